This design comes from an exercise in tuning for small area on the open sky130 flow, not from production work. RTL that was checked went through simulation tests only; none was proved equivalent to the original. Runs are listed by start time; runs that overlapped did not see each other's results, and the first one shown may already differ from the original design. Not every run is shown, and edits may drop behaviour that the tests do not exercise. Function not checked in run 14: the RTL went through the layout flow alone. Power and IR drop assume default switching activity.

<file path="flow/run.sh">
#!/bin/bash
# synth_recipe.tcl (not shown) runs the flow's synth.tcl, then flattens the netlist and writes it again
# the make line also repeats each setting of config.mk as NAME=value (left out here)
make -C /OpenROAD-flow-scripts/flow DESIGN_CONFIG=/design/flow/config.mk WORK_HOME=/design/flow/orfs CLKGATE_MAP_FILE= SYNTH_SCRIPT=/design/flow/synth_recipe.tcl finish
</file>
<file path="flow/config.mk">
export PLATFORM = sky130hd
export DESIGN_NAME = vesc_can_codec
export DESIGN_NICKNAME = vesc_can_codec
export VERILOG_FILES = /design/flow/design.v
export SDC_FILE = /design/flow/constraint.sdc
export NUM_CORES = 4
export LEC_CHECK = 0
export CAP_MARGIN = 20
export CORE_MARGIN = 2
export CORE_UTILIZATION = 40
export SLEW_MARGIN = 20
</file>
<file path="flow/constraint.sdc">
create_clock -name core_clock -period 25.0 [get_ports {clk}]
set_input_delay 5.0000 -clock core_clock [delete_from_list [all_inputs] [get_ports {clk}]]
set_output_delay 5.0000 -clock core_clock [all_outputs]
set_load 0.01 [all_outputs]
</file>
<file path="flow/design.v">
module vesc_can_codec (
    input  wire        clk,
    input  wire        rst,
    input  wire        req_valid,
    output wire        req_ready,
    input  wire [1:0]  req_op,           
    input  wire [15:0] req_node,         
    input  wire [15:0] req_type_id,      
    input  wire [31:0] req_identifier,
    input  wire [7:0]  req_kind,
    input  wire [63:0] req_param,        
    input  wire [63:0] req_vel,          
    input  wire        req_vel_present,
    input  wire        req_store,
    input  wire [3:0]  req_len,
    input  wire [63:0] req_payload,      
    output wire        rsp_valid,
    input  wire        rsp_ready,
    output wire [3:0]  rsp_code,
    output wire [28:0] rsp_identifier,
    output wire [7:0]  rsp_node,
    output wire [7:0]  rsp_type_id,
    output wire [3:0]  rsp_len,
    output wire [63:0] rsp_payload,      
    output wire [31:0] rsp_field0,
    output wire [31:0] rsp_field1,
    output wire [31:0] rsp_field2,
    output wire [31:0] rsp_field3,
    output wire [16:0] rsp_info
);
    localparam [3:0] C_IDENT  = 4'd0, C_FIELDS = 4'd1, C_FRAME = 4'd2,
                     C_RECORD = 4'd3, C_NOREC  = 4'd4, C_RANGE = 4'd8,
                     C_FORMAT = 4'd9, C_VALUE  = 4'd10, C_ILLEGAL = 4'd11;
    localparam [2:0] P_IDLE = 3'd0, P_MUL = 3'd1, P_MACC = 3'd2, P_SHF = 3'd3,
                     P_FIN  = 3'd4, P_VACC = 3'd5;
    reg        rv;           
    reg [2:0]  ph;           
    reg        pre;          
    reg [63:0] D;            
    reg [15:0] A;            
    reg [3:0]  code;
    reg        X;            
    reg        l5, l8;       
    reg [4:0]  cnt;          
    reg        flag;         
    reg        g;            
    reg        sgn;          
    reg        imode;        
    reg        vovf;         
    wire [7:0] kind = req_kind;
    wire k1  = (kind == 8'd1);
    wire k3  = (kind == 8'd3);
    wire k4  = (kind == 8'd4);
    wire k68 = (kind == 8'd68);
    wire k72 = (kind == 8'd72);
    wire ki  = k1 | k3 | k4;
    wire kf  = (kind == 8'd64) | (kind == 8'd65) | (kind == 8'd66) | k68 |
               (kind == 8'd69) | (kind == 8'd70) | (kind == 8'd71) | k72;
    wire node_ok = (req_node[15:8] == 8'd0);
    wire type_ok = (req_type_id[15:8] == 8'd0);
    wire enc_go  = (req_op == 2'd2) & (ki | kf) & node_ok;
    wire [10:0] pe  = req_param[62:52];
    wire [52:0] sig = {1'b1, req_param[51:0]};
    wire i_ovf  = k4 ? (pe > 11'd1034) : k1 ? (pe > 11'd1044) : (pe > 11'd1054);
    wire i_zero = k4 ? (pe < 11'd1003) : k1 ? (pe < 11'd1013) : (pe < 11'd1023);
    wire [4:0] i_k = (k4 ? 5'd10 : k1 ? 5'd20 : 5'd30) - pe[4:0];
    wire mul_need = (k1 | k4) & ~i_ovf & ~i_zero;
    wire vel_pos = ~req_vel[63] && (req_vel[62:0] != 63'b0) &&
                   !(req_vel[62:52] == 11'h7FF && req_vel[51:0] != 52'b0);
    wire vel_need = k68 & req_vel_present & vel_pos;
    wire        use_vel = (ph == P_IDLE) & vel_need;
    wire [63:0] fv  = use_vel ? req_vel : req_param;
    wire        fs  = fv[63];
    wire [10:0] fe  = fv[62:52];
    wire [51:0] fm  = fv[51:0];
    reg  [30:0] fl_val;
    reg         fl_g, fl_flag, fl_sgn;
    reg  [4:0]  fl_cnt;
    always @(*) begin
        fl_sgn  = fs;
        fl_g    = fm[28];
        fl_flag = |fm[27:0];
        fl_cnt  = 5'd0;
        if (fe == 11'h7FF) begin
            fl_val  = {8'hFF, (fm != 52'b0), 22'b0};
            fl_g    = 1'b0;
            fl_flag = 1'b0;
            if (fm != 52'b0) fl_sgn = 1'b0;
        end else if (fe >= 11'd1151) begin
            fl_val  = {8'hFE, 23'h7FFFFF};
            fl_g    = 1'b1;
            fl_flag = 1'b1;
        end else if (fe >= 11'd897) begin
            fl_val  = {~fe[7], fe[6:0], fm[51:29]};
        end else if (fe >= 11'd872) begin
            fl_val  = {7'b0, 1'b1, fm[51:29]};
            fl_cnt  = 5'd1 - fe[4:0];
        end else begin
            fl_val  = 31'b0;
            fl_g    = 1'b0;
            fl_flag = 1'b0;
        end
    end
    wire bstep = (ph == P_MUL) & (k4 ? ((cnt == 5'd4) | (cnt == 5'd9) | (cnt >= 5'd11))
                                     : (cnt >= 5'd3));
    wire [53:0] sum = {1'b0, D[63:11]} + (bstep ? {1'b0, sig} : 54'd0);
    wire [31:0] fx   = D[63:32] ^ {32{imode & sgn}};
    wire        famt = imode ? (flag ^ sgn) : (g & (flag | D[32]));
    wire [32:0] r    = {1'b0, fx} + {32'b0, famt};
    wire        fin_ovf = imode ? (sgn ^ (r[32] | r[31])) : (famt & (&r[30:23]));
    reg [3:0] fld;
    always @(*) begin
        case (A[15:8])
            8'd1:    fld = 4'd0;
            8'd3:    fld = 4'd1;
            8'd64:   fld = 4'd3;
            8'd65:   fld = 4'd4;
            8'd66:   fld = 4'd5;
            8'd69:   fld = 4'd6;
            8'd70:   fld = 4'd7;
            8'd71:   fld = 4'd8;
            default: fld = 4'd2;         
        endcase
        if (!fin_ovf) fld = 4'd6;        
    end
    reg [3:0]  im_code;
    reg [15:0] im_A;
    reg        im_X;
    reg [3:0]  need;
    reg        known;
    always @(*) begin
        im_code = C_FIELDS;
        im_A    = req_identifier[15:0];
        im_X    = 1'b0;
        need    = 4'd8;
        known   = 1'b1;
        case (req_identifier[15:8])
            8'd9, 8'd14, 8'd15, 8'd16, 8'd28: need = 4'd8;
            8'd27:   need = 4'd6;
            default: known = 1'b0;
        endcase
        case (req_op)
        2'd0: begin
            if (!node_ok) begin
                im_code = C_RANGE; im_A = req_node;
            end else if (!type_ok) begin
                im_code = C_RANGE; im_A = req_type_id; im_X = 1'b1;
            end else begin
                im_code = C_IDENT; im_A = {req_type_id[7:0], req_node[7:0]};
            end
        end
        2'd1: ;
        2'd2: begin
            if (!(ki | kf)) begin
                im_code = C_ILLEGAL; im_A = {8'b0, kind};
            end else begin
                im_code = C_RANGE; im_A = req_node;
            end
        end
        default: begin
            if (!known)
                im_code = C_NOREC;
            else if (req_len < need) begin
                im_code = C_FORMAT; im_A = {req_identifier[15:8], req_len, need};
            end else
                im_code = C_RECORD;
        end
        endcase
    end
    assign req_ready = ~rv & ((ph == P_IDLE) ? ~(enc_go & (mul_need | vel_need))
                                             : ((ph == P_MACC) | (ph == P_VACC)));
    always @(posedge clk) begin
        if (rst) begin
            rv  <= 1'b0;
            ph  <= P_IDLE;
            pre <= 1'b0;
        end else begin
            if (rv && rsp_ready) rv <= 1'b0;
            case (ph)
            P_IDLE: if (req_valid && !rv) begin
                if (enc_go) begin
                    A     <= {kind, req_node[7:0]};
                    code  <= C_FRAME;
                    X     <= 1'b0;
                    l5    <= k72;
                    l8    <= 1'b0;
                    vovf  <= 1'b0;
                    if (ki) begin
                        imode    <= 1'b1;
                        sgn      <= req_param[63];
                        D[63:11] <= sig;
                        D[10]    <= 1'b0;
                        flag     <= 1'b0;
                        cnt      <= i_k;
                        ph       <= (i_k != 5'd0) ? P_SHF : P_FIN;
                        pre      <= 1'b0;
                        if (i_ovf) begin
                            D[63:32] <= 32'hFFFFFFFF;
                            flag     <= 1'b1;
                            cnt      <= 5'd0;
                            ph       <= P_FIN;
                        end else if (i_zero) begin
                            D[63:32] <= 32'd0;
                            cnt      <= 5'd0;
                            ph       <= P_FIN;
                        end else if (mul_need) begin
                            cnt      <= 5'd1;
                            ph       <= P_MUL;
                            pre      <= 1'b1;
                        end
                    end else begin
                        imode    <= 1'b0;
                        D[63:32] <= {1'b0, fl_val};
                        D[31:24] <= {7'b0, req_store};
                        g        <= fl_g;
                        flag     <= fl_flag;
                        sgn      <= fl_sgn;
                        cnt      <= fl_cnt;
                        pre      <= vel_need;
                        ph       <= (fl_cnt != 5'd0) ? P_SHF : P_FIN;
                    end
                end else begin
                    code <= im_code;
                    A    <= im_A;
                    X    <= im_X;
                    D    <= req_payload;
                    l5   <= 1'b0;
                    l8   <= 1'b0;
                    rv   <= 1'b1;
                end
            end
            P_MUL: begin
                D   <= {sum, D[10:1]};
                cnt <= cnt + 5'd1;
                if (cnt == (k4 ? 5'd14 : 5'd7)) ph <= P_MACC;
                if (!req_valid) ph <= P_IDLE;
            end
            P_MACC: begin
                flag <= (&D[31:10]) & (D[63] | D[9]);
                cnt  <= i_k;
                pre  <= 1'b0;
                ph   <= (i_k != 5'd0) ? P_SHF : P_FIN;
                if (!req_valid) ph <= P_IDLE;
            end
            P_SHF: begin
                D[63:32] <= sum[53:22];
                g        <= D[32];
                flag     <= imode ? (flag & D[32]) : (flag | g);
                cnt      <= cnt - 5'd1;
                if (cnt == 5'd1) ph <= P_FIN;
                if (pre && !req_valid) ph <= P_IDLE;
            end
            P_FIN: begin
                D[63:32] <= imode ? r[31:0] : {sgn, r[30:0]};
                if (pre) begin
                    vovf <= fin_ovf;
                    ph   <= P_VACC;
                    if (!req_valid) ph <= P_IDLE;
                end else begin
                    ph <= P_IDLE;
                    rv <= 1'b1;
                    if (fin_ovf || vovf) begin
                        code <= C_VALUE;
                        A    <= {12'b0, fld};
                    end
                end
            end
            P_VACC: begin
                D[31:0]  <= D[63:32];
                D[63:32] <= {1'b0, fl_val};
                g        <= fl_g;
                flag     <= fl_flag;
                sgn      <= fl_sgn;
                cnt      <= fl_cnt;
                l8       <= 1'b1;
                pre      <= 1'b0;
                ph       <= (fl_cnt != 5'd0) ? P_SHF : P_FIN;
                if (!req_valid) ph <= P_IDLE;
            end
            default: ph <= P_IDLE;
            endcase
        end
    end
    wire is_frame = (code == C_FRAME);
    wire is_id    = (code == C_IDENT) | is_frame;
    wire is_nt    = (code == C_FIELDS) | (code == C_RECORD) | (code == C_NOREC);
    wire is_rec   = (code == C_RECORD);
    wire [7:0] ty = A[15:8];
    wire c9  = is_rec & (ty == 8'd9);
    wire c14 = is_rec & ((ty == 8'd14) | (ty == 8'd15));
    wire c16 = is_rec & ((ty == 8'd16) | (ty == 8'd28));
    wire c27 = is_rec & (ty == 8'd27);
    wire c32 = c9 | c14 | c27;
    assign rsp_valid      = rv;
    assign rsp_code       = code;
    assign rsp_identifier = {13'b0, A & {16{is_id}}};
    assign rsp_node       = A[7:0]  & {8{is_nt}};
    assign rsp_type_id    = A[15:8] & {8{is_nt}};
    assign rsp_len        = is_frame ? (l8 ? 4'd8 : l5 ? 4'd5 : 4'd4) : 4'd0;
    assign rsp_payload    = {D[63:32] & {32{is_frame}},
                             D[31:24] & {8{is_frame & (l5 | l8)}},
                             D[23:0]  & {24{is_frame & l8}}};
    assign rsp_info       = {X, A & {16{code[3]}}};
    assign rsp_field0 = ({32{c32}} & D[63:32]) |
                        ({32{c16}} & {{16{D[63]}}, D[63:48]});
    assign rsp_field1 = ({32{c14}} & D[31:0]) |
                        ({32{c9 | c27}} & {{16{D[31]}}, D[31:16]}) |
                        ({32{c16}} & {{16{D[47]}}, D[47:32]});
    assign rsp_field2 = ({32{c9}} & {{16{D[15]}}, D[15:0]}) |
                        ({32{c16}} & {{16{D[31]}}, D[31:16]});
    assign rsp_field3 = ({32{c16}} & {{16{D[15]}}, D[15:0]});
endmodule
</file>
==> results of run 1 <==
## cells in the final DEF (no fill, tap or decap), types with 26 or more instances in the layout
master,count
a21o_1,30
clkdlybuf4s50_1,509
nor2_1,133
nor3_1,42
xnor2_1,61
nor4_1,48
and3_1,54
o21ai_0,171
ha_1,66
nand2_1,266
xor2_1,33
edfxtp_1,97
a31oi_1,36
nand4_1,31
o211ai_1,34
nand3_1,51
mux2i_1,57
and2_1,161
a221oi_1,26
buf_4,41
a21oi_1,193
a211oi_1,38
inv_1,59
a22o_1,36
## logic make-up (layout without fill, tap and decap cells)
kind of cell / count (synthesis) / count (layout)
simple gates: 908 / 908
compound gates: 749 / 749
buf+inv: 284 / 628
flops: 102 / 102
xor+xnor: 94 / 94
mux: 69 / 69
fa+ha+maj: 68 / 68
other cells: 1 / 15
## worst min-delay path by stage
stage               from  endpoint  depth (start not counted)
global route          rv        rv                          2
CTS                   rv        rv                          2
detailed placement    rv        rv                          2
global placement      rv        rv                          2
finish                rv        rv                          2
floorplan            pre       pre                          2
## state kept, by name (all words and copies together), names as in the netlist
signal  count
A          16
D          64
X           1
cnt         5
code        4
flag        1
g           1
imode       1
l5          1
l8          1
ph          3
pre         1
rv          1
sgn         1
vovf        1
## report_power, final
group / leakage [nW] / switching [W] / internal, W
registers: 0.931 / 0.0000196 / 0.000196
logic: 7.28 / 0.0000815 / 0.0000763
clock network: 0.138 / 0.0000798 / 0.0000692
## metrics by stage
stage          setup WS (ns)  total power, W  utilization [%]
6_report               11.22        0.000522             54.3
5_1_grt                11.03        0.000537             54.3
4_1_cts                11.25        0.000516             54.2
3_5_place_dp           11.27        0.000372             53.5
3_3_place_gp           11.26        0.000371             53.5
2_1_floorplan          12.71        0.000277                -
## metal layers
metal	wire, um	vias to the layer above	GRT usage [%]	part of all wire [%]
met1	32200	9788	49.6	39
met4	3510	0	15.3	4.2
met3	9310	192	6.86	11
li1	-	9132	-	-
met2	38500	1324	61.8	46
met5	0	-	0	0
## layout make-up
class	instances	area, um2
fill	3857	18300
multi-input combinational	1902	12100
timing repair buffer	551	5410
sequential	102	3010
tap	525	657
inverter	61	229
clock buffer	9	225
clock inverter	7	55.1
antenna	1	2.50
## worst min-delay path: cells and delay by family, from the launching register on
family          cells  cell delay [ns]
compound gates      2             0.21
flops               1             0.34
## synthesized netlist by cell type (all sizes together), types with 51 or more instances
library cell / instances
edfxtp: 97
and2: 163
inv: 59
ha: 66
o21ai: 188
nand3: 51
nor2: 135
mux2i: 58
nor4: 51
nand2: 268
xnor2: 61
a21oi: 195
and3: 54
clkbuf: 150
buf: 73
==> results.txt, run 1 <==
Status
The run finished with no timing, DRC or antenna violations.

Synthesis
The post-synthesis cell type with the largest combined area is edfxtp_1. The synthesized netlist devotes 30.0% of its cell area to compound gates. The largest family of logic cells by synthesized area is compound AO/OA/AOI/OAI gates.

The synthesized design contains 102 register bits. After Yosys synthesis, full adders, half adders and majority gates account for 5.33% of the synthesized area. By area the synthesized netlist is led by edfxtp_1, and2_1, nand2_1. The synthesized-area fraction occupied by xor and xnor cells is 5.07%. The count of distinct cell types in the synthesized netlist is 92. Counting flops with a built-in enable in the synthesized netlist gives 97. The dominant synthesized flop cell is edfxtp_1. For this run, the number of Yosys warnings is 1. The cell count after synthesis is 2275. The post-synthesis area per instance is 7.14 um2. The combined area of all synthesized cells is 16200 um2.

After synthesis, flip-flops and latches occupy 18.5% of the total area. In the synthesized netlist the async set-or-reset flop fraction comes to 0%. The share of cell area taken by muxes after synthesis is 4.36%. The basic-gate share of the synthesized area counting and, or, nand and nor cells is 28.8%. The fraction of post-synthesis cell area in the top cell type by area is 17.9%.

Timing
The final-report hold violation count is 0. Setup violations remaining at the end of the flow were counted as 0. Setup repair after global routing left no endpoint under its margin. The count of pins over their slew limit is 0.

The headroom to the max-slew limit is 18.0%. The worst setup skew after layout is 0.0178 ns. The worst hold-check slack is 0.603 ns. The total negative slack for setup checks is 0 ns. The shortest period the worst path allows is 13.78 ns.

The share of the clock period used by the worst path is 55.1%. The maximum achievable frequency is 72.6 MHz. At the pin with the least slew margin, the transition time is 1.22 ns.

Min path
The class of the tightest hold or removal check is reg -> reg.

Final layout
Cells with a size suffix above 1 make up 3.99% of the layout. The net count reported at finish is 2971. Summing all non-filler instances in the final layout gives an area of 21700 um2. The final non-filler cell total is 3158. The area growth from synthesis to layout is 33.3%.

Critical path
The worst setup path startpoint is req_kind[0]. Walking the worst path, the cells encountered are clkdlybuf4s50_1 -> or4b_4 -> nand2b_1 -> o221ai_2 -> o41a_2 -> nor2_1 -> a21oi_1 -> o31ai_1 -> a21oi_1 -> clkdlybuf4s50_1. The required time of the critical path is 20.00 ns. Grouping stages by cell kind, the critical path spends the most delay in compound AO/OA/AOI/OAI gates. The critical path runs through a total of 10 cells. The worst flop-to-flop path endpoint is D[62].

Data arrives at the worst endpoint at 8.78 ns. The slowest library cell on the worst path is o41a_2. The category of the most critical setup path is in -> out. The kind of start point of the critical path is an input pin. In this design, the stage delay of the slowest critical-path cell is 0.75 ns.

The buffering stage count on the worst path with inverters included is 2. The timing endpoint of the critical path is req_ready. The length in cells of the worst reg-to-reg path is 19. Along the worst path, the maximum fanout reaches 35. The setup slack of the worst register-to-register path is 18.81 ns.

STA classifies the critical path endpoint as a primary output. The startpoint identified for the worst register-to-register timing path is ph[1].

Die
The die outline width is 206 um. The number of ports placed on the die boundary is 540. In this run the vertical extent of the chip is 206 um. The initial core utilization is 40.7%. The number of standard-cell rows in the floorplan is 73. The area inside the core boundary is 39900 um2. The die area is 42200 um2.

Placed design
Summing all placed instances gives a cell area of 21400 um2. The wire-length estimate of the detail-placed layout is 62500 um. The count of input and output buffers is 509.

The cell count after placement is 3140. At the end of routability-driven placement, the weighted congestion stood at 0.965.

Drt
Before antenna repair, the detailed router went through 8 iterations. The average wire per standard cell is 26.4 um. The number of violations reported at the end of detailed-routing iteration 0 is 2693.

The final route contains 20400 vias. In the routed layout, each cell is associated on average with a via count of 6.47. The number of nets still failing antenna checks after routing is 0. The DRC violations left is 0. The routed wire length is 83500 um.

Power and ir drop
In this run the static leakage power is 8.35 nW. The power density over cell area is 24.1 nW/um2. The worst vdd rail ir drop is 0.0270 mV.

Clock tree
After clock tree synthesis, the clock-pin slew on the worst setup and hold paths is 0.08 ns. The root cell of the clock tree is clkbuf_16. The number of hold buffers added after CTS was 0.

The number of buffers inserted by post-CTS setup repair is 0. In this run the number of H-tree levels came out at 3. The clock net in this run drives a total of 102 sinks.

The number of buffers inserted during clock tree synthesis is 9. The TritonCTS clock tree is built. The number of gates resized after cts is 0. The clock insertion delay at the later pin of the skew report is 0.38 ns. The clock passes through at most 2 buffers.

Global routing
After global routing the overflow that remains totals 0. The wire length of the first global-routing pass is 120000 um. The total routing usage reported by global routing is 38.0%.

Entering global routing, the biggest net connects 79 pins. The initial antenna violation count is 4. The via count of the first global-routing pass is 18700.

Flow run
Max-cap violations in this run came to 0.
==> run 2: changes to the inputs <==
==> flow/flow/run.sh (new file) <==
#!/bin/bash
# Standard layout, except that the port buffers are the platform's smallest
# buffer (sky130_fd_sc_hd__buf_1) instead of the one buffer_ports picks.
set -euo pipefail
export BUFFER_PORTS_ARGS="-buffer_cell sky130_fd_sc_hd__buf_1"
bash standard.sh > standard.log 2>&1
==> flow/standard.sh (new file) <==
#!/bin/bash
# synth_recipe.tcl (not shown) runs the flow's synth.tcl, then flattens the netlist and writes it again
# the make line also repeats each setting of config.mk as NAME=value (left out here)
make -C /OpenROAD-flow-scripts/flow DESIGN_CONFIG=/design/flow/config.mk WORK_HOME=/design/flow/orfs CLKGATE_MAP_FILE= SYNTH_SCRIPT=/design/flow/synth_recipe.tcl "${@:-finish}"
--- a/flow/config.mk
+++ b/flow/config.mk
@@ -5,6 +5,7 @@
 export SDC_FILE = /design/flow/constraint.sdc
 export NUM_CORES = 4
 export LEC_CHECK = 0
+export ABC_AREA = 1
 export CAP_MARGIN = 20
 export CORE_MARGIN = 2
 export CORE_UTILIZATION = 40
removed: flow/run.sh
==> run 2 against run 1 <==
  * First-iteration DRC count is 12% lower
  * Total power down 5.4%
  * Hold slack worse by 0.082 ns
  * Count of clock-buffer cells in the layout stayed put
  * Critical path depth grew 5
  * Sequential share of layout area up 2.5 points
  * Clock skew fell by 0.0068 ns
  * Combinational power is 14% lower
  * Setup slack got worse by 0.25 ns
  * Core utilization decreased by 8.0 points
  * Via count rose by 2.4%
  * Synthesized cell count up 15%
  * Critical path type unchanged
  * Largest power group unchanged
==> results.txt, run 2 <==
Final layout
Registers with the most flip-flops: D (64), A (16), cnt (5) (unchanged). The area of the multi-input gates is 10800 um2 (was 12100 um2). The area occupied by registers came to 3010 um2 (about the same). The number of filler cells placed in the layout is 4428 (was 3857). The largest register by flop count is D (unchanged). The fraction of layout cells with a size suffix above 1 is 4.98% (was 3.99%). The synthesis-to-layout area growth is 14.4% (was 33.3%). The number of flip-flops under the largest register name is 64 (unchanged). Most used cells in the layout excluding fill and tap cells: buf_1, nor2_1, nand2_1, inv_1, o21ai_0 (was clkdlybuf4s50_1, nand2_1, a21oi_1, o21ai_0, and2_1). The most common cell after layout, fill and taps aside was buf_1 (was clkdlybuf4s50_1).

The final non-filler cell total was 3558 (was 3158). The net count reported at finish is 3370 (was 2971).

Critical path
Crit path cell chain: buf_1 -> nor2_1 -> inv_1 -> nor3_1 -> o21ai_2 -> buf_4 -> inv_2 -> nor3_2 -> inv_1 -> nand2_1 -> nor2_4 -> inv_2 -> nor2_1 -> a211oi_1 -> buf_1 (was clkdlybuf4s50_1 -> or4b_4 -> nand2b_1 -> o221ai_2 -> o41a_2 -> nor2_1 -> a21oi_1 -> o31ai_1 -> a21oi_1 -> clkdlybuf4s50_1). The required time of the critical path is 20.00 ns (about the same). The buffering stage count on the worst path with inverters included is 7 (was 2). The critical path data arrival time is 9.03 ns (was 8.78 ns). The setup slack of the worst register-to-register path is 18.51 ns (was 18.81 ns).

The category of the worst setup path capture point was a primary output (unchanged). The category of the most critical setup path is in -> out (unchanged). The length in cells of the worst reg-to-reg path came to 26 (was 19). The stage delay of the slowest cell on the critical path came to 0.66 ns (was 0.75 ns).

The critical-path maximum fanout is 40 (was 35). The worst setup path startpoint was req_kind[4] (was req_kind[0]). The critical path depth is 15 (was 10). The kind of cell with the highest combined delay on the critical path was simple AND/OR/NAND/NOR gates (was compound AO/OA/AOI/OAI gates).

The kind of start point of the critical path is an input pin (unchanged). The startpoint of the worst-slack reg-to-reg timing path is ph[0] (was ph[1]). The slowest library cell on the worst path is nor2_4 (was o41a_2). The worst flop-to-flop path endpoint was D[60] (was D[62]).

Min path
The count of cells along the worst hold path is 2 (unchanged). The worst min-delay path endpoint was pre (was rv). The class of the tightest hold or removal check is reg -> reg (unchanged). The start point of the worst hold path is pre (was rv).

Synthesis
The fraction of post-synthesis cell area in the top cell type by area came to 18.2% (was 17.9%). The adder-cell share of the synthesized area is 5.40% (was 5.33%). The cell count after synthesis was 2614 (was 2275). The complex-gate fraction of the synthesized area is 25.7% (was 30.0%). The sequential-to-total area share from yosys stat is 18.8% (was 18.5%). Cell types with the largest area share after synthesis: edfxtp_1, nor2_1, nand2_1 (was edfxtp_1, and2_1, nand2_1). The number of enable flip-flop cells after synthesis was 97 (unchanged). Most frequent cells after synthesis: nor2_1, nand2_1, inv_1, o21ai_0, nand3_1 (was nand2_1, a21oi_1, o21ai_0, and2_1, clkbuf_1). The post-synthesis cell type with the largest combined area is edfxtp_1 (unchanged). The largest family of logic cells by synthesized area was simple AND/OR/NAND/NOR gates (was compound AO/OA/AOI/OAI gates).

The dominant synthesized flop cell is edfxtp_1 (unchanged). The synthesized-area fraction occupied by xor and xnor cells is 3.99% (was 5.07%). The basic-gate share of the synthesized area counting and, or, nand and nor cells was 31.6% (was 28.8%).

The most frequent cell after synthesis is nor2_1 (was nand2_1). The combined area of all synthesized cells is 16000 um2 (was 16200 um2). The post-synthesis area per instance is 6.13 um2 (was 7.14 um2). The async set-or-reset flop fraction in the synthesized netlist is 0% (unchanged). The count of distinct cell types in the synthesized netlist is 74 (was 92). The total of flip-flops plus latches after synthesis is 102 (unchanged). The count of yosys warnings during synthesis is 1 (unchanged).

The share of cell area taken by muxes after synthesis was 0% (was 4.36%).

Die
The die area was 41700 um2 (was 42200 um2). The number of ports placed on the die boundary is 540 (unchanged). The initial core utilization was 40.4% (was 40.7%). The height of the die came to 204 um (was 206 um). The area inside the core boundary is 39600 um2 (was 39900 um2).

The number of standard-cell rows in the floorplan is 73 (unchanged). The die outline width is 204 um (was 206 um).

Timing
The final-report hold violation count is 0 (unchanged). The maximum achievable frequency is 71.3 MHz (was 72.6 MHz). Setup repair after global routing missed its margin: false (unchanged). The worst setup skew after layout is 0.0110 ns (was 0.0178 ns).

The count of pins over their slew limit came to 0 (unchanged). The headroom to the max-slew limit came to 20.6% (was 18.0%). The shortest period the worst path allows was 14.03 ns (was 13.78 ns).

The transition at the pin with the smallest max-transition slack is 1.18 ns (was 1.22 ns). The share of the clock period used by the worst path came to 56.1% (was 55.1%). The total negative slack for setup checks is 0 ns (unchanged). The count of endpoints failing setup in the final report is 0 (unchanged).

Clock tree
The count of clock tree sinks was 102 (unchanged). The number of buffers inserted by post-CTS setup repair is 0 (unchanged). The H-tree depth reported by CTS is 3 (unchanged).

The clock insertion delay at the later pin of the skew report came to 0.39 ns (was 0.38 ns). The hold-fix buffer count after cts is 0 (unchanged). The TritonCTS clock tree is built (unchanged). The number of gates resized after cts is 0 (unchanged). The number of buffers inserted during clock tree synthesis is 9 (unchanged).

The maximum number of buffers from clock root to sink came to 2 (unchanged). The root cell of the clock tree is clkbuf_16 (unchanged). The clock transition at the registers of the reported paths is 0.08 ns (about the same).

Placed design
The half-perimeter wire length of the detailed placement result came to 70400 um (was 62500 um). The global placement routability congestion was 1.05 (was 0.965). The count of input and output buffers is 509 (unchanged). The cell count after placement is 3538 (was 3140).

Power and ir drop
The reported net switching power is 0.000189 W (was 0.000181 W). The clock power share is 30.7% (was 28.5%). The proportion of total power due to net switching is 38.2% (was 34.6%). The internal power of the cells is 0.000305 W (was 0.000341 W). The leakage power is 7.87 nW (was 8.35 nW). The power density over cell area is 26.9 nW/um2 (was 24.1 nW/um2). The share of total power in combinational logic came to 27.6% (was 30.2%). The worst vdd rail ir drop is 0.0299 mV (was 0.0270 mV). The part of the power in registers is 41.7% (was 41.2%).

Drt
The average via count per standard cell is 5.88 (was 6.47). The number of nets still failing antenna checks after routing is 0 (unchanged). The detailed-routing iteration count for the pre-antenna-repair pass came to 8 (unchanged). The average wire per standard cell was 24.2 um (was 26.4 um). The number of violations reported at the end of detailed-routing iteration 0 came to 2367 (was 2693). The total vias in the final route is 20900 (was 20400). The routed wire length is 86000 um (was 83500 um). The DRC violations left was 0 (unchanged).

Global routing
The total routing usage reported by global routing was 40.0% (was 38.0%). The via count of the first global-routing pass is 19000 (was 18700). The wire length of the first global-routing pass is 122000 um (was 120000 um). The initial antenna violation count came to 5 (was 4). The maximum number of pins on one net before global-route repair is 64 (was 79). The residual overflow from global routing is 0 (unchanged).

Flow run
The number of max-cap violations is 0 (unchanged).

Status
Status: timing/DRC/antenna clean (unchanged).
## run 2: changes by cell type after synthesis, moves of 51 or more
cell	previous run	this run
nand2_1	267	413
nor2_1	135	436
and2_1	162	2
inv_1	59	372
mux2i_1	57	0
clkbuf_1	149	61
nand3_1	51	156
o21ai_0	171	226
and3_1	54	3
## run 2: kinds of logic after synthesis
logic type	after synthesis
AO/OA/AOI/OAI	673
XOR/XNOR	67
adder cells (fa/ha/maj)	68
buffers and inverters	536
flip-flops	102
other	1
AND/OR/NAND/NOR	1167
## run 2: worst register-to-register path, cell delays in order (launching register included)
cell	delay, ns
dfxtp_1	0.36
inv_1	0.12
nor2_2	0.27
buf_4	0.36
clkinv_1	0.14
nor2_1	0.19
and3_1	0.29
clkinv_1	0.84
nor2_1	0.33
ha_1	0.39
fa_1	0.29
nand3_1	0.08
nand3_1	0.12
inv_1	0.05
nor2_1	0.09
nor2_1	0.07
o21ai_0	0.38
nand3_1	0.12
nand2_1	0.18
a21oi_1	0.19
o21ai_0	0.47
nand2_1	0.10
nand2_1	0.20
nand2_1	0.09
a22oi_1	0.18
xor2_1	0.22
o211ai_1	0.11
## run 2: stage by stage
step           hold slack, ns  util, %  power, W  setup WS [ns]  cell area (um2)
3_5_place_dp            0.502     45.4  0.000341          11.15            18000
5_1_grt                 0.523     46.2  0.000510          10.87            18300
3_3_place_gp            0.501     45.4  0.000340          11.19            18000
2_1_floorplan           0.474        -  0.000280          13.36            16100
6_report                0.521     46.3  0.000494          10.97            18300
4_1_cts                 0.517     46.1  0.000490          11.14            18300
## run 2: power by group through the flow
stage	clock network, W	registers (W)	logic [W]
2_1_floorplan	0	0.000204	0.0000759
3_3_place_gp	0	0.000209	0.000130
3_5_place_dp	0	0.000209	0.000131
4_1_cts	0.000152	0.000205	0.000132
5_1_grt	0.000157	0.000206	0.000147
6_report	0.000152	0.000206	0.000136
## run 2: worst max path at each step
stage	endpoint	slack, ns
2_1_floorplan	req_ready	13.36
3_3_place_gp	req_ready	11.19
3_5_place_dp	req_ready	11.15
4_1_cts	req_ready	11.14
5_1_grt	req_ready	10.87
6_report	req_ready	10.97
## run 2: final cells by class
| class | instances | share of cell area, % |
|---|---|---|
| inverter | 394 | 8.11 |
| timing repair buffer | 530 | 11.4 |
| clock buffer | 9 | 1.23 |
| sequential | 102 | 16.4 |
| clock inverter | 7 | 0.348 |
| multi-input combinational | 1989 | 58.8 |
| antenna | 2 | 0.0273 |
| tap | 525 | 3.58 |
## run 2: layer usage
| layer | track usage [%] | share of wire [%] | up-vias |
|---|---|---|---|
| met4 | 22.9 | 6.3 | 4 |
| li1 | - | - | 9649 |
| met2 | 65.2 | 45 | 1295 |
| met3 | 7.17 | 10 | 232 |
| met1 | 49.5 | 39 | 9751 |
| met5 | 0 | 0.028 | - |
==> run 3: changes to the inputs <==
--- a/flow/design.v
+++ b/flow/design.v
@@ -101,9 +101,38 @@
             fl_flag = 1'b0;
         end
     end
-    wire bstep = (ph == P_MUL) & (k4 ? ((cnt == 5'd4) | (cnt == 5'd9) | (cnt >= 5'd11))
-                                     : (cnt >= 5'd3));
-    wire [53:0] sum = {1'b0, D[63:11]} + (bstep ? {1'b0, sig} : 54'd0);
+    wire bstep = (ph == P_MUL) & (A[10] ? ((cnt == 5'd4) | (cnt == 5'd9) | (cnt >= 5'd11))
+                                        : (cnt >= 5'd3));
+    localparam integer ADD_LO = 44;
+    wire [52:0] add_a = D[63:11];
+    wire [52:0] add_b = sig & {53{bstep}};
+    wire [53:0] add_c;
+    wire [53:0] sum0;
+    wire [53:ADD_LO] inc_p;
+    wire [53:0] sum;
+    assign add_c[0] = 1'b0;
+    assign add_c[ADD_LO] = 1'b0;
+    genvar gi;
+    generate
+        for (gi = 0; gi < 53; gi = gi + 1) begin : g_add
+            assign sum0[gi] = add_a[gi] ^ add_b[gi] ^ add_c[gi];
+            if (gi + 1 != ADD_LO)
+                assign add_c[gi+1] = (add_a[gi] & add_b[gi]) | (add_a[gi] & add_c[gi]) |
+                                     (add_b[gi] & add_c[gi]);
+        end
+        for (gi = ADD_LO; gi < 54; gi = gi + 1) begin : g_inc
+            if (gi == ADD_LO) begin : g_first
+                assign inc_p[gi] = 1'b1;
+            end else begin : g_next
+                assign inc_p[gi] = inc_p[gi-1] & sum0[gi-1];
+            end
+            assign sum[gi] = sum0[gi] ^ (cl & inc_p[gi]);
+        end
+    endgenerate
+    wire cl = (add_a[ADD_LO-1] & add_b[ADD_LO-1]) | (add_a[ADD_LO-1] & add_c[ADD_LO-1]) |
+              (add_b[ADD_LO-1] & add_c[ADD_LO-1]);
+    assign sum0[53] = add_c[53];
+    assign sum[ADD_LO-1:0] = sum0[ADD_LO-1:0];
     wire [31:0] fx   = D[63:32] ^ {32{imode & sgn}};
     wire        famt = imode ? (flag ^ sgn) : (g & (flag | D[32]));
     wire [32:0] r    = {1'b0, fx} + {32'b0, famt};
==> run 3 against run 2 <==
  * Die area decreased by 13%
  * Non-clock buffer count shrank 2
  * Hold slack improved by 0.056 ns
  * Combinational power shrank 5%
  * Synthesized cell count decreased by 19%
  * Sequential cell count did not move
  * First-iteration DRC count is 13% lower
  * Wire length is 16% lower
  * Register-to-register slack got worse by 14 ns
  * Critical path type is now in -> reg
  * Largest power group unchanged
==> results.txt, run 3 <==
Power and ir drop
The share of total power in combinational logic is 26.5% (was 27.6%). The power density over cell area is 30.0 nW/um2 (was 26.9 nW/um2). The reported net switching power is 0.000175 W (was 0.000189 W). The part of the power in registers was 41.7% (about the same).

The proportion of total power due to net switching is 36.0% (was 38.2%). The worst vdd rail ir drop is 0.0284 mV (was 0.0299 mV). The leakage power is 6.47 nW (was 7.87 nW). The total power of the final layout is 0.000486 W (was 0.000494 W). The internal power of the cells came to 0.000311 W (was 0.000305 W). The clock power share was 31.7% (was 30.7%).

Placed design
The placed instance area is 15800 um2 (was 18000 um2). The global placement routability congestion is 1.05 (about the same). The post-placement worst setup slack is 1.19 ns (was 11.15 ns).

The half-perimeter wire length of the detailed placement result is 57600 um (was 70400 um). The count of input and output buffers came to 509 (unchanged). The cell count after placement is 2961 (was 3538).

Die
The initial core utilization is 40.4% (about the same). The die outline width is 190 um (was 204 um). The die area is 36200 um2 (was 41700 um2). The number of standard-cell rows in the floorplan is 68 (was 73). The number of ports placed on the die boundary was 540 (unchanged). The height of the die is 190 um (was 204 um). The area inside the core boundary came to 34400 um2 (was 39600 um2).

Timing
Setup repair after global routing missed its margin: false (unchanged). The shortest period the worst path allows is 23.58 ns (was 14.03 ns). The transition at the pin with the smallest max-transition slack is 1.07 ns (was 1.18 ns).

The share of the clock period used by the worst path is 94.3% (was 56.1%). The final-report hold violation count is 0 (unchanged). The total negative slack for setup checks is 0 ns (unchanged). The count of endpoints failing setup in the final report was 0 (unchanged). The setup slack after layout is 1.42 ns (was 10.97 ns). The headroom to the max-slew limit was 28.3% (was 20.6%).

The worst setup skew after layout was 0.0177 ns (was 0.0110 ns). The count of pins over their slew limit is 0 (unchanged). The maximum achievable frequency came to 42.4 MHz (was 71.3 MHz).

Synthesis
The dominant synthesized flop cell is edfxtp_1 (unchanged). The fraction of post-synthesis cell area in the top cell type by area is 21.0% (was 18.2%). Cell types with the largest area share after synthesis: edfxtp_1, nand2_1, nor2_1 (was edfxtp_1, nor2_1, nand2_1). Most frequent cells after synthesis: nand2_1, nor2_1, inv_1, o21ai_0, nand3_1 (was nor2_1, nand2_1, inv_1, o21ai_0, nand3_1).

The count of distinct cell types in the synthesized netlist is 69 (was 74). The number of enable flip-flop cells after synthesis is 97 (unchanged). The async set-or-reset flop fraction in the synthesized netlist is 0% (unchanged). The total of flip-flops plus latches after synthesis came to 102 (unchanged).

The count of yosys warnings during synthesis is 1 (unchanged). The post-synthesis cell type with the largest combined area is edfxtp_1 (unchanged). The combined area of all synthesized cells is 13900 um2 (was 16000 um2).

The cell count after synthesis is 2110 (was 2614). The post-synthesis area per instance came to 6.58 um2 (was 6.13 um2). The sequential-to-total area share from yosys stat came to 21.7% (was 18.8%). The most frequent cell after synthesis is nand2_1 (was nor2_1).

Global routing
The met2 track demand over resource in global routing was 59.7% (was 65.2%). The met3 global-route usage came to 6.77% (was 7.17%). The most crowded layer after global routing is met2 (unchanged). The total routing usage reported by global routing is 38.5% (was 40.0%). The residual overflow from global routing is 0 (unchanged).

The wire length of the first global-routing pass was 103000 um (was 122000 um). The met1 routing resource usage after global routing is 53.7% (was 49.5%). The maximum number of pins on one net before global-route repair is 84 (was 64). The via count of the first global-routing pass is 15600 (was 19000). The initial antenna violation count is 2 (was 5).

Final layout
The largest register by flop count is D (unchanged). The area of the multi-input gates was 9100 um2 (was 10800 um2). The final non-filler cell total is 2982 (was 3558). Most used cells in the layout excluding fill and tap cells: buf_1, nand2_1, nor2_1, inv_1, o21ai_0 (was buf_1, nor2_1, nand2_1, inv_1, o21ai_0).

The area occupied by registers is 3010 um2 (unchanged). The net count reported at finish is 2864 (was 3370). The number of flip-flops under the largest register name is 64 (unchanged). Registers with the most flip-flops: D (64), A (16), cnt (5) (unchanged). The fraction of layout cells with a size suffix above 1 came to 4.32% (was 4.98%). The most common cell after layout, fill and taps aside is buf_1 (unchanged). The synthesis-to-layout area growth is 16.6% (was 14.4%). The final instance area is 16200 um2 (was 18300 um2). The number of filler cells placed in the layout was 3759 (was 4428).

Status
Status: timing/DRC/antenna clean (unchanged).

Clock tree
The TritonCTS clock tree is built (unchanged). The maximum number of buffers from clock root to sink was 2 (unchanged). The hold-fix buffer count after cts came to 0 (unchanged).

The H-tree depth reported by CTS was 3 (unchanged). The number of buffers inserted by post-CTS setup repair came to 0 (unchanged). The root cell of the clock tree is clkbuf_16 (unchanged). The number of buffers inserted during clock tree synthesis was 9 (unchanged). The clock transition at the registers of the reported paths came to 0.08 ns (about the same). The count of clock tree sinks is 102 (unchanged). The clock insertion delay at the later pin of the skew report is 0.37 ns (was 0.39 ns). The number of gates resized after cts is 0 (unchanged).

Min path
The count of cells along the worst hold path came to 2 (unchanged). The class of the tightest hold or removal check was reg -> reg (unchanged).

Drt
The routed wire length was 72300 um (was 86000 um). The number of violations reported at the end of detailed-routing iteration 0 is 2069 (was 2367). The total vias in the final route came to 17600 (was 20900). The DRC violations left is 0 (unchanged). The detailed-routing iteration count for the pre-antenna-repair pass is 6 (was 8).

The average wire per standard cell is 24.2 um (about the same). The average via count per standard cell came to 5.91 (was 5.88). The number of nets still failing antenna checks after routing is 0 (unchanged).

Critical path
The critical path depth was 64 (was 15). The kind of start point of the critical path is an input pin (unchanged). The critical-path maximum fanout is 3 (was 40). The required time of the critical path is 25.20 ns (was 20.00 ns). The category of the worst setup path capture point is a flop (was primary output). The stage delay of the slowest cell on the critical path is 0.44 ns (was 0.66 ns). The cell repeated most along the worst path is fa_1.

The slowest library cell on the worst path is fa_1 (was nor2_4). The buffering stage count on the worst path with inverters included came to 8 (was 7). The critical path data arrival time was 23.79 ns (was 9.03 ns). The kind of cell with the highest combined delay on the critical path is adder cells (was simple AND/OR/NAND/NOR gates). The length in cells of the worst reg-to-reg path is 68 (was 26). The category of the most critical setup path is in -> reg (was in -> out).

Flow run
The number of max-cap violations is 0 (unchanged).
[run 3: cell types whose count changed after synthesis, moves of 11 or more]
cell | before | now
nand2_1 | 413 | 369
a21oi_1 | 148 | 64
fa_1 | 2 | 52
o21ai_0 | 226 | 178
ha_1 | 66 | 17
a31oi_1 | 32 | 8
nor2_1 | 436 | 308
nor4_1 | 28 | 17
inv_1 | 372 | 284
nand3_1 | 156 | 141
[run 3: final cells by class]
| type | instances | share of cell area, % |
|---|---|---|
| clock buffer | 10 | 1.41 |
| inverter | 297 | 6.89 |
| timing repair buffer | 528 | 12.9 |
| multi-input combinational | 1581 | 56.2 |
| antenna | 3 | 0.0464 |
| tap | 455 | 3.52 |
| clock inverter | 6 | 0.410 |
| sequential | 102 | 18.6 |
[run 3: cells by family (layout without fill, tap and decap cells)]
group                      after synthesis  after routing  synth area share [%]
muxes                                   10             10                 0.721
and+or+nand+nor                        946            946                  29.6
buffers and inverters                  440            841                  13.6
adders and majority gates               69             69                  9.03
AOI/OAI and AO/OA                      496            496                  22.4
other                                    1             17                0.0270
xor gates and xnor gates                46             46                  2.90
DFF                                    102            102                  21.7
[run 3: routing by layer]
| layer | share of wire (%) | up-vias | routed length [um] |
|---|---|---|---|
| met1 | 42 | 8455 | 30100 |
| met5 | 0 | - | 0 |
| met2 | 44 | 1096 | 32100 |
| met3 | 10 | 148 | 7300 |
| met4 | 3.8 | 0 | 2760 |
| li1 | - | 7922 | - |
[run 3: stage by stage]
stage               utilization, %  hold slack [ns]
finish                        47.1            0.577
global route                  47.1            0.613
CTS                           46.9            0.574
detailed placement            46.0            0.562
global placement              46.0            0.551
floorplan                        -            0.504
[run 3: path summary, 6_finish.rpt]
check	from	endpoint	slack [ns]
max	req_param[0]	D[63]	1.42
min	pre	pre	0.58
max reg2reg	ph[0]	D[63]	4.41
min reg2reg	pre	pre	0.58
[run 3: power groups by stage]
stage / combinational [W] / clock (W) / sequential, W
6_report: 0.000129 / 0.000154 / 0.000203
5_1_grt: 0.000139 / 0.000160 / 0.000203
4_1_cts: 0.000125 / 0.000154 / 0.000202
3_5_place_dp: 0.000124 / 0 / 0.000206
3_3_place_gp: 0.000124 / 0 / 0.000206
2_1_floorplan: 0.0000671 / 0 / 0.000203
[run 3: worst min-delay path, stage by stage (launching register included)]
cell	delay (ns)
dfxtp_1	0.37
o21ai_0	0.10
a21oi_1	0.07
==> run 4: changes to the inputs <==
--- a/flow/design.v
+++ b/flow/design.v
@@ -198,116 +198,103 @@
     end
     assign req_ready = ~rv & ((ph == P_IDLE) ? ~(enc_go & (mul_need | vel_need))
                                              : ((ph == P_MACC) | (ph == P_VACC)));
+    wire s_idle = (ph == P_IDLE);
+    wire s_mul  = (ph == P_MUL);
+    wire s_macc = (ph == P_MACC);
+    wire s_shf  = (ph == P_SHF);
+    wire s_fin  = (ph == P_FIN);
+    wire s_vacc = (ph == P_VACC);
+    wire go     = s_idle & req_valid & ~rv;    
+    wire t_imm  = go & ~enc_go;                
+    wire t_enc  = go & enc_go;                 
+    wire t_ild  = t_enc & ki;                  
+    wire t_fid  = t_enc & ~ki;                 
+    wire t_fld  = t_fid | s_vacc;              
+    wire t_done = s_fin & ~pre;                
+    wire t_vovf = t_done & (fin_ovf | vovf);   
+    wire mul_last = (cnt == (A[10] ? 5'd14 : 5'd7));
+    reg [2:0] ph_n;
+    always @(*) begin
+        case (ph)
+        P_IDLE: begin
+            ph_n = P_IDLE;
+            if (t_ild)
+                ph_n = mul_need ? P_MUL : ((i_k != 5'd0) & ~i_ovf & ~i_zero) ? P_SHF : P_FIN;
+            else if (t_fid)
+                ph_n = (fl_cnt != 5'd0) ? P_SHF : P_FIN;
+        end
+        P_MUL:   ph_n = !req_valid ? P_IDLE : mul_last ? P_MACC : P_MUL;
+        P_MACC:  ph_n = !req_valid ? P_IDLE : (i_k != 5'd0) ? P_SHF : P_FIN;
+        P_SHF:   ph_n = (pre & !req_valid) ? P_IDLE : (cnt == 5'd1) ? P_FIN : P_SHF;
+        P_FIN:   ph_n = (pre & req_valid) ? P_VACC : P_IDLE;
+        P_VACC:  ph_n = !req_valid ? P_IDLE : (fl_cnt != 5'd0) ? P_SHF : P_FIN;
+        default: ph_n = P_IDLE;
+        endcase
+    end
+    wire d_hhold = ~(t_imm | t_ild | t_fld | s_mul | s_shf | s_fin);
+    wire d_lhold = ~(t_imm | t_ild | t_fid | s_vacc | s_mul);
+    wire [31:0] d_hi_n =
+        ({32{d_hhold}} & D[63:32]) |
+        ({32{s_mul | s_shf}} & sum[53:22]) |
+        ({32{t_ild & ~i_zero}} & sig[52:21]) |
+        {32{t_ild & i_ovf}} |
+        ({32{t_fld}} & {1'b0, fl_val}) |
+        ({32{s_fin}} & (imode ? r[31:0] : {sgn, r[30:0]})) |
+        ({32{t_imm}} & req_payload[63:32]);
+    wire [31:0] d_lo_n =
+        ({32{d_lhold}} & D[31:0]) |
+        ({32{s_mul}} & {sum[21:0], D[10:1]}) |
+        ({32{t_ild}} & {sig[20:0], 11'b0}) |
+        ({32{t_fid}} & {7'b0, req_store, 24'b0}) |
+        ({32{s_vacc}} & D[63:32]) |
+        ({32{t_imm}} & req_payload[31:0]);
+    wire a_hold = ~(t_imm | t_enc | t_vovf);
+    wire [15:0] a_n = ({16{a_hold}} & A) |
+                      ({16{t_imm}} & im_A) |
+                      ({16{t_enc}} & {kind, req_node[7:0]}) |
+                      ({16{t_vovf}} & {12'b0, fld});
+    wire [3:0] code_n = ({4{a_hold}} & code) |
+                        ({4{t_imm}} & im_code) |
+                        ({4{t_enc}} & C_FRAME) |
+                        ({4{t_vovf}} & C_VALUE);
+    wire x_n   = (~(t_imm | t_enc) & X) | (t_imm & im_X);
+    wire l5_n  = (~(t_imm | t_enc) & l5) | (t_enc & k72);
+    wire l8_n  = (~(t_imm | t_enc | s_vacc) & l8) | s_vacc;
+    wire [4:0] cnt_n = s_mul ? (cnt + 5'd1) :
+                       s_shf ? (cnt - 5'd1) :
+                       (t_ild & mul_need) ? 5'd1 :
+                       (t_ild | s_macc) ? i_k : fl_cnt;
+    wire flag_n = s_shf  ? (imode ? (flag & D[32]) : (flag | g)) :
+                  s_macc ? ((&D[31:10]) & (D[63] | D[9])) :
+                  t_ild  ? i_ovf : fl_flag;
+    wire g_n    = s_shf ? D[32] : fl_g;
+    wire sgn_n  = s_shf ? sgn : t_fld ? fl_sgn : req_param[63];
+    wire imode_n = (t_ild | s_mul | s_macc) | (~t_fld & imode);
+    wire pre_n  = (t_ild & mul_need) | (t_fid & vel_need) |
+                  (~(t_ild | t_fid | s_macc | s_vacc) & pre);
+    wire vovf_n = (s_fin & pre) ? fin_ovf : (~t_enc & vovf);
+    wire rv_n   = t_imm | t_done | (rv & ~rsp_ready);
     always @(posedge clk) begin
+        D     <= {d_hi_n, d_lo_n};
+        A     <= a_n;
+        code  <= code_n;
+        X     <= x_n;
+        l5    <= l5_n;
+        l8    <= l8_n;
+        cnt   <= cnt_n;
+        flag  <= flag_n;
+        g     <= g_n;
+        sgn   <= sgn_n;
+        imode <= imode_n;
+        vovf  <= vovf_n;
         if (rst) begin
             rv  <= 1'b0;
             ph  <= P_IDLE;
             pre <= 1'b0;
         end else begin
-            if (rv && rsp_ready) rv <= 1'b0;
-            case (ph)
-            P_IDLE: if (req_valid && !rv) begin
-                if (enc_go) begin
-                    A     <= {kind, req_node[7:0]};
-                    code  <= C_FRAME;
-                    X     <= 1'b0;
-                    l5    <= k72;
-                    l8    <= 1'b0;
-                    vovf  <= 1'b0;
-                    if (ki) begin
-                        imode    <= 1'b1;
-                        sgn      <= req_param[63];
-                        D[63:11] <= sig;
-                        D[10]    <= 1'b0;
-                        flag     <= 1'b0;
-                        cnt      <= i_k;
-                        ph       <= (i_k != 5'd0) ? P_SHF : P_FIN;
-                        pre      <= 1'b0;
-                        if (i_ovf) begin
-                            D[63:32] <= 32'hFFFFFFFF;
-                            flag     <= 1'b1;
-                            cnt      <= 5'd0;
-                            ph       <= P_FIN;
-                        end else if (i_zero) begin
-                            D[63:32] <= 32'd0;
-                            cnt      <= 5'd0;
-                            ph       <= P_FIN;
-                        end else if (mul_need) begin
-                            cnt      <= 5'd1;
-                            ph       <= P_MUL;
-                            pre      <= 1'b1;
-                        end
-                    end else begin
-                        imode    <= 1'b0;
-                        D[63:32] <= {1'b0, fl_val};
-                        D[31:24] <= {7'b0, req_store};
-                        g        <= fl_g;
-                        flag     <= fl_flag;
-                        sgn      <= fl_sgn;
-                        cnt      <= fl_cnt;
-                        pre      <= vel_need;
-                        ph       <= (fl_cnt != 5'd0) ? P_SHF : P_FIN;
-                    end
-                end else begin
-                    code <= im_code;
-                    A    <= im_A;
-                    X    <= im_X;
-                    D    <= req_payload;
-                    l5   <= 1'b0;
-                    l8   <= 1'b0;
-                    rv   <= 1'b1;
-                end
-            end
-            P_MUL: begin
-                D   <= {sum, D[10:1]};
-                cnt <= cnt + 5'd1;
-                if (cnt == (k4 ? 5'd14 : 5'd7)) ph <= P_MACC;
-                if (!req_valid) ph <= P_IDLE;
-            end
-            P_MACC: begin
-                flag <= (&D[31:10]) & (D[63] | D[9]);
-                cnt  <= i_k;
-                pre  <= 1'b0;
-                ph   <= (i_k != 5'd0) ? P_SHF : P_FIN;
-                if (!req_valid) ph <= P_IDLE;
-            end
-            P_SHF: begin
-                D[63:32] <= sum[53:22];
-                g        <= D[32];
-                flag     <= imode ? (flag & D[32]) : (flag | g);
-                cnt      <= cnt - 5'd1;
-                if (cnt == 5'd1) ph <= P_FIN;
-                if (pre && !req_valid) ph <= P_IDLE;
-            end
-            P_FIN: begin
-                D[63:32] <= imode ? r[31:0] : {sgn, r[30:0]};
-                if (pre) begin
-                    vovf <= fin_ovf;
-                    ph   <= P_VACC;
-                    if (!req_valid) ph <= P_IDLE;
-                end else begin
-                    ph <= P_IDLE;
-                    rv <= 1'b1;
-                    if (fin_ovf || vovf) begin
-                        code <= C_VALUE;
-                        A    <= {12'b0, fld};
-                    end
-                end
-            end
-            P_VACC: begin
-                D[31:0]  <= D[63:32];
-                D[63:32] <= {1'b0, fl_val};
-                g        <= fl_g;
-                flag     <= fl_flag;
-                sgn      <= fl_sgn;
-                cnt      <= fl_cnt;
-                l8       <= 1'b1;
-                pre      <= 1'b0;
-                ph       <= (fl_cnt != 5'd0) ? P_SHF : P_FIN;
-                if (!req_valid) ph <= P_IDLE;
-            end
-            default: ph <= P_IDLE;
-            endcase
+            rv  <= rv_n;
+            ph  <= ph_n;
+            pre <= pre_n;
         end
     end
     wire is_frame = (code == C_FRAME);
==> run 4 against run 3 <==
  * Critical path depth rose by 4
  * Maximum frequency down 0.28%
  * Core utilization grew 0.75 points
  * Area after synthesis is 6.5% lower
  * Largest cell class unchanged
==> results.txt, run 4 <==
Drt
The total vias in the final route was 17200 (was 17600). The detailed-routing iteration count for the pre-antenna-repair pass is 7 (was 6). The routed wire length is 68200 um (was 72300 um). The average via count per standard cell came to 5.84 (was 5.91). The average wire per standard cell came to 23.1 um (was 24.2 um). The number of nets still failing antenna checks after routing came to 0 (unchanged). The number of violations reported at the end of detailed-routing iteration 0 is 1767 (was 2069).

The DRC violations left is 0 (unchanged).

Min path
The class of the tightest hold or removal check is reg -> reg (unchanged). The start point of the worst hold path was D[7] (was pre). The count of cells along the worst hold path is 2 (unchanged).

The worst min-delay path endpoint was D[6] (was pre).

Clock tree
The root cell of the clock tree is clkbuf_16 (unchanged). The hold-fix buffer count after cts is 0 (unchanged). The TritonCTS clock tree is built (unchanged). The clock transition at the registers of the reported paths is 0.08 ns (about the same). The number of gates resized after cts came to 0 (unchanged). The maximum number of buffers from clock root to sink is 2 (unchanged). The number of buffers inserted by post-CTS setup repair was 0 (unchanged). The count of clock tree sinks is 102 (unchanged).

The number of buffers inserted during clock tree synthesis is 9 (unchanged). The clock insertion delay at the later pin of the skew report is 0.37 ns (about the same). The H-tree depth reported by CTS is 3 (unchanged).

Global routing
The initial antenna violation count is 3 (was 2). The total routing usage reported by global routing is 39.1% (was 38.5%). The via count of the first global-routing pass is 15800 (was 15600). The wire length of the first global-routing pass is 98900 um (was 103000 um). The maximum number of pins on one net before global-route repair is 65 (was 84).

The residual overflow from global routing came to 0 (unchanged).

Die
The number of ports placed on the die boundary is 540 (unchanged). The number of standard-cell rows in the floorplan came to 65 (was 68). The initial core utilization was 40.9% (was 40.4%). The height of the die is 184 um (was 190 um). The die area was 33900 um2 (was 36200 um2). The area inside the core boundary is 31700 um2 (was 34400 um2). The die outline width was 184 um (was 190 um).

Critical path
The kind of start point of the critical path was an input pin (unchanged). The startpoint of the worst-slack reg-to-reg timing path is ph[0] (unchanged). The category of the worst setup path capture point is a flop (unchanged). The worst flop-to-flop path endpoint is D[63] (unchanged). The required time of the critical path is 25.22 ns (was 25.20 ns). The critical path depth is 68 (was 64). The setup slack of the worst register-to-register path is 2.73 ns (was 4.41 ns). The length in cells of the worst reg-to-reg path is 73 (was 68). The critical path data arrival time is 23.86 ns (was 23.79 ns).

The cell repeated most along the worst path is fa_1 (unchanged). The buffering stage count on the worst path with inverters included is 10 (was 8). The stage delay of the slowest cell on the critical path is 0.43 ns (was 0.44 ns). The category of the most critical setup path was in -> reg (unchanged).

The kind of cell with the highest combined delay on the critical path is adder cells (unchanged). The critical-path maximum fanout is 4 (was 3). The slowest library cell on the worst path was fa_1 (unchanged).

Final layout
The most common cell after layout, fill and taps aside is buf_1 (unchanged). The largest register by flop count is D (unchanged). The number of flip-flops under the largest register name is 64 (unchanged). The synthesis-to-layout area growth is 16.9% (was 16.6%).

The net count reported at finish is 2884 (was 2864). Registers with the most flip-flops: D (64), A (16), cnt (5) (unchanged). The fraction of layout cells with a size suffix above 1 came to 4.40% (was 4.32%). Most used cells in the layout excluding fill and tap cells: buf_1, nand2_1, nor2_1, inv_1, o21ai_0 (unchanged).

Timing
The share of the clock period used by the worst path is 94.6% (was 94.3%). The worst setup skew after layout was 0.0171 ns (was 0.0177 ns). Setup repair after global routing missed its margin: false (unchanged). The shortest period the worst path allows is 23.65 ns (was 23.58 ns). The headroom to the max-slew limit is 28.1% (was 28.3%). The transition at the pin with the smallest max-transition slack is 1.08 ns (was 1.07 ns).

The count of endpoints failing setup in the final report came to 0 (unchanged). The total negative slack for setup checks is 0 ns (unchanged). The count of pins over their slew limit was 0 (unchanged).

The final-report hold violation count is 0 (unchanged). The maximum achievable frequency is 42.3 MHz (was 42.4 MHz). The worst hold-check slack was 0.511 ns (was 0.577 ns).

Synthesis
The sequential-to-total area share from yosys stat is 15.8% (was 21.7%). The post-synthesis area per instance is 6.14 um2 (was 6.58 um2). The count of distinct cell types in the synthesized netlist is 72 (was 69). The async set-or-reset flop fraction in the synthesized netlist is 0% (unchanged). The fraction of post-synthesis cell area in the top cell type by area is 15.6% (was 21.0%).

The most frequent cell after synthesis is nand2_1 (unchanged). The count of yosys warnings during synthesis came to 1 (unchanged). The total of flip-flops plus latches after synthesis is 102 (unchanged). The number of enable flip-flop cells after synthesis is 1 (was 97). Cell types with the largest area share after synthesis: dfxtp_1, nand2_1, nor2_1 (was edfxtp_1, nand2_1, nor2_1).

The post-synthesis cell type with the largest combined area is dfxtp_1 (was edfxtp_1). The dominant synthesized flop cell is dfxtp_1 (was edfxtp_1). The combined area of all synthesized cells is 13000 um2 (was 13900 um2). The cell count after synthesis is 2116 (was 2110).

Most frequent cells after synthesis: nand2_1, nor2_1, inv_1, o21ai_0, nand3_1 (unchanged).

Power and ir drop
The power density over cell area is 40.6 nW/um2 (was 30.0 nW/um2). The worst vdd rail ir drop is 0.0352 mV (was 0.0284 mV). The leakage power was 6.10 nW (was 6.47 nW).

Placed design
The global placement routability congestion is 1.01 (was 1.05). The count of input and output buffers came to 509 (unchanged). The half-perimeter wire length of the detailed placement result is 55600 um (was 57600 um).

Status
Status: timing/DRC/antenna clean (unchanged).

Flow run
The number of max-cap violations was 0 (unchanged).
==> run 4: changes by cell type in the layout (fill, tap and decap cells not counted), sizes merged, moves of 9 or more <==
cell     delta
o22ai      +28
o221ai     -23
o2111ai    +30
nor3        +9
dfxtp      +96
nand3      -29
o21ai      -67
nand2      +77
o211ai     -13
a22oi       -9
a21oi      +23
edfxtp     -96
==> run 4: logic make-up after synthesis <==
kind of cell | share of synthesized area, %
mux | 0.540
simple gates | 32.9
fa+ha+maj | 9.66
xor+xnor | 3.76
compound gates | 22.9
flops | 15.8
other cells | 0.0289
buf+inv | 14.4
==> run 4: power breakdown <==
group	switching [W]	leakage, nW	internal [W]	total [W]
combinational	0.000187	5.10	0.0000728	0.000260
clock	0.0000797	0.145	0.0000708	0.000150
sequential	0.0000218	0.855	0.000184	0.000206
total	0.000289	6.10	0.000327	0.000616
==> run 4: stage by stage <==
stage | worst slack (ns) | instance area, um2 | std cells | total power [W] | util [%]
after floorplan | 2.46 | 13000 | 2129 | 0.000356 | -
after global placement | 1.38 | 14800 | 2928 | 0.000458 | 46.7
after detailed placement | 1.21 | 14800 | 2928 | 0.000459 | 46.7
after CTS | 1.56 | 15100 | 2944 | 0.000608 | 47.6
after global routing | 0.900 | 15200 | 2948 | 0.000649 | 47.8
final | 1.35 | 15200 | 2950 | 0.000616 | 47.9
==> run 4: layout make-up <==
class                   instances  area [um2]
clock buffers                   9         225
flip-flops and latches        102        2050
repair buffers                523        2060
inverters                     304        1140
clock inverters                 7        62.6
multi-input cells            1599        9130
fillers                      3593       16500
well taps                     402         503
diodes                          4        10.0
==> run 4: layer usage <==
layer	GRT usage, %	vias up	share of wire (%)	wire, um
li1	-	7878	-	-
met1	51.2	8152	41	27900
met2	63.2	1021	45	30900
met3	6.34	178	8.9	6050
met4	17.7	0	4.9	3340
met5	0	-	0	0
==> run 4: how the worst max path moves through the flow <==
stage	from	to	slack, ns
floorplan	req_param[0]	D[62]	2.46
global placement	req_param[0]	D[63]	1.38
detailed placement	req_param[0]	D[63]	1.21
CTS	req_param[0]	D[63]	1.56
global route	req_param[0]	D[63]	0.90
finish	req_param[0]	D[63]	1.35
==> run 4: worst register-to-register path, delay by kind of cell, from the launching register on <==
kind                       cells  cell delay, ns
adders and majority gates     44           16.63
DFF                            1            0.35
AOI/OAI and AO/OA              4            0.49
buffers and inverters         11            2.02
and+or+nand+nor               14            2.64
==> run 5: changes to the inputs <==
--- a/flow/design.v
+++ b/flow/design.v
@@ -43,7 +43,6 @@
     reg        l5, l8;       
     reg [4:0]  cnt;          
     reg        flag;         
-    reg        g;            
     reg        sgn;          
     reg        imode;        
     reg        vovf;         
@@ -61,10 +60,12 @@
     wire enc_go  = (req_op == 2'd2) & (ki | kf) & node_ok;
     wire [10:0] pe  = req_param[62:52];
     wire [52:0] sig = {1'b1, req_param[51:0]};
-    wire i_ovf  = k4 ? (pe > 11'd1034) : k1 ? (pe > 11'd1044) : (pe > 11'd1054);
+    wire i_min  = k3 & (pe == 11'd1054) & req_param[63] & (req_param[51:21] == 31'd0);
+    wire i_ovf  = k4 ? (pe > 11'd1034) : k1 ? (pe > 11'd1044) :
+                  ((pe > 11'd1054) | ((pe == 11'd1054) & ~i_min));
     wire i_zero = k4 ? (pe < 11'd1003) : k1 ? (pe < 11'd1013) : (pe < 11'd1023);
-    wire [4:0] i_k = (k4 ? 5'd10 : k1 ? 5'd20 : 5'd30) - pe[4:0];
-    wire mul_need = (k1 | k4) & ~i_ovf & ~i_zero;
+    wire [4:0] i_k = (k4 ? 5'd10 : k1 ? 5'd20 : 5'd29) - pe[4:0];
+    wire mul_need = ki & ~i_ovf & ~i_zero & ~i_min;
     wire vel_pos = ~req_vel[63] && (req_vel[62:0] != 63'b0) &&
                    !(req_vel[62:52] == 11'h7FF && req_vel[51:0] != 52'b0);
     wire vel_need = k68 & req_vel_present & vel_pos;
@@ -101,8 +102,9 @@
             fl_flag = 1'b0;
         end
     end
-    wire bstep = (ph == P_MUL) & (A[10] ? ((cnt == 5'd4) | (cnt == 5'd9) | (cnt >= 5'd11))
-                                        : (cnt >= 5'd3));
+    wire bstep = (ph == P_MUL) & ((cnt == 5'd0) |
+                 (A[10] & ((cnt == 5'd3) | (cnt == 5'd8) | (cnt >= 5'd10))) |
+                 (~A[10] & ~A[9] & (cnt >= 5'd2)));
     localparam integer ADD_LO = 44;
     wire [52:0] add_a = D[63:11];
     wire [52:0] add_b = sig & {53{bstep}};
@@ -116,7 +118,10 @@
     generate
         for (gi = 0; gi < 53; gi = gi + 1) begin : g_add
             assign sum0[gi] = add_a[gi] ^ add_b[gi] ^ add_c[gi];
-            if (gi + 1 != ADD_LO)
+            if (gi + 1 == 22)
+                assign add_c[gi+1] = (add_a[gi] & add_b[gi]) | (add_a[gi] & add_c[gi]) |
+                                     (add_b[gi] & add_c[gi]) | f_inj;
+            else if (gi + 1 != ADD_LO)
                 assign add_c[gi+1] = (add_a[gi] & add_b[gi]) | (add_a[gi] & add_c[gi]) |
                                      (add_b[gi] & add_c[gi]);
         end
@@ -133,10 +138,12 @@
               (add_b[ADD_LO-1] & add_c[ADD_LO-1]);
     assign sum0[53] = add_c[53];
     assign sum[ADD_LO-1:0] = sum0[ADD_LO-1:0];
-    wire [31:0] fx   = D[63:32] ^ {32{imode & sgn}};
-    wire        famt = imode ? (flag ^ sgn) : (g & (flag | D[32]));
-    wire [32:0] r    = {1'b0, fx} + {32'b0, famt};
-    wire        fin_ovf = imode ? (sgn ^ (r[32] | r[31])) : (famt & (&r[30:23]));
+    wire f_inc = D[32] & (flag | D[33]);
+    wire f_inj = (ph == P_FIN) & ~imode & f_inc;
+    wire rot_out = D[32] ^ flag;
+    wire rot_f   = sgn ? (D[32] | flag) : (D[32] & flag);
+    wire fin_ovf = imode ? (sgn ^ ((rot_f ^ sgn) | rot_out))
+                         : (f_inc & (D[63:56] == 8'hFE) & (&D[55:33]));
     reg [3:0] fld;
     always @(*) begin
         case (A[15:8])
@@ -210,23 +217,24 @@
     wire t_ild  = t_enc & ki;                  
     wire t_fid  = t_enc & ~ki;                 
     wire t_fld  = t_fid | s_vacc;              
-    wire t_done = s_fin & ~pre;                
+    wire fin_end = ~imode | (cnt == 5'd1);    
+    wire t_done = s_fin & ~pre & fin_end;      
     wire t_vovf = t_done & (fin_ovf | vovf);   
-    wire mul_last = (cnt == (A[10] ? 5'd14 : 5'd7));
+    wire mul_last = (cnt == (A[10] ? 5'd13 : A[9] ? 5'd0 : 5'd6));
     reg [2:0] ph_n;
     always @(*) begin
         case (ph)
         P_IDLE: begin
             ph_n = P_IDLE;
             if (t_ild)
-                ph_n = mul_need ? P_MUL : ((i_k != 5'd0) & ~i_ovf & ~i_zero) ? P_SHF : P_FIN;
+                ph_n = mul_need ? P_MUL : P_FIN;
             else if (t_fid)
                 ph_n = (fl_cnt != 5'd0) ? P_SHF : P_FIN;
         end
         P_MUL:   ph_n = !req_valid ? P_IDLE : mul_last ? P_MACC : P_MUL;
         P_MACC:  ph_n = !req_valid ? P_IDLE : (i_k != 5'd0) ? P_SHF : P_FIN;
         P_SHF:   ph_n = (pre & !req_valid) ? P_IDLE : (cnt == 5'd1) ? P_FIN : P_SHF;
-        P_FIN:   ph_n = (pre & req_valid) ? P_VACC : P_IDLE;
+        P_FIN:   ph_n = !fin_end ? P_FIN : (pre & req_valid) ? P_VACC : P_IDLE;
         P_VACC:  ph_n = !req_valid ? P_IDLE : (fl_cnt != 5'd0) ? P_SHF : P_FIN;
         default: ph_n = P_IDLE;
         endcase
@@ -236,15 +244,14 @@
     wire [31:0] d_hi_n =
         ({32{d_hhold}} & D[63:32]) |
         ({32{s_mul | s_shf}} & sum[53:22]) |
-        ({32{t_ild & ~i_zero}} & sig[52:21]) |
+        ({32{s_fin}} & {imode ? rot_out : sgn, sum[52:22]}) |
         {32{t_ild & i_ovf}} |
-        ({32{t_fld}} & {1'b0, fl_val}) |
-        ({32{s_fin}} & (imode ? r[31:0] : {sgn, r[30:0]})) |
+        {t_ild & i_min, 31'b0} |
+        ({32{t_fld}} & {fl_val, fl_g}) |
         ({32{t_imm}} & req_payload[63:32]);
     wire [31:0] d_lo_n =
         ({32{d_lhold}} & D[31:0]) |
         ({32{s_mul}} & {sum[21:0], D[10:1]}) |
-        ({32{t_ild}} & {sig[20:0], 11'b0}) |
         ({32{t_fid}} & {7'b0, req_store, 24'b0}) |
         ({32{s_vacc}} & D[63:32]) |
         ({32{t_imm}} & req_payload[31:0]);
@@ -261,14 +268,14 @@
     wire l5_n  = (~(t_imm | t_enc) & l5) | (t_enc & k72);
     wire l8_n  = (~(t_imm | t_enc | s_vacc) & l8) | s_vacc;
     wire [4:0] cnt_n = s_mul ? (cnt + 5'd1) :
-                       s_shf ? (cnt - 5'd1) :
-                       (t_ild & mul_need) ? 5'd1 :
-                       (t_ild | s_macc) ? i_k : fl_cnt;
-    wire flag_n = s_shf  ? (imode ? (flag & D[32]) : (flag | g)) :
+                       (s_shf | s_fin) ? (cnt - 5'd1) :
+                       t_ild ? 5'd0 :
+                       s_macc ? i_k : fl_cnt;
+    wire flag_n = s_shf  ? (imode ? (flag & D[32]) : (flag | D[32])) :
+                  s_fin  ? rot_f :
                   s_macc ? ((&D[31:10]) & (D[63] | D[9])) :
                   t_ild  ? i_ovf : fl_flag;
-    wire g_n    = s_shf ? D[32] : fl_g;
-    wire sgn_n  = s_shf ? sgn : t_fld ? fl_sgn : req_param[63];
+    wire sgn_n  = (s_shf | s_fin) ? sgn : t_fld ? fl_sgn : req_param[63];
     wire imode_n = (t_ild | s_mul | s_macc) | (~t_fld & imode);
     wire pre_n  = (t_ild & mul_need) | (t_fid & vel_need) |
                   (~(t_ild | t_fid | s_macc | s_vacc) & pre);
@@ -283,7 +290,6 @@
         l8    <= l8_n;
         cnt   <= cnt_n;
         flag  <= flag_n;
-        g     <= g_n;
         sgn   <= sgn_n;
         imode <= imode_n;
         vovf  <= vovf_n;
==> run 5 against run 4 <==
  * Still clean
  * Sequential cell count shrank 1
  * First-iteration DRC count is 12% lower
  * Wire length decreased by 13%
  * Global-route usage down 1.5 points
  * Synthesized cell count down 12%
  * Via count decreased by 12%
  * Non-clock buffer count shrank 3
  * Clock power barely moved
  * Core utilization is 0.13 points higher
  * Setup slack got worse by 0.41 ns
  * Critical endpoint unchanged
==> results.txt, run 5 <==
Status
Status: timing/DRC/antenna clean (unchanged).

Die
The initial core utilization came to 40.6% (was 40.9%). The height of the die is 174 um (was 184 um). The number of ports placed on the die boundary is 540 (unchanged). The area inside the core boundary is 28600 um2 (was 31700 um2). The number of standard-cell rows in the floorplan came to 62 (was 65). The die area is 30400 um2 (was 33900 um2). The die outline width came to 174 um (was 184 um).

Global routing
The wire length of the first global-routing pass is 86700 um (was 98900 um). The total routing usage reported by global routing is 37.6% (was 39.1%). The via count of the first global-routing pass came to 13900 (was 15800). The initial antenna violation count is 0 (was 3).

The residual overflow from global routing is 0 (unchanged). The maximum number of pins on one net before global-route repair is 81 (was 65).

Final layout
The final instance area was 13700 um2 (was 15200 um2). The synthesis-to-layout area growth was 18.2% (was 16.9%). The largest register by flop count is D (unchanged). Most used cells in the layout excluding fill and tap cells: buf_1, nand2_1, nor2_1, inv_1, o21ai_0 (unchanged).

The post-route core utilization was 48.0% (was 47.9%). The number of filler cells placed in the layout came to 3244 (was 3593). Registers with the most flip-flops: D (64), A (16), cnt (5) (unchanged).

The fraction of layout cells with a size suffix above 1 is 4.45% (was 4.40%). The area occupied by registers came to 2030 um2 (was 2050 um2). The area of the multi-input gates was 7990 um2 (was 9130 um2). The net count reported at finish came to 2632 (was 2884). The diode insertion count for antenna repair was 0 (was 4). The number of flip-flops under the largest register name is 64 (unchanged). The most common cell after layout, fill and taps aside is buf_1 (unchanged).

Synthesis
The combined area of all synthesized cells is 11600 um2 (was 13000 um2). The post-synthesis area per instance is 6.22 um2 (was 6.14 um2). The sequential-to-total area share from yosys stat came to 17.5% (was 15.8%).

The dominant synthesized flop cell is dfxtp_1 (unchanged). The number of enable flip-flop cells after synthesis is 1 (unchanged). Cell types with the largest area share after synthesis: dfxtp_1, nand2_1, fa_1 (was dfxtp_1, nand2_1, nor2_1). The most frequent cell after synthesis is nand2_1 (unchanged). The cell count after synthesis is 1867 (was 2116). The count of distinct cell types in the synthesized netlist was 65 (was 72). The post-synthesis cell type with the largest combined area was dfxtp_1 (unchanged). The total of flip-flops plus latches after synthesis is 101 (was 102). The count of yosys warnings during synthesis is 1 (unchanged).

Most frequent cells after synthesis: nand2_1, nor2_1, inv_1, o21ai_0, dfxtp_1 (was nand2_1, nor2_1, inv_1, o21ai_0, nand3_1). The fraction of post-synthesis cell area in the top cell type by area is 17.2% (was 15.6%). The async set-or-reset flop fraction in the synthesized netlist was 0% (unchanged).

Timing
The transition at the pin with the smallest max-transition slack came to 1.18 ns (was 1.08 ns). Setup repair after global routing missed its margin: false (unchanged). The setup slack after layout came to 0.939 ns (was 1.35 ns). The headroom to the max-slew limit is 20.9% (was 28.1%).

The share of the clock period used by the worst path is 96.2% (was 94.6%). The worst setup skew after layout is 0.0169 ns (was 0.0171 ns). The worst hold-check slack is 0.486 ns (was 0.511 ns). The count of pins over their slew limit is 0 (unchanged). The maximum achievable frequency is 41.6 MHz (was 42.3 MHz).

The shortest period the worst path allows is 24.06 ns (was 23.65 ns). The total negative slack for setup checks is 0 ns (unchanged). The count of endpoints failing setup in the final report came to 0 (unchanged). The final-report hold violation count is 0 (unchanged).

Critical path
The critical-path maximum fanout is 5 (was 4). The length in cells of the worst reg-to-reg path was 65 (was 73). The kind of start point of the critical path is an input pin (unchanged). The category of the worst setup path capture point is a flop (unchanged).

The category of the most critical setup path is in -> reg (unchanged). The slowest library cell on the worst path was fa_1 (unchanged). The kind of cell with the highest combined delay on the critical path is adder cells (unchanged). The required time of the critical path is 25.25 ns (was 25.22 ns). The startpoint of the worst-slack reg-to-reg timing path is cnt[0] (was ph[0]). The worst flop-to-flop path endpoint is D[63] (unchanged). The cell repeated most along the worst path is fa_1 (unchanged). The buffering stage count on the worst path with inverters included is 6 (was 10). The critical path data arrival time came to 24.31 ns (was 23.86 ns). The setup slack of the worst register-to-register path came to 4.19 ns (was 2.73 ns). The stage delay of the slowest cell on the critical path is 0.49 ns (was 0.43 ns).

Min path
The count of cells along the worst hold path came to 2 (unchanged). The start point of the worst hold path is D[8] (was D[7]). The worst min-delay path endpoint is D[7] (was D[6]). The class of the tightest hold or removal check is reg -> reg (unchanged).

Drt
The total vias in the final route is 15200 (was 17200). The average wire per standard cell is 22.3 um (was 23.1 um). The number of violations reported at the end of detailed-routing iteration 0 was 1558 (was 1767).

The DRC violations left was 0 (unchanged). The routed wire length is 59600 um (was 68200 um). The number of nets still failing antenna checks after routing is 0 (unchanged). The average via count per standard cell is 5.67 (was 5.84).

The detailed-routing iteration count for the pre-antenna-repair pass is 6 (was 7).

Clock tree
The TritonCTS clock tree is built (unchanged). The number of buffers inserted during clock tree synthesis is 9 (unchanged). The number of buffers inserted by post-CTS setup repair is 0 (unchanged). The maximum number of buffers from clock root to sink came to 2 (unchanged). The clock insertion delay at the later pin of the skew report is 0.37 ns (about the same). The clock transition at the registers of the reported paths came to 0.09 ns (was 0.08 ns).

The root cell of the clock tree is clkbuf_16 (unchanged). The hold-fix buffer count after cts is 0 (unchanged). The count of clock tree sinks is 101 (was 102). The H-tree depth reported by CTS is 3 (unchanged). The number of gates resized after cts was 0 (unchanged).

Placed design
The global placement routability congestion is 0.987 (was 1.01). The placed instance area is 13500 um2 (was 14800 um2). The count of input and output buffers was 509 (unchanged).

The half-perimeter wire length of the detailed placement result was 49000 um (was 55600 um). The post-placement worst setup slack is 0.597 ns (was 1.21 ns).

Power and ir drop
The leakage power came to 5.51 nW (was 6.10 nW). The worst vdd rail ir drop came to 0.0356 mV (was 0.0352 mV). The power density over cell area is 40.6 nW/um2 (about the same).

Flow run
The number of max-cap violations is 0 (unchanged).
## run 5: changes by cell type after synthesis, moves of 11 or more
| cell | previous run | this run |
|---|---|---|
| xor2_1 | 41 | 10 |
| o21ai_1 | 14 | 25 |
| o21ai_0 | 140 | 107 |
| nand3_1 | 110 | 65 |
| o22ai_1 | 67 | 33 |
| o2111ai_1 | 36 | 65 |
| nor2_1 | 297 | 260 |
| inv_1 | 277 | 225 |
| o211ai_1 | 37 | 16 |
## run 5: how the worst max path moves through the flow
| stage | start | endpoint | slack [ns] | depth (start not counted) |
|---|---|---|---|---|
| 4_1_cts | req_param[0] | D[63] | 0.98 | 63 |
| 2_1_floorplan | req_param[0] | D[63] | 1.63 | 62 |
| 6_report | req_param[0] | D[63] | 0.94 | 63 |
| 3_3_place_gp | req_param[0] | D[63] | 0.72 | 63 |
| 5_1_grt | req_param[0] | D[63] | 0.19 | 63 |
| 3_5_place_dp | req_param[0] | D[63] | 0.60 | 63 |
## run 5: per-layer routing
metal	GRT usage [%]	wire length [um]
met4	11.8	1870
met3	5.88	5200
met1	49.9	24500
met5	0	0
met2	62.5	28000
## run 5: cell families after synthesis
kind of cell | count (synthesis) | share of synthesized area, %
and+or+nand+nor | 915 | 34.4
buffers and inverters | 374 | 14.3
DFF | 101 | 17.5
muxes | 5 | 0.431
xor gates and xnor gates | 14 | 1.06
AOI/OAI and AO/OA | 387 | 21.4
other | 1 | 0.0323
adders and majority gates | 70 | 10.9
## run 5: worst reg2reg max path: cells and delay by family (launching register included)
family,cells,cell delay (ns)
buffers and inverters,4,0.27
AND/OR/NAND/NOR,8,1.50
adder cells (fa/ha/maj),45,17.47
XOR/XNOR,1,0.08
flip-flops,1,0.44
AO/OA/AOI/OAI,7,0.94
## run 5: stage by stage
step / total power [W] / instances
after floorplan: 0.000317 / 1880
after global placement: 0.000406 / 2658
after detailed placement: 0.000408 / 2659
after CTS: 0.000551 / 2675
after global routing: 0.000583 / 2675
final: 0.000558 / 2675
## run 5: power by group
group | leakage, nW | switching [W] | internal, W
Clock | 0.138 | 0.0000748 | 0.0000720
Sequential | 0.847 | 0.0000228 | 0.000182
Combinational | 4.52 | 0.000147 | 0.0000585
## run 5: area by class of cell
| class | count | area share [%] |
|---|---|---|
| Multi-Input combinational cell | 1405 | 58.2 |
| Sequential cell | 101 | 14.8 |
| Timing Repair Buffer | 520 | 14.7 |
| Inverter | 249 | 6.83 |
| Tap cell | 384 | 3.50 |
| Clock buffer | 11 | 1.77 |
| Clock inverter | 5 | 0.301 |
==> run 6: changes to the inputs <==
--- a/flow/config.mk
+++ b/flow/config.mk
@@ -8,5 +8,5 @@
 export ABC_AREA = 1
 export CAP_MARGIN = 20
 export CORE_MARGIN = 2
-export CORE_UTILIZATION = 40
+export CORE_UTILIZATION = 65
 export SLEW_MARGIN = 20
==> run 6 against run 5 <==
  * The flow now stops in I/O pin placement (3_2_place_iop)
  * Area after synthesis did not move
  * Synthesized cell count did not move
==> results.txt, run 6 <==
Status
Status: aborted with a tool error (was timing/DRC/antenna clean). The flow halted during I/O pin placement (3_2_place_iop). The tool reported: "[ERROR PPL-0024] Number of IO pins (540) exceeds maximum number of available positions (490). Increase the die perimeter from 550.84um to 734.40um".

Synthesis
The count of yosys warnings during synthesis came to 1 (unchanged). The dominant synthesized flop cell is dfxtp_1 (unchanged). The total of flip-flops plus latches after synthesis was 101 (unchanged). The async set-or-reset flop fraction in the synthesized netlist was 0% (unchanged). The post-synthesis cell type with the largest combined area is dfxtp_1 (unchanged). Most frequent cells after synthesis: nand2_1, nor2_1, inv_1, o21ai_0, dfxtp_1 (unchanged).

Cell types with the largest area share after synthesis: dfxtp_1, nand2_1, fa_1 (unchanged). The sequential-to-total area share from yosys stat is 17.5% (unchanged). The combined area of all synthesized cells is 11600 um2 (unchanged).

The count of distinct cell types in the synthesized netlist came to 65 (unchanged). The most frequent cell after synthesis is nand2_1 (unchanged). The cell count after synthesis is 1867 (unchanged). The post-synthesis area per instance is 6.22 um2 (unchanged). The fraction of post-synthesis cell area in the top cell type by area was 17.2% (unchanged). The number of enable flip-flop cells after synthesis was 1 (unchanged).

Die
The number of standard-cell rows in the floorplan is 48 (was 62). The die outline width came to 138 um (was 174 um). The height of the die is 138 um (was 174 um). The initial core utilization is 66.7% (was 40.6%).
==> run 6: logic make-up after synthesis <==
logic type,synth area share [%]
other,0.0323
flip-flops,17.5
AO/OA/AOI/OAI,21.4
AND/OR/NAND/NOR,34.4
adder cells (fa/ha/maj),10.9
buffers and inverters,14.3
XOR/XNOR,1.06
multiplexers,0.431
==> run 7: changes to the inputs <==
--- a/flow/design.v
+++ b/flow/design.v
@@ -44,7 +44,6 @@
     reg [4:0]  cnt;          
     reg        flag;         
     reg        sgn;          
-    reg        imode;        
     reg        vovf;         
     wire [7:0] kind = req_kind;
     wire k1  = (kind == 8'd1);
@@ -60,11 +59,12 @@
     wire enc_go  = (req_op == 2'd2) & (ki | kf) & node_ok;
     wire [10:0] pe  = req_param[62:52];
     wire [52:0] sig = {1'b1, req_param[51:0]};
-    wire i_min  = k3 & (pe == 11'd1054) & req_param[63] & (req_param[51:21] == 31'd0);
-    wire i_ovf  = k4 ? (pe > 11'd1034) : k1 ? (pe > 11'd1044) :
-                  ((pe > 11'd1054) | ((pe == 11'd1054) & ~i_min));
-    wire i_zero = k4 ? (pe < 11'd1003) : k1 ? (pe < 11'd1013) : (pe < 11'd1023);
-    wire [4:0] i_k = (k4 ? 5'd10 : k1 ? 5'd20 : 5'd29) - pe[4:0];
+    wire [10:0] i_c = kind[2] ? 11'd1034 : kind[1] ? 11'd1053 : 11'd1044;
+    wire [11:0] i_d = {1'b0, i_c} - {1'b0, pe};
+    wire i_min  = kind[1] & (&i_d) & req_param[63] & (req_param[51:21] == 31'd0);
+    wire i_ovf  = i_d[11] & ~i_min;
+    wire i_zero = ~i_d[11] & (i_d[10:5] != 6'd0);
+    wire [4:0] i_k = i_d[4:0];
     wire mul_need = ki & ~i_ovf & ~i_zero & ~i_min;
     wire vel_pos = ~req_vel[63] && (req_vel[62:0] != 63'b0) &&
                    !(req_vel[62:52] == 11'h7FF && req_vel[51:0] != 52'b0);
@@ -102,6 +102,7 @@
             fl_flag = 1'b0;
         end
     end
+    wire imode = ~A[14];
     wire bstep = (ph == P_MUL) & ((cnt == 5'd0) |
                  (A[10] & ((cnt == 5'd3) | (cnt == 5'd8) | (cnt >= 5'd10))) |
                  (~A[10] & ~A[9] & (cnt >= 5'd2)));
@@ -276,7 +277,6 @@
                   s_macc ? ((&D[31:10]) & (D[63] | D[9])) :
                   t_ild  ? i_ovf : fl_flag;
     wire sgn_n  = (s_shf | s_fin) ? sgn : t_fld ? fl_sgn : req_param[63];
-    wire imode_n = (t_ild | s_mul | s_macc) | (~t_fld & imode);
     wire pre_n  = (t_ild & mul_need) | (t_fid & vel_need) |
                   (~(t_ild | t_fid | s_macc | s_vacc) & pre);
     wire vovf_n = (s_fin & pre) ? fin_ovf : (~t_enc & vovf);
@@ -291,7 +291,6 @@
         cnt   <= cnt_n;
         flag  <= flag_n;
         sgn   <= sgn_n;
-        imode <= imode_n;
         vovf  <= vovf_n;
         if (rst) begin
             rv  <= 1'b0;
--- a/flow/config.mk
+++ b/flow/config.mk
@@ -8,5 +8,5 @@
 export ABC_AREA = 1
 export CAP_MARGIN = 20
 export CORE_MARGIN = 2
-export CORE_UTILIZATION = 65
+export CORE_UTILIZATION = 40
 export SLEW_MARGIN = 20
==> run 7 against run 6 <==
  * Synthesized cell count rose by 0.96%
  * Area after synthesis fell by 2.0%
  * The run now finishes clean
==> results.txt, run 7 <==
Status
Status: timing/DRC/antenna clean (was aborted with a tool error).

Clock tree
The clock transition at the registers of the reported paths is 0.07 ns. In this run the number of H-tree levels came out at 3. The maximum number of buffers from clock root to sink is 2. Clock tree synthesis selected as its root buffer the cell clkbuf_16.

In this run the post-CTS setup repair buffer count came out at 0. The clock insertion delay at the later pin of the skew report is 0.36 ns. The count of clock tree sinks is 100. The number of gates resized after cts is 0.

The TritonCTS clock tree is built. The number of buffers inserted during clock tree synthesis is 9. The number of hold buffers added after CTS was 0.

Global routing
The initial antenna violation count was 3. The total routing usage reported by global routing is 36.7%. Global routing finished with a remaining overflow of 0.

The maximum number of pins on one net before global-route repair is 80. The first global-routing pass estimated 84400 um of wire. The via count of the first global-routing pass is 14000.

Critical path
The setup slack of the worst register-to-register path is 3.83 ns. The category of the worst setup path capture point is a flop. The kind of start point of the critical path is an input pin. In this run the worst path has a maximum fanout of 3. Data on the critical path is required at its endpoint by 25.21 ns.

The cell repeated most along the worst path is fa_1. The stage delay of the slowest cell on the critical path is 0.45 ns. STA puts the critical path data arrival time at 24.45 ns. The slowest library cell on the worst path is fa_1. The worst setup path is of the in -> reg kind.

Final layout
With fillers left out, the area of the finished cells amounts to 13600 um2. The most common cell after layout, fill and taps aside is buf_1. In the final design database the tool counted 2660 nets.

Fill cells in the final layout number 3178. The area of the multi-input gates is 7820 um2. In the layout the commonest cells are buf_1, nand2_1, inv_1, nor2_1, o21ai_0.

The number of flip-flops under the largest register name is 64. The register with the most flip-flops in the final layout is D. The area occupied by registers is 2010 um2. The fraction of layout cells with a size suffix above 1 is 3.75%. In the final layout, the registers with the most flip-flops are D (64), A (16), cnt (5). Compared with the post-synthesis result, the final layout area differs by 19.6%.

Timing
Derived from the worst setup path, the maximum achievable clock frequency is 41.3 MHz. The total negative slack for setup checks is 0 ns. The count of pins over their slew limit came to 0.

Setup slack on the critical path of the routed design comes to 0.760 ns. Headroom to the max-slew limit came out at 17.8%. The worst hold-check slack is 0.487 ns. The worst setup skew after layout is 0.0144 ns. Setup violations remaining at the end of the flow were counted as 0.

The final-report hold violation count was 0. The routed design could run at a clock period as short as 24.24 ns. For the pin with the worst max-slew slack, the measured transition is 1.22 ns. The worst path uses 97.0% of the clock period.

Synthesis
Cell types with the largest area share after synthesis: dfxtp_1, nand2_1, fa_1 (unchanged). The count of distinct cell types in the synthesized netlist is 63 (was 65). The post-synthesis area per instance is 6.04 um2 (was 6.22 um2). The combined area of all synthesized cells was 11400 um2 (was 11600 um2). The number of enable flip-flop cells after synthesis came to 1 (unchanged). The dominant synthesized flop cell is dfxtp_1 (unchanged). Most frequent cells after synthesis: nand2_1, inv_1, nor2_1, o21ai_0, dfxtp_1 (was nand2_1, nor2_1, inv_1, o21ai_0, dfxtp_1). The sequential-to-total area share from yosys stat is 17.7% (was 17.5%). The total of flip-flops plus latches after synthesis is 100 (was 101). The count of yosys warnings during synthesis is 1 (unchanged).

The fraction of post-synthesis cell area in the top cell type by area is 17.4% (was 17.2%). The post-synthesis cell type with the largest combined area is dfxtp_1 (unchanged). The most frequent cell after synthesis is nand2_1 (unchanged). The async set-or-reset flop fraction in the synthesized netlist is 0% (unchanged). The cell count after synthesis is 1885 (was 1867).

Die
The initial core utilization is 40.8% (was 66.7%). The number of ports placed on the die boundary is 540. The floorplan step defined a die boundary enclosing 29800 um2. The core region is 27900 um2. The die outline width is 173 um (was 138 um). The number of standard-cell rows in the floorplan came to 61 (was 48).

The height of the die was 173 um (was 138 um).

Drt
Summed over all layers, the routed wires come to 57400 um. In the routed design, unresolved DRC markers number 0. In this run the remaining antenna-violating nets after routing total 0. After detailed routing, the number of vias per cell comes to 5.62. After detailed routing, the average wire length per cell comes to 21.3 um. The total vias in the final route is 15200. The first routing iteration left 1618 violations.

The detailed-routing iteration count for the pre-antenna-repair pass is 5.

Placed design
Summing all placed instances gives a cell area of 13300 um2. The global placement routability congestion is 0.983. The count of input and output buffers is 509. The post-placement worst setup slack is -0.362 ns. The half-perimeter wire length of the detailed placement result is 46700 um.

Power and ir drop
The proportion of total power due to net switching is 43.1%. The worst vdd rail ir drop is 0.0303 mV. Of the total power, the clock network draws 26.0%.

The internal power of the cells is 0.000310 W. Dividing total power by cell area gives a power density of 40.0 nW/um2. The share of total power in combinational logic is 37.2%. The analysis attributes to cell leakage a power of 5.61 nW. In this run, flip-flops and latches consume 36.8% of the power.

For this design the total switching power over the nets is 0.000235 W.

Flow run
Across the run, the number of max-cap violations was 0.

Min path
The worst hold path belongs to the class reg -> reg.
run 7: power by group through the flow:
stage               logic [W]  clock network (W)  registers [W]
floorplan            0.000117                  0       0.000196
global placement     0.000195                  0       0.000203
detailed placement   0.000196                  0       0.000203
CTS                  0.000197           0.000141       0.000200
global route         0.000220           0.000147       0.000203
finish               0.000203           0.000142       0.000200
run 7: logic make-up (layout without fill, tap and decap cells):
kind of cell,after synthesis,after routing,synth area share [%]
mux,3,3,0.264
simple gates,975,975,36.5
buf+inv,385,805,14.6
other cells,1,17,0.0329
fa+ha+maj,71,71,11.2
flops,100,100,17.7
compound gates,340,340,19.0
xor+xnor,10,10,0.769
run 7: path summary, 6_finish.rpt:
check / start / depth (start not counted) / endpoint
worst max register to register: cnt[0] / 72 / D[63]
worst min-delay path: X / 1 / X
worst max-delay path: req_param[0] / 69 / D[63]
worst min register to register: X / 1 / X
run 7: routing by layer:
metal	wire [um]	track usage, %
met1	23500	48.1
met3	5150	6.64
met5	0	0
met2	26700	60.9
met4	1990	12.6
run 7: final cells by class:
| type | instances | area share (%) |
|---|---|---|
| Antenna cell | 3 | 0.0551 |
| Sequential cell | 100 | 14.8 |
| Tap cell | 378 | 3.47 |
| Inverter | 262 | 7.22 |
| Clock inverter | 5 | 0.294 |
| Timing Repair Buffer | 527 | 15.0 |
| Clock buffer | 11 | 1.78 |
| Multi-Input combinational cell | 1413 | 57.4 |
run 7: metrics by stage:
stage                     total power [W]  util, %  cells
after floorplan                  0.000313        -   1898
after global placement           0.000398     47.6   2679
after detailed placement         0.000399     47.6   2679
after CTS                        0.000538     48.6   2695
after global routing             0.000570     48.8   2699
final                            0.000545     48.8   2699
run 7: worst max-delay path, delay by kind of cell:
kind | cells | cell delay, ns
adder cells (fa/ha/maj) | 44 | 17.25
buffers and inverters | 11 | 0.74
AND/OR/NAND/NOR | 9 | 0.90
AO/OA/AOI/OAI | 5 | 0.52
==> run 8: changes to the inputs <==
--- a/flow/design.v
+++ b/flow/design.v
@@ -57,36 +57,42 @@
     wire node_ok = (req_node[15:8] == 8'd0);
     wire type_ok = (req_type_id[15:8] == 8'd0);
     wire enc_go  = (req_op == 2'd2) & (ki | kf) & node_ok;
+    wire p_lo = |req_param[27:0];
+    wire p_hi = |req_param[51:28];
+    wire v_lo = |req_vel[27:0];
+    wire v_hi = |req_vel[51:28];
     wire [10:0] pe  = req_param[62:52];
     wire [52:0] sig = {1'b1, req_param[51:0]};
     wire [10:0] i_c = kind[2] ? 11'd1034 : kind[1] ? 11'd1053 : 11'd1044;
     wire [11:0] i_d = {1'b0, i_c} - {1'b0, pe};
-    wire i_min  = kind[1] & (&i_d) & req_param[63] & (req_param[51:21] == 31'd0);
+    wire i_min  = kind[1] & (&i_d) & req_param[63] & ~p_hi & (req_param[27:21] == 7'd0);
     wire i_ovf  = i_d[11] & ~i_min;
     wire i_zero = ~i_d[11] & (i_d[10:5] != 6'd0);
     wire [4:0] i_k = i_d[4:0];
     wire mul_need = ki & ~i_ovf & ~i_zero & ~i_min;
-    wire vel_pos = ~req_vel[63] && (req_vel[62:0] != 63'b0) &&
-                   !(req_vel[62:52] == 11'h7FF && req_vel[51:0] != 52'b0);
+    wire vel_pos = ~req_vel[63] && ((req_vel[62:52] != 11'b0) | v_lo | v_hi) &&
+                   !(req_vel[62:52] == 11'h7FF && (v_lo | v_hi));
     wire vel_need = k68 & req_vel_present & vel_pos;
     wire        use_vel = (ph == P_IDLE) & vel_need;
     wire [63:0] fv  = use_vel ? req_vel : req_param;
     wire        fs  = fv[63];
     wire [10:0] fe  = fv[62:52];
     wire [51:0] fm  = fv[51:0];
+    wire        f_lo = use_vel ? v_lo : p_lo;              
+    wire        f_nz = use_vel ? (v_lo | v_hi) : (p_lo | p_hi);    
     reg  [30:0] fl_val;
     reg         fl_g, fl_flag, fl_sgn;
     reg  [4:0]  fl_cnt;
     always @(*) begin
         fl_sgn  = fs;
         fl_g    = fm[28];
-        fl_flag = |fm[27:0];
+        fl_flag = f_lo;
         fl_cnt  = 5'd0;
         if (fe == 11'h7FF) begin
-            fl_val  = {8'hFF, (fm != 52'b0), 22'b0};
+            fl_val  = {8'hFF, f_nz, 22'b0};
             fl_g    = 1'b0;
             fl_flag = 1'b0;
-            if (fm != 52'b0) fl_sgn = 1'b0;
+            if (f_nz) fl_sgn = 1'b0;
         end else if (fe >= 11'd1151) begin
             fl_val  = {8'hFE, 23'h7FFFFF};
             fl_g    = 1'b1;
--- a/flow/config.mk
+++ b/flow/config.mk
@@ -8,5 +8,5 @@
 export ABC_AREA = 1
 export CAP_MARGIN = 20
 export CORE_MARGIN = 2
-export CORE_UTILIZATION = 40
+export CORE_UTILIZATION = 35
 export SLEW_MARGIN = 20
==> run 8 against run 7 <==
  * Critical path type unchanged
  * Critical path depth is 2 lower
  * Register-to-register slack better by 0.28 ns
  * Hold slack better by 0.0093 ns
  * Non-clock buffer count is 3 higher
  * Sequential share of layout area is 0.20 points higher
  * Clock skew is 0.0021 ns lower
  * Synthesized cell count is 3.4% lower
  * Setup slack better by 0.14 ns
  * Clock power is 3% higher
  * Total power hardly changed
  * Maximum frequency is 0.60% higher
  * Die area is 11% higher
  * Still clean
==> results.txt, run 8 <==
Flow run
The number of max-cap violations came to 0 (unchanged).

Synthesis
The total of flip-flops plus latches after synthesis was 100 (unchanged). The combined area of all synthesized cells is 11100 um2 (was 11400 um2). The post-synthesis area per instance is 6.12 um2 (was 6.04 um2).

Cell types with the largest area share after synthesis: dfxtp_1, nand2_1, fa_1 (unchanged). The most frequent cell after synthesis is nand2_1 (unchanged). The count of yosys warnings during synthesis is 1 (unchanged). The dominant synthesized flop cell was dfxtp_1 (unchanged). The number of enable flip-flop cells after synthesis came to 1 (unchanged). The fraction of post-synthesis cell area in the top cell type by area came to 17.8% (was 17.4%). The cell count after synthesis is 1820 (was 1885). The count of distinct cell types in the synthesized netlist came to 59 (was 63). The post-synthesis cell type with the largest combined area is dfxtp_1 (unchanged). The sequential-to-total area share from yosys stat is 18.1% (was 17.7%).

The async set-or-reset flop fraction in the synthesized netlist is 0% (unchanged). Most frequent cells after synthesis: nand2_1, nor2_1, inv_1, o21ai_0, dfxtp_1 (was nand2_1, inv_1, nor2_1, o21ai_0, dfxtp_1).

Timing
The maximum achievable frequency came to 41.5 MHz (was 41.3 MHz). The count of endpoints failing setup in the final report is 0 (unchanged). The transition at the pin with the smallest max-transition slack was 0.990 ns (was 1.22 ns).

The headroom to the max-slew limit was 33.9% (was 17.8%). The shortest period the worst path allows was 24.09 ns (was 24.24 ns). The setup slack after layout came to 0.905 ns (was 0.760 ns). The count of pins over their slew limit is 0 (unchanged).

The share of the clock period used by the worst path is 96.4% (was 97.0%). The final-report hold violation count is 0 (unchanged). The worst setup skew after layout came to 0.0123 ns (was 0.0144 ns).

Drt
The total vias in the final route is 14800 (was 15200). The number of nets still failing antenna checks after routing is 0 (unchanged). The detailed-routing iteration count for the pre-antenna-repair pass is 5 (unchanged).

The average via count per standard cell is 5.58 (was 5.62). The DRC violations left came to 0 (unchanged). The number of violations reported at the end of detailed-routing iteration 0 is 1631 (was 1618). The average wire per standard cell is 21.4 um (was 21.3 um). The routed wire length came to 56800 um (was 57400 um).

Placed design
The half-perimeter wire length of the detailed placement result is 46400 um (was 46700 um). The placed instance area is 13100 um2 (was 13300 um2). The post-placement worst setup slack is -0.332 ns (was -0.362 ns). The count of input and output buffers is 509 (unchanged). The global placement routability congestion is 1.02 (was 0.983).

Clock tree
The number of buffers inserted by post-CTS setup repair was 0 (unchanged). The hold-fix buffer count after cts is 0 (unchanged). The number of buffers inserted during clock tree synthesis is 9 (unchanged). The clock insertion delay at the later pin of the skew report is 0.36 ns (about the same). The H-tree depth reported by CTS is 3 (unchanged). The count of clock tree sinks is 100 (unchanged). The root cell of the clock tree is clkbuf_16 (unchanged). The TritonCTS clock tree is built (unchanged). The maximum number of buffers from clock root to sink is 2 (unchanged). The clock transition at the registers of the reported paths came to 0.08 ns (was 0.07 ns). The number of gates resized after cts came to 0 (unchanged).

Power and ir drop
The power density over cell area was 40.5 nW/um2 (was 40.0 nW/um2). The total power of the final layout is 0.000545 W (about the same). The worst vdd rail ir drop came to 0.0326 mV (was 0.0303 mV). The leakage power is 5.43 nW (was 5.61 nW).

Critical path
The category of the worst setup path capture point is a flop (unchanged). The required time of the critical path is 25.25 ns (was 25.21 ns). The kind of start point of the critical path is an input pin (unchanged). The slowest library cell on the worst path is fa_1 (unchanged). The cell repeated most along the worst path is fa_1 (unchanged).

The stage delay of the slowest cell on the critical path came to 0.44 ns (was 0.45 ns). The critical-path maximum fanout is 3 (unchanged). The worst setup path startpoint is req_param[0] (unchanged). The critical path data arrival time was 24.34 ns (was 24.45 ns). The category of the most critical setup path is in -> reg (unchanged). The startpoint of the worst-slack reg-to-reg timing path is ph[0] (was cnt[0]).

Final layout
The area occupied by registers came to 2010 um2 (unchanged). The fraction of layout cells with a size suffix above 1 came to 3.86% (was 3.75%). Registers with the most flip-flops: D (64), A (16), cnt (5) (unchanged). The most common cell after layout, fill and taps aside was buf_1 (unchanged).

The synthesis-to-layout area growth is 20.7% (was 19.6%). Most used cells in the layout excluding fill and tap cells: buf_1, nand2_1, nor2_1, inv_1, o21ai_0 (was buf_1, nand2_1, inv_1, nor2_1, o21ai_0). The number of flip-flops under the largest register name was 64 (unchanged). The largest register by flop count is D (unchanged). The post-route core utilization is 42.7% (was 48.8%). The final instance area is 13400 um2 (was 13600 um2). The number of filler cells placed in the layout is 3564 (was 3178). The area of the multi-input gates was 7610 um2 (was 7820 um2). The net count reported at finish came to 2594 (was 2660).

Global routing
The residual overflow from global routing was 0 (unchanged). The via count of the first global-routing pass was 13500 (was 14000). The maximum number of pins on one net before global-route repair is 65 (was 80). The total routing usage reported by global routing was 32.6% (was 36.7%). The wire length of the first global-routing pass came to 82300 um (was 84400 um). The initial antenna violation count is 2 (was 3).

Die
The area inside the core boundary came to 31500 um2 (was 27900 um2). The number of standard-cell rows in the floorplan is 65 (was 61). The die outline width is 182 um (was 173 um). The height of the die is 182 um (was 173 um). The number of ports placed on the die boundary came to 540 (unchanged). The die area came to 33300 um2 (was 29800 um2). The initial core utilization is 35.4% (was 40.8%).

Min path
The class of the tightest hold or removal check is reg -> reg (unchanged). The start point of the worst hold path was vovf (was X).

Status
Status: timing/DRC/antenna clean (unchanged).
run 8: cell types whose count changed in the layout (fill, tap and decap cells not counted), moves of 7 or more:
cell and delta:
nand4_1 +13, o311ai_0 +7, o221ai_1 -12, o22ai_1 -7, a21oi_1 +14, nand2_1 -82
or3b_1 -8, o21ai_1 +14, inv_1 -15
run 8: worst paths after layout:
check / end / slack, ns / depth (start not counted)
max reg2reg: D[62] / 4.11 / 71
min: vovf / 0.50 / 2
max: D[62] / 0.91 / 67
min reg2reg: vovf / 0.50 / 2
run 8: logic make-up after synthesis:
group / count (synthesis) / share of synthesized area, %
flops: 100 / 18.1
compound gates: 368 / 20.7
xor+xnor: 10 / 0.786
other cells: 1 / 0.0337
mux: 9 / 0.809
fa+ha+maj: 71 / 11.5
buf+inv: 381 / 14.6
simple gates: 880 / 33.5
run 8: metrics by stage:
stage,instances,TNS [ns],hold slack [ns]
final,2656,0,0.496
after global routing,2655,-0.0204,0.516
after CTS,2654,0,0.493
after detailed placement,2638,-0.815,0.476
after global placement,2638,-0.290,0.466
after floorplan,1833,0,0.441
run 8: power breakdown:
| part | leakage, nW | switching, W | internal (W) |
|---|---|---|---|
| registers | 0.839 | 0.0000241 | 0.000180 |
| clock network | 0.140 | 0.0000714 | 0.0000745 |
| logic | 4.45 | 0.000140 | 0.0000560 |
run 8: metal layers:
layer	global-route usage, %	part of all wire [%]	vias up
met3	6.73	8.8	112
met2	53.1	47	821
met4	12.4	3.5	0
li1	-	-	6878
met5	0	0	-
met1	42.6	41	7001
run 8: worst max-delay path, delay by kind of cell:
| kind | cells | cell delay [ns] |
|---|---|---|
| simple gates | 10 | 1.23 |
| fa+ha+maj | 44 | 17.29 |
| compound gates | 2 | 0.13 |
| buf+inv | 11 | 0.68 |
run 8: cell type report:
cell class,instances,share of cell area [%]
Multi-Input combinational cell,1352,56.6
Timing Repair Buffer,530,15.4
Sequential cell,100,15.0
Inverter,254,7.09
Tap cell,402,3.74
Clock buffer,11,1.88
Clock inverter,5,0.326
Antenna cell,2,0.0372
==> run 9: changes to the inputs <==
--- a/flow/config.mk
+++ b/flow/config.mk
@@ -9,4 +9,5 @@
 export CAP_MARGIN = 20
 export CORE_MARGIN = 2
 export CORE_UTILIZATION = 35
+export CTS_BUF_LIST = sky130_fd_sc_hd__clkbuf_8 sky130_fd_sc_hd__clkbuf_16
 export SLEW_MARGIN = 20
==> run 9 against run 8 <==
  * Largest cell class unchanged
  * Still clean on timing, DRC and antenna
  * Area after synthesis unchanged
  * Count of clock-buffer cells in the layout stayed put
  * Maximum frequency is the same
  * Register-to-register slack about the same
==> results.txt, run 9 <==
Placed design
The post-placement worst setup slack was -0.332 ns (unchanged). The half-perimeter wire length of the detailed placement result is 46400 um (unchanged). The count of input and output buffers is 509 (unchanged).

The global placement routability congestion is 1.02 (unchanged). The cell count after placement is 2638 (unchanged). The placed instance area is 13100 um2 (unchanged).

Final layout
The most common cell after layout, fill and taps aside is buf_1 (unchanged). The largest register by flop count is D (unchanged). The area of the multi-input gates is 7610 um2 (unchanged). The final instance area came to 13400 um2 (unchanged). The number of flip-flops under the largest register name was 64 (unchanged). The synthesis-to-layout area growth is 20.7% (unchanged). Most used cells in the layout excluding fill and tap cells: buf_1, nand2_1, nor2_1, inv_1, o21ai_0 (unchanged).

The number of filler cells placed in the layout is 3564 (unchanged). The net count reported at finish was 2594 (unchanged). Registers with the most flip-flops: D (64), A (16), cnt (5) (unchanged). The fraction of layout cells with a size suffix above 1 came to 3.86% (unchanged).

The area occupied by registers is 2010 um2 (unchanged). The final non-filler cell total is 2656 (unchanged).

Synthesis
The most frequent cell after synthesis was nand2_1 (unchanged). The post-synthesis area per instance is 6.12 um2 (unchanged). The dominant synthesized flop cell is dfxtp_1 (unchanged). The count of distinct cell types in the synthesized netlist was 59 (unchanged).

The combined area of all synthesized cells is 11100 um2 (unchanged). The number of enable flip-flop cells after synthesis is 1 (unchanged). Cell types with the largest area share after synthesis: dfxtp_1, nand2_1, fa_1 (unchanged). The post-synthesis cell type with the largest combined area is dfxtp_1 (unchanged). Most frequent cells after synthesis: nand2_1, nor2_1, inv_1, o21ai_0, dfxtp_1 (unchanged). The cell count after synthesis is 1820 (unchanged). The async set-or-reset flop fraction in the synthesized netlist is 0% (unchanged). The sequential-to-total area share from yosys stat is 18.1% (unchanged).

The total of flip-flops plus latches after synthesis is 100 (unchanged). The count of yosys warnings during synthesis is 1 (unchanged). The fraction of post-synthesis cell area in the top cell type by area was 17.8% (unchanged).

Clock tree
The clock insertion delay at the later pin of the skew report was 0.36 ns (about the same). The maximum number of buffers from clock root to sink is 2 (unchanged). The number of buffers inserted by post-CTS setup repair is 0 (unchanged). The number of buffers inserted during clock tree synthesis is 9 (unchanged). The root cell of the clock tree is clkbuf_16 (unchanged). The hold-fix buffer count after cts came to 0 (unchanged). The count of clock tree sinks is 100 (unchanged). The H-tree depth reported by CTS came to 3 (unchanged). The number of gates resized after cts came to 0 (unchanged).

The TritonCTS clock tree was built (unchanged). The clock transition at the registers of the reported paths is 0.08 ns (about the same).

Drt
The number of violations reported at the end of detailed-routing iteration 0 came to 1631 (unchanged). The routed wire length is 56800 um (unchanged). The detailed-routing iteration count for the pre-antenna-repair pass came to 5 (unchanged). The DRC violations left was 0 (unchanged). The total vias in the final route is 14800 (unchanged). The number of nets still failing antenna checks after routing came to 0 (unchanged).

The average wire per standard cell came to 21.4 um (unchanged). The average via count per standard cell was 5.58 (unchanged).

Critical path
The worst flop-to-flop path endpoint is D[62] (unchanged). The timing endpoint of the critical path is D[62] (unchanged). The category of the most critical setup path is in -> reg (unchanged). The critical-path maximum fanout was 3 (unchanged). The required time of the critical path came to 25.25 ns (about the same). The stage delay of the slowest cell on the critical path is 0.44 ns (about the same). The length in cells of the worst reg-to-reg path was 71 (unchanged). The critical path data arrival time is 24.34 ns (about the same). The setup slack of the worst register-to-register path is 4.11 ns (about the same). The category of the worst setup path capture point is a flop (unchanged). The kind of start point of the critical path is an input pin (unchanged). The slowest library cell on the worst path is fa_1 (unchanged). The cell repeated most along the worst path is fa_1 (unchanged).

The worst setup path startpoint is req_param[0] (unchanged). The startpoint of the worst-slack reg-to-reg timing path was ph[0] (unchanged).

Status
Status: timing/DRC/antenna clean (unchanged).

Power and ir drop
The worst vdd rail ir drop is 0.0326 mV (unchanged). The leakage power is 5.43 nW (unchanged). The power density over cell area is 40.5 nW/um2 (unchanged). The total power of the final layout was 0.000545 W (unchanged).

Timing
The share of the clock period used by the worst path was 96.4% (unchanged). The transition at the pin with the smallest max-transition slack was 0.990 ns (unchanged). The total negative slack for setup checks is 0 ns (unchanged). The maximum achievable frequency was 41.5 MHz (unchanged).

The shortest period the worst path allows is 24.09 ns (unchanged). The worst setup skew after layout is 0.0123 ns (unchanged). The count of endpoints failing setup in the final report came to 0 (unchanged).

The headroom to the max-slew limit is 33.9% (unchanged). The final-report hold violation count is 0 (unchanged). The setup slack after layout is 0.905 ns (unchanged). The count of pins over their slew limit came to 0 (unchanged).

Die
The height of the die is 182 um (unchanged). The initial core utilization is 35.4% (unchanged). The number of standard-cell rows in the floorplan is 65 (unchanged). The die area is 33300 um2 (unchanged). The area inside the core boundary was 31500 um2 (unchanged).

The number of ports placed on the die boundary is 540 (unchanged). The die outline width is 182 um (unchanged).

Global routing
The total routing usage reported by global routing is 32.6% (unchanged). The via count of the first global-routing pass is 13500 (unchanged). The maximum number of pins on one net before global-route repair is 65 (unchanged). The initial antenna violation count is 2 (unchanged). The residual overflow from global routing is 0 (unchanged). The wire length of the first global-routing pass is 82300 um (unchanged).

Flow run
The number of max-cap violations is 0 (unchanged).

Min path
The class of the tightest hold or removal check is reg -> reg (unchanged).
## run 9: final cells by class
cell class	count	share of cell area, %
flip-flops and latches	100	15.0
inverters	254	7.09
repair buffers	530	15.4
multi-input cells	1352	56.6
clock inverters	5	0.326
well taps	402	3.74
clock buffers	11	1.88
diodes	2	0.0372
## run 9: per-stage QoR
step / utilization [%] / hold slack (ns)
4_1_cts: 42.5 / 0.493
3_5_place_dp: 41.6 / 0.476
5_1_grt: 42.7 / 0.516
6_report: 42.7 / 0.496
2_1_floorplan: - / 0.441
3_3_place_gp: 41.6 / 0.466
## run 9: critical path, delay by kind of cell
| kind | cells | cell delay [ns] |
|---|---|---|
| AOI/OAI and AO/OA | 2 | 0.13 |
| adders and majority gates | 44 | 17.29 |
| buffers and inverters | 11 | 0.68 |
| and+or+nand+nor | 10 | 1.23 |
## run 9: how the worst min path moves through the flow
stage               slack (ns)  depth (start not counted)  from   end
finish                    0.50                          2  vovf  vovf
global route              0.52                          2  D[4]  D[4]
CTS                       0.49                          2  vovf  vovf
detailed placement        0.48                          2  vovf  vovf
global placement          0.47                          2  vovf  vovf
floorplan                 0.44                          1     X     X
## run 9: where the power goes
part	internal (W)	leakage, nW	total, W	switching, W
combinational	0.0000560	4.45	0.000196	0.000140
sequential	0.000180	0.839	0.000204	0.0000241
clock	0.0000745	0.140	0.000146	0.0000714
## run 9: cells by family (layout without fill, tap and decap cells)
group / after synthesis / after routing / synth area share, %
simple gates: 880 / 880 / 33.5
flops: 100 / 100 / 18.1
xor+xnor: 10 / 10 / 0.786
other cells: 1 / 16 / 0.0337
mux: 9 / 9 / 0.809
buf+inv: 381 / 800 / 14.6
fa+ha+maj: 71 / 71 / 11.5
compound gates: 368 / 368 / 20.7
## run 9: per-layer routing
metal  wire [um]  vias up  share of wire, %  track usage [%]
met1       23300     7001                41             42.6
met5           0        -                 0                0
met2       26500      821                47             53.1
li1            -     6878                 -                -
met4        2010        0               3.5             12.4
met3        4980      112               8.8             6.73
==> run 10: changes to the inputs <==
--- a/flow/config.mk
+++ b/flow/config.mk
@@ -9,5 +9,6 @@
 export CAP_MARGIN = 20
 export CORE_MARGIN = 2
 export CORE_UTILIZATION = 35
-export CTS_BUF_LIST = sky130_fd_sc_hd__clkbuf_8 sky130_fd_sc_hd__clkbuf_16
+export CTS_BUF_LIST = sky130_fd_sc_hd__clkbuf_8
+export CTS_CLUSTER_SIZE = 10
 export SLEW_MARGIN = 20
==> run 10 against run 9 <==
  * Clock skew grew 0.0084 ns
  * Total power down 6.3%
  * Count of clock-buffer cells in the layout stayed put
  * Non-clock buffer count did not move
  * Combinational power about the same
  * Critical path type unchanged
  * Largest power group unchanged
  * Highest routed layer unchanged
==> results.txt, run 10 <==
Global routing
The total routing usage reported by global routing was 32.6% (about the same). The via count of the first global-routing pass came to 13500 (about the same). The residual overflow from global routing is 0 (unchanged). The maximum number of pins on one net before global-route repair was 65 (unchanged).

The wire length of the first global-routing pass came to 82200 um (was 82300 um). The initial antenna violation count was 2 (unchanged).

Die
The number of standard-cell rows in the floorplan is 65 (unchanged). The number of ports placed on the die boundary is 540 (unchanged). The die area is 33300 um2 (unchanged). The height of the die is 182 um (unchanged).

The die outline width is 182 um (unchanged). The area inside the core boundary is 31500 um2 (unchanged). The initial core utilization is 35.4% (unchanged).

Drt
The average wire per standard cell is 21.4 um (about the same). The total vias in the final route is 14800 (about the same). The routed wire length is 56800 um (about the same). The detailed-routing iteration count for the pre-antenna-repair pass is 6 (was 5). The number of violations reported at the end of detailed-routing iteration 0 was 1663 (was 1631). The average via count per standard cell is 5.58 (about the same). The number of nets still failing antenna checks after routing is 0 (unchanged). The DRC violations left is 0 (unchanged).

Placed design
The cell count after placement is 2638 (unchanged). The count of input and output buffers is 509 (unchanged). The half-perimeter wire length of the detailed placement result was 46400 um (unchanged). The global placement routability congestion is 1.02 (unchanged).

Final layout
Registers with the most flip-flops: D (64), A (16), cnt (5) (unchanged). The final non-filler cell total is 2656 (unchanged). The largest register by flop count was D (unchanged). Most used cells in the layout excluding fill and tap cells: buf_1, nand2_1, nor2_1, inv_1, o21ai_0 (unchanged).

The net count reported at finish is 2594 (unchanged). The most common cell after layout, fill and taps aside is buf_1 (unchanged). The fraction of layout cells with a size suffix above 1 is 3.82% (was 3.86%). The post-route core utilization is 42.4% (was 42.7%). The synthesis-to-layout area growth is 19.8% (was 20.7%). The number of flip-flops under the largest register name is 64 (unchanged).

The number of filler cells placed in the layout was 3579 (was 3564).

Timing
The maximum achievable frequency is 41.6 MHz (was 41.5 MHz). The count of endpoints failing setup in the final report was 0 (unchanged). The count of pins over their slew limit came to 0 (unchanged).

The shortest period the worst path allows is 24.06 ns (was 24.09 ns). The headroom to the max-slew limit is 35.2% (was 33.9%). The worst setup skew after layout came to 0.0207 ns (was 0.0123 ns). The worst hold-check slack is 0.498 ns (was 0.496 ns).

The final-report hold violation count is 0 (unchanged). The transition at the pin with the smallest max-transition slack is 0.966 ns (was 0.990 ns). Setup repair after global routing left no endpoint under its margin.

The share of the clock period used by the worst path came to 96.2% (was 96.4%).

Clock tree
The H-tree depth reported by CTS was 3 (unchanged). The count of clock tree sinks was 100 (unchanged). The hold-fix buffer count after cts was 0 (unchanged). The TritonCTS clock tree was built (unchanged).

The clock transition at the registers of the reported paths is 0.11 ns (was 0.08 ns). The clock insertion delay at the later pin of the skew report is 0.41 ns (was 0.36 ns). The root cell of the clock tree was clkbuf_8 (was clkbuf_16). The maximum number of buffers from clock root to sink is 2 (unchanged). The number of buffers inserted during clock tree synthesis is 9 (unchanged).

Critical path
The category of the most critical setup path is in -> reg (unchanged). The required time of the critical path came to 25.30 ns (was 25.25 ns). The kind of cell with the highest combined delay on the critical path is adder cells (unchanged). The startpoint of the worst-slack reg-to-reg timing path is ph[0] (unchanged). The critical path data arrival time was 24.35 ns (was 24.34 ns). The worst flop-to-flop path endpoint is D[62] (unchanged). The length in cells of the worst reg-to-reg path is 71 (unchanged). The slowest library cell on the worst path is fa_1 (unchanged). The setup slack of the worst register-to-register path is 4.10 ns (was 4.11 ns). The buffering stage count on the worst path with inverters included is 11 (unchanged).

The stage delay of the slowest cell on the critical path was 0.44 ns (about the same). The category of the worst setup path capture point is a flop (unchanged). The critical-path maximum fanout was 3 (unchanged). The kind of start point of the critical path is an input pin (unchanged).

The cell repeated most along the worst path is fa_1 (unchanged).

Synthesis
The async set-or-reset flop fraction in the synthesized netlist is 0% (unchanged). The count of distinct cell types in the synthesized netlist was 59 (unchanged). The sequential-to-total area share from yosys stat came to 18.1% (unchanged). Cell types with the largest area share after synthesis: dfxtp_1, nand2_1, fa_1 (unchanged). The post-synthesis area per instance is 6.12 um2 (unchanged).

The post-synthesis cell type with the largest combined area is dfxtp_1 (unchanged). The cell count after synthesis is 1820 (unchanged). The dominant synthesized flop cell is dfxtp_1 (unchanged). The fraction of post-synthesis cell area in the top cell type by area came to 17.8% (unchanged).

The most frequent cell after synthesis is nand2_1 (unchanged). The number of enable flip-flop cells after synthesis is 1 (unchanged). The combined area of all synthesized cells was 11100 um2 (unchanged). Most frequent cells after synthesis: nand2_1, nor2_1, inv_1, o21ai_0, dfxtp_1 (unchanged).

The count of yosys warnings during synthesis is 1 (unchanged). The total of flip-flops plus latches after synthesis is 100 (unchanged).

Status
Status: timing/DRC/antenna clean (unchanged).

Flow run
The number of max-cap violations is 0 (unchanged).

Power and ir drop
The leakage power was 5.38 nW (was 5.43 nW). The power density over cell area is 38.3 nW/um2 (was 40.5 nW/um2). The worst vdd rail ir drop came to 0.0249 mV (was 0.0326 mV).

Min path
The count of cells along the worst hold path is 2 (unchanged). The start point of the worst hold path is vovf (unchanged). The class of the tightest hold or removal check is reg -> reg (unchanged).

The worst min-delay path endpoint is vovf (unchanged).
==> run 10: cell counts after synthesis <==
No cell type changed its count.
==> run 10: area by class of cell <==
| cell class | count | area [um2] | share of cell area, % |
|---|---|---|---|
| Antenna cell | 2 | 5.00 | 0.0375 |
| Clock buffer | 11 | 151 | 1.13 |
| Clock inverter | 5 | 43.8 | 0.328 |
| Inverter | 254 | 953 | 7.15 |
| Multi-Input combinational cell | 1352 | 7610 | 57.0 |
| Sequential cell | 100 | 2010 | 15.1 |
| Tap cell | 402 | 503 | 3.77 |
| Timing Repair Buffer | 530 | 2070 | 15.5 |
==> run 10: through the flow <==
step | area (um2) | worst slack [ns] | total power (W) | TNS, ns
detailed placement | 13100 | -0.332 | 0.000396 | -0.815
CTS | 13300 | 0.101 | 0.000505 | 0
floorplan | 11200 | 0.659 | 0.000309 | 0
finish | 13300 | 0.944 | 0.000511 | 0
global route | 13300 | 0.00933 | 0.000536 | 0
global placement | 13100 | -0.156 | 0.000395 | -0.290
==> run 10: timing repair <==
| action | 4_1_cts | 5_1_grt |
|---|---|---|
| endpoints found under the setup margin | 0 | 5 |
| gates resized for setup | 0 | 15 |
| setup buffers | 0 | 0 |
==> run 10: how the worst max path moves through the flow <==
stage / startpoint / endpoint / cells after the start
finish: req_param[0] / D[62] / 67
global route: req_param[0] / D[63] / 70
CTS: req_param[0] / D[62] / 67
detailed placement: req_param[0] / D[62] / 67
global placement: req_param[0] / D[62] / 67
floorplan: req_param[0] / D[62] / 66
==> run 10: where the power goes <==
part | internal (W) | switching, W | total [W]
Sequential | 0.000180 | 0.0000242 | 0.000204
Clock | 0.0000430 | 0.0000687 | 0.000112
Combinational | 0.0000559 | 0.000139 | 0.000195
==> run 10: layer usage <==
layer / up-vias / GRT usage [%] / share of wire (%) / wire length, um
li1: 6871 / - / - / -
met1: 7010 / 42.6 / 41 / 23400
met2: 834 / 53.2 / 47 / 26500
met3: 107 / 6.79 / 8.8 / 5020
met4: 0 / 12.2 / 3.4 / 1920
met5: - / 0 / 0 / 0
==> run 10: cell families (layout without fill, tap and decap cells) <==
logic type | count (synthesis) | after routing | share of synthesized area [%]
XOR/XNOR | 10 | 10 | 0.786
buffers and inverters | 381 | 800 | 14.6
AND/OR/NAND/NOR | 880 | 880 | 33.5
flip-flops | 100 | 100 | 18.1
adder cells (fa/ha/maj) | 71 | 71 | 11.5
other | 1 | 16 | 0.0337
AO/OA/AOI/OAI | 368 | 368 | 20.7
multiplexers | 9 | 9 | 0.809
==> run 10: worst min-delay path: stages, from the launching register on <==
cell     delay, ns
dfxtp_1       0.33
nand3_1       0.07
o21ai_0       0.07
==> run 11: changes to the inputs <==
--- a/flow/config.mk
+++ b/flow/config.mk
@@ -6,9 +6,7 @@
 export NUM_CORES = 4
 export LEC_CHECK = 0
 export ABC_AREA = 1
-export CAP_MARGIN = 20
+export CAP_MARGIN = 0
 export CORE_MARGIN = 2
 export CORE_UTILIZATION = 35
-export CTS_BUF_LIST = sky130_fd_sc_hd__clkbuf_8
-export CTS_CLUSTER_SIZE = 10
-export SLEW_MARGIN = 20
+export SLEW_MARGIN = 0
==> run 11 against run 10 <==
  * Still clean on timing, DRC and antenna
  * Hold slack got worse by 0.0017 ns
  * Count of clock-buffer cells in the layout unchanged
  * Clock skew shrank 0.0083 ns
  * Via count barely moved
  * Global-route usage about the same
  * Wire length about the same
  * Sequential power about the same
  * Setup slack got worse by 0.041 ns
  * Clock power up about 30%
  * Critical path type unchanged
  * Critical endpoint unchanged
  * Largest cell class unchanged
==> results.txt, run 11 <==
Clock tree
The number of buffers inserted during clock tree synthesis is 9 (unchanged). The hold-fix buffer count after cts is 0 (unchanged). The TritonCTS clock tree is built (unchanged).

The count of clock tree sinks is 100 (unchanged). The clock transition at the registers of the reported paths is 0.08 ns (was 0.11 ns). The maximum number of buffers from clock root to sink was 2 (unchanged). The number of buffers inserted by post-CTS setup repair came to 0 (unchanged).

The clock insertion delay at the later pin of the skew report came to 0.36 ns (was 0.41 ns). The root cell of the clock tree is clkbuf_16 (was clkbuf_8). The H-tree depth reported by CTS is 3 (unchanged).

Critical path
The critical path data arrival time came to 24.35 ns (about the same). The category of the worst setup path capture point is a flop (unchanged). The required time of the critical path is 25.25 ns (was 25.30 ns). The kind of start point of the critical path was an input pin (unchanged). The cell repeated most along the worst path is fa_1 (unchanged). The stage delay of the slowest cell on the critical path is 0.44 ns (about the same).

The slowest library cell on the worst path is fa_1 (unchanged). The critical-path maximum fanout is 3 (unchanged). The category of the most critical setup path is in -> reg (unchanged).

Die
The number of standard-cell rows in the floorplan is 65 (unchanged). The number of ports placed on the die boundary is 540 (unchanged). The die outline width came to 182 um (unchanged). The height of the die is 182 um (unchanged).

The die area was 33300 um2 (unchanged). The area inside the core boundary is 31500 um2 (unchanged). The initial core utilization is 35.4% (unchanged).

Global routing
The via count of the first global-routing pass came to 13500 (about the same). The residual overflow from global routing is 0 (unchanged). The total routing usage reported by global routing is 32.6% (about the same).

The wire length of the first global-routing pass is 82300 um (was 82200 um). The maximum number of pins on one net before global-route repair is 65 (unchanged). The initial antenna violation count came to 2 (unchanged).

Drt
The detailed-routing iteration count for the pre-antenna-repair pass is 6 (unchanged). The number of nets still failing antenna checks after routing is 0 (unchanged). The average wire per standard cell is 21.4 um (about the same). The total vias in the final route is 14800 (about the same).

The average via count per standard cell is 5.58 (about the same). The number of violations reported at the end of detailed-routing iteration 0 is 1670 (was 1663). The routed wire length is 56800 um (about the same). The DRC violations left was 0 (unchanged).

Synthesis
The count of distinct cell types in the synthesized netlist is 59 (unchanged). Most frequent cells after synthesis: nand2_1, nor2_1, inv_1, o21ai_0, dfxtp_1 (unchanged). The number of enable flip-flop cells after synthesis was 1 (unchanged).

The async set-or-reset flop fraction in the synthesized netlist came to 0% (unchanged). The cell count after synthesis is 1820 (unchanged). The post-synthesis area per instance is 6.12 um2 (unchanged). The combined area of all synthesized cells is 11100 um2 (unchanged). The dominant synthesized flop cell is dfxtp_1 (unchanged). The post-synthesis cell type with the largest combined area is dfxtp_1 (unchanged). The most frequent cell after synthesis was nand2_1 (unchanged). The fraction of post-synthesis cell area in the top cell type by area is 17.8% (unchanged). The sequential-to-total area share from yosys stat is 18.1% (unchanged). Cell types with the largest area share after synthesis: dfxtp_1, nand2_1, fa_1 (unchanged). The total of flip-flops plus latches after synthesis came to 100 (unchanged).

The count of yosys warnings during synthesis is 1 (unchanged).

Placed design
The placed instance area was 13100 um2 (unchanged). The cell count after placement is 2638 (unchanged). The global placement routability congestion is 1.02 (unchanged). The count of input and output buffers is 509 (unchanged). The half-perimeter wire length of the detailed placement result is 46400 um (unchanged).

Final layout
The number of flip-flops under the largest register name is 64 (unchanged). The net count reported at finish came to 2594 (unchanged). Most used cells in the layout excluding fill and tap cells: buf_1, nand2_1, nor2_1, inv_1, o21ai_0 (unchanged). The final instance area came to 13400 um2 (was 13300 um2).

The synthesis-to-layout area growth is 20.6% (was 19.8%). The number of filler cells placed in the layout is 3566 (was 3579). The largest register by flop count is D (unchanged).

The final non-filler cell total is 2656 (unchanged). The most common cell after layout, fill and taps aside was buf_1 (unchanged). The fraction of layout cells with a size suffix above 1 is 3.77% (was 3.82%). Registers with the most flip-flops: D (64), A (16), cnt (5) (unchanged).

Timing
The count of pins over their slew limit came to 0 (unchanged). The count of endpoints failing setup in the final report is 0 (unchanged). The transition at the pin with the smallest max-transition slack is 1.12 ns (was 0.966 ns).

The final-report hold violation count was 0 (unchanged). The shortest period the worst path allows is 24.10 ns (was 24.06 ns). The maximum achievable frequency is 41.5 MHz (was 41.6 MHz). The share of the clock period used by the worst path is 96.4% (was 96.2%).

The headroom to the max-slew limit is 25.4% (was 35.2%). The worst setup skew after layout is 0.0124 ns (was 0.0207 ns).

Flow run
The number of max-cap violations is 0 (unchanged).

Power and ir drop
The reported net switching power is 0.000235 W (was 0.000232 W). The leakage power was 5.43 nW (was 5.38 nW). The power density over cell area is 40.6 nW/um2 (was 38.3 nW/um2). The clock power share came to 26.9% (was 21.9%). The worst vdd rail ir drop is 0.0327 mV (was 0.0249 mV). The proportion of total power due to net switching came to 43.1% (was 45.4%). The part of the power in registers came to 37.4% (was 39.9%). The share of total power in combinational logic came to 35.8% (was 38.2%). The internal power of the cells is 0.000310 W (was 0.000279 W). The total power of the final layout came to 0.000545 W (was 0.000511 W).

Status
Status: timing/DRC/antenna clean (unchanged).

Min path
The class of the tightest hold or removal check is reg -> reg (unchanged).
==> run 11: repair_timing <==
item	4_1_cts	5_1_grt
resized for setup	0	16
hold endpoints to repair	0	0
setup endpoints to repair	0	6
==> run 11: layout make-up <==
type	count	area (um2)	share of cell area, %
timing repair buffer	530	2070	15.4
antenna	2	5.00	0.0372
inverter	254	953	7.10
tap	402	503	3.74
multi-input combinational	1352	7600	56.6
clock inverter	5	43.8	0.326
sequential	100	2010	15.0
clock buffer	11	253	1.88
==> run 11: per-layer routing <==
layer  global-route usage, %  share of wire (%)
met1                    42.6                 41
met2                    53.1                 46
met3                    6.73                8.9
met4                    12.4                3.6
met5                       0                  0
==> run 11: cells by family (layout without fill, tap and decap cells) <==
kind of cell | Yosys count | count (layout) | synth area share (%)
and+or+nand+nor | 880 | 880 | 33.5
buffers and inverters | 381 | 800 | 14.6
AOI/OAI and AO/OA | 368 | 368 | 20.7
DFF | 100 | 100 | 18.1
adders and majority gates | 71 | 71 | 11.5
xor gates and xnor gates | 10 | 10 | 0.786
muxes | 9 | 9 | 0.809
other | 1 | 16 | 0.0337
==> run 11: through the flow <==
stage	hold WS [ns]	worst slack (ns)	setup TNS, ns	util (%)
6_report	0.497	0.903	0	42.7
5_1_grt	0.516	-0.0204	-0.0204	42.7
4_1_cts	0.493	0.0505	0	42.5
3_5_place_dp	0.476	-0.332	-0.815	41.6
3_3_place_gp	0.466	-0.156	-0.290	41.6
2_1_floorplan	0.441	0.659	0	-
==> run 11: path summary, 6_finish.rpt <==
path,start,slack (ns),cells past startpoint,end
setup / recovery,req_param[0],0.90,67,D[62]
hold / removal,vovf,0.50,2,vovf
setup reg to reg,ph[0],4.10,71,D[62]
hold reg to reg,vovf,0.50,2,vovf
==> run 11: power groups by stage <==
| stage | clock, W | sequential, W | combinational [W] |
|---|---|---|---|
| 5_1_grt | 0.000153 | 0.000206 | 0.000213 |
| 4_1_cts | 0.000147 | 0.000203 | 0.000191 |
| 3_3_place_gp | 0 | 0.000206 | 0.000189 |
| 3_5_place_dp | 0 | 0.000207 | 0.000189 |
| 6_report | 0.000146 | 0.000204 | 0.000195 |
| 2_1_floorplan | 0 | 0.000196 | 0.000113 |
==> run 11: critical path: cells and delay by family <==
kind	cells	cell delay (ns)
AOI/OAI and AO/OA	2	0.13
and+or+nand+nor	10	1.21
buffers and inverters	11	0.68
adders and majority gates	44	17.29
==> run 12: changes to the inputs <==
--- a/flow/config.mk
+++ b/flow/config.mk
@@ -5,8 +5,7 @@
 export SDC_FILE = /design/flow/constraint.sdc
 export NUM_CORES = 4
 export LEC_CHECK = 0
-export ABC_AREA = 1
-export CAP_MARGIN = 0
+export CAP_MARGIN = 20
 export CORE_MARGIN = 2
 export CORE_UTILIZATION = 35
-export SLEW_MARGIN = 0
+export SLEW_MARGIN = 20
==> run 12 against run 11 <==
  * Largest cell class unchanged
  * Clock power is 8% higher
  * Global-route usage fell by 0.53 points
  * Critical path depth fell by 10
  * Sequential power rose by about 20%
  * Count of clock-buffer cells in the layout unchanged
  * Highest routed layer unchanged
  * Core utilization barely moved
  * Wire length fell by 1.9%
  * Register-to-register slack worse by 0.92 ns
==> results.txt, run 12 <==
Status
Status: timing/DRC/antenna clean (unchanged).

Drt
The total vias in the final route came to 14000 (was 14800). The number of nets still failing antenna checks after routing is 0 (unchanged). The routed wire length is 55700 um (was 56800 um). The average wire per standard cell is 23.7 um (was 21.4 um). The DRC violations left is 0 (unchanged). The average via count per standard cell is 5.97 (was 5.58). The detailed-routing iteration count for the pre-antenna-repair pass came to 9 (was 6).

The number of violations reported at the end of detailed-routing iteration 0 came to 1797 (was 1670).

Final layout
The final instance area is 13400 um2 (about the same). The fraction of layout cells with a size suffix above 1 was 4.33% (was 3.77%). The net count reported at finish is 2282 (was 2594). The number of filler cells placed in the layout was 3380 (was 3566).

The largest register by flop count is D (unchanged). Most used cells in the layout excluding fill and tap cells: buf_1, nand2_1, and2_1, dfxtp_1, inv_1 (was buf_1, nand2_1, nor2_1, inv_1, o21ai_0). The number of flip-flops under the largest register name is 64 (unchanged). The most common cell after layout, fill and taps aside is buf_1 (unchanged). The final non-filler cell total is 2348 (was 2656).

The synthesis-to-layout area growth is 20.6% (about the same). Registers with the most flip-flops: D (64), A (16), cnt (5) (unchanged).

Die
The die area was 33300 um2 (about the same). The height of the die is 182 um (about the same). The initial core utilization came to 35.4% (about the same).

The number of standard-cell rows in the floorplan is 65 (unchanged). The area inside the core boundary was 31500 um2 (unchanged). The number of ports placed on the die boundary came to 540 (unchanged).

The die outline width came to 182 um (about the same).

Clock tree
The H-tree depth reported by CTS was 3 (unchanged). The root cell of the clock tree is clkbuf_16 (unchanged). The count of clock tree sinks is 100 (unchanged).

The number of buffers inserted by post-CTS setup repair came to 0 (unchanged). The clock transition at the registers of the reported paths is 0.07 ns (was 0.08 ns). The hold-fix buffer count after cts was 0 (unchanged). The maximum number of buffers from clock root to sink was 2 (unchanged). The clock insertion delay at the later pin of the skew report came to 0.37 ns (was 0.36 ns).

The TritonCTS clock tree is built (unchanged). The number of buffers inserted during clock tree synthesis is 9 (unchanged). The number of gates resized after cts came to 0 (unchanged).

Synthesis
The cell count after synthesis is 1535 (was 1820). The number of enable flip-flop cells after synthesis is 1 (unchanged). The async set-or-reset flop fraction in the synthesized netlist is 0% (unchanged). The total of flip-flops plus latches after synthesis is 100 (unchanged). The most frequent cell after synthesis is nand2_1 (unchanged). Cell types with the largest area share after synthesis: dfxtp_1, fa_1, nand2_1 (was dfxtp_1, nand2_1, fa_1). The count of distinct cell types in the synthesized netlist is 71 (was 59).

The sequential-to-total area share from yosys stat is 18.0% (was 18.1%). The fraction of post-synthesis cell area in the top cell type by area is 17.8% (about the same). The dominant synthesized flop cell was dfxtp_1 (unchanged). The count of yosys warnings during synthesis is 1 (unchanged). The combined area of all synthesized cells came to 11100 um2 (about the same). The post-synthesis cell type with the largest combined area is dfxtp_1 (unchanged). Most frequent cells after synthesis: nand2_1, and2_1, clkbuf_1, dfxtp_1, nor2_1 (was nand2_1, nor2_1, inv_1, o21ai_0, dfxtp_1). The post-synthesis area per instance is 7.26 um2 (was 6.12 um2).

Timing
The count of endpoints failing setup in the final report is 0 (unchanged). The maximum achievable frequency is 41.3 MHz (was 41.5 MHz). The worst setup skew after layout was 0.0171 ns (was 0.0124 ns).

The setup slack after layout came to 0.813 ns (was 0.903 ns). The shortest period the worst path allows is 24.19 ns (was 24.10 ns). The transition at the pin with the smallest max-transition slack is 1.11 ns (was 1.12 ns). The headroom to the max-slew limit is 25.5% (was 25.4%).

The count of pins over their slew limit is 0 (unchanged). The final-report hold violation count is 0 (unchanged). The share of the clock period used by the worst path is 96.7% (was 96.4%).

Critical path
The setup slack of the worst register-to-register path is 3.18 ns (was 4.10 ns). The category of the worst setup path capture point is a flop (unchanged). The kind of cell with the highest combined delay on the critical path is adder cells (unchanged). The length in cells of the worst reg-to-reg path was 60 (was 71). The worst flop-to-flop path endpoint was D[62] (unchanged). The kind of start point of the critical path is an input pin (unchanged).

The cell repeated most along the worst path is fa_1 (unchanged). The critical path data arrival time is 24.42 ns (was 24.35 ns). The buffering stage count on the worst path with inverters included was 3 (was 11).

The required time of the critical path is 25.23 ns (was 25.25 ns). The critical-path maximum fanout is 2 (was 3). The slowest library cell on the worst path is fa_1 (unchanged). The stage delay of the slowest cell on the critical path is 0.45 ns (was 0.44 ns).

The startpoint of the worst-slack reg-to-reg timing path is ph[0] (unchanged). The critical path depth was 57 (was 67). The category of the most critical setup path is in -> reg (unchanged).

Power and ir drop
The leakage power is 5.13 nW (was 5.43 nW). The total power of the final layout is 0.000573 W (was 0.000545 W). The worst vdd rail ir drop is 0.0336 mV (was 0.0327 mV). The power density over cell area came to 42.7 nW/um2 (was 40.6 nW/um2).

Global routing
The initial antenna violation count is 6 (was 2). The via count of the first global-routing pass is 12800 (was 13500). The wire length of the first global-routing pass is 81000 um (was 82300 um). The residual overflow from global routing is 0 (unchanged). The maximum number of pins on one net before global-route repair is 67 (was 65). The total routing usage reported by global routing is 32.1% (was 32.6%).

Min path
The worst min-delay path endpoint is X (was vovf). The class of the tightest hold or removal check is reg -> reg (unchanged). The start point of the worst hold path was X (was vovf). The count of cells along the worst hold path is 2 (unchanged).

Placed design
The half-perimeter wire length of the detailed placement result came to 43600 um (was 46400 um). The placed instance area is 13100 um2 (about the same). The post-placement worst setup slack was -0.192 ns (was -0.332 ns). The count of input and output buffers is 509 (unchanged).

The global placement routability congestion is 0.990 (was 1.02). The cell count after placement came to 2326 (was 2638).

Flow run
The number of max-cap violations was 0 (unchanged).
## run 12: cell types whose count changed after synthesis, moves of 35 or more
cell	previous run	this run
inv_1	241	86
nor2_1	255	87
nand2_1	416	248
o2111ai_1	36	0
and2_1	1	108
a22o_1	0	35
and3_1	0	38
a222oi_1	0	42
o21ai_0	121	60
## run 12: where the power goes
part	internal (W)	total (W)	switching, W
Combinational	0.0000682	0.000172	0.000104
Sequential	0.000182	0.000244	0.0000626
Clock	0.0000865	0.000157	0.0000707
## run 12: kinds of logic (layout without fill, tap and decap cells)
| kind of cell | after synthesis | count (layout) | synth area share [%] |
|---|---|---|---|
| simple gates | 686 | 686 | 31.1 |
| compound gates | 387 | 387 | 25.3 |
| buf+inv | 244 | 635 | 10.0 |
| flops | 100 | 100 | 18.0 |
| fa+ha+maj | 71 | 71 | 11.5 |
| mux | 26 | 26 | 2.47 |
| xor+xnor | 20 | 20 | 1.57 |
| other cells | 1 | 21 | 0.0336 |
## run 12: final cells by class
type	count	area, um2	share of cell area, %
clock buffer	11	264	1.96
timing repair buffer	533	2090	15.6
tap	402	503	3.74
clock inverter	4	53.8	0.400
multi-input combinational	1204	8170	60.8
sequential	100	2010	15.0
antenna	7	17.5	0.130
inverter	87	327	2.43
## run 12: metal layers
metal,part of all wire [%],global-route usage [%]
met1,42,43.8
met2,46,51.4
met3,8.4,4.47
met4,3.8,12.4
met5,0,0
## run 12: metrics by stage
stage	TNS, ns	utilization (%)	hold WS, ns
final	0	42.7	0.454
after detailed placement	-0.441	41.5	0.441
after CTS	0	42.5	0.452
after global placement	0	41.5	0.438
after floorplan	0	-	0.423
after global routing	-0.0548	42.7	0.497
## run 12: how the worst max path moves through the flow
stage                      start    end  slack, ns
finish              req_param[0]  D[62]       0.81
CTS                 req_param[0]  D[62]       0.21
global placement    req_param[0]  D[63]       0.06
detailed placement  req_param[0]  D[62]      -0.19
floorplan           req_param[0]  D[62]       0.63
global route        req_param[0]  D[62]      -0.05
## run 12: tightest hold or removal path, stage by stage (launching register included)
cell	delay (ns)
dfxtp_1	0.32
nand2_1	0.05
nand2_1	0.04
==> run 13: changes to the inputs <==
--- a/flow/config.mk
+++ b/flow/config.mk
@@ -5,7 +5,10 @@
 export SDC_FILE = /design/flow/constraint.sdc
 export NUM_CORES = 4
 export LEC_CHECK = 0
+export ABC_AREA = 1
 export CAP_MARGIN = 20
 export CORE_MARGIN = 2
-export CORE_UTILIZATION = 35
+export CORE_UTILIZATION = 40
+export CTS_BUF_LIST = sky130_fd_sc_hd__clkbuf_8
+export CTS_CLUSTER_DIAMETER = 50
 export SLEW_MARGIN = 20
==> run 13 against run 12 <==
  * Core utilization up 5.5 points
  * Clock power down 25%
  * Register-to-register slack better by 0.90 ns
  * Area after synthesis about the same
  * Die area down 12%
  * Wire length down 1.8%
  * Still clean on timing, DRC and antenna
  * Largest cell class unchanged
  * Sequential cell count unchanged
  * Final area down 0.96%
  * Non-clock buffer count down 5
  * Total power down 9.8%
  * Clock skew down 0.0013 ns
  * Highest routed layer unchanged
==> results.txt, run 13 <==
Drt
The DRC violations left is 0 (unchanged). The number of nets still failing antenna checks after routing is 0 (unchanged). The detailed-routing iteration count for the pre-antenna-repair pass is 6 (was 9). The average wire per standard cell came to 20.8 um (was 23.7 um). The average via count per standard cell is 5.55 (was 5.97). The routed wire length came to 54700 um (was 55700 um).

The total vias in the final route is 14600 (was 14000). The number of violations reported at the end of detailed-routing iteration 0 was 1622 (was 1797).

Final layout
Most used cells in the layout excluding fill and tap cells: buf_1, nand2_1, nor2_1, inv_1, o21ai_0 (was buf_1, nand2_1, and2_1, dfxtp_1, inv_1). The number of flip-flops under the largest register name is 64 (unchanged). The fraction of layout cells with a size suffix above 1 is 3.73% (was 4.33%).

The net count reported at finish is 2592 (was 2282). The post-route core utilization came to 48.2% (was 42.7%). The most common cell after layout, fill and taps aside is buf_1 (unchanged). The final instance area is 13300 um2 (was 13400 um2). Registers with the most flip-flops: D (64), A (16), cnt (5) (unchanged). The number of filler cells placed in the layout came to 3136 (was 3380). The largest register by flop count was D (unchanged). The synthesis-to-layout area growth came to 19.5% (was 20.6%).

Placed design
The global placement routability congestion is 0.993 (was 0.990). The placed instance area is 13000 um2 (was 13100 um2). The count of input and output buffers was 509 (unchanged). The half-perimeter wire length of the detailed placement result is 44100 um (was 43600 um).

Critical path
The critical path data arrival time is 24.41 ns (was 24.42 ns). The stage delay of the slowest cell on the critical path is 0.45 ns (about the same). The cell repeated most along the worst path is fa_1 (unchanged). The critical-path maximum fanout is 3 (was 2). The kind of start point of the critical path is an input pin (unchanged). The required time of the critical path came to 25.28 ns (was 25.23 ns). The category of the most critical setup path is in -> reg (unchanged). The startpoint of the worst-slack reg-to-reg timing path is ph[0] (unchanged). The slowest library cell on the worst path is fa_1 (unchanged). The category of the worst setup path capture point is a flop (unchanged). The worst setup path startpoint is req_param[0] (unchanged).

Global routing
The wire length of the first global-routing pass is 78400 um (was 81000 um). The initial antenna violation count is 0 (was 6). The residual overflow from global routing is 0 (unchanged). The total routing usage reported by global routing is 35.4% (was 32.1%).

The maximum number of pins on one net before global-route repair came to 64 (was 67). The via count of the first global-routing pass is 13400 (was 12800).

Synthesis
The combined area of all synthesized cells was 11100 um2 (about the same). The async set-or-reset flop fraction in the synthesized netlist is 0% (unchanged). The post-synthesis area per instance came to 6.12 um2 (was 7.26 um2).

The fraction of post-synthesis cell area in the top cell type by area is 17.8% (about the same). The cell count after synthesis is 1820 (was 1535). The number of enable flip-flop cells after synthesis is 1 (unchanged). The most frequent cell after synthesis is nand2_1 (unchanged).

Most frequent cells after synthesis: nand2_1, nor2_1, inv_1, o21ai_0, dfxtp_1 (was nand2_1, and2_1, clkbuf_1, dfxtp_1, nor2_1). The sequential-to-total area share from yosys stat was 18.1% (was 18.0%). The dominant synthesized flop cell is dfxtp_1 (unchanged).

The count of yosys warnings during synthesis came to 1 (unchanged). Cell types with the largest area share after synthesis: dfxtp_1, nand2_1, fa_1 (was dfxtp_1, fa_1, nand2_1). The post-synthesis cell type with the largest combined area is dfxtp_1 (unchanged). The count of distinct cell types in the synthesized netlist is 59 (was 71). The total of flip-flops plus latches after synthesis is 100 (unchanged).

Timing
The count of endpoints failing setup in the final report is 0 (unchanged). Setup repair after global routing left no endpoint under its margin. The headroom to the max-slew limit is 27.8% (was 25.5%). The count of pins over their slew limit was 0 (unchanged). The share of the clock period used by the worst path was 96.5% (was 96.7%). The maximum achievable frequency is 41.4 MHz (was 41.3 MHz). The shortest period the worst path allows was 24.13 ns (was 24.19 ns). The transition at the pin with the smallest max-transition slack came to 1.08 ns (was 1.11 ns). The final-report hold violation count is 0 (unchanged). The total negative slack for setup checks came to 0 ns (unchanged). The worst setup skew after layout is 0.0158 ns (was 0.0171 ns).

Clock tree
The count of clock tree sinks was 100 (unchanged). The number of buffers inserted during clock tree synthesis is 9 (unchanged). The hold-fix buffer count after cts is 0 (unchanged). The TritonCTS clock tree is built (unchanged).

The clock insertion delay at the later pin of the skew report came to 0.40 ns (was 0.37 ns). The root cell of the clock tree was clkbuf_8 (was clkbuf_16). The H-tree depth reported by CTS came to 3 (unchanged). The clock transition at the registers of the reported paths is 0.11 ns (was 0.07 ns). The maximum number of buffers from clock root to sink came to 2 (unchanged).

Die
The die outline width came to 171 um (was 182 um). The height of the die is 171 um (was 182 um). The number of ports placed on the die boundary was 540 (unchanged).

The number of standard-cell rows in the floorplan was 61 (was 65). The initial core utilization is 40.3% (was 35.4%). The die area is 29200 um2 (was 33300 um2). The area inside the core boundary is 27600 um2 (was 31500 um2).

Power and ir drop
The worst vdd rail ir drop is 0.0235 mV (was 0.0336 mV). The power density over cell area is 38.8 nW/um2 (was 42.7 nW/um2). The leakage power is 5.38 nW (was 5.13 nW).

Status
Status: timing/DRC/antenna clean (unchanged).

Min path
The class of the tightest hold or removal check was reg -> reg (unchanged). The start point of the worst hold path is X (unchanged).

Flow run
The number of max-cap violations is 0 (unchanged).
[run 13: changes by cell type after synthesis, sizes merged, moves of 35 or more]
cell     previous run  this run
nand2             248       419
a22o               35         0
nor2               87       263
and3               38         0
inv                86       249
o21ai              83       148
a222oi             42         0
and2              108         2
o2111ai             0        36
[run 13: metal layers]
layer	wire, um	vias up	share of wire, %	global-route usage (%)
met4	2330	0	4.3	15.1
li1	-	6860	-	-
met5	0	-	0	0
met1	21900	6828	40	45.1
met3	4760	109	8.7	5.20
met2	25700	787	47	59.7
[run 13: logic make-up after synthesis]
family                   after synthesis  synth area share, %
buffers and inverters                381                 14.6
AO/OA/AOI/OAI                        368                 20.7
multiplexers                           9                0.809
adder cells (fa/ha/maj)               71                 11.5
AND/OR/NAND/NOR                      880                 33.5
flip-flops                           100                 18.1
XOR/XNOR                              10                0.786
other                                  1               0.0337
[run 13: path summary, 6_finish.rpt]
check           to  slack (ns)  depth (start not counted)
max          D[62]        0.87                         67
min              X        0.49                          1
max reg2reg  D[62]        4.08                         71
min reg2reg      X        0.49                          1
[run 13: cell type report]
type | count | area (um2) | share of cell area, %
Antenna cell | 1 | 2.50 | 0.0188
Tap cell | 378 | 473 | 3.55
Clock inverter | 6 | 71.3 | 0.536
Timing Repair Buffer | 528 | 2060 | 15.5
Clock buffer | 10 | 138 | 1.03
Multi-Input combinational cell | 1352 | 7600 | 57.1
Inverter | 254 | 953 | 7.16
Sequential cell | 100 | 2010 | 15.1
[run 13: per-stage QoR]
stage / instances / power, W / hold WS (ns) / setup WS, ns
after floorplan: 1833 / 0.000309 / 0.441 / 0.659
after global placement: 2611 / 0.000394 / 0.466 / -0.193
after detailed placement: 2611 / 0.000395 / 0.461 / -0.407
after CTS: 2627 / 0.000510 / 0.496 / 0.00135
after global routing: 2628 / 0.000541 / 0.513 / 0.0193
final: 2629 / 0.000517 / 0.493 / 0.873
[run 13: where the power goes]
group	switching, W	internal [W]
Sequential	0.0000238	0.000180
Combinational	0.000139	0.0000558
Clock	0.0000683	0.0000500
[run 13: critical path: cells and delay by family]
kind	cells	cell delay, ns
adders and majority gates	44	17.32
and+or+nand+nor	10	1.24
buffers and inverters	11	0.68
AOI/OAI and AO/OA	2	0.15
[run 13: timing repair]
| item | CTS | global route |
|---|---|---|
| setup endpoints to repair | 0 | 6 |
| gates resized for setup | 0 | 16 |
| setup buffers | 0 | 0 |
==> run 14: changes to the inputs <==
--- a/flow/design.v
+++ b/flow/design.v
@@ -40,7 +40,7 @@
     reg [15:0] A;            
     reg [3:0]  code;
     reg        X;            
-    reg        l5, l8;       
+    reg        l8;           
     reg [4:0]  cnt;          
     reg        flag;         
     reg        sgn;          
@@ -109,9 +109,9 @@
         end
     end
     wire imode = ~A[14];
-    wire bstep = (ph == P_MUL) & ((cnt == 5'd0) |
-                 (A[10] & ((cnt == 5'd3) | (cnt == 5'd8) | (cnt >= 5'd10))) |
-                 (~A[10] & ~A[9] & (cnt >= 5'd2)));
+    wire bstep = (ph == P_MUL) & ((A[10] & ((cnt <= 5'd3) | (cnt == 5'd5) | (cnt == 5'd10) |
+                                            (cnt == 5'd13))) |
+                                  (~A[10] & (cnt != 5'd5)));
     localparam integer ADD_LO = 44;
     wire [52:0] add_a = D[63:11];
     wire [52:0] add_b = sig & {53{bstep}};
@@ -227,7 +227,7 @@
     wire fin_end = ~imode | (cnt == 5'd1);    
     wire t_done = s_fin & ~pre & fin_end;      
     wire t_vovf = t_done & (fin_ovf | vovf);   
-    wire mul_last = (cnt == (A[10] ? 5'd13 : A[9] ? 5'd0 : 5'd6));
+    wire mul_last = (cnt == 5'd0);
     reg [2:0] ph_n;
     always @(*) begin
         case (ph)
@@ -258,7 +258,7 @@
         ({32{t_imm}} & req_payload[63:32]);
     wire [31:0] d_lo_n =
         ({32{d_lhold}} & D[31:0]) |
-        ({32{s_mul}} & {sum[21:0], D[10:1]}) |
+        ({32{s_mul}} & {sum[21:0], D[10], 9'b0}) |    
         ({32{t_fid}} & {7'b0, req_store, 24'b0}) |
         ({32{s_vacc}} & D[63:32]) |
         ({32{t_imm}} & req_payload[31:0]);
@@ -272,11 +272,10 @@
                         ({4{t_enc}} & C_FRAME) |
                         ({4{t_vovf}} & C_VALUE);
     wire x_n   = (~(t_imm | t_enc) & X) | (t_imm & im_X);
-    wire l5_n  = (~(t_imm | t_enc) & l5) | (t_enc & k72);
     wire l8_n  = (~(t_imm | t_enc | s_vacc) & l8) | s_vacc;
-    wire [4:0] cnt_n = s_mul ? (cnt + 5'd1) :
-                       (s_shf | s_fin) ? (cnt - 5'd1) :
-                       t_ild ? 5'd0 :
+    wire [4:0] cnt_n = (s_mul | s_shf | s_fin) ? (cnt - 5'd1) :
+                       t_ild ? ((mul_need & kind[2]) ? 5'd13 :
+                                (mul_need & ~kind[1]) ? 5'd6 : 5'd0) :
                        s_macc ? i_k : fl_cnt;
     wire flag_n = s_shf  ? (imode ? (flag & D[32]) : (flag | D[32])) :
                   s_fin  ? rot_f :
@@ -292,7 +291,6 @@
         A     <= a_n;
         code  <= code_n;
         X     <= x_n;
-        l5    <= l5_n;
         l8    <= l8_n;
         cnt   <= cnt_n;
         flag  <= flag_n;
@@ -323,6 +321,7 @@
     assign rsp_identifier = {13'b0, A & {16{is_id}}};
     assign rsp_node       = A[7:0]  & {8{is_nt}};
     assign rsp_type_id    = A[15:8] & {8{is_nt}};
+    wire l5 = (A[15:8] == 8'd72);             
     assign rsp_len        = is_frame ? (l8 ? 4'd8 : l5 ? 4'd5 : 4'd4) : 4'd0;
     assign rsp_payload    = {D[63:32] & {32{is_frame}},
                              D[31:24] & {8{is_frame & (l5 | l8)}},
==> run 14 against run 13 <==
  * Maximum frequency fell by 0.28%
  * Register-to-register slack got worse by 0.34 ns
  * Combinational power rose by 6%
  * Via count up 1.7%
  * Total power rose by 1.9%
  * Critical path depth rose by 2
  * Sequential share of layout area fell by 0.45 points
  * Sequential power shrank 4%
  * Sequential cell count decreased by 1
==> results.txt, run 14 <==
Status
Status: timing/DRC/antenna clean (unchanged).

Min path
The class of the tightest hold or removal check is reg -> reg (unchanged). The count of cells along the worst hold path is 1 (unchanged).

Global routing
The wire length of the first global-routing pass was 81700 um (was 78400 um). The residual overflow from global routing is 0 (unchanged). The maximum number of pins on one net before global-route repair came to 64 (unchanged). The via count of the first global-routing pass is 14000 (was 13400). The total routing usage reported by global routing is 35.2% (was 35.4%).

The initial antenna violation count is 2 (was 0).

Final layout
The net count reported at finish is 2622 (was 2592). The number of filler cells placed in the layout is 3174 (was 3136). The fraction of layout cells with a size suffix above 1 is 4.61% (was 3.73%).

The largest register by flop count is D (unchanged). The synthesis-to-layout area growth is 18.6% (was 19.5%). Most used cells in the layout excluding fill and tap cells: buf_1, nand2_1, nor2_1, inv_1, o21ai_0 (unchanged).

The area of the multi-input gates is 7770 um2 (was 7600 um2). The area occupied by registers is 1990 um2 (was 2010 um2). Registers with the most flip-flops: D (64), A (16), cnt (5) (unchanged). The most common cell after layout, fill and taps aside is buf_1 (unchanged). The number of flip-flops under the largest register name is 64 (unchanged).

Placed design
The half-perimeter wire length of the detailed placement result came to 44500 um (was 44100 um). The global placement routability congestion is 0.959 (was 0.993). The count of input and output buffers was 509 (unchanged).

Synthesis
The post-synthesis cell type with the largest combined area was dfxtp_1 (unchanged). The async set-or-reset flop fraction in the synthesized netlist is 0% (unchanged). The number of enable flip-flop cells after synthesis is 1 (unchanged). The most frequent cell after synthesis is nand2_1 (unchanged).

The fraction of post-synthesis cell area in the top cell type by area is 17.1% (was 17.8%). The cell count after synthesis is 1851 (was 1820). The count of distinct cell types in the synthesized netlist was 65 (was 59). The total of flip-flops plus latches after synthesis was 99 (was 100).

Cell types with the largest area share after synthesis: dfxtp_1, nand2_1, nor2_1 (was dfxtp_1, nand2_1, fa_1). The count of yosys warnings during synthesis came to 1 (unchanged). The post-synthesis area per instance is 6.18 um2 (was 6.12 um2).

The combined area of all synthesized cells was 11400 um2 (was 11100 um2). The dominant synthesized flop cell is dfxtp_1 (unchanged). The sequential-to-total area share from yosys stat is 17.4% (was 18.1%). Most frequent cells after synthesis: nand2_1, nor2_1, inv_1, o21ai_0, dfxtp_1 (unchanged).

Drt
The average via count per standard cell came to 5.58 (was 5.55). The routed wire length is 55000 um (was 54700 um). The detailed-routing iteration count for the pre-antenna-repair pass is 6 (unchanged). The number of violations reported at the end of detailed-routing iteration 0 is 1346 (was 1622). The total vias in the final route is 14800 (was 14600).

The DRC violations left came to 0 (unchanged). The average wire per standard cell is 20.7 um (was 20.8 um). The number of nets still failing antenna checks after routing is 0 (unchanged).

Critical path
The stage delay of the slowest cell on the critical path came to 0.44 ns (was 0.45 ns). The critical path data arrival time is 24.46 ns (was 24.41 ns). The kind of start point of the critical path was an input pin (unchanged). The length in cells of the worst reg-to-reg path is 74 (was 71). The critical-path maximum fanout is 3 (unchanged). The cell repeated most along the worst path was fa_1 (unchanged). The category of the most critical setup path is in -> reg (unchanged). The slowest library cell on the worst path was fa_1 (unchanged).

The category of the worst setup path capture point is a flop (unchanged). The required time of the critical path was 25.27 ns (was 25.28 ns).

Timing
The worst hold-check slack is 0.495 ns (was 0.493 ns). The shortest period the worst path allows is 24.19 ns (was 24.13 ns). The headroom to the max-slew limit came to 28.9% (was 27.8%). The final-report hold violation count was 0 (unchanged). The maximum achievable frequency is 41.3 MHz (was 41.4 MHz).

The transition at the pin with the smallest max-transition slack is 1.07 ns (was 1.08 ns). The count of endpoints failing setup in the final report is 0 (unchanged). The share of the clock period used by the worst path is 96.8% (was 96.5%). The worst setup skew after layout is 0.0174 ns (was 0.0158 ns). The count of pins over their slew limit is 0 (unchanged).

Clock tree
The H-tree depth reported by CTS is 3 (unchanged). The number of buffers inserted during clock tree synthesis is 9 (unchanged). The clock transition at the registers of the reported paths is 0.11 ns (about the same). The number of gates resized after cts is 0 (unchanged).

The maximum number of buffers from clock root to sink is 2 (unchanged). The hold-fix buffer count after cts was 0 (unchanged). The number of buffers inserted by post-CTS setup repair came to 0 (unchanged). The count of clock tree sinks is 99 (was 100). The clock insertion delay at the later pin of the skew report is 0.41 ns (was 0.40 ns). The root cell of the clock tree is clkbuf_8 (unchanged). The TritonCTS clock tree is built (unchanged).

Flow run
The number of max-cap violations came to 0 (unchanged).

Power and ir drop
The power density over cell area was 38.8 nW/um2 (about the same). The total power of the final layout is 0.000527 W (was 0.000517 W). The leakage power is 5.50 nW (was 5.38 nW). The worst vdd rail ir drop is 0.0249 mV (was 0.0235 mV).

Die
The initial core utilization came to 40.9% (was 40.3%). The die area is 30000 um2 (was 29200 um2). The height of the die is 173 um (was 171 um). The number of standard-cell rows in the floorplan is 61 (unchanged). The area inside the core boundary is 28000 um2 (was 27600 um2). The die outline width is 173 um (was 171 um). The number of ports placed on the die boundary is 540 (unchanged).
run 14: cell types whose count changed in the layout (fill, tap and decap cells not counted), moves of 13 or more:
cell and delta:
a21oi_1 -27, inv_1 +28, nand2_1 -40, nor2_1 +45, nor3_1 +17, o21ai_0 -13, o221ai_1 +25, o22ai_1 +18
run 14: per-stage QoR:
stage / setup WS (ns) / TNS (ns) / instances / utilization, % / area [um2]
2_1_floorplan: 0.705 / 0 / 1864 / - / 11500
3_3_place_gp: -0.144 / -0.235 / 2641 / 47.5 / 13300
3_5_place_dp: -0.244 / -0.511 / 2642 / 47.5 / 13300
4_1_cts: 0.146 / 0 / 2658 / 48.3 / 13500
5_1_grt: -0.0169 / -0.0169 / 2660 / 48.5 / 13600
6_report: 0.806 / 0 / 2660 / 48.5 / 13600
run 14: path summary, 6_finish.rpt:
kind                                   start  endpoint  slack (ns)
worst max-delay path            req_param[0]     D[63]        0.81
worst min-delay path                       X         X        0.50
worst max register to register         ph[0]     D[63]        3.74
worst min register to register             X         X        0.50
run 14: cells by family after synthesis:
| kind of cell | share of synthesized area [%] |
|---|---|
| adders and majority gates | 11.2 |
| other | 0.0328 |
| buffers and inverters | 15.6 |
| AOI/OAI and AO/OA | 20.0 |
| DFF | 17.4 |
| and+or+nand+nor | 35.1 |
| xor gates and xnor gates | 0.689 |
run 14: cell type report:
| class | instances | area share, % |
|---|---|---|
| antenna | 2 | 0.0368 |
| clock buffer | 10 | 1.01 |
| clock inverter | 6 | 0.645 |
| inverter | 285 | 7.92 |
| multi-input combinational | 1355 | 57.2 |
| sequential | 99 | 14.7 |
| tap | 378 | 3.48 |
| timing repair buffer | 525 | 15.0 |
run 14: critical path: cells and delay by family:
kind / cells / cell delay, ns
AO/OA/AOI/OAI: 3 / 0.26
XOR/XNOR: 1 / 0.13
adder cells (fa/ha/maj): 44 / 17.33
buffers and inverters: 11 / 0.72
AND/OR/NAND/NOR: 10 / 0.97
run 14: where the power goes:
part	switching [W]	internal, W
registers	0.0000175	0.000178
clock network	0.0000653	0.0000594
logic	0.000149	0.0000577
total	0.000232	0.000295
run 14: metal layers:
metal  global-route usage, %  routed length [um]  up-vias
met2                    59.0               25900      800
met1                    44.4               22300     6946
met5                       0                   0        -
met3                    5.94                4340      137
li1                        -                   -     6950
met4                    15.3                2520        0
==> run 15: changes to the inputs <==
--- a/flow/design.v
+++ b/flow/design.v
@@ -44,7 +44,6 @@
     reg [4:0]  cnt;          
     reg        flag;         
     reg        sgn;          
-    reg        vovf;         
     wire [7:0] kind = req_kind;
     wire k1  = (kind == 8'd1);
     wire k3  = (kind == 8'd3);
@@ -109,9 +108,9 @@
         end
     end
     wire imode = ~A[14];
-    wire bstep = (ph == P_MUL) & ((A[10] & ((cnt <= 5'd3) | (cnt == 5'd5) | (cnt == 5'd10) |
-                                            (cnt == 5'd13))) |
-                                  (~A[10] & (cnt != 5'd5)));
+    wire bstep = (ph == P_MUL) & ((cnt == 5'd0) |
+                 (A[10] & ((cnt == 5'd3) | (cnt == 5'd8) | (cnt >= 5'd10))) |
+                 (~A[10] & ~A[9] & (cnt >= 5'd2)));
     localparam integer ADD_LO = 44;
     wire [52:0] add_a = D[63:11];
     wire [52:0] add_b = sig & {53{bstep}};
@@ -226,8 +225,10 @@
     wire t_fld  = t_fid | s_vacc;              
     wire fin_end = ~imode | (cnt == 5'd1);    
     wire t_done = s_fin & ~pre & fin_end;      
+    wire vovf   = (code == C_VALUE);
+    wire t_velo = s_fin & pre & fin_ovf;       
     wire t_vovf = t_done & (fin_ovf | vovf);   
-    wire mul_last = (cnt == 5'd0);
+    wire mul_last = (cnt == (A[10] ? 5'd13 : A[9] ? 5'd0 : 5'd6));
     reg [2:0] ph_n;
     always @(*) begin
         case (ph)
@@ -267,15 +268,15 @@
                       ({16{t_imm}} & im_A) |
                       ({16{t_enc}} & {kind, req_node[7:0]}) |
                       ({16{t_vovf}} & {12'b0, fld});
-    wire [3:0] code_n = ({4{a_hold}} & code) |
+    wire [3:0] code_n = ({4{a_hold & ~t_velo}} & code) |
                         ({4{t_imm}} & im_code) |
                         ({4{t_enc}} & C_FRAME) |
-                        ({4{t_vovf}} & C_VALUE);
+                        ({4{t_vovf | t_velo}} & C_VALUE);
     wire x_n   = (~(t_imm | t_enc) & X) | (t_imm & im_X);
     wire l8_n  = (~(t_imm | t_enc | s_vacc) & l8) | s_vacc;
-    wire [4:0] cnt_n = (s_mul | s_shf | s_fin) ? (cnt - 5'd1) :
-                       t_ild ? ((mul_need & kind[2]) ? 5'd13 :
-                                (mul_need & ~kind[1]) ? 5'd6 : 5'd0) :
+    wire [4:0] cnt_n = s_mul ? (cnt + 5'd1) :
+                       (s_shf | s_fin) ? (cnt - 5'd1) :
+                       t_ild ? 5'd0 :
                        s_macc ? i_k : fl_cnt;
     wire flag_n = s_shf  ? (imode ? (flag & D[32]) : (flag | D[32])) :
                   s_fin  ? rot_f :
@@ -284,7 +285,6 @@
     wire sgn_n  = (s_shf | s_fin) ? sgn : t_fld ? fl_sgn : req_param[63];
     wire pre_n  = (t_ild & mul_need) | (t_fid & vel_need) |
                   (~(t_ild | t_fid | s_macc | s_vacc) & pre);
-    wire vovf_n = (s_fin & pre) ? fin_ovf : (~t_enc & vovf);
     wire rv_n   = t_imm | t_done | (rv & ~rsp_ready);
     always @(posedge clk) begin
         D     <= {d_hi_n, d_lo_n};
@@ -295,7 +295,6 @@
         cnt   <= cnt_n;
         flag  <= flag_n;
         sgn   <= sgn_n;
-        vovf  <= vovf_n;
         if (rst) begin
             rv  <= 1'b0;
             ph  <= P_IDLE;
==> run 15 against run 14 <==
  * Sequential cell count decreased by 1
  * Sequential share of layout area down 0.14 points
  * Setup slack better by 0.080 ns
  * Clock power shrank 4%
  * Critical path depth is 1 lower
  * Maximum frequency up 0.33%
  * Total power is 1.1% lower
  * Critical endpoint is now D[62]
  * Largest power group unchanged
  * Highest routed layer unchanged
==> results.txt, run 15 <==
Critical path
The category of the worst setup path capture point is a flop (unchanged). The category of the most critical setup path is in -> reg (unchanged). The critical path data arrival time is 24.37 ns (was 24.46 ns). The startpoint of the worst-slack reg-to-reg timing path is cnt[0] (was ph[0]). The required time of the critical path is 25.25 ns (was 25.27 ns).

The critical-path maximum fanout was 3 (unchanged). The worst setup path startpoint is req_param[0] (unchanged). The stage delay of the slowest cell on the critical path is 0.44 ns (about the same). The cell repeated most along the worst path is fa_1 (unchanged).

The slowest library cell on the worst path is fa_1 (unchanged). The kind of start point of the critical path is an input pin (unchanged).

Die
The height of the die is 173 um (about the same). The initial core utilization is 40.8% (was 40.9%). The number of standard-cell rows in the floorplan is 61 (unchanged). The number of ports placed on the die boundary was 540 (unchanged). The area inside the core boundary is 27900 um2 (was 28000 um2).

The die outline width is 173 um (about the same). The die area is 29900 um2 (was 30000 um2).

Power and ir drop
The leakage power was 5.57 nW (was 5.50 nW). The part of the power in registers is 38.4% (was 37.1%). The internal power of the cells is 0.000294 W (was 0.000295 W). The proportion of total power due to net switching was 43.5% (was 44.0%). The reported net switching power is 0.000227 W (was 0.000232 W).

The clock power share was 23.0% (was 23.7%). The power density over cell area is 38.4 nW/um2 (was 38.8 nW/um2). The worst vdd rail ir drop came to 0.0214 mV (was 0.0249 mV). The share of total power in combinational logic is 38.6% (was 39.2%).

Clock tree
The clock insertion delay at the later pin of the skew report is 0.40 ns (was 0.41 ns). The root cell of the clock tree is clkbuf_8 (unchanged). The count of clock tree sinks is 98 (was 99). The H-tree depth reported by CTS is 3 (unchanged). The TritonCTS clock tree is built (unchanged). The number of buffers inserted during clock tree synthesis is 9 (unchanged). The maximum number of buffers from clock root to sink is 2 (unchanged).

The clock transition at the registers of the reported paths was 0.10 ns (was 0.11 ns). The number of buffers inserted by post-CTS setup repair is 0 (unchanged).

Timing
The worst hold-check slack is 0.501 ns (was 0.495 ns). The transition at the pin with the smallest max-transition slack is 1.12 ns (was 1.07 ns). Setup repair after global routing left no endpoint under its margin. The setup slack after layout is 0.886 ns (was 0.806 ns).

The maximum achievable frequency is 41.5 MHz (was 41.3 MHz). The worst setup skew after layout was 0.0266 ns (was 0.0174 ns). The share of the clock period used by the worst path is 96.5% (was 96.8%). The count of endpoints failing setup in the final report was 0 (unchanged). The final-report hold violation count is 0 (unchanged). The headroom to the max-slew limit is 24.9% (was 28.9%). The total negative slack for setup checks was 0 ns (unchanged). The count of pins over their slew limit is 0 (unchanged). The shortest period the worst path allows was 24.11 ns (was 24.19 ns).

Final layout
The area of the multi-input gates is 7890 um2 (was 7770 um2). Most used cells in the layout excluding fill and tap cells: nand2_1, buf_1, nor2_1, inv_1, o21ai_0 (was buf_1, nand2_1, nor2_1, inv_1, o21ai_0). The most common cell after layout, fill and taps aside is nand2_1 (was buf_1).

The area occupied by registers was 1970 um2 (was 1990 um2). Registers with the most flip-flops: D (64), A (16), cnt (5) (unchanged). The post-route core utilization is 48.6% (was 48.5%).

The number of flip-flops under the largest register name is 64 (unchanged). The diode insertion count for antenna repair is 0 (was 2). The largest register by flop count is D (unchanged). The number of filler cells placed in the layout came to 3134 (was 3174). The net count reported at finish was 2653 (was 2622).

The fraction of layout cells with a size suffix above 1 was 4.42% (was 4.61%). The synthesis-to-layout area growth was 19.0% (was 18.6%).

Synthesis
The total of flip-flops plus latches after synthesis was 98 (was 99). The combined area of all synthesized cells is 11400 um2 (about the same). The number of enable flip-flop cells after synthesis was 1 (unchanged). The count of yosys warnings during synthesis came to 1 (unchanged). The count of distinct cell types in the synthesized netlist is 66 (was 65). The post-synthesis cell type with the largest combined area is nand2_1 (was dfxtp_1).

The fraction of post-synthesis cell area in the top cell type by area is 17.4% (was 17.1%). The cell count after synthesis is 1881 (was 1851). Most frequent cells after synthesis: nand2_1, nor2_1, inv_1, o21ai_0, dfxtp_1 (unchanged).

Cell types with the largest area share after synthesis: nand2_1, dfxtp_1, fa_1 (was dfxtp_1, nand2_1, nor2_1). The async set-or-reset flop fraction in the synthesized netlist is 0% (unchanged). The most frequent cell after synthesis is nand2_1 (unchanged). The dominant synthesized flop cell is dfxtp_1 (unchanged). The sequential-to-total area share from yosys stat is 17.3% (was 17.4%). The post-synthesis area per instance is 6.06 um2 (was 6.18 um2).

Global routing
The initial antenna violation count is 0 (was 2). The most crowded layer after global routing is met2 (unchanged). The total routing usage reported by global routing is 35.7% (was 35.2%).

The met2 track demand over resource in global routing is 57.4% (was 59.0%). The wire length of the first global-routing pass was 82800 um (was 81700 um). The met1 routing resource usage after global routing came to 50.4% (was 44.4%). The via count of the first global-routing pass came to 13600 (was 14000). The met3 global-route usage is 4.66% (was 5.94%). The residual overflow from global routing is 0 (unchanged).

The maximum number of pins on one net before global-route repair is 51 (was 64).

Drt
The number of nets still failing antenna checks after routing is 0 (unchanged). The average via count per standard cell came to 5.63 (was 5.58). The detailed-routing iteration count for the pre-antenna-repair pass was 6 (unchanged). The total vias in the final route is 15100 (was 14800).

The DRC violations left is 0 (unchanged). The average wire per standard cell is 20.9 um (was 20.7 um). The routed wire length came to 56200 um (was 55000 um).

The number of violations reported at the end of detailed-routing iteration 0 is 1728 (was 1346).

Placed design
The global placement routability congestion is 0.995 (was 0.959). The post-placement worst setup slack is -0.542 ns (was -0.244 ns). The count of input and output buffers is 509 (unchanged). The half-perimeter wire length of the detailed placement result is 45700 um (was 44500 um).

Min path
The class of the tightest hold or removal check is reg -> reg (unchanged). The start point of the worst hold path is D[0] (was X).

Status
Status: timing/DRC/antenna clean (unchanged).

Flow run
The number of max-cap violations is 0 (unchanged).
[run 15: cell count changes after synthesis, sizes merged, moves of 12 or more]
cell and change:
nor2 -53, inv -22, o221ai -12, nand2 +148, nor3 -32
[run 15: cell families (layout without fill, tap and decap cells)]
family / after synthesis / in the layout / synth area share, %
buffers and inverters: 384 / 799 / 14.5
AOI/OAI and AO/OA: 341 / 341 / 19.5
and+or+nand+nor: 976 / 976 / 36.8
adders and majority gates: 71 / 71 / 11.2
DFF: 98 / 98 / 17.3
other: 1 / 14 / 0.0329
xor gates and xnor gates: 10 / 10 / 0.768
[run 15: layout make-up]
cell class                 instances  area share, %
multi-input combinational       1412           58.1
timing repair buffer             523           15.0
sequential                        98           14.5
inverter                         262           7.28
tap                              378           3.48
clock buffer                      10           1.01
clock inverter                     4          0.572
[run 15: final timing paths]
path	depth (start not counted)	to	slack (ns)
setup reg to reg	71	D[62]	4.01
hold reg to reg	2	D[0]	0.50
setup / recovery	68	D[62]	0.89
hold / removal	2	D[0]	0.50
[run 15: metal layers]
metal / up-vias / share of wire, %
met2: 933 / 45
met5: - / 0
met3: 87 / 8.8
li1: 7009 / -
met1: 7098 / 44
met4: 0 / 2.6
[run 15: through the flow]
step / cell area (um2) / instances / power (W)
after floorplan: 11400 / 1894 / 0.000312
after global placement: 13300 / 2672 / 0.000397
after detailed placement: 13300 / 2672 / 0.000396
after CTS: 13500 / 2686 / 0.000514
after global routing: 13600 / 2687 / 0.000549
final: 13600 / 2687 / 0.000521
[run 15: worst max-delay path: cells and delay by family]
kind / cells / cell delay [ns]
AO/OA/AOI/OAI: 4 / 0.43
adder cells (fa/ha/maj): 44 / 17.16
buffers and inverters: 9 / 0.70
AND/OR/NAND/NOR: 11 / 1.05
[run 15: power by group through the flow]
stage | Clock, W | Combinational (W) | Sequential [W]
2_1_floorplan | 0 | 0.000119 | 0.000192
3_3_place_gp | 0 | 0.000194 | 0.000203
3_5_place_dp | 0 | 0.000193 | 0.000203
4_1_cts | 0.000120 | 0.000195 | 0.000199
5_1_grt | 0.000127 | 0.000219 | 0.000203
6_report | 0.000120 | 0.000201 | 0.000200
[run 15: timing repair]
item,4_1_cts,5_1_grt
setup endpoints to repair,2,7
hold buffers,0,0
pin swaps,0,1
gates resized for setup,2,17

[what the ideal ports hide]
No port has a modelled driver above. Below, the same layouts with a new extraction and two added sets of constraints. Step 1 (the two cells are an assumption about what drives the block):
set clk [get_ports {clk}]
set_driving_cell -lib_cell sky130_fd_sc_hd__clkbuf_16 $clk
set_driving_cell -lib_cell sky130_fd_sc_hd__buf_2 [delete_from_list [all_inputs] $clk]
Step 2 times the ports against the registers' clock, not the clock port: input delays grow and output delays shrink by t, the midpoint of the rising clock arrivals with the driver on. Slacks: ideal ports / drivers / drivers and shift; pairs: ideal ports / drivers.
| run | shift t [ns] | setup slack, ns | clock arrival spread, ns | slew at the worst register clock pin (ns) |
|---|---|---|---|---|
| run 1 | 0.433 | 11.224 / 11.197 / 11.197 | 0.018 / 0.018 | 0.09 / 0.09 |
| run 2 | 0.436 | 10.973 / 10.952 / 10.952 | 0.011 / 0.012 | 0.09 / 0.09 |
| run 3 | 0.415 | 1.416 / 1.448 / 1.033 | 0.018 / 0.017 | 0.09 / 0.09 |
| run 4 | 0.414 | 1.351 / 1.379 / 0.964 | 0.017 / 0.017 | 0.09 / 0.09 |
| run 5 | 0.409 | 0.939 / 0.958 / 0.549 | 0.017 / 0.017 | 0.09 / 0.09 |
| run 7 | 0.408 | 0.760 / 0.765 / 0.357 | 0.014 / 0.015 | 0.08 / 0.08 |
| run 8 | 0.410 | 0.905 / 0.936 / 0.525 | 0.012 / 0.013 | 0.08 / 0.08 |
| run 9 | 0.410 | 0.905 / 0.936 / 0.525 | 0.012 / 0.013 | 0.08 / 0.08 |
| run 10 | 0.450 | 0.944 / 0.971 / 0.521 | 0.020 / 0.021 | 0.12 / 0.12 |
| run 11 | 0.411 | 0.903 / 0.933 / 0.522 | 0.012 / 0.012 | 0.08 / 0.08 |
| run 12 | 0.411 | 0.813 / 0.838 / 0.427 | 0.017 / 0.018 | 0.08 / 0.08 |
| run 13 | 0.432 | 0.873 / 0.887 / 0.455 | 0.016 / 0.016 | 0.12 / 0.12 |
| run 14 | 0.434 | 0.806 / 0.819 / 0.385 | 0.021 / 0.021 | 0.12 / 0.12 |
| run 15 | 0.429 | 0.886 / 0.908 / 0.478 | 0.027 / 0.027 | 0.11 / 0.11 |
After both steps every run listed still meets setup and hold. For run 10, which loses most, drivers alone change the setup slack by +0.027 ns; drivers and shift together by -0.423 ns.
